Context: an optimization exercise on an open-source flow, tuned for small area. The choices shown serve that exercise and are no tape-out recipe.
At most, simulation tests tie the RTL to the original design; equivalence was not proved.
Runs are listed by start time; runs that overlapped did not see each other's results, and the first one shown may already differ from the original design.
Some runs may be left out. An edit can pass the tests and still lose a function that they never use.
The RTL of runs 3 to 6, 8 and 11 was laid out without a check of its function.
Power figures rest on the tool's default switching activity, not on a simulated workload.

$ cat flow/run.sh
#!/bin/bash
# synth_recipe.tcl (not shown) runs the flow's synth.tcl, then flattens the netlist and writes it again
# the make line also repeats each setting of config.mk as NAME=value (left out here)
make -C /OpenROAD-flow-scripts/flow DESIGN_CONFIG=/design/flow/config.mk WORK_HOME=/design/flow/orfs CLKGATE_MAP_FILE= SYNTH_SCRIPT=/design/flow/synth_recipe.tcl finish
$ cat flow/config.mk
export PLATFORM = sky130hd
export DESIGN_NAME = veml6035_ctrl
export DESIGN_NICKNAME = veml6035_ctrl
export VERILOG_FILES = /design/flow/design.v
export SDC_FILE = /design/flow/constraint.sdc
export NUM_CORES = 4
export LEC_CHECK = 0
export CAP_MARGIN = 20
export CORE_MARGIN = 2
export CORE_UTILIZATION = 40
export PLACE_DENSITY = 0.6
export SLEW_MARGIN = 20
$ cat flow/constraint.sdc
create_clock -name core_clock -period 35.0 [get_ports {clk}]
set_input_delay 7.0000 -clock core_clock [delete_from_list [all_inputs] [get_ports {clk}]]
set_output_delay 7.0000 -clock core_clock [all_outputs]
set_load 0.01 [all_outputs]
$ cat flow/design.v
module veml6035_word #(
  parameter POLL_LIMIT = 4
) (
  input             clk,
  input             rst,
  input             start,
  input             is_write,
  input      [7:0]  reg_addr,
  input      [15:0] wdata,
  output reg        done,
  output reg        ok,
  output reg [3:0]  cause,
  output reg [15:0] rword,
  output reg        tx_req,
  output reg [1:0]  tx_op,
  output reg [1:0]  tx_len,
  output reg [23:0] tx_wdata,
  output reg        tx_stop,
  input             tx_ack,
  input      [7:0]  tx_rdata,
  input             tx_fail
);
  localparam OP_WRITE = 2'd0, OP_REQUEST = 2'd1, OP_AVAIL = 2'd2, OP_READ = 2'd3;
  localparam C_NONE = 4'd0, C_WRITE_NACK = 4'd1, C_ADDR_PHASE = 4'd2,
             C_READ_PHASE = 4'd3, C_BYTE_COUNT = 4'd4, C_NOT_READY = 4'd5;
  localparam W_IDLE = 3'd0, W_WRITE = 3'd1, W_ADDR = 3'd2, W_REQ = 3'd3,
             W_AVAIL = 3'd4, W_RB0 = 3'd5, W_RB1 = 3'd6;
  reg [2:0] ws;
  reg [2:0] polls;
  reg [7:0] lo;
  always @(posedge clk) begin
    if (rst) begin
      ws     <= W_IDLE;
      tx_req <= 1'b0;
      done   <= 1'b0;
      ok     <= 1'b0;
      cause  <= C_NONE;
    end else begin
      done <= 1'b0;
      case (ws)
        W_IDLE: begin
          if (start) begin
            tx_req <= 1'b1;
            tx_op  <= OP_WRITE;
            if (is_write) begin
              tx_len   <= 2'd3;
              tx_wdata <= {wdata[15:8], wdata[7:0], reg_addr};
              tx_stop  <= 1'b1;
              ws       <= W_WRITE;
            end else begin
              tx_len   <= 2'd1;
              tx_wdata <= {16'h0000, reg_addr};
              tx_stop  <= 1'b0;
              ws       <= W_ADDR;
            end
          end
        end
        W_WRITE: begin
          if (tx_ack) begin
            tx_req <= 1'b0;
            done   <= 1'b1;
            ws     <= W_IDLE;
            if (&tx_rdata[3:0]) begin
              ok    <= 1'b1;
              cause <= C_NONE;
            end else begin
              ok    <= 1'b0;
              cause <= C_WRITE_NACK;
            end
          end
        end
        W_ADDR: begin
          if (tx_ack) begin
            if (tx_rdata[0] && tx_rdata[1]) begin
              tx_op  <= OP_REQUEST;
              tx_len <= 2'd2;
              ws     <= W_REQ;
            end else begin
              tx_req <= 1'b0;
              done   <= 1'b1;
              ok     <= 1'b0;
              cause  <= C_ADDR_PHASE;
              ws     <= W_IDLE;
            end
          end
        end
        W_REQ: begin
          if (tx_ack) begin
            if (tx_fail) begin
              tx_req <= 1'b0;
              done   <= 1'b1;
              ok     <= 1'b0;
              cause  <= C_READ_PHASE;
              ws     <= W_IDLE;
            end else if (tx_rdata != 8'd2) begin
              tx_req <= 1'b0;
              done   <= 1'b1;
              ok     <= 1'b0;
              cause  <= C_BYTE_COUNT;
              ws     <= W_IDLE;
            end else begin
              tx_op <= OP_AVAIL;
              polls <= 3'd0;
              ws    <= W_AVAIL;
            end
          end
        end
        W_AVAIL: begin
          if (tx_ack) begin
            if (tx_rdata >= 8'd2) begin
              tx_op <= OP_READ;
              ws    <= W_RB0;
            end else if (polls == POLL_LIMIT - 1) begin
              tx_req <= 1'b0;
              done   <= 1'b1;
              ok     <= 1'b0;
              cause  <= C_NOT_READY;
              ws     <= W_IDLE;
            end else begin
              polls <= polls + 3'd1;
            end
          end
        end
        W_RB0: begin
          if (tx_ack) begin
            lo <= tx_rdata;
            ws <= W_RB1;
          end
        end
        W_RB1: begin
          if (tx_ack) begin
            tx_req <= 1'b0;
            done   <= 1'b1;
            ok     <= 1'b1;
            cause  <= C_NONE;
            rword  <= {tx_rdata, lo};
            ws     <= W_IDLE;
          end
        end
        default: begin
          tx_req <= 1'b0;
          ws     <= W_IDLE;
        end
      endcase
    end
  end
endmodule
module veml6035_conv (
  input  [15:0] conf,
  input  [15:0] count,
  input  [31:0] lens,
  output [57:0] p
);
  wire [3:0] it   = conf[9:6];
  wire       gain = conf[10];
  wire       dg   = conf[11];
  wire       sens = conf[12];
  reg [2:0] idx;
  always @(*) begin
    if (it <= 4'd3)
      idx = it[2:0] + 3'd2;
    else if ((it & 4'hC) == 4'hC)
      idx = 3'd0;
    else
      idx = 3'd1;
  end
  wire [2:0] res_sh = 3'd5 - idx;
  wire [1:0] dg_sh = dg ? 2'd0 : 2'd1;
  reg  [2:0] gf_sh;
  always @(*) begin
    case ({gain, sens})
      2'b00:   gf_sh = 3'd1;
      2'b01:   gf_sh = 3'd4;
      2'b10:   gf_sh = 3'd0;
      default: gf_sh = 3'd3;
    endcase
  end
  wire [3:0]  k = res_sh + dg_sh + gf_sh;
  wire [25:0] u = {10'd0, count} << k;
  assign p = u * lens;
endmodule
module veml6035_window (
  input  [15:0] count,
  input  [15:0] pct,
  output [15:0] wh,
  output [15:0] wl
);
  wire [31:0] a   = count * (16'd100 + pct);
  wire [31:0] cp  = count * pct;
  wire        inc = cp < 32'd50;
  wire [31:0] ah  = a + (inc ? 32'd100 : 32'd0);
  wire [31:0] whq = ah / 32'd100;
  wire signed [17:0] dm = 18'sd100 - $signed({2'b00, pct});
  wire signed [34:0] b  = $signed({19'd0, count}) * dm;
  wire [31:0] wlq = b[31:0] / 32'd100;
  assign wh = (whq > 32'd65535) ? 16'hFFFF : whq[15:0];
  assign wl = (b <= 0) ? 16'h0000 : wlq[15:0];
endmodule
module veml6035_ctrl (
  input         clk,
  input         rst,
  input         cmd_valid,
  input  [63:0] cmd_word,
  output        cmd_ready,
  output [2:0]  status,
  output [63:0] result,
  output [15:0] err,
  output [1:0]  state,
  output        tx_req,
  output [1:0]  tx_op,
  output [6:0]  tx_addr,
  output [1:0]  tx_len,
  output [23:0] tx_wdata,
  output        tx_stop,
  input         tx_ack,
  input  [7:0]  tx_rdata,
  input         tx_fail
);
  localparam OP_BEGIN = 4'h1, OP_READ_WORD = 4'h2, OP_WRITE_WORD = 4'h3,
             OP_READ_ALS = 4'h4, OP_GET_LUX = 4'h5, OP_SET_INT_EN = 4'h6,
             OP_ARM = 4'h7, OP_READ_FLAGS = 4'h8, OP_GET_LENS = 4'h9,
             OP_SET_LENS = 4'hA, OP_RELEASE = 4'hB;
  localparam ST_OK = 3'd0, ST_BUS_ERROR = 3'd1, ST_ID_MISMATCH = 3'd2,
             ST_INVALID_ARG = 3'd3, ST_ILLEGAL = 3'd4, ST_RUNNING = 3'd6,
             ST_NONE = 3'd7;
  localparam S_UNINIT = 2'd0, S_PROBING = 2'd1, S_CONFIGURED = 2'd2, S_FAILED = 2'd3;
  localparam [63:0] SENTINEL = 64'hFFFF_FFFF_FFFF_FFFF;
  localparam [31:0] LENS_ONE = 32'h0001_0000;
  localparam M_IDLE = 2'd0, M_EXEC = 2'd1, M_WAIT = 2'd2;
  reg [2:0]  status_r;
  reg [63:0] result_r;
  reg [15:0] err_r;
  reg [1:0]  state_r;
  reg [31:0] lens;
  reg [1:0]  ms;
  reg [2:0]  step;
  reg [3:0]  cur_op;
  reg        cur_illegal;
  reg [7:0]  cur_reg;
  reg [15:0] cur_data;
  reg [31:0] cur_arg;
  reg [15:0] conf_w;
  reg [15:0] count;
  assign cmd_ready = (status_r != ST_RUNNING);
  assign status    = status_r;
  assign result    = result_r;
  assign err       = err_r;
  assign state     = state_r;
  assign tx_addr   = 7'h29;
  wire [3:0]  d_op   = cmd_word[3:0];
  wire [3:0]  d_rsv  = cmd_word[7:4];
  wire [7:0]  d_reg  = cmd_word[15:8];
  wire [15:0] d_data = cmd_word[31:16];
  wire [31:0] d_arg  = cmd_word[63:32];
  reg d_legal;
  always @(*) begin
    case (d_op)
      OP_BEGIN, OP_READ_ALS, OP_GET_LUX, OP_READ_FLAGS, OP_GET_LENS, OP_RELEASE:
        d_legal = (d_reg == 8'd0) && (d_data == 16'd0) && (d_arg == 32'd0);
      OP_READ_WORD:  d_legal = (d_data == 16'd0) && (d_arg == 32'd0);
      OP_WRITE_WORD: d_legal = (d_arg == 32'd0);
      OP_SET_INT_EN: d_legal = (d_reg == 8'd0) && (d_data[15:1] == 15'd0) && (d_arg == 32'd0);
      OP_ARM:        d_legal = (d_reg == 8'd0) && (d_arg == 32'd0);
      OP_SET_LENS:   d_legal = (d_reg == 8'd0) && (d_data == 16'd0);
      default:       d_legal = 1'b0;
    endcase
    if (d_rsv != 4'd0)
      d_legal = 1'b0;
  end
  reg         w_start;
  reg         w_is_write;
  reg  [7:0]  w_reg;
  reg  [15:0] w_wdata;
  wire        w_done;
  wire        w_ok;
  wire [3:0]  w_cause;
  wire [15:0] w_rword;
  veml6035_word #(.POLL_LIMIT(4)) u_word (
    .clk      (clk),
    .rst      (rst),
    .start    (w_start),
    .is_write (w_is_write),
    .reg_addr (w_reg),
    .wdata    (w_wdata),
    .done     (w_done),
    .ok       (w_ok),
    .cause    (w_cause),
    .rword    (w_rword),
    .tx_req   (tx_req),
    .tx_op    (tx_op),
    .tx_len   (tx_len),
    .tx_wdata (tx_wdata),
    .tx_stop  (tx_stop),
    .tx_ack   (tx_ack),
    .tx_rdata (tx_rdata),
    .tx_fail  (tx_fail)
  );
  wire [57:0] lux_p;
  veml6035_conv u_conv (
    .conf  (conf_w),
    .count (w_rword),
    .lens  (lens),
    .p     (lux_p)
  );
  wire [15:0] wh_v;
  wire [15:0] wl_v;
  veml6035_window u_window (
    .count (count),
    .pct   (cur_data),
    .wh    (wh_v),
    .wl    (wl_v)
  );
  wire [15:0] conf_int_clr = w_rword & 16'hFFFD;
  wire [15:0] conf_int_set = w_rword | 16'h0002;
  wire [15:0] conf_int_en  = (w_rword & 16'hFFFD) | {14'd0, cur_data[0], 1'b0};
  always @(*) begin
    w_is_write = 1'b0;
    w_reg      = 8'h00;
    w_wdata    = 16'h0000;
    case (cur_op)
      OP_BEGIN: begin
        case (step)
          3'd0, 3'd1: begin w_is_write = 1'b1; w_reg = 8'h02; w_wdata = 16'h0000; end
          3'd2:       begin w_is_write = 1'b0; w_reg = 8'h07; end
          3'd3:       begin w_is_write = 1'b1; w_reg = 8'h00; w_wdata = 16'h1000; end
          3'd4:       begin w_is_write = 1'b1; w_reg = 8'h01; w_wdata = 16'hFFFF; end
          3'd5:       begin w_is_write = 1'b1; w_reg = 8'h02; w_wdata = 16'h0000; end
          default:    begin w_is_write = 1'b1; w_reg = 8'h03; w_wdata = 16'h0000; end
        endcase
      end
      OP_READ_WORD:  begin w_is_write = 1'b0; w_reg = cur_reg; end
      OP_WRITE_WORD: begin w_is_write = 1'b1; w_reg = cur_reg; w_wdata = cur_data; end
      OP_READ_ALS:   begin w_is_write = 1'b0; w_reg = 8'h04; end
      OP_GET_LUX: begin
        w_is_write = 1'b0;
        w_reg      = (step == 3'd0) ? 8'h00 : 8'h04;
      end
      OP_SET_INT_EN: begin
        w_is_write = (step != 3'd0);
        w_reg      = 8'h00;
        w_wdata    = conf_int_en;
      end
      OP_ARM: begin
        case (step)
          3'd0:    begin w_is_write = 1'b0; w_reg = 8'h04; end
          3'd1:    begin w_is_write = 1'b0; w_reg = 8'h00; end
          3'd2:    begin w_is_write = 1'b1; w_reg = 8'h00; w_wdata = conf_int_clr; end
          3'd3:    begin w_is_write = 1'b1; w_reg = 8'h01; w_wdata = wh_v; end
          3'd4:    begin w_is_write = 1'b1; w_reg = 8'h02; w_wdata = wl_v; end
          3'd5:    begin w_is_write = 1'b0; w_reg = 8'h00; end
          default: begin w_is_write = 1'b1; w_reg = 8'h00; w_wdata = conf_int_set; end
        endcase
      end
      OP_READ_FLAGS: begin w_is_write = 1'b0; w_reg = 8'h06; end
      OP_RELEASE: begin
        w_is_write = (step != 3'd0);
        w_reg      = 8'h00;
        w_wdata    = conf_int_clr;
      end
      default: ;
    endcase
  end
  wire arm_bad_arg = cur_data[15] || (cur_data == 16'd0);
  wire no_xact = cur_illegal || (cur_op == OP_GET_LENS) || (cur_op == OP_SET_LENS) ||
                 ((cur_op == OP_ARM) && arm_bad_arg);
  always @(*) begin
    w_start = (ms == M_EXEC) && !no_xact;
  end
  wire [15:0] bus_err = {w_reg, 1'b0, step, w_cause};
  always @(posedge clk) begin
    if (rst) begin
      ms       <= M_IDLE;
      status_r <= ST_NONE;
      result_r <= 64'd0;
      err_r    <= 16'd0;
      state_r  <= S_UNINIT;
      lens     <= LENS_ONE;
    end else begin
      case (ms)
        M_IDLE: begin
          if (cmd_valid) begin
            cur_op      <= d_op;
            cur_illegal <= !d_legal;
            cur_reg     <= d_reg;
            cur_data    <= d_data;
            cur_arg     <= d_arg;
            step        <= 3'd0;
            status_r    <= ST_RUNNING;
            if (d_legal && (d_op == OP_BEGIN))
              state_r <= S_PROBING;
            ms <= M_EXEC;
          end
        end
        M_EXEC: begin
          if (cur_illegal) begin
            status_r <= ST_ILLEGAL;
            result_r <= SENTINEL;
            err_r    <= 16'd0;
            ms       <= M_IDLE;
          end else if (cur_op == OP_GET_LENS) begin
            status_r <= ST_OK;
            result_r <= {32'd0, lens};
            err_r    <= 16'd0;
            ms       <= M_IDLE;
          end else if (cur_op == OP_SET_LENS) begin
            lens     <= cur_arg;
            status_r <= ST_OK;
            result_r <= 64'd0;
            err_r    <= 16'd0;
            ms       <= M_IDLE;
          end else if ((cur_op == OP_ARM) && arm_bad_arg) begin
            status_r <= ST_INVALID_ARG;
            result_r <= SENTINEL;
            err_r    <= 16'd0;
            ms       <= M_IDLE;
          end else begin
            ms <= M_WAIT;
          end
        end
        M_WAIT: begin
          if (w_done) begin
            ms <= M_EXEC;
            step <= step + 3'd1;
            case (cur_op)
              OP_BEGIN: begin
                if (step == 3'd2) begin
                  if (!w_ok) begin
                    state_r  <= S_FAILED;
                    status_r <= ST_BUS_ERROR;
                    result_r <= SENTINEL;
                    err_r    <= bus_err;
                    ms       <= M_IDLE;
                  end else if (w_rword[7:0] != 8'h83) begin
                    state_r  <= S_FAILED;
                    status_r <= ST_ID_MISMATCH;
                    result_r <= SENTINEL;
                    err_r    <= 16'h0726;
                    ms       <= M_IDLE;
                  end
                end else if (step == 3'd6) begin
                  lens     <= LENS_ONE;
                  state_r  <= S_CONFIGURED;
                  status_r <= ST_OK;
                  result_r <= 64'd0;
                  err_r    <= 16'd0;
                  ms       <= M_IDLE;
                end
              end
              OP_READ_WORD, OP_READ_ALS: begin
                ms <= M_IDLE;
                if (w_ok) begin
                  status_r <= ST_OK;
                  result_r <= {48'd0, w_rword};
                  err_r    <= 16'd0;
                end else begin
                  status_r <= ST_BUS_ERROR;
                  result_r <= SENTINEL;
                  err_r    <= bus_err;
                end
              end
              OP_WRITE_WORD: begin
                ms <= M_IDLE;
                if (w_ok) begin
                  status_r <= ST_OK;
                  result_r <= 64'd0;
                  err_r    <= 16'd0;
                end else begin
                  status_r <= ST_BUS_ERROR;
                  result_r <= SENTINEL;
                  err_r    <= bus_err;
                end
              end
              OP_GET_LUX: begin
                if (!w_ok) begin
                  status_r <= ST_BUS_ERROR;
                  result_r <= SENTINEL;
                  err_r    <= bus_err;
                  ms       <= M_IDLE;
                end else if (step == 3'd0) begin
                  conf_w <= w_rword;
                end else begin
                  status_r <= ST_OK;
                  result_r <= {6'd0, lux_p};
                  err_r    <= 16'd0;
                  ms       <= M_IDLE;
                end
              end
              OP_SET_INT_EN: begin
                if (!w_ok) begin
                  status_r <= ST_BUS_ERROR;
                  result_r <= SENTINEL;
                  err_r    <= bus_err;
                  ms       <= M_IDLE;
                end else if (step == 3'd1) begin
                  status_r <= ST_OK;
                  result_r <= 64'd0;
                  err_r    <= 16'd0;
                  ms       <= M_IDLE;
                end
              end
              OP_ARM: begin
                if (step == 3'd0)
                  count <= w_rword;
                if (!w_ok) begin
                  status_r <= ST_BUS_ERROR;
                  result_r <= SENTINEL;
                  err_r    <= bus_err;
                  ms       <= M_IDLE;
                end else if (step == 3'd6) begin
                  status_r <= ST_OK;
                  result_r <= {32'd0, wh_v, wl_v};
                  err_r    <= 16'd0;
                  ms       <= M_IDLE;
                end
              end
              OP_READ_FLAGS: begin
                ms <= M_IDLE;
                if (w_ok) begin
                  status_r <= ST_OK;
                  result_r <= {63'd0, w_rword[14] | w_rword[15]};
                  err_r    <= 16'd0;
                end else begin
                  status_r <= ST_BUS_ERROR;
                  result_r <= SENTINEL;
                  err_r    <= bus_err;
                end
              end
              OP_RELEASE: begin
                if (!w_ok || step == 3'd1) begin
                  state_r  <= S_UNINIT;
                  lens     <= LENS_ONE;
                  status_r <= ST_OK;
                  result_r <= 64'd0;
                  err_r    <= 16'd0;
                  ms       <= M_IDLE;
                end
              end
              default: begin
                ms <= M_IDLE;
              end
            endcase
          end
        end
        default: ms <= M_IDLE;
      endcase
    end
  end
endmodule
==> Flow_metrics.wiki, run 1 <==
{| class="wikitable"
! Metric !! Value
|-
| Post-cts repair resize count || 0
|-
| Number of max-capacitance violations reported || 0
|-
| Placeable core region || 197,000 um^2
|-
| Crit share post-route || 0.900
|-
| Clock sink total || 266
|-
| Wire length of the first global-routing pass || 402,000 um
|-
| Sequential element share of the synthesized area || 0.0853
|-
| Slew Limit Headroom || 0.231
|-
| Worst clock skew || 0.0632 ns
|-
| Total Routing Usage GR || 0.252
|-
| #FFs+latches synth || 266
|-
| Detailed-route vias per instance || 5.57
|-
| Clock Root Buffer || clkbuf_16
|-
| Most used cells in the layout excluding fill and tap cells || inv_1, fa_1, nand2_1, and2_1, ha_1
|-
| CTS clock-pin slew for the worst setup and hold paths || 0.06 ns
|-
| Remaining antenna violation count after routing || 0
|-
| Detailed route wirelength on metal3 || 17,600 um
|-
| Footprint of the multi-input gates || 64,700 um^2
|-
| Storage cell area || 6760 um^2
|-
| Required time worst endpoint || 35.47 ns
|-
| Worst Setup Slack post-DPL || 3.79 ns
|-
| Worst min-delay path endpoint || u_word.rword[6]$_DFFE_PP_
|-
| Via count of the routed design || 65,900
|-
| 1st-pass router iterations || 6
|-
| Met2 Wirelength || 115,000 um
|-
| Die H || 449 um
|-
| Pin slew with the least headroom to its limit || 1.15 ns
|-
| Cell type with the highest aggregate area in the netlist || fa_1
|-
| Final Max Tran Viols || 0
|-
| Routed length per placed instance || 21.4 um
|-
| Top Ports || 200
|-
| Area share of the leading cell type in the synthesized netlist || 0.356
|-
| Hold violation count in the final report || 0
|-
| Overflow left after global routing || 0
|-
| Min setup slack post-route || 3.52 ns
|-
| Top area cells in the synthesized netlist || fa_1, ha_1, inv_1
|-
| Number of library cell types mapped by synthesis || 158
|-
| Primary flip-flop cell chosen by synthesis mapping || edfxtp_1
|-
| Placed instance count || 11,800
|-
| Element type at the critical path end || flop
|-
| Setup tns final || 0 ns
|-
| Count of buffers from port buffering || 192
|-
| Relative area change from synthesis to final layout || 7.67%
|-
| Via count of the first global-routing pass || 68,300
|-
| Worst r2r path cells || 116
|-
| Capturing point of the worst reg2reg path || result_r[16]$_SDFFE_PP0P_
|-
| Total die area || 201,000 um^2
|-
| Top flop regs || result_r (59), cur_arg (32), lens (32)
|-
| Number of placement rows || 163
|-
| Final wirelength || 253,000 um
|-
| Worst setup path category || reg -> reg
|-
| Number of buffers added by the clock tree synthesis step || 36
|-
| Hold buffer count at cts || 0
|-
| Slowest cell on the critical path || edfxtp_1
|-
| Setup slack of the worst register-to-register path || 3.52 ns
|-
| Hold path cells || 0
|-
| Initial Utilization || 0.402
|-
| Flip-flop count of the largest register, all copies and words added || 59
|-
| EDFF count, synth || 143
|-
| Startpoint kind of the worst setup timing path || flop
|-
| Worst skew pair latency || 0.65 ns
|-
| Post CTS Setup Buffer Count || 0
|-
| Achievable Freq || 31.8 MHz
|-
| Cell with the most instances on the worst path || a21oi_1
|-
| First DRT Iteration DRCs || 5,124
|-
| Maximum number of pins on one net before global-route repair || 69
|-
| Unrepaired setup endpoints after global routing || no
|-
| Final critical-path required period || 31.48 ns
|-
| Tightest Hold Check Type || reg -> reg
|-
| CTS H-Tree Depth || 2
|-
| Post-Synthesis Cells || 9,280
|-
| Worst reg2reg path startpoint || cur_data[4]$_DFFE_PP_
|-
| Routed metal-1 wirelength || 105,000 um
|-
| Highest metal used || met5
|-
| Yosys warnings || 3
|-
| Largest register by flop count || result_r
|-
| Worst-case clock buffer depth || 3
|-
| Post-Layout Cell Count || 11,800
|-
| TritonCTS clock tree || built
|-
| Most common cell after layout, fill and taps aside || inv_1
|-
| Initial antenna violation count || 9
|-
| Number of inserted filler cells in the final layout || 19,600
|-
| Final Net Count || 11,200
|-
| Width of the die || 449 um
|-
| Arrival time of the worst setup path || 31.96 ns
|-
| Syn Area/Cell || 8.53 um^2
|-
| Outcome || complete, no violations
|-
| Post-route DRC violation count || 0
|-
| Post-synth ARST share || 0
|-
| Final setup fails || 0
|-
| Peak per-stage delay on the critical path || 0.92 ns
|-
| Ratio of cells with drive above 1 in the final layout || 0.0541
|-
| HPWL reported at the end of detailed placement || 193,000 um
|-
| Weighted congestion at the end of routability-driven global placement || 0.929
|-
| Post-synth design cell area || 79,200 um^2
|-
| Crit path max fanout || 24
|-
| Worst hold path startpoint || u_word.lo[6]$_DFFE_PP_
|}
layout make-up:
class,count,share of cell area
tap,2640,0.0388
antenna,3,0.0000881
clock inverter,24,0.00361
clock buffer,42,0.0114
timing repair buffer,351,0.0370
multi-input combinational,6895,0.759
sequential,266,0.0793
inverter,1608,0.0708
stage by stage:
step                      instance area (um^2)   util  hold slack (ns)
after floorplan                          79200      -            0.400
after global placement                   83800  0.425            0.400
after detailed placement                 83800  0.426            0.405
after CTS                                85100  0.432            0.417
after global routing                     85200  0.433            0.429
final                                    85200  0.433            0.417
cells in the mapped netlist (all sizes together), types with 41 or more instances:
| master | count |
|---|---|
| a211oi | 70 |
| a21o | 96 |
| a21oi | 372 |
| a221oi | 65 |
| a31oi | 56 |
| and2 | 691 |
| and3 | 42 |
| buf | 97 |
| clkbuf | 419 |
| dfxtp | 123 |
| edfxtp | 143 |
| fa | 1407 |
| ha | 520 |
| inv | 1608 |
| mux2i | 79 |
| nand2 | 1276 |
| nand2b | 47 |
| nand3 | 136 |
| nor2 | 428 |
| nor2b | 49 |
| nor3 | 182 |
| nor4 | 52 |
| o211ai | 72 |
| o21a | 54 |
| o21ai | 235 |
| o21bai | 48 |
| or2 | 44 |
| or3 | 41 |
| xnor2 | 186 |
| xor2 | 84 |
logic make-up after synthesis:
| logic type | synth area share |
|---|---|
| AOI/OAI and AO/OA | 0.138 |
| and+or+nand+nor | 0.188 |
| xor gates and xnor gates | 0.0318 |
| buffers and inverters | 0.102 |
| adders and majority gates | 0.439 |
| muxes | 0.0150 |
| other | 0.0000949 |
| DFF | 0.0853 |
metal layers:
layer,GRT usage,vias to the layer above
met1,0.334,33300
met2,0.404,2526
met3,0.0353,552
met5,0,-
met4,0.125,6
li1,-,29600
worst max path at each step:
| stage | depth (start not counted) | slack [ns] | end | startpoint |
|---|---|---|---|---|
| 4_1_cts | 118 | 3.66 | result_r[16]$_SDFFE_PP0P_ | cur_data[5]$_DFFE_PP_ |
| 5_1_grt | 116 | 0.94 | result_r[16]$_SDFFE_PP0P_ | cur_data[5]$_DFFE_PP_ |
| 2_1_floorplan | 121 | 8.14 | u_word.tx_wdata[8]$_SDFFCE_PN0P_ | cur_data[3]$_DFFE_PP_ |
| 3_3_place_gp | 117 | 3.82 | result_r[16]$_SDFFE_PP0P_ | cur_data[5]$_DFFE_PP_ |
| 3_5_place_dp | 116 | 3.79 | result_r[16]$_SDFFE_PP0P_ | cur_data[5]$_DFFE_PP_ |
| 6_report | 116 | 3.52 | result_r[16]$_SDFFE_PP0P_ | cur_data[4]$_DFFE_PP_ |
worst max-delay path: cells and delay by family (launching register included):
family,cells,cell delay (ns)
buffers and inverters,6,0.34
DFF,1,0.92
and+or+nand+nor,30,6.16
xor gates and xnor gates,5,1.86
AOI/OAI and AO/OA,58,14.99
adders and majority gates,12,5.16
muxes,5,1.84
Power of run 1 is left out: the tool's default activity adds up to more than one toggle a clock period on the data nets, which glitch-free logic cannot reach.
==> run 2, diff against run 1 <==
==> flow/design.v (replaced) <==
module veml6035_ctrl (
  input         clk,
  input         rst,
  input         cmd_valid,
  input  [63:0] cmd_word,
  output        cmd_ready,
  output [2:0]  status,
  output [63:0] result,
  output [15:0] err,
  output [1:0]  state,
  output        tx_req,
  output [1:0]  tx_op,
  output [6:0]  tx_addr,
  output [1:0]  tx_len,
  output [23:0] tx_wdata,
  output        tx_stop,
  input         tx_ack,
  input  [7:0]  tx_rdata,
  input         tx_fail
);
  localparam OP_ILL = 4'h0, OP_BEGIN = 4'h1, OP_READ_WORD = 4'h2, OP_WRITE_WORD = 4'h3,
             OP_READ_ALS = 4'h4, OP_GET_LUX = 4'h5, OP_SET_INT_EN = 4'h6,
             OP_ARM = 4'h7, OP_READ_FLAGS = 4'h8, OP_GET_LENS = 4'h9,
             OP_SET_LENS = 4'hA, OP_RELEASE = 4'hB, OP_INV = 4'hC;
  localparam ST_RUNNING = 3'd6, ST_NONE = 3'd7;
  localparam S_UNINIT = 2'd0, S_PROBING = 2'd1, S_CONFIGURED = 2'd2, S_FAILED = 2'd3;
  localparam [31:0] LENS_ONE = 32'h0001_0000;
  localparam O_OK = 2'd0, O_BUS = 2'd1, O_IDM = 2'd2;
  localparam E_IDLE = 4'd0,  E_CLR = 4'd1,  E_FILL = 4'd2,  E_PA1 = 4'd3,
             E_PS15 = 4'd4,  E_PA2 = 4'd5,  E_PS22 = 4'd6,  E_LUX = 4'd7,
             E_KSH = 4'd8,   E_ADDW = 4'd9, E_MULL = 4'd10, E_DIV = 4'd11,
             E_FIN = 4'd12,  E_CLRL = 4'd13, E_FILLL = 4'd14, E_ROT = 4'd15;
  reg [2:0]  status_r;
  reg [58:0] rr;
  reg [7:0]  err_reg;
  reg [2:0]  err_step;
  reg [2:0]  err_cause;
  reg [1:0]  state_r;
  reg [31:0] lens;
  reg [23:0] W;
  reg        treq;
  reg [1:0]  top;
  reg        fx;         
  reg [1:0]  polls;
  reg [3:0]  cop;
  reg [2:0]  step;
  reg        wact;
  reg [1:0]  outcome;
  reg [58:0] P;
  reg [3:0]  eop;
  reg [5:0]  ecnt;
  reg        pass;       
  reg        anyq;
  reg [3:0]  kreg;
  wire running = (status_r == ST_RUNNING);
  assign cmd_ready = !running;
  assign status    = status_r;
  assign result    = {{5{rr[58]}}, rr};
  assign err       = {err_reg, 1'b0, err_step, 1'b0, err_cause};
  assign state     = state_r;
  assign tx_req    = treq;
  assign tx_op     = top;
  assign tx_addr   = 7'h29;
  assign tx_len    = {(top != 2'd0) | fx, top == 2'd0};
  assign tx_wdata  = W;
  assign tx_stop   = fx;
  wire [3:0]  d_op   = cmd_word[3:0];
  wire [7:0]  d_reg  = cmd_word[15:8];
  wire [15:0] d_data = cmd_word[31:16];
  wire [31:0] d_arg  = cmd_word[63:32];
  wire z_reg  = (d_reg == 8'd0);
  wire z_data = (d_data == 16'd0);
  wire z_arg  = (d_arg == 32'd0);
  reg d_legal;
  always @(*) begin
    case (d_op)
      OP_BEGIN, OP_READ_ALS, OP_GET_LUX, OP_READ_FLAGS, OP_GET_LENS, OP_RELEASE:
        d_legal = z_reg && z_data && z_arg;
      OP_READ_WORD:  d_legal = z_data && z_arg;
      OP_WRITE_WORD: d_legal = z_arg;
      OP_SET_INT_EN: d_legal = z_reg && (d_data[15:1] == 15'd0) && z_arg;
      OP_ARM:        d_legal = z_reg && z_arg;
      OP_SET_LENS:   d_legal = z_reg && z_data;
      default:       d_legal = 1'b0;
    endcase
    if (cmd_word[7:4] != 4'd0)
      d_legal = 1'b0;
  end
  wire d_inv = (d_op == OP_ARM) && (d_data[15] || z_data);
  wire [3:0] d_cop = !d_legal ? OP_ILL : d_inv ? OP_INV : d_op;
  wire d_bus = (d_cop != OP_ILL) && (d_cop != OP_INV) && (d_cop != OP_GET_LENS) &&
               (d_cop != OP_SET_LENS);
  function is_wr(input [3:0] op, input [2:0] s);
    case (op)
      OP_BEGIN:      is_wr = (s != 3'd2);
      OP_WRITE_WORD: is_wr = 1'b1;
      OP_SET_INT_EN: is_wr = (s == 3'd1);
      OP_ARM:        is_wr = (s == 3'd2) || (s == 3'd3) || (s == 3'd4) || (s == 3'd6);
      OP_RELEASE:    is_wr = (s == 3'd1);
      default:       is_wr = 1'b0;
    endcase
  endfunction
  reg       last_step;
  reg [7:0] sreg;
  reg       keep_reg;
  reg       wr_p;          
  reg [15:0] wconst;
  always @(*) begin
    last_step = 1'b1;
    sreg      = 8'h00;
    keep_reg  = 1'b0;
    wr_p      = 1'b0;
    wconst    = 16'h0000;
    case (cop)
      OP_BEGIN: begin
        last_step = (step == 3'd6);
        wr_p      = 1'b1;
        case (step)
          3'd0, 3'd1, 3'd5: sreg = 8'h02;
          3'd2:             sreg = 8'h07;
          3'd3:             begin sreg = 8'h00; wconst = 16'h1000; end
          3'd4:             begin sreg = 8'h01; wconst = 16'hFFFF; end
          default:          sreg = 8'h03;
        endcase
      end
      OP_READ_WORD, OP_WRITE_WORD: keep_reg = 1'b1;
      OP_READ_ALS:   sreg = 8'h04;
      OP_GET_LUX: begin
        last_step = (step == 3'd1);
        sreg      = (step == 3'd0) ? 8'h00 : 8'h04;
      end
      OP_SET_INT_EN: last_step = (step == 3'd1);
      OP_ARM: begin
        last_step = (step == 3'd6);
        wr_p      = (step == 3'd3) || (step == 3'd4);
        case (step)
          3'd0:    sreg = 8'h04;
          3'd3:    sreg = 8'h01;
          3'd4:    sreg = 8'h02;
          default: sreg = 8'h00;
        endcase
      end
      OP_READ_FLAGS: sreg = 8'h06;
      OP_RELEASE:    last_step = (step == 3'd1);
      default: ;
    endcase
  end
  reg rb_bit1;
  always @(*) begin
    rb_bit1 = tx_rdata[1];
    if (cop == OP_SET_INT_EN)
      rb_bit1 = W[8];
    else if ((cop == OP_ARM && step == 3'd1) || cop == OP_RELEASE)
      rb_bit1 = 1'b0;
    else if (cop == OP_ARM && step == 3'd5)
      rb_bit1 = 1'b1;
  end
  wire [3:0] it = {tx_rdata[1:0], W[15:14]};
  reg  [3:0] k_res;
  always @(*) begin
    if (it[3:2] == 2'b00)
      k_res = {2'b00, ~it[1:0]};
    else if (it[3:2] == 2'b11)
      k_res = 4'd5;
    else
      k_res = 4'd4;
  end
  reg [3:0] k_gf;
  always @(*) begin
    case ({tx_rdata[2], tx_rdata[4]})
      2'b00:   k_gf = 4'd1;
      2'b01:   k_gf = 4'd4;
      2'b10:   k_gf = 4'd0;
      default: k_gf = 4'd3;
    endcase
  end
  wire [3:0] k_new = k_res + k_gf + {3'd0, ~tx_rdata[3]};
  wire e_idle  = (eop == E_IDLE);
  wire e_whole = (eop == E_CLR) || (eop == E_FILL) || (eop == E_PA1) || (eop == E_PS15) ||
                 (eop == E_PA2) || (eop == E_PS22) || (eop == E_LUX) || (eop == E_KSH) ||
                 (eop == E_ADDW) || (eop == E_ROT);
  wire e_low   = (eop == E_MULL) || (eop == E_DIV) || (eop == E_FIN) ||
                 (eop == E_CLRL) || (eop == E_FILLL);
  wire e_div   = (eop == E_DIV) || (eop == E_FIN);
  wire [7:0] dt   = {P[37:31], P[30]};
  wire       dge  = (dt >= 8'd100);
  wire [6:0] drem = dge ? (dt[6:0] + 7'd28) : dt[6:0];
  wire       dq   = pass ? dge : !dge;
  wire       rnz  = (drem != 7'd0);
  wire       inc  = !anyq && !dge && (dt < 8'd50);
  wire lensbit = lens[ecnt[4:0]];
  reg  mb;
  always @(*) begin
    case (eop)
      E_PA1, E_PA2, E_ADDW, E_FIN: mb = 1'b1;
      E_LUX:  mb = lensbit;
      E_MULL: mb = P[37];
      default: mb = 1'b0;
    endcase
  end
  wire [15:0] bsrc = (eop == E_ADDW && cop == OP_READ_FLAGS) ? {15'd0, W[23] | W[22]} :
                     {W[23:9], W[8] | (cop == OP_GET_LENS)};
  wire [15:0] bop  = mb ? bsrc : 16'd0;
  wire a0 = (eop == E_FILL || eop == E_FILLL) ? 1'b1 :
            (eop == E_ROT) ? P[58] :
            e_div ? dq : 1'b0;
  wire cin = (eop == E_FIN) && (pass ? inc : !rnz);
  wire [58:0] ash = {P[57:0], a0};
  wire [16:0] lo  = {1'b0, ash[15:0]} + {1'b0, bop} + {16'd0, cin};
  wire [31:0] mid = ash[47:16] + {31'd0, lo[16]};
  wire [58:0] snext = {ash[58:48], mid, lo[15:0]};
  wire zhi = (P[30:16] == 15'd0);
  function [5:0] elen(input [3:0] e);
    case (e)
      E_CLR, E_FILL: elen = 6'd58;
      E_PS15:        elen = 6'd14;
      E_PS22:        elen = 6'd21;
      E_LUX:         elen = 6'd31;
      E_MULL:        elen = 6'd15;
      E_DIV:         elen = 6'd29;
      E_CLRL:        elen = 6'd37;
      E_FILLL:       elen = 6'd15;
      default:       elen = 6'd0;
    endcase
  endfunction
  wire ack = running && treq && tx_ack;
  reg  a_fail, a_done;
  always @(*) begin
    a_fail = 1'b0;
    a_done = 1'b0;
    if (ack) begin
      case (top)
        2'd0: begin
          if (fx) begin
            if ((&tx_rdata[3:0]) || cop == OP_BEGIN || cop == OP_RELEASE) a_done = 1'b1;
            else a_fail = 1'b1;
          end else if (!(tx_rdata[0] && tx_rdata[1]))
            a_fail = 1'b1;
        end
        2'd1: a_fail = tx_fail || (tx_rdata != 8'd2);
        2'd2: a_fail = (tx_rdata < 8'd2) && (polls == 2'd3);
        default: a_done = fx;
      endcase
    end
  end
  wire a_idm = a_done && cop == OP_BEGIN && step == 3'd2 && W[15:8] != 8'h83;
  reg [3:0] e_start;
  reg [5:0] e_start_len;
  reg       set_pass;
  always @(*) begin
    e_start = E_IDLE;
    e_start_len = 6'd0;
    set_pass = 1'b0;
    if (ack) begin
      if (cop == OP_ARM && !a_fail) begin
        if (step == 3'd0 && a_done) begin
          e_start = E_MULL; e_start_len = elen(E_MULL);
        end
        if (step == 3'd1) begin
          if (top == 2'd0) begin
            if (zhi) begin e_start = E_ROT; e_start_len = 6'd42; end
            else begin e_start = E_CLRL; e_start_len = elen(E_CLRL); end
          end else if (top == 2'd1) begin
            e_start = E_MULL; e_start_len = elen(E_MULL);
            set_pass = 1'b1;
          end else if (top == 2'd2 && polls == 2'd0 && !zhi) begin
            e_start = E_CLRL; e_start_len = elen(E_CLRL);
          end
        end
        if (step == 3'd3 && a_done) begin
          e_start = E_ROT; e_start_len = 6'd15;
        end
      end
      if ((a_fail && cop != OP_RELEASE) || a_idm) begin
        e_start = E_FILL; e_start_len = elen(E_FILL);
      end else if (a_done && last_step) begin
        if (cop == OP_GET_LUX) begin
          e_start = E_LUX; e_start_len = elen(E_LUX);
        end else if (cop == OP_READ_WORD || cop == OP_READ_ALS || cop == OP_READ_FLAGS) begin
          e_start = E_ADDW; e_start_len = 6'd0;
        end
      end
    end
  end
  wire present  = running && wact && !treq && e_idle;
  wire complete = running && !wact && !treq && e_idle;
  always @(posedge clk) begin
    if (e_whole)
      P <= snext;
    else if (e_low)
      P[37:0] <= {(e_div ? ((eop == E_FIN) ? 7'd0 : drem) : snext[37:31]), snext[30:0]};
    if (eop == E_MULL)
      anyq <= 1'b0;
    else if (e_div && dge)
      anyq <= 1'b1;
    if (e_start == E_MULL)
      pass <= set_pass;
    if (rst) begin
      status_r  <= ST_NONE;
      rr        <= 59'd0;
      err_reg   <= 8'd0;
      err_step  <= 3'd0;
      err_cause <= 3'd0;
      state_r   <= S_UNINIT;
      lens      <= LENS_ONE;
      treq      <= 1'b0;
      wact      <= 1'b0;
      eop       <= E_IDLE;
    end else begin
      if (e_start != E_IDLE) begin
        eop  <= e_start;
        ecnt <= e_start_len;
      end else if (!e_idle) begin
        if (ecnt != 6'd0) begin
          ecnt <= ecnt - 6'd1;
        end else begin
          case (eop)
            E_CLR: begin
              if (cop == OP_ARM) begin eop <= E_PA1; ecnt <= 6'd0; end
              else if (cop == OP_GET_LENS) begin eop <= E_LUX; ecnt <= elen(E_LUX); end
              else eop <= E_IDLE;
            end
            E_PA1:  begin eop <= E_PS15; ecnt <= elen(E_PS15); end
            E_PS15: begin eop <= E_PA2;  ecnt <= 6'd0; end
            E_PA2:  begin eop <= E_PS22; ecnt <= elen(E_PS22); end
            E_LUX: begin
              if (kreg == 4'd0) eop <= E_IDLE;
              else begin eop <= E_KSH; ecnt <= {2'd0, kreg} - 6'd1; end
            end
            E_MULL: begin eop <= E_DIV; ecnt <= elen(E_DIV); end
            E_DIV:  begin eop <= E_FIN; ecnt <= 6'd0; end
            E_CLRL: begin
              if (!pass) begin eop <= E_ROT; ecnt <= 6'd42; end
              else begin eop <= E_FILLL; ecnt <= elen(E_FILLL); end
            end
            default: eop <= E_IDLE;
          endcase
        end
      end
      if (!running && cmd_valid) begin
        cop      <= d_cop;
        step     <= 3'd0;
        status_r <= ST_RUNNING;
        if (d_cop == OP_BEGIN)
          state_r <= S_PROBING;
        if (d_cop == OP_SET_LENS)
          lens <= d_arg;
        W        <= cmd_word[31:8];
        kreg     <= 4'd0;
        wact     <= d_bus;
        top      <= 2'd0;
        fx       <= is_wr(d_cop, 3'd0);
        outcome  <= O_OK;
        eop      <= (d_cop == OP_ILL || d_cop == OP_INV) ? E_FILL : E_CLR;
        ecnt     <= 6'd58;
      end
      if (present) begin
        treq <= 1'b1;
        if (top == 2'd0) begin
          if (!keep_reg)
            W[7:0] <= sreg;
          if (fx && wr_p)
            W[23:8] <= P[15:0] | wconst;
        end
      end
      if (ack) begin
        treq <= 1'b0;
        case (top)
          2'd0: if (!fx && !a_fail) top <= 2'd1;
          2'd1: begin
            polls[0] <= tx_fail;
            if (!a_fail) begin
              top   <= 2'd2;
              polls <= 2'd0;
            end
          end
          2'd2: begin
            if (tx_rdata >= 8'd2) begin
              top <= 2'd3;
              fx  <= 1'b0;
            end else if (!a_fail)
              polls <= polls + 2'd1;
          end
          default: begin
            if (!fx) begin
              W[15:8] <= {tx_rdata[7:2], rb_bit1, tx_rdata[0]};
              fx      <= 1'b1;
            end else begin
              W[23:16] <= tx_rdata;
              if (cop == OP_GET_LUX && step == 3'd0)
                kreg <= k_new;
            end
          end
        endcase
        if (a_fail) begin
          wact <= 1'b0;
          if (cop != OP_RELEASE)
            outcome <= O_BUS;
        end else if (a_idm) begin
          wact    <= 1'b0;
          outcome <= O_IDM;
        end else if (a_done) begin
          if (last_step)
            wact <= 1'b0;
          else begin
            step <= step + 3'd1;
            top  <= 2'd0;
            fx   <= is_wr(cop, step + 3'd1);
          end
        end
      end
      if (complete) begin
        status_r <= (cop == OP_ILL) ? 3'd4 : (cop == OP_INV) ? 3'd3 : {1'b0, outcome};
        rr       <= P;
        if (outcome == O_BUS) begin
          err_reg   <= W[7:0];
          err_step  <= step;
          err_cause <= (top == 2'd0) ? (fx ? 3'd1 : 3'd2) :
                       (top == 2'd1) ? (polls[0] ? 3'd3 : 3'd4) : 3'd5;
        end else if (outcome == O_IDM) begin
          err_reg   <= 8'h07;
          err_step  <= 3'd2;
          err_cause <= 3'd6;
        end else begin
          err_reg   <= 8'd0;
          err_step  <= 3'd0;
          err_cause <= 3'd0;
        end
        if (cop == OP_BEGIN)
          state_r <= (outcome == O_OK) ? S_CONFIGURED : S_FAILED;
        if (cop == OP_RELEASE)
          state_r <= S_UNINIT;
        if ((cop == OP_BEGIN && outcome == O_OK) || cop == OP_RELEASE)
          lens <= LENS_ONE;
      end
    end
  end
endmodule
==> Flow_metrics.wiki, run 2 <==
{| class="wikitable"
! Metric !! Value
|-
| Width of the die || 182 um (-59%)
|-
| Crit share post-route || 0.286 (-0.613)
|-
| Achievable Freq || 99.9 MHz (+210%)
|-
| Combinational cell fraction of total power || 0.161
|-
| Setup slack of the worst register-to-register path || 26.97 ns (+23.45 ns)
|-
| HPWL reported at the end of detailed placement || 27,700 um (-86%)
|-
| Post-Synthesis Cells || 1,493 (-84%)
|-
| Antenna diode count || 0 (-3)
|-
| PD cells || 45.4 nW/um^2
|-
| Startpoint kind of the worst setup timing path || input port
|-
| Worst-case clock buffer depth || 3 (unchanged)
|-
| Most common cell after layout, fill and taps aside || nand2_1
|-
| Static leakage || 5.47 nW
|-
| Total internal power || 515 uW
|-
| Required time worst endpoint || 35.17 ns (-0.30 ns)
|-
| Element type at the critical path end || flop
|-
| Slowest cell on the critical path || clkdlybuf4s50_1
|-
| Cell type with the highest aggregate area in the netlist || edfxtp_1
|-
| Unrepaired setup endpoints after global routing || no
|-
| Relative area change from synthesis to final layout || 23.6%
|-
| Maximum number of pins on one net before global-route repair || 79 (+14%)
|-
| Die H || 182 um (-59%)
|-
| Most used cells in the layout excluding fill and tap cells || nand2_1, clkdlybuf4s50_1, a21oi_1, dfxtp_1, nor2_1
|-
| Routed length per placed instance || 18.9 um (-12%)
|-
| Peak per-stage delay on the critical path || 0.62 ns (-0.30 ns)
|-
| Total Routing Usage GR || 0.229 (-0.0227)
|-
| Via count of the routed design || 11,600 (-82%)
|-
| Yosys warnings || 1 (-2)
|-
| Remaining antenna violation count after routing || 0 (unchanged)
|-
| Min setup slack post-route || 24.99 ns (+21.47 ns)
|-
| CP top delay family || compound AO/OA/AOI/OAI gates
|-
| Final setup fails || 0 (unchanged)
|-
| Worst vdd rail ir drop || 33.5 uV
|-
| Sequential element share of the synthesized area || 0.441 (+0.356)
|-
| Power share of the sequential group || 0.451
|-
| Crit path max fanout || 10 (-58%)
|-
| Via count of the first global-routing pass || 10,900 (-84%)
|-
| Worst setup path category || in -> reg
|-
| Cell with the most instances on the worst path || nor2_1
|-
| Hold buffer count at cts || 0 (unchanged)
|-
| Switching part of the total || 0.275
|-
| Post CTS Setup Buffer Count || 0 (unchanged)
|-
| Switching power total || 196 uW
|-
| Total power || 710 uW
|-
| Clock Root Buffer || clkbuf_16
|-
| Number of buffers added by the clock tree synthesis step || 26 (-28%)
|-
| Most instantiated library cell after synthesis || nand2_1
|-
| Initial Utilization || 0.403 (+0.00130)
|-
| First DRT Iteration DRCs || 1,016 (-80%)
|-
| Count of buffer and inverter cells on the critical path || 1 (-5)
|-
| Outcome || complete, no violations
|-
| 1st-pass router iterations || 5 (-1)
|-
| Post-synth design cell area || 12,700 um^2 (-84%)
|-
| Tightest Hold Check Type || reg -> reg
|-
| Setup tns final || 0 ns (unchanged)
|-
| Clock sink total || 225 (-15%)
|-
| Pin slew with the least headroom to its limit || 1.07 ns (-0.0820 ns)
|-
| Detailed-route vias per instance || 5.65 (+1.4%)
|-
| Arrival time of the worst setup path || 10.19 ns (-21.77 ns)
|-
| Series of cell instances along the critical path || clkdlybuf4s50_1 > and4_1 > a211oi_1 > nor2_1 > a221oi_1 > o221ai_1 > nand3_4 > nor2_1 > a21oi_1
|-
| EDFF count, synth || 108 (-24%)
|-
| Number of library cell types mapped by synthesis || 74 (-53%)
|-
| Worst Setup Slack post-DPL || 24.39 ns (+20.61 ns)
|-
| Post-Layout Cell Count || 2,052 (-83%)
|-
| Post-cts repair resize count || 0 (unchanged)
|-
| Final Net Count || 1,747 (-84%)
|-
| Post-route DRC violation count || 0 (unchanged)
|-
| Post-synth ARST share || 0 (unchanged)
|-
| Final Max Tran Viols || 0 (unchanged)
|-
| Primary flip-flop cell chosen by synthesis mapping || dfxtp_1
|-
| Number of inserted filler cells in the final layout || 3,032 (-85%)
|-
| Wire length of the first global-routing pass || 61,000 um (-85%)
|-
| Ratio of cells with drive above 1 in the final layout || 0.0600 (+0.00590)
|-
| TritonCTS clock tree || built
|-
| Hold slack || 0.449 ns (+0.0325 ns)
|-
| Count of buffers from port buffering || 190 (-1.0%)
|-
| CTS H-Tree Depth || 1 (-1)
|-
| Power share of the clock group || 0.389
|-
| Number of placement rows || 65 (-60%)
|-
| Top area cells in the synthesized netlist || edfxtp_1, dfxtp_1, nand2_1
|-
| Placed instance count || 2,003 (-83%)
|-
| Number of max-capacitance violations reported || 0 (unchanged)
|-
| #FFs+latches synth || 225 (-15%)
|-
| Most instantiated cells after synthesis || nand2_1, a21oi_1, dfxtp_1
|-
| Initial antenna violation count || 0 (-9)
|-
| Overflow left after global routing || 0 (unchanged)
|-
| Total die area || 33,100 um^2 (-84%)
|-
| Slew Limit Headroom || 0.288 (+0.0561)
|-
| Area share of the leading cell type in the synthesized netlist || 0.256 (-0.0995)
|-
| Worst clock skew || 0.0153 ns (-0.0480 ns)
|-
| CTS clock-pin slew for the worst setup and hold paths || 0.06 ns (about the same)
|-
| Hold violation count in the final report || 0 (unchanged)
|-
| Weighted congestion at the end of routability-driven global placement || 0.970 (+4.5%)
|-
| Syn Area/Cell || 8.48 um^2 (-0.64%)
|-
| Top flop regs || P (59), rr (59), lens (32)
|-
| Final critical-path required period || 10.01 ns (-21.47 ns)
|-
| Placeable core region || 31,400 um^2 (-84%)
|-
| Final wirelength || 38,800 um (-85%)
|-
| Top Ports || 200 (unchanged)
|-
| Worst skew pair latency || 0.54 ns (-0.11 ns)
|}
==> run 2: changes by cell type after synthesis, moves of 66 or more <==
cell	delta
a21oi_1	-180
xnor2_1	-141
nor2_1	-312
inv_1	-1573
fa_1	-1403
ha_1	-484
o21ai_0	-104
nand2_1	-965
nor3_1	-142
xor2_1	-66
a21o_1	-90
nand3_1	-82
clkbuf_1	-347
and2_1	-669
==> run 2: worst paths after layout <==
kind	from	to	cells past startpoint
hold / removal	P[49]$_DFFE_PP_	P[50]$_DFFE_PP_	0
setup reg to reg	ecnt[0]$_SDFFCE_PP0P_	P[47]$_DFFE_PP_	28
hold reg to reg	P[49]$_DFFE_PP_	P[50]$_DFFE_PP_	0
setup / recovery	tx_rdata[1]	ecnt[0]$_SDFFCE_PP0P_	9
==> run 2: worst reg2reg max path: cells and delay by family, from the launching register on <==
| kind | cells | cell delay [ns] |
|---|---|---|
| AND/OR/NAND/NOR | 12 | 3.39 |
| AO/OA/AOI/OAI | 10 | 2.04 |
| flip-flops | 1 | 0.80 |
| multiplexers | 3 | 0.72 |
| adder cells (fa/ha/maj) | 2 | 0.70 |
| XOR/XNOR | 1 | 0.12 |
==> run 2: stage by stage <==
| stage | utilization | area (um^2) |
|---|---|---|
| 2_1_floorplan | - | 12700 |
| 3_3_place_gp | 0.469 | 14700 |
| 3_5_place_dp | 0.470 | 14700 |
| 4_1_cts | 0.498 | 15600 |
| 5_1_grt | 0.498 | 15600 |
| 6_report | 0.498 | 15600 |
==> run 2: cells by family (layout without fill, tap and decap cells) <==
kind of cell,after synthesis,in the layout,share of synthesized area
buffers and inverters,139,289,0.0477
adder cells (fa/ha/maj),40,40,0.0419
flip-flops,225,225,0.441
AND/OR/NAND/NOR,639,639,0.231
XOR/XNOR,53,53,0.0367
other,2,9,0.000593
AO/OA/AOI/OAI,378,378,0.178
multiplexers,17,17,0.0233
==> run 2: final cells by class <==
| type | count | area (um^2) | area share |
|---|---|---|---|
| inverters | 35 | 131 | 0.00840 |
| repair buffers | 206 | 2020 | 0.129 |
| well taps | 402 | 503 | 0.0322 |
| multi-input cells | 1136 | 6530 | 0.417 |
| clock inverters | 13 | 128 | 0.00816 |
| clock buffers | 35 | 746 | 0.0477 |
| flip-flops and latches | 225 | 5590 | 0.357 |
==> run 2: power by group through the flow <==
stage                     registers [mW]  clock network, mW  logic, mW
after floorplan                    0.320                  0     0.0639
after global placement             0.325                  0      0.113
after detailed placement           0.325                  0      0.114
after CTS                          0.320              0.281      0.115
after global routing               0.323              0.292      0.126
final                              0.320              0.276      0.114
==> run 2: routing by layer <==
layer / vias to the layer above / track usage / part of all wire
met2: 480 / 0.368 / 0.45
met4: 0 / 0.0552 / 0.022
met3: 69 / 0.0285 / 0.069
met5: - / 0 / 0
met1: 5470 / 0.330 / 0.46
li1: 5576 / - / -
==> run 3, diff against run 2 <==
==> flow/design.v (replaced) <==
module veml6035_ctrl (
  input         clk,
  input         rst,
  input         cmd_valid,
  input  [63:0] cmd_word,
  output        cmd_ready,
  output [2:0]  status,
  output [63:0] result,
  output [15:0] err,
  output [1:0]  state,
  output        tx_req,
  output [1:0]  tx_op,
  output [6:0]  tx_addr,
  output [1:0]  tx_len,
  output [23:0] tx_wdata,
  output        tx_stop,
  input         tx_ack,
  input  [7:0]  tx_rdata,
  input         tx_fail
);
  localparam ST_OK = 3'd0, ST_BUS = 3'd1, ST_IDM = 3'd2, ST_INV = 3'd3, ST_ILL = 3'd4,
             ST_NONE = 3'd7;
  localparam S_UNINIT = 2'd0, S_PROBING = 2'd1, S_CONFIGURED = 2'd2, S_FAILED = 2'd3;
  localparam [31:0] LENS_ONE = 32'h0001_0000;
  localparam PC_S0 = 5'd0,  PC_S1 = 5'd1,  PC_RW = 5'd2,  PC_WW = 5'd3,
             PC_ALS = 5'd4, PC_FLG = 5'd5, PC_FREL = 5'd7,
             PC_A0 = 5'd8,  PC_FIN = 5'd15, PC_B0 = 5'd16, PC_FFLG = 5'd23,
             PC_L0 = 5'd24, PC_L1 = 5'd25, PC_R0 = 5'd26, PC_R1 = 5'd27,
             PC_FLENS = 5'd31;
  localparam E_IDLE = 3'd0, E_PRE = 3'd1, E_LUX = 3'd2, E_ADDW = 3'd3,
             E_ARITH = 3'd4, E_CLRL = 3'd5, E_ROT = 3'd6, E_CLRFILL = 3'd7;
  reg        running;
  reg [2:0]  status_r;      
  reg [58:0] rr;
  reg [7:0]  err_reg;
  reg [2:0]  err_step;
  reg [2:0]  err_cause;
  reg [1:0]  state_r;
  reg [31:0] lens;
  reg [23:0] W;
  reg        treq;
  reg [1:0]  top;
  reg        fx;            
  reg [1:0]  polls;
  reg [4:0]  pc;
  reg [58:0] P;
  reg [2:0]  eop;
  reg [5:0]  cnt;
  reg        pass;          
  reg        anyq;
  reg [3:0]  kreg;
  assign cmd_ready = !running;
  assign status    = running ? 3'd6 : status_r;
  assign result    = {{5{rr[58]}}, rr};
  assign err       = {err_reg, 1'b0, err_step, 1'b0, err_cause};
  assign state     = state_r;
  assign tx_req    = treq;
  assign tx_op     = top;
  assign tx_addr   = 7'h29;
  assign tx_len    = {(top != 2'd0) | fx, top == 2'd0};
  assign tx_wdata  = W;
  assign tx_stop   = fx;
  wire [3:0]  d_op   = cmd_word[3:0];
  wire [15:0] d_data = cmd_word[31:16];
  wire [31:0] d_arg  = cmd_word[63:32];
  wire z_reg  = (cmd_word[15:8] == 8'd0);
  wire z_data = (d_data == 16'd0);
  wire z_arg  = (d_arg == 32'd0);
  reg       d_legal;
  reg [4:0] d_pc;
  always @(*) begin
    d_pc = PC_FIN;
    case (d_op)
      4'h1:    begin d_legal = z_reg && z_data && z_arg; d_pc = PC_B0; end
      4'h2:    begin d_legal = z_data && z_arg;          d_pc = PC_RW; end
      4'h3:    begin d_legal = z_arg;                    d_pc = PC_WW; end
      4'h4:    begin d_legal = z_reg && z_data && z_arg; d_pc = PC_ALS; end
      4'h5:    begin d_legal = z_reg && z_data && z_arg; d_pc = PC_L0; end
      4'h6:    begin d_legal = z_reg && (d_data[15:1] == 15'd0) && z_arg; d_pc = PC_S0; end
      4'h7:    begin d_legal = z_reg && z_arg;           d_pc = PC_A0; end
      4'h8:    begin d_legal = z_reg && z_data && z_arg; d_pc = PC_FLG; end
      4'h9:    begin d_legal = z_reg && z_data && z_arg; d_pc = PC_FLENS; end
      4'hA:    d_legal = z_reg && z_data;
      4'hB:    begin d_legal = z_reg && z_data && z_arg; d_pc = PC_R0; end
      default: d_legal = 1'b0;
    endcase
    if (cmd_word[7:4] != 4'd0)
      d_legal = 1'b0;
  end
  wire d_inv = (d_op == 4'h7) && (d_data[15] || z_data);
  wire d_ok  = d_legal && !d_inv;
  function wr_of(input [4:0] p);
    case (p)
      PC_S1, PC_WW, PC_R1, 5'd10, 5'd11, 5'd12, 5'd14,
      5'd16, 5'd17, 5'd19, 5'd20, 5'd21, 5'd22: wr_of = 1'b1;
      default: wr_of = 1'b0;
    endcase
  endfunction
  wire pcfin = (pc[2:0] == 3'b111);
  reg [4:0] pc_next;
  always @(*) begin
    case (pc)
      PC_S1, PC_RW, PC_WW, PC_ALS, PC_L1: pc_next = PC_FIN;
      PC_FLG:  pc_next = PC_FFLG;
      PC_R1:   pc_next = PC_FREL;
      default: pc_next = pc + 5'd1;
    endcase
  end
  reg [7:0]  sreg;
  reg        keep_reg;
  reg        wr_p;          
  reg [15:0] wconst;
  always @(*) begin
    keep_reg = (pc == PC_RW) || (pc == PC_WW);
    wr_p     = (pc[4:3] == 2'b10) || (pc == 5'd11) || (pc == 5'd12);
    wconst   = (pc == 5'd19) ? 16'h1000 : (pc == 5'd20) ? 16'hFFFF : 16'h0000;
    case (pc)
      PC_ALS, 5'd8, PC_L1:        sreg = 8'h04;
      PC_FLG:                     sreg = 8'h06;
      5'd11, 5'd20:               sreg = 8'h01;
      5'd12, 5'd16, 5'd17, 5'd21: sreg = 8'h02;
      5'd18:                      sreg = 8'h07;
      5'd22:                      sreg = 8'h03;
      default:                    sreg = 8'h00;
    endcase
  end
  reg rb_bit1;
  always @(*) begin
    case (pc)
      PC_S0:        rb_bit1 = W[8];
      5'd9, PC_R0:  rb_bit1 = 1'b0;
      5'd13:        rb_bit1 = 1'b1;
      default:      rb_bit1 = tx_rdata[1];
    endcase
  end
  wire [3:0] it = {tx_rdata[1:0], W[15:14]};
  wire [2:0] k_res = (it[3:2] == 2'b00) ? {1'b0, ~it[1:0]} :
                     (it[3:2] == 2'b11) ? 3'd5 : 3'd4;
  wire [1:0] k_gf  = tx_rdata[4] ? 2'd3 : 2'd0;
  wire [3:0] k_new = {1'b0, k_res} + {2'b0, k_gf} + {3'd0, ~tx_rdata[2]} + {3'd0, ~tx_rdata[3]};
  wire e_idle  = (eop == E_IDLE);
  wire e_whole = (eop == E_PRE) || (eop == E_LUX) || (eop == E_ADDW) || (eop == E_ROT);
  wire e_low   = (eop == E_ARITH) || (eop == E_CLRL) || (eop == E_CLRFILL);
  wire a_mul   = (eop == E_ARITH) && (cnt[5:4] == 2'b00);
  wire a_div   = (eop == E_ARITH) && (cnt[5:4] != 2'b00);
  wire a_fin   = (eop == E_ARITH) && (cnt == 6'd46);
  wire [7:0] dt   = {P[37:31], P[30]};
  wire       dge  = (dt >= 8'd100);
  wire [6:0] drem = dge ? (dt[6:0] + 7'd28) : dt[6:0];
  wire       dq   = pass ? dge : !dge;
  wire       rnz  = (drem != 7'd0);
  wire       inc  = !anyq && !dge && (dt < 8'd50);
  wire arm_pre = (pc == PC_A0) && (status_r == ST_OK);
  reg  mb;
  always @(*) begin
    case (eop)
      E_PRE:   mb = arm_pre && (cnt == 6'd25 || cnt == 6'd41);
      E_LUX:   mb = !cnt[5] && lens[~cnt[4:0]];
      E_ADDW:  mb = 1'b1;
      E_ARITH: mb = a_mul ? P[37] : a_fin;
      default: mb = 1'b0;
    endcase
  end
  wire [15:0] bsrc = (pc == PC_FFLG) ? {15'd0, W[23] | W[22]} :
                     {W[23:9], W[8] | (pc == PC_FLENS)};
  wire [15:0] bop  = mb ? bsrc : 16'd0;
  reg a0;
  always @(*) begin
    case (eop)
      E_PRE:     a0 = (status_r != ST_OK);
      E_ROT:     a0 = P[58];
      E_CLRFILL: a0 = cnt[5] & cnt[4];
      E_ARITH:   a0 = a_div & dq;
      default:   a0 = 1'b0;
    endcase
  end
  wire cin = a_fin && (pass ? inc : !rnz);
  wire [58:0] ash = {P[57:0], a0};
  wire [16:0] lo  = {1'b0, ash[15:0]} + {1'b0, bop} + {16'd0, cin};
  wire [31:0] mid = ash[47:16] + {31'd0, lo[16]};
  wire [58:0] snext = {ash[58:48], mid, lo[15:0]};
  wire zhi = (P[30:16] == 15'd0);
  reg e_last;
  always @(*) begin
    case (eop)
      E_LUX:   e_last = cnt[5] ? (kreg == 4'd1) : (cnt[4:0] == 5'd31 && kreg == 4'd0);
      E_ADDW:  e_last = 1'b1;
      E_ARITH: e_last = (cnt == 6'd46);
      E_ROT:   e_last = pass ? (cnt == 6'd15) : (cnt == 6'd42);
      default: e_last = (cnt == 6'd63);
    endcase
  end
  wire ack = running && treq && tx_ack;
  reg  a_fail, a_done;
  always @(*) begin
    a_fail = 1'b0;
    a_done = 1'b0;
    if (ack) begin
      case (top)
        2'd0: begin
          if (fx) begin
            if ((&tx_rdata[3:0]) || pc[4:3] == 2'b10 || pc == PC_R1) a_done = 1'b1;
            else a_fail = 1'b1;
          end else if (!(tx_rdata[0] && tx_rdata[1]))
            a_fail = 1'b1;
        end
        2'd1: a_fail = tx_fail || (tx_rdata != 8'd2);
        2'd2: a_fail = (tx_rdata < 8'd2) && (polls == 2'd3);
        default: a_done = fx;
      endcase
    end
  end
  wire a_idm = a_done && (pc == 5'd18) && (W[15:8] != 8'h83);
  reg [2:0] e_start;
  always @(*) begin
    e_start = E_IDLE;
    if ((a_fail && pc != PC_R0) || a_idm)
      e_start = E_PRE;                  
    else if (a_done && (pc == PC_RW || pc == PC_ALS || pc == PC_FLG))
      e_start = E_ADDW;
    else if (a_done && pc == PC_L1)
      e_start = E_LUX;
    else if (a_done && pc == 5'd8)
      e_start = E_ARITH;                
    else if (a_done && pc == 5'd11)
      e_start = E_ROT;                  
    else if (ack && !a_fail && pc == 5'd9) begin
      if (top == 2'd0)
        e_start = zhi ? E_ROT : E_CLRL;
      else if (top == 2'd1)
        e_start = E_ARITH;              
      else if (top == 2'd2 && polls == 2'd0 && !zhi)
        e_start = E_CLRFILL;            
    end
  end
  wire present  = running && !treq && e_idle && !pcfin && (status_r == ST_OK);
  wire complete = running && !treq && e_idle &&
                  (pcfin || status_r == ST_BUS || status_r == ST_IDM);
  always @(posedge clk) begin
    if (e_whole)
      P <= snext;
    else if (e_low)
      P[37:0] <= {(a_div ? (a_fin ? 7'd0 : drem) : snext[37:31]), snext[30:0]};
    if (eop == E_ARITH) begin
      if (a_mul)
        anyq <= 1'b0;
      else if (dge)
        anyq <= 1'b1;
    end
    if (eop == E_LUX && cnt[5])
      kreg <= kreg - 4'd1;
    if (e_start == E_ARITH)
      pass <= (pc == 5'd9);
    if (rst) begin
      running   <= 1'b0;
      status_r  <= ST_NONE;
      rr        <= 59'd0;
      err_reg   <= 8'd0;
      err_step  <= 3'd0;
      err_cause <= 3'd0;
      state_r   <= S_UNINIT;
      lens      <= LENS_ONE;
      treq      <= 1'b0;
      eop       <= E_IDLE;
    end else begin
      if (e_start != E_IDLE) begin
        eop <= e_start;
        cnt <= 6'd0;
      end else if (!e_idle) begin
        cnt <= cnt + 6'd1;
        if (e_last) begin
          cnt <= 6'd0;
          if (eop == E_PRE && pc == PC_FLENS && status_r == ST_OK)
            eop <= E_LUX;
          else if (eop == E_CLRL)
            eop <= E_ROT;
          else
            eop <= E_IDLE;
        end
      end
      if (!running && cmd_valid) begin
        running  <= 1'b1;
        status_r <= !d_legal ? ST_ILL : d_inv ? ST_INV : ST_OK;
        pc       <= d_ok ? d_pc : PC_FIN;
        if (d_ok && d_op == 4'h1)
          state_r <= S_PROBING;
        if (d_ok && d_op == 4'hA)
          lens <= d_arg;
        W        <= cmd_word[31:8];
        kreg     <= 4'd0;
        top      <= 2'd0;
        fx       <= wr_of(d_pc);
        eop      <= E_PRE;
        cnt      <= 6'd0;
      end
      if (present) begin
        treq <= 1'b1;
        if (top == 2'd0) begin
          if (!keep_reg)
            W[7:0] <= sreg;
          if (fx && wr_p)
            W[23:8] <= P[15:0] | wconst;
        end
      end
      if (ack) begin
        treq <= 1'b0;
        case (top)
          2'd0: if (!fx && !a_fail) top <= 2'd1;
          2'd1: begin
            polls[0] <= tx_fail;
            if (!a_fail) begin
              top   <= 2'd2;
              polls <= 2'd0;
            end
          end
          2'd2: begin
            if (tx_rdata >= 8'd2) begin
              top <= 2'd3;
              fx  <= 1'b0;
            end else if (!a_fail)
              polls <= polls + 2'd1;
          end
          default: begin
            if (!fx) begin
              W[15:8] <= {tx_rdata[7:2], rb_bit1, tx_rdata[0]};
              fx      <= 1'b1;
            end else begin
              W[23:16] <= tx_rdata;
              if (pc == PC_L0)
                kreg <= k_new;
            end
          end
        endcase
        if (a_fail) begin
          if (pc == PC_R0)
            pc <= PC_FREL;
          else
            status_r <= ST_BUS;
        end else if (a_idm) begin
          status_r <= ST_IDM;
        end else if (a_done) begin
          pc  <= pc_next;
          top <= 2'd0;
          fx  <= wr_of(pc_next);
        end
      end
      if (complete) begin
        running <= 1'b0;
        rr      <= P;
        if (status_r == ST_BUS) begin
          err_reg   <= W[7:0];
          err_step  <= (pc[4:3] != 2'b00) ? pc[2:0] : {2'b00, pc == PC_S1};
          err_cause <= (top == 2'd0) ? (fx ? 3'd1 : 3'd2) :
                       (top == 2'd1) ? (polls[0] ? 3'd3 : 3'd4) : 3'd5;
        end else if (status_r == ST_IDM) begin
          err_reg   <= 8'h07;
          err_step  <= 3'd2;
          err_cause <= 3'd6;
        end else begin
          err_reg   <= 8'd0;
          err_step  <= 3'd0;
          err_cause <= 3'd0;
        end
        if (state_r == S_PROBING)
          state_r <= (status_r == ST_OK) ? S_CONFIGURED : S_FAILED;
        if (pc == PC_FREL)
          state_r <= S_UNINIT;
        if ((state_r == S_PROBING && status_r == ST_OK) || pc == PC_FREL)
          lens <= LENS_ONE;
      end
    end
  end
endmodule
--- a/flow/config.mk
+++ b/flow/config.mk
@@ -7,6 +7,6 @@
 export LEC_CHECK = 0
 export CAP_MARGIN = 20
 export CORE_MARGIN = 2
-export CORE_UTILIZATION = 40
-export PLACE_DENSITY = 0.6
+export CORE_UTILIZATION = 70
+export PLACE_DENSITY = 0.8
 export SLEW_MARGIN = 20
==> Flow_metrics.wiki, run 3 <==
{| class="wikitable"
! Metric !! Value
|-
| Primary flip-flop cell chosen by synthesis mapping || dfxtp_1
|-
| Count of buffers from port buffering || 190 (unchanged)
|-
| Via count of the routed design || 12,000 (+3.8%)
|-
| Required time worst endpoint || 35.41 ns (+0.24 ns)
|-
| Yosys warnings || 1 (unchanged)
|-
| CTS H-Tree Depth || 1 (unchanged)
|-
| First DRT Iteration DRCs || 1,451 (+43%)
|-
| Pin slew with the least headroom to its limit || 1.06 ns (-0.00546 ns)
|-
| Slowest cell on the critical path || nor4b_1
|-
| #FFs+latches synth || 223 (-0.89%)
|-
| Slew Limit Headroom || 0.293 (+0.00510)
|-
| Post CTS Setup Buffer Count || 0 (unchanged)
|-
| Initial antenna violation count || 0 (unchanged)
|-
| Most instantiated library cell after synthesis || nand2_1
|-
| Most used cells in the layout excluding fill and tap cells || nand2_1, clkdlybuf4s50_1, a21oi_1, dfxtp_1, edfxtp_1
|-
| Adder and majority cell fraction of the synthesized area || 0.0510 (+0.00907)
|-
| Final setup fails || 0 (unchanged)
|-
| Number of library cell types mapped by synthesis || 88 (+19%)
|-
| Combinational family with the most area after synthesis || simple AND/OR/NAND/NOR gates
|-
| Mux cell area share after synthesis || 0.0267 (+0.00335)
|-
| Achievable Freq || 94.9 MHz (-4.9%)
|-
| Placeable core region || 17,800 um^2 (-43%)
|-
| Ratio of cells with drive above 1 in the final layout || 0.0556 (-0.00444)
|-
| Crit path max fanout || 9 (-1)
|-
| Overflow left after global routing || 0 (unchanged)
|-
| Core Util, Final || 0.854 (+0.355)
|-
| Number of max-capacitance violations reported || 0 (unchanged)
|-
| Hold buffer count at cts || 0 (unchanged)
|-
| Post-route DRC violation count || 0 (unchanged)
|-
| Tightest Hold Check Type || reg -> reg
|-
| Worst vdd rail ir drop || 45.2 uV (+35%)
|-
| Static leakage || 5.50 nW (+0.49%)
|-
| Remaining antenna violation count after routing || 0 (unchanged)
|-
| Maximum number of pins on one net before global-route repair || 92 (+16%)
|-
| Setup tns final || 0 ns (unchanged)
|-
| Xor and xnor fraction of the mapped netlist area || 0.0354 (-0.00126)
|-
| Final Net Count || 1,710 (-2.1%)
|-
| Cell type with the highest aggregate area in the netlist || edfxtp_1
|-
| Detailed-route vias per instance || 6.58 (+16%)
|-
| Top Ports || 200 (unchanged)
|-
| EDFF count, synth || 101 (-6.5%)
|-
| Worst clock skew || 0.0113 ns (-0.00393 ns)
|-
| Crit share post-route || 0.301 (+0.0149)
|-
| Unrepaired setup endpoints after global routing || no
|-
| Hold slack || 0.452 ns (+0.00243 ns)
|-
| Compound-gate portion of the synthesized area || 0.164 (-0.0136)
|-
| Sequential element share of the synthesized area || 0.434 (-0.00720)
|-
| HPWL reported at the end of detailed placement || 24,100 um (-13%)
|-
| Worst setup path category || in -> reg
|-
| Most common cell after layout, fill and taps aside || nand2_1
|-
| Antenna diode count || 0 (unchanged)
|-
| 1st-pass router iterations || 7 (+2)
|-
| Post-cts repair resize count || 0 (unchanged)
|-
| Relative area change from synthesis to final layout || 20.7%
|-
| Worst skew pair latency || 0.52 ns (-0.02 ns)
|-
| Series of cell instances along the critical path || clkdlybuf4s50_1 > nor2b_1 > o21ai_0 > nor4b_1 > o211ai_2 > a211oi_4 > nand2_1 > o21ai_0 > o2bb2ai_1 > o21ai_0 > ha_1 > mux2i_1 > o21ai_0 > a21o_1
|-
| Hold violation count in the final report || 0 (unchanged)
|-
| Clock Root Buffer || clkbuf_16
|-
| Top flop regs || P (59), rr (59), lens (32)
|-
| Area share of the leading cell type in the synthesized netlist || 0.240 (-0.0158)
|-
| Die H || 138 um (-24%)
|-
| Post-synth ARST share || 0 (unchanged)
|-
| Peak per-stage delay on the critical path || 0.70 ns (+0.08 ns)
|-
| Post-synth design cell area || 12,600 um^2 (-0.35%)
|-
| CTS clock-pin slew for the worst setup and hold paths || 0.06 ns (about the same)
|-
| Cell with the most instances on the worst path || o21ai_0
|-
| Initial Utilization || 0.707 (+0.304)
|-
| Syn Area/Cell || 8.65 um^2 (+2.0%)
|-
| Startpoint kind of the worst setup timing path || input port
|-
| Count of buffer and inverter cells on the critical path || 1 (unchanged)
|-
| Wire length of the first global-routing pass || 59,100 um (-3.0%)
|-
| Width of the die || 138 um (-24%)
|-
| PD cells || 41.7 nW/um^2 (-8.1%)
|-
| Total Routing Usage GR || 0.373 (+0.144)
|-
| Final wirelength || 36,800 um (-5.1%)
|-
| CP top delay family || compound AO/OA/AOI/OAI gates
|-
| Weighted congestion at the end of routability-driven global placement || 0.955 (-1.6%)
|-
| Via count of the first global-routing pass || 11,600 (+6.8%)
|-
| Most instantiated cells after synthesis || nand2_1, a21oi_1, dfxtp_1
|-
| Number of placement rows || 49 (-25%)
|-
| Final critical-path required period || 10.53 ns (+0.520 ns)
|-
| Routed length per placed instance || 20.1 um (+6.4%)
|-
| Total die area || 19,100 um^2 (-42%)
|-
| Final Max Tran Viols || 0 (unchanged)
|-
| Element type at the critical path end || flop
|-
| Post-Synthesis Cells || 1,458 (-2.3%)
|-
| TritonCTS clock tree || built
|-
| Outcome || complete, no violations
|-
| Arrival time of the worst setup path || 10.95 ns (+0.76 ns)
|-
| Clock sink total || 223 (-0.89%)
|-
| Top area cells in the synthesized netlist || edfxtp_1, dfxtp_1, nand2_1
|-
| Worst-case clock buffer depth || 3 (unchanged)
|-
| Area share of and/or/nand/nor cells after synthesis || 0.237 (+0.00626)
|-
| Number of buffers added by the clock tree synthesis step || 24 (-7.7%)
|}
run 3: changes by cell type after synthesis, sizes merged, moves of 10 or more:
cell | previous run | this run
a21oi | 177 | 148
nand3 | 54 | 65
nand2 | 310 | 296
o31ai | 24 | 3
inv | 34 | 48
nor4 | 21 | 33
clkbuf | 68 | 79
o21ai | 78 | 57
nor2 | 113 | 80
buf | 36 | 26
nor2b | 11 | 21
o311ai | 3 | 17
run 3: kinds of logic (layout without fill, tap and decap cells):
family / Yosys count / count (layout)
simple gates: 635 / 635
buf+inv: 153 / 290
mux: 21 / 21
compound gates: 324 / 324
xor+xnor: 51 / 51
fa+ha+maj: 49 / 49
flops: 223 / 223
other cells: 2 / 9
run 3: per-stage QoR:
step	area (um^2)	power (mW)	std cells	setup slack (ns)
after floorplan	12600	0.347	1465	25.45
after global placement	14400	0.381	1787	23.90
after detailed placement	14400	0.384	1787	23.81
after CTS	15200	0.633	1831	24.29
after global routing	15200	0.654	1831	24.44
final	15200	0.636	1831	24.47
run 3: cell type report:
type,instances,area (um^2)
Clock buffer,30,644
Clock inverter,14,131
Fill cell,1005,2610
Inverter,48,180
Multi-Input combinational cell,1089,6550
Sequential cell,223,5480
Tap cell,229,287
Timing Repair Buffer,198,1960
run 3: worst paths after layout:
kind	startpoint	to	slack, ns	cells after the start
setup / recovery	cmd_word[0]	sreg[2]$_DFF_P_	24.47	14
setup reg to reg	cnt[0]$_SDFFCE_PP0P_	P[46]$_DFFE_PP_	27.04	26
hold / removal	rr[8]$_SDFFE_PP0P_	rr[8]$_SDFFE_PP0P_	0.45	2
hold reg to reg	rr[8]$_SDFFE_PP0P_	rr[8]$_SDFFE_PP0P_	0.45	2
run 3: tightest hold or removal path, stage by stage, from the launching register on:
cell,delay (ns)
dfxtp_1,0.30
nand2_1,0.05
a21oi_1,0.05
run 3: metal layers:
| layer | vias to the layer above | wire length (um) | global-route usage | share of wire |
|---|---|---|---|---|
| li1 | 5428 | - | - | - |
| met1 | 5644 | 13700 | 0.477 | 0.37 |
| met2 | 847 | 18300 | 0.648 | 0.50 |
| met3 | 122 | 3590 | 0.0596 | 0.097 |
| met4 | 0 | 1290 | 0.129 | 0.035 |
| met5 | - | 0 | 0 | 0 |
run 3: where the power goes:
group / total (mW) / internal [mW] / switching [mW]
sequential: 0.302 / 0.286 / 0.0161
clock: 0.254 / 0.146 / 0.108
combinational: 0.0796 / 0.0365 / 0.0431
==> run 4, diff against run 3 <==
==> flow/flow/run.sh (new file) <==
#!/bin/bash
set -euo pipefail
export BUFFER_PORTS_ARGS="-buffer_cell sky130_fd_sc_hd__buf_1"
export CTS_ARGS="-sink_clustering_enable -repair_clock_nets -dont_use_dummy_load"
bash standard.sh > layout.log 2>&1
==> flow/standard.sh (new file) <==
#!/bin/bash
# synth_recipe.tcl (not shown) runs the flow's synth.tcl, then flattens the netlist and writes it again
# the make line also repeats each setting of config.mk as NAME=value (left out here)
make -C /OpenROAD-flow-scripts/flow DESIGN_CONFIG=/design/flow/config.mk WORK_HOME=/design/flow/orfs CLKGATE_MAP_FILE= SYNTH_SCRIPT=/design/flow/synth_recipe.tcl "${@:-finish}"
removed: flow/run.sh
==> Flow_metrics.wiki, run 4 <==
{| class="wikitable"
! Metric !! Value
|-
| Setup tns final || 0 ns (unchanged)
|-
| Crit path max fanout || 9 (unchanged)
|-
| Number of buffers added by the clock tree synthesis step || 23 (-4.2%)
|-
| Cell type with the highest aggregate area in the netlist || edfxtp_1
|-
| Switching part of the total || 0.259 (-0.00366)
|-
| Tightest Hold Check Type || reg -> reg
|-
| CTS H-Tree Depth || 1 (unchanged)
|-
| Most instantiated library cell after synthesis || nand2_1
|-
| Top area cells in the synthesized netlist || edfxtp_1, dfxtp_1, nand2_1
|-
| Routed metal-1 wirelength || 13,600 um (-0.64%)
|-
| Pin slew with the least headroom to its limit || 0.915 ns (-0.146 ns)
|-
| Power share of the clock group || 0.360 (-0.039)
|-
| Worst skew pair latency || 0.50 ns (-0.02 ns)
|-
| Post-synth design cell area || 12,600 um^2 (unchanged)
|-
| Highest metal used || met4
|-
| Relative area change from synthesis to final layout || 9.78%
|-
| Maximum number of pins on one net before global-route repair || 79 (-14%)
|-
| Most instantiated cells after synthesis || nand2_1, a21oi_1, dfxtp_1
|-
| Worst vdd rail ir drop || 41.3 uV (-8.7%)
|-
| #FFs+latches synth || 223 (unchanged)
|-
| Count of buffers from port buffering || 190 (unchanged)
|-
| Switching power total || 149 uW (-11%)
|-
| Sequential element share of the synthesized area || 0.434 (unchanged)
|-
| HPWL reported at the end of detailed placement || 22,900 um (-5.0%)
|-
| Ratio of cells with drive above 1 in the final layout || 0.0487 (-0.00685)
|-
| Most used cells in the layout excluding fill and tap cells || nand2_1, buf_1, a21oi_1, dfxtp_1, edfxtp_1
|-
| Top Ports || 200 (unchanged)
|-
| Yosys warnings || 1 (unchanged)
|-
| Hold violation count in the final report || 0 (unchanged)
|-
| Final setup fails || 0 (unchanged)
|-
| Wire length of the first global-routing pass || 53,000 um (-10%)
|-
| Slowest cell on the critical path || nor4b_1
|-
| Width of the die || 138 um (unchanged)
|-
| Arrival time of the worst setup path || 10.34 ns (-0.61 ns)
|-
| Total die area || 19,100 um^2 (unchanged)
|-
| Number of max-capacitance violations reported || 0 (unchanged)
|-
| Top flop regs || P (59), rr (59), lens (32)
|-
| Post-cts repair resize count || 0 (unchanged)
|-
| Antenna diode count || 0 (unchanged)
|-
| Achievable Freq || 101 MHz (+5.9%)
|-
| Hold buffer count at cts || 0 (unchanged)
|-
| First DRT Iteration DRCs || 1,209 (-17%)
|-
| Via count of the routed design || 11,400 (-5.4%)
|-
| Slew Limit Headroom || 0.374 (+0.0813)
|-
| Number of placement rows || 49 (unchanged)
|-
| Via count of the first global-routing pass || 10,500 (-9.2%)
|-
| Crit share post-route || 0.284 (-0.0168)
|-
| Combinational cell fraction of total power || 0.114 (-0.011)
|-
| Final critical-path required period || 9.95 ns (-0.588 ns)
|-
| Clock sink total || 223 (unchanged)
|-
| Final wirelength || 33,000 um (-10%)
|-
| Most common cell after layout, fill and taps aside || nand2_1
|-
| Weighted congestion at the end of routability-driven global placement || 0.997 (+4.4%)
|-
| PD cells || 41.4 nW/um^2 (-0.79%)
|-
| Post-Synthesis Cells || 1,458 (unchanged)
|-
| Placeable core region || 17,800 um^2 (unchanged)
|-
| CTS clock-pin slew for the worst setup and hold paths || 0.06 ns (about the same)
|-
| Post-synth ARST share || 0 (unchanged)
|-
| Clock Root Buffer || clkbuf_16
|-
| Post CTS Setup Buffer Count || 0 (unchanged)
|-
| Startpoint kind of the worst setup timing path || input port
|-
| Routed length per placed instance || 18.2 um (-9.3%)
|-
| Met2 Wirelength || 15,900 um (-13%)
|-
| EDFF count, synth || 101 (unchanged)
|-
| Worst-case clock buffer depth || 3 (unchanged)
|-
| Die H || 138 um (unchanged)
|-
| TritonCTS clock tree || built
|-
| Post-route DRC violation count || 0 (unchanged)
|-
| Series of cell instances along the critical path || buf_1 > nor2b_1 > o21ai_0 > nor4b_1 > o211ai_2 > a211oi_4 > nand2_1 > o21ai_0 > o2bb2ai_1 > o21ai_0 > ha_1 > mux2i_1 > o21ai_0 > a21o_1
|-
| Worst clock skew || 0.0152 ns (+0.00382 ns)
|-
| Core Util, Final || 0.776 (-0.0775)
|-
| Power share of the sequential group || 0.526 (+0.051)
|-
| Outcome || complete, no violations
|-
| CP top delay family || compound AO/OA/AOI/OAI gates
|-
| Unrepaired setup endpoints after global routing || no
|-
| Initial antenna violation count || 0 (unchanged)
|-
| Initial Utilization || 0.707 (unchanged)
|-
| Final Net Count || 1,709 (-0.058%)
|-
| 1st-pass router iterations || 5 (-2)
|-
| Static leakage || 4.93 nW (-10%)
|-
| Primary flip-flop cell chosen by synthesis mapping || dfxtp_1
|-
| Overflow left after global routing || 0 (unchanged)
|-
| Peak per-stage delay on the critical path || 0.58 ns (-0.12 ns)
|-
| Element type at the critical path end || flop
|-
| Number of inserted filler cells in the final layout || 1,308 (+30%)
|-
| Syn Area/Cell || 8.65 um^2 (unchanged)
|-
| Area share of the leading cell type in the synthesized netlist || 0.240 (unchanged)
|-
| Detailed route wirelength on metal3 || 2590 um (-28%)
|-
| Total Routing Usage GR || 0.333 (-0.0403)
|-
| Detailed-route vias per instance || 6.29 (-4.4%)
|-
| Worst setup path category || in -> reg
|-
| Remaining antenna violation count after routing || 0 (unchanged)
|-
| Count of buffer and inverter cells on the critical path || 1 (unchanged)
|-
| Final Max Tran Viols || 0 (unchanged)
|-
| Required time worst endpoint || 35.39 ns (-0.02 ns)
|-
| Cell with the most instances on the worst path || o21ai_0
|-
| Number of library cell types mapped by synthesis || 88 (unchanged)
|-
| Total internal power || 425 uW (-9.3%)
|}
## run 4: cell types whose count changed in the layout (fill, tap and decap cells not counted), sizes merged, moves of 7 or more
cell / before / now
clkdlybuf4s50: 189 / 0
buf: 9 / 198
clkbuf: 30 / 23
clkinv: 8 / 0
## run 4: power groups by stage
stage               clock [mW]  combinational (mW)  sequential, mW
global route             0.216              0.0723           0.303
finish                   0.207              0.0652           0.302
detailed placement           0              0.0637           0.306
global placement             0              0.0618           0.306
floorplan                    0              0.0463           0.301
CTS                      0.207              0.0643           0.301
## run 4: worst paths after layout
path / startpoint / endpoint / slack [ns] / cells past startpoint
setup / recovery: cmd_word[0] / sreg[2]$_DFF_P_ / 25.05 / 14
hold / removal: lens[12]$_SDFF_PP0_ / lens[12]$_SDFF_PP0_ / 0.45 / 2
setup reg to reg: cnt[0]$_SDFFCE_PP0P_ / P[46]$_DFFE_PP_ / 27.38 / 26
hold reg to reg: lens[12]$_SDFF_PP0_ / lens[12]$_SDFF_PP0_ / 0.45 / 2
## run 4: tightest hold or removal path, stage by stage (launching register included)
cell     delay, ns
dfxtp_1       0.31
nand2_1       0.05
a21oi_1       0.05
## run 4: logic make-up after synthesis
logic type,Yosys count,synth area share
simple gates,635,0.237
compound gates,324,0.164
buf+inv,153,0.0510
other cells,2,0.000595
fa+ha+maj,49,0.0510
xor+xnor,51,0.0354
flops,223,0.434
mux,21,0.0267
## run 4: layer usage
| layer | vias to the layer above | global-route usage |
|---|---|---|
| met2 | 560 | 0.563 |
| met5 | - | 0 |
| met1 | 5336 | 0.448 |
| met4 | 0 | 0.0951 |
| met3 | 80 | 0.0509 |
| li1 | 5409 | - |
## run 4: metrics by stage
stage               area [um^2]  hold slack (ns)  total power [mW]  setup slack (ns)  cells
floorplan                 12600            0.426             0.347             25.45   1465
global placement          13300            0.430             0.368             24.36   1787
detailed placement        13300            0.439             0.370             24.24   1787
CTS                       13800            0.450             0.573             24.77   1810
global route              13800            0.464             0.592             24.85   1810
finish                    13800            0.450             0.573             25.05   1810
## run 4: final cells by class
cell class	instances	area, um^2	area share
Clock buffer	23	576	0.0416
Inverter	48	180	0.0130
Multi-Input combinational cell	1089	6550	0.473
Sequential cell	223	5480	0.395
Tap cell	229	287	0.0207
Timing Repair Buffer	198	774	0.0559
==> run 5, diff against run 4 <==
--- a/flow/design.v
+++ b/flow/design.v
@@ -58,7 +58,7 @@
   assign tx_op     = top;
   assign tx_addr   = 7'h29;
   assign tx_len    = {(top != 2'd0) | fx, top == 2'd0};
-  assign tx_wdata  = W;
+  assign tx_wdata  = {wr_p ? (P[15:0] | wconst) : W[23:8], keep_reg ? W[7:0] : sreg};
   assign tx_stop   = fx;
   wire [3:0]  d_op   = cmd_word[3:0];
   wire [15:0] d_data = cmd_word[31:16];
@@ -90,21 +90,20 @@
   wire d_inv = (d_op == 4'h7) && (d_data[15] || z_data);
   wire d_ok  = d_legal && !d_inv;
   function wr_of(input [4:0] p);
-    case (p)
-      PC_S1, PC_WW, PC_R1, 5'd10, 5'd11, 5'd12, 5'd14,
-      5'd16, 5'd17, 5'd19, 5'd20, 5'd21, 5'd22: wr_of = 1'b1;
-      default: wr_of = 1'b0;
-    endcase
+    wr_of = p == PC_S1 || p == PC_WW || p == PC_R1 || p == 5'd10 || p == 5'd11 ||
+            p == 5'd12 || p == 5'd14 || (p[4:3] == 2'b10 && p[2:0] != 3'd2);
   endfunction
   wire pcfin = (pc[2:0] == 3'b111);
   reg [4:0] pc_next;
   always @(*) begin
-    case (pc)
-      PC_S1, PC_RW, PC_WW, PC_ALS, PC_L1: pc_next = PC_FIN;
-      PC_FLG:  pc_next = PC_FFLG;
-      PC_R1:   pc_next = PC_FREL;
-      default: pc_next = pc + 5'd1;
-    endcase
+    if (pc == PC_S1 || pc == PC_RW || pc == PC_WW || pc == PC_ALS || pc == PC_L1)
+      pc_next = PC_FIN;
+    else if (pc == PC_FLG)
+      pc_next = PC_FFLG;
+    else if (pc == PC_R1)
+      pc_next = PC_FREL;
+    else
+      pc_next = pc + 5'd1;
   end
   reg [7:0]  sreg;
   reg        keep_reg;
@@ -114,15 +113,11 @@
     keep_reg = (pc == PC_RW) || (pc == PC_WW);
     wr_p     = (pc[4:3] == 2'b10) || (pc == 5'd11) || (pc == 5'd12);
     wconst   = (pc == 5'd19) ? 16'h1000 : (pc == 5'd20) ? 16'hFFFF : 16'h0000;
-    case (pc)
-      PC_ALS, 5'd8, PC_L1:        sreg = 8'h04;
-      PC_FLG:                     sreg = 8'h06;
-      5'd11, 5'd20:               sreg = 8'h01;
-      5'd12, 5'd16, 5'd17, 5'd21: sreg = 8'h02;
-      5'd18:                      sreg = 8'h07;
-      5'd22:                      sreg = 8'h03;
-      default:                    sreg = 8'h00;
-    endcase
+    sreg = {5'd0,
+            pc == PC_ALS || pc == 5'd8 || pc == PC_L1 || pc == PC_FLG || pc == 5'd18,
+            pc == PC_FLG || pc == 5'd12 || pc == 5'd16 || pc == 5'd17 || pc == 5'd21 ||
+              pc == 5'd18 || pc == 5'd22,
+            pc == 5'd11 || pc == 5'd20 || pc == 5'd18 || pc == 5'd22};
   end
   reg rb_bit1;
   always @(*) begin
@@ -295,12 +290,6 @@
       end
       if (present) begin
         treq <= 1'b1;
-        if (top == 2'd0) begin
-          if (!keep_reg)
-            W[7:0] <= sreg;
-          if (fx && wr_p)
-            W[23:8] <= P[15:0] | wconst;
-        end
       end
       if (ack) begin
         treq <= 1'b0;
@@ -348,7 +337,7 @@
         running <= 1'b0;
         rr      <= P;
         if (status_r == ST_BUS) begin
-          err_reg   <= W[7:0];
+          err_reg   <= tx_wdata[7:0];
           err_step  <= (pc[4:3] != 2'b00) ? pc[2:0] : {2'b00, pc == PC_S1};
           err_cause <= (top == 2'd0) ? (fx ? 3'd1 : 3'd2) :
                        (top == 2'd1) ? (polls[0] ? 3'd3 : 3'd4) : 3'd5;
==> flow/flow/run.sh (replaced) <==
#!/bin/bash
set -euo pipefail
export BUFFER_PORTS_ARGS="-buffer_cell sky130_fd_sc_hd__buf_1"
export CTS_ARGS="-sink_clustering_enable -repair_clock_nets -dont_use_dummy_load -buf_list sky130_fd_sc_hd__clkbuf_4"
bash standard.sh > layout.log 2>&1
--- a/flow/config.mk
+++ b/flow/config.mk
@@ -7,6 +7,6 @@
 export LEC_CHECK = 0
 export CAP_MARGIN = 20
 export CORE_MARGIN = 2
-export CORE_UTILIZATION = 70
-export PLACE_DENSITY = 0.8
+export CORE_UTILIZATION = 50
+export PLACE_DENSITY = 0.7
 export SLEW_MARGIN = 20
==> Flow_metrics.wiki, run 5 <==
{| class="wikitable"
! Metric !! Value
|-
| Outcome || complete, no violations
|-
| Crit path max fanout || 31 (+22)
|-
| Relative area change from synthesis to final layout || 10.7%
|-
| Post-Synthesis Cells || 1,360 (-6.7%)
|-
| Initial Utilization || 0.505 (-0.201)
|-
| Number of max-capacitance violations reported || 0 (unchanged)
|-
| Peak per-stage delay on the critical path || 0.64 ns (+0.06 ns)
|-
| Die H || 160 um (+16%)
|-
| Area share of the leading cell type in the synthesized netlist || 0.248 (+0.00771)
|-
| Hold slack || 0.447 ns (-0.00315 ns)
|-
| Ratio of cells with drive above 1 in the final layout || 0.0723 (+0.0236)
|-
| Cell type with the highest aggregate area in the netlist || edfxtp_1
|-
| Top area cells in the synthesized netlist || edfxtp_1, dfxtp_1, nand2_1
|-
| Worst-case clock buffer depth || 3 (unchanged)
|-
| Detailed-route vias per instance || 5.72 (-9.1%)
|-
| PD cells || 38.7 nW/um^2 (-6.6%)
|-
| Worst clock skew || 0.0462 ns (+0.0310 ns)
|-
| Most common cell after layout, fill and taps aside || nand2_1
|-
| Weighted congestion at the end of routability-driven global placement || 0.972 (-2.5%)
|-
| Final setup fails || 0 (unchanged)
|-
| EDFF count, synth || 101 (unchanged)
|-
| Arrival time of the worst setup path || 3.20 ns (-7.14 ns)
|-
| Top Ports || 200 (unchanged)
|-
| Total power || 523 uW (-8.7%)
|-
| CP top delay family || compound AO/OA/AOI/OAI gates
|-
| Number of placement rows || 57 (+16%)
|-
| Total die area || 25,700 um^2 (+35%)
|-
| Overflow left after global routing || 0 (unchanged)
|-
| Slew Limit Headroom || 0.310 (-0.0642)
|-
| TritonCTS clock tree || built
|-
| Final wirelength || 31,600 um (-4.2%)
|-
| Tightest Hold Check Type || reg -> reg
|-
| Setup tns final || 0 ns (unchanged)
|-
| Clock Root Buffer || clkbuf_4
|-
| Number of buffers added by the clock tree synthesis step || 57 (+150%)
|-
| Post-synth ARST share || 0 (unchanged)
|-
| Primary flip-flop cell chosen by synthesis mapping || dfxtp_1
|-
| Worst vdd rail ir drop || 23.3 uV (-44%)
|-
| #FFs+latches synth || 220 (-1.3%)
|-
| Wire length of the first global-routing pass || 50,800 um (-4.0%)
|-
| Most used cells in the layout excluding fill and tap cells || nand2_1, buf_1, nor2_1, dfxtp_1, a21oi_1
|-
| Clock sink total || 220 (-1.3%)
|-
| Post CTS Setup Buffer Count || 0 (unchanged)
|-
| Count of buffers from port buffering || 190 (unchanged)
|-
| Required time worst endpoint || 28.00 ns (-7.39 ns)
|-
| Post-route DRC violation count || 0 (unchanged)
|-
| Remaining antenna violation count after routing || 0 (unchanged)
|-
| Worst skew pair latency || 0.68 ns (+0.18 ns)
|-
| Pin slew with the least headroom to its limit || 1.03 ns (+0.116 ns)
|-
| Static leakage || 4.87 nW (-1.3%)
|-
| Initial antenna violation count || 1 (+1)
|-
| Post-cts repair resize count || 0 (unchanged)
|-
| Final Max Tran Viols || 0 (unchanged)
|-
| HPWL reported at the end of detailed placement || 22,400 um (-2.4%)
|-
| Series of cell instances along the critical path || inv_1 > ha_1 > and2_1 > nor2_1 > o21ai_4 > o21ai_0 > o21ai_0 > buf_1
|-
| Top flop regs || P (59), rr (59), lens (32)
|-
| Placeable core region || 24,200 um^2 (+36%)
|-
| CTS H-Tree Depth || 2 (+1)
|-
| Most instantiated cells after synthesis || nand2_1, nor2_1, dfxtp_1
|-
| Count of buffer and inverter cells on the critical path || 2 (+1)
|-
| Slowest cell on the critical path || o21ai_4
|-
| Hold violation count in the final report || 0 (unchanged)
|-
| Yosys warnings || 1 (unchanged)
|-
| Post-synth design cell area || 12,200 um^2 (-3.1%)
|-
| Hold buffer count at cts || 0 (unchanged)
|-
| Startpoint kind of the worst setup timing path || flop
|-
| Total Routing Usage GR || 0.242 (-0.0907)
|-
| Sequential element share of the synthesized area || 0.443 (+0.00900)
|-
| Worst setup path category || reg -> out
|-
| Storage cell area || 5420 um^2 (-1.1%)
|-
| Element type at the critical path end || output pin
|-
| Routed length per placed instance || 17.0 um (-6.8%)
|-
| Via count of the first global-routing pass || 10,200 (-3.2%)
|-
| Final Net Count || 1,658 (-3.0%)
|-
| Unrepaired setup endpoints after global routing || no
|-
| First DRT Iteration DRCs || 899 (-26%)
|-
| Final critical-path required period || 10.20 ns (+0.255 ns)
|-
| Maximum number of pins on one net before global-route repair || 73 (-7.6%)
|-
| Footprint of the multi-input gates || 6290 um^2 (-4.1%)
|-
| Number of inserted filler cells in the final layout || 2,303 (+76%)
|-
| 1st-pass router iterations || 6 (+1)
|-
| Number of library cell types mapped by synthesis || 87 (-1.1%)
|-
| Via count of the routed design || 10,600 (-6.6%)
|-
| Cell with the most instances on the worst path || o21ai_0
|-
| Width of the die || 160 um (+16%)
|-
| CTS clock-pin slew for the worst setup and hold paths || 0.05 ns (about the same)
|-
| Achievable Freq || 98.0 MHz (-2.5%)
|-
| Most instantiated library cell after synthesis || nand2_1
|-
| Crit share post-route || 0.291 (+0.00728)
|-
| Syn Area/Cell || 8.99 um^2 (+3.9%)
|}
-- run 5: cell types whose count changed after synthesis, sizes merged, moves of 14 or more --
cell	before	now
clkbuf	79	61
nand2	296	217
nor2	80	140
a21oi	148	105
mux2i	10	44
o311ai	17	3
nand3	65	44
-- run 5: where the power goes --
group	total [mW]	internal (mW)	leakage, nW	switching (mW)
clock	0.166	0.0733	0.262	0.0926
sequential	0.295	0.282	1.92	0.0132
combinational	0.0627	0.0225	2.68	0.0402
total	0.523	0.377	4.87	0.146
-- run 5: through the flow --
| step | setup WS, ns | utilization | area (um^2) | instances |
|---|---|---|---|---|
| after detailed placement | 25.05 | 0.540 | 13100 | 1801 |
| after global placement | 25.16 | 0.540 | 13000 | 1801 |
| after global routing | 24.53 | 0.559 | 13500 | 1860 |
| after CTS | 24.51 | 0.558 | 13500 | 1858 |
| final | 24.80 | 0.559 | 13500 | 1860 |
| after floorplan | 25.85 | - | 12200 | 1367 |
-- run 5: per-layer routing --
layer / part of all wire / vias up / GRT usage
met4: 0.022 / 0 / 0.0815
met1: 0.45 / 5014 / 0.321
li1: - / 5180 / -
met3: 0.061 / 54 / 0.0444
met2: 0.47 / 386 / 0.402
met5: 0 / - / 0
-- run 5: worst paths after layout --
kind	startpoint	end	slack (ns)	cells after the start
max	pc[0]$_DFFE_PN_	tx_wdata[8]	24.80	8
min	err_reg[1]$_SDFFE_PP0P_	err_reg[1]$_SDFFE_PP0P_	0.45	2
max reg2reg	P[32]$_DFFE_PP_	P[47]$_DFFE_PP_	28.22	25
min reg2reg	err_reg[1]$_SDFFE_PP0P_	err_reg[1]$_SDFFE_PP0P_	0.45	2
-- run 5: tightest hold or removal path: cells and delay by family (launching register included) --
kind             cells  cell delay [ns]
AO/OA/AOI/OAI        1             0.05
AND/OR/NAND/NOR      1             0.04
flip-flops           1             0.32
-- run 5: cells by family after synthesis --
family | after synthesis | share of synthesized area
AOI/OAI and AO/OA | 300 | 0.159
adders and majority gates | 44 | 0.0475
muxes | 55 | 0.0554
xor gates and xnor gates | 49 | 0.0351
and+or+nand+nor | 554 | 0.211
DFF | 220 | 0.443
buffers and inverters | 136 | 0.0485
other | 2 | 0.000615
-- run 5: area by class of cell --
class | count | area share
Inverter | 47 | 0.0130
Sequential cell | 220 | 0.400
Tap cell | 324 | 0.0300
Multi-Input combinational cell | 1011 | 0.465
Clock buffer | 57 | 0.0316
Timing Repair Buffer | 200 | 0.0599
Antenna cell | 1 | 0.000185
==> run 6, diff against run 5 <==
==> flow/flow/run.sh (replaced) <==
#!/bin/bash
set -euo pipefail
export BUFFER_PORTS_ARGS="-buffer_cell sky130_fd_sc_hd__buf_1"
export CTS_ARGS="-sink_clustering_enable -repair_clock_nets -dont_use_dummy_load -buf_list sky130_fd_sc_hd__clkbuf_2"
bash standard.sh > layout.log 2>&1
==> Flow_metrics.wiki, run 6 <==
{| class="wikitable"
! Metric !! Value
|-
| Outcome || complete, no violations
|-
| Worst skew pair latency || 0.86 ns (+0.18 ns)
|-
| Static leakage || 4.84 nW (-0.53%)
|-
| Initial antenna violation count || 1 (unchanged)
|-
| Via count of the routed design || 10,600 (-0.15%)
|-
| Most instantiated library cell after synthesis || nand2_1
|-
| Top area cells in the synthesized netlist || edfxtp_1, dfxtp_1, nand2_1
|-
| Min setup slack post-route || 24.71 ns (-0.0929 ns)
|-
| Capturing point of the worst reg2reg path || P[47]$_DFFE_PP_
|-
| CTS clock-pin slew for the worst setup and hold paths || 0.10 ns (+0.05 ns)
|-
| Power share of the sequential group || 0.597 (+0.034)
|-
| Worst clock skew || 0.120 ns (+0.0743 ns)
|-
| HPWL reported at the end of detailed placement || 22,400 um (unchanged)
|-
| Remaining antenna violation count after routing || 0 (unchanged)
|-
| Setup tns final || 0 ns (unchanged)
|-
| Final Net Count || 1,658 (unchanged)
|-
| Post-synth ARST share || 0 (unchanged)
|-
| Number of max-capacitance violations reported || 0 (unchanged)
|-
| Worst hold path startpoint || P[49]$_DFFE_PP_
|-
| Post-Synthesis Cells || 1,360 (unchanged)
|-
| Total die area || 25,700 um^2 (unchanged)
|-
| Yosys warnings || 1 (unchanged)
|-
| Sequential element share of the synthesized area || 0.443 (unchanged)
|-
| Overflow left after global routing || 0 (unchanged)
|-
| Number of inserted filler cells in the final layout || 2,321 (+0.78%)
|-
| Slew Limit Headroom || 0.394 (+0.0838)
|-
| Power share of the clock group || 0.276 (-0.041)
|-
| Post CTS Setup Buffer Count || 0 (unchanged)
|-
| Pin slew with the least headroom to its limit || 0.901 ns (-0.130 ns)
|-
| Tightest Hold Check Type || reg -> reg
|-
| Top flop regs || P (59), rr (59), lens (32)
|-
| Number of buffers added by the clock tree synthesis step || 57 (unchanged)
|-
| Count of buffers from port buffering || 190 (unchanged)
|-
| Number of placement rows || 57 (unchanged)
|-
| Post-cts repair resize count || 0 (unchanged)
|-
| Most common cell after layout, fill and taps aside || nand2_1
|-
| Element type at the critical path end || output pin
|-
| Switching power total || 147 uW (+0.67%)
|-
| Switching part of the total || 0.298 (+0.0193)
|-
| Area of all placed cells without fillers || 13,400 um^2 (-1.0%)
|-
| TritonCTS clock tree || built
|-
| Unrepaired setup endpoints after global routing || no
|-
| Footprint of the multi-input gates || 6290 um^2 (about the same)
|-
| Total power || 493 uW (-5.8%)
|-
| Area share of the leading cell type in the synthesized netlist || 0.248 (unchanged)
|-
| Via count of the first global-routing pass || 10,200 (-0.088%)
|-
| Worst vdd rail ir drop || 20.6 uV (-11%)
|-
| Clock Root Buffer || clkbuf_2
|-
| Setup slack of the worst register-to-register path || 28.24 ns (+0.02 ns)
|-
| Final setup fails || 0 (unchanged)
|-
| Routed length per placed instance || 17.0 um (-0.17%)
|-
| Final critical-path required period || 10.29 ns (+0.0929 ns)
|-
| Storage cell area || 5420 um^2 (unchanged)
|-
| Syn Area/Cell || 8.99 um^2 (unchanged)
|-
| Cell type with the highest aggregate area in the netlist || edfxtp_1
|-
| Primary flip-flop cell chosen by synthesis mapping || dfxtp_1
|-
| Worst-case clock buffer depth || 3 (unchanged)
|-
| Hold path cells || 0 (-2)
|-
| 1st-pass router iterations || 8 (+2)
|-
| Combinational cell fraction of total power || 0.127 (+0.007)
|-
| Weighted congestion at the end of routability-driven global placement || 0.972 (unchanged)
|-
| Width of the die || 160 um (unchanged)
|-
| Die H || 160 um (unchanged)
|-
| Maximum number of pins on one net before global-route repair || 73 (unchanged)
|-
| Worst reg2reg path startpoint || P[33]$_DFFE_PP_
|-
| Required time worst endpoint || 28.00 ns (about the same)
|-
| Post-route DRC violation count || 0 (unchanged)
|-
| Post-synth design cell area || 12,200 um^2 (unchanged)
|-
| Core Util, Final || 0.554 (-0.00580)
|-
| #FFs+latches synth || 220 (unchanged)
|-
| Wire length of the first global-routing pass || 50,900 um (about the same)
|-
| Crit share post-route || 0.294 (+0.00265)
|-
| Detailed-route vias per instance || 5.71 (-0.15%)
|-
| Number of library cell types mapped by synthesis || 87 (unchanged)
|-
| Area after detailed placement || 13,100 um^2 (unchanged)
|-
| Hold violation count in the final report || 0 (unchanged)
|-
| Final wirelength || 31,600 um (-0.17%)
|-
| Most used cells in the layout excluding fill and tap cells || nand2_1, buf_1, nor2_1, dfxtp_1, a21oi_1
|-
| PD cells || 36.8 nW/um^2 (-4.9%)
|-
| Total Routing Usage GR || 0.242 (about the same)
|-
| Top Ports || 200 (unchanged)
|-
| Total internal power || 346 uW (-8.4%)
|-
| Achievable Freq || 97.1 MHz (-0.90%)
|-
| Worst Setup Slack post-DPL || 25.05 ns (unchanged)
|-
| Ratio of cells with drive above 1 in the final layout || 0.0730 (+0.000651)
|-
| First DRT Iteration DRCs || 852 (-5.2%)
|-
| Placeable core region || 24,200 um^2 (unchanged)
|-
| Hold buffer count at cts || 0 (unchanged)
|-
| Worst min-delay path endpoint || P[50]$_DFFE_PP_
|-
| EDFF count, synth || 101 (unchanged)
|-
| Arrival time of the worst setup path || 3.29 ns (+0.09 ns)
|-
| Initial Utilization || 0.505 (unchanged)
|-
| Worst r2r path cells || 25 (unchanged)
|-
| Most instantiated cells after synthesis || nand2_1, nor2_1, dfxtp_1
|-
| CTS H-Tree Depth || 2 (unchanged)
|-
| Clock sink total || 220 (unchanged)
|-
| Final Max Tran Viols || 0 (unchanged)
|-
| Startpoint kind of the worst setup timing path || flop
|-
| Crit path max fanout || 31 (unchanged)
|-
| Worst setup path category || reg -> out
|-
| Relative area change from synthesis to final layout || 9.51%
|}
[run 6: layout make-up]
type / count / share of cell area
multi-input combinational: 1011 / 0.470
clock buffer: 57 / 0.0213
timing repair buffer: 200 / 0.0605
inverter: 47 / 0.0132
tap: 324 / 0.0303
sequential: 220 / 0.405
antenna: 1 / 0.000187
[run 6: worst max-delay path, cell delays in order (launching register included)]
cell and delay, ns:
edfxtp_1 0.52, inv_1 0.15, ha_1 0.33, and2_1 0.28, nor2_1 0.13, o21ai_4 0.64
o21ai_0 0.17, o21ai_0 0.13, buf_1 0.18
[run 6: how the worst max path moves through the flow]
| stage | start | slack [ns] | endpoint |
|---|---|---|---|
| 3_3_place_gp | cmd_word[24] | 25.16 | pc[2]$_DFFE_PN_ |
| 3_5_place_dp | cmd_word[31] | 25.05 | pc[1]$_DFFE_PN_ |
| 6_report | pc[0]$_DFFE_PN_ | 24.71 | tx_wdata[8] |
| 2_1_floorplan | tx_ack | 25.85 | cnt[0]$_SDFFCE_PP0P_ |
| 4_1_cts | pc[0]$_DFFE_PN_ | 24.37 | tx_wdata[8] |
| 5_1_grt | pc[0]$_DFFE_PN_ | 24.39 | tx_wdata[8] |
[run 6: routing by layer]
| metal | vias up | GRT usage | routed length [um] |
|---|---|---|---|
| met5 | - | 0 | 0 |
| met4 | 0 | 0.0762 | 640 |
| met3 | 60 | 0.0478 | 2130 |
| met2 | 432 | 0.401 | 14700 |
| met1 | 4955 | 0.322 | 14100 |
| li1 | 5171 | - | - |
[run 6: cells by family (layout without fill, tap and decap cells)]
| family | after synthesis | count (layout) | synth area share |
|---|---|---|---|
| AO/OA/AOI/OAI | 300 | 300 | 0.159 |
| XOR/XNOR | 49 | 49 | 0.0351 |
| adder cells (fa/ha/maj) | 44 | 44 | 0.0475 |
| buffers and inverters | 136 | 304 | 0.0485 |
| flip-flops | 220 | 220 | 0.443 |
| multiplexers | 55 | 55 | 0.0554 |
| other | 2 | 10 | 0.000615 |
| AND/OR/NAND/NOR | 554 | 554 | 0.211 |
[run 6: stage by stage]
stage	instances	hold WS, ns
after floorplan	1367	0.426
after global placement	1801	0.430
after detailed placement	1801	0.444
after CTS	1858	0.449
after global routing	1860	0.465
final	1860	0.448
[run 6: power groups by stage]
stage               logic, mW  registers (mW)  clock network (mW)
finish                 0.0625           0.294               0.136
CTS                    0.0621           0.294               0.142
floorplan              0.0452           0.294                   0
global placement       0.0609           0.300                   0
detailed placement     0.0618           0.300                   0
global route           0.0696           0.296               0.152
==> run 7, diff against run 6 <==
--- a/flow/design.v
+++ b/flow/design.v
@@ -132,14 +132,15 @@
   wire [2:0] k_res = (it[3:2] == 2'b00) ? {1'b0, ~it[1:0]} :
                      (it[3:2] == 2'b11) ? 3'd5 : 3'd4;
   wire [1:0] k_gf  = tx_rdata[4] ? 2'd3 : 2'd0;
-  wire [3:0] k_new = {1'b0, k_res} + {2'b0, k_gf} + {3'd0, ~tx_rdata[2]} + {3'd0, ~tx_rdata[3]};
+  wire [3:0] k_new = {1'b0, k_res} + {2'b0, k_gf} + {3'd0, ~tx_rdata[2]} + {3'd0, ~tx_rdata[3]} - 4'd1;
   wire e_idle  = (eop == E_IDLE);
   wire e_whole = (eop == E_PRE) || (eop == E_LUX) || (eop == E_ADDW) || (eop == E_ROT);
   wire e_low   = (eop == E_ARITH) || (eop == E_CLRL) || (eop == E_CLRFILL);
-  wire a_mul   = (eop == E_ARITH) && (cnt[5:4] == 2'b00);
-  wire a_div   = (eop == E_ARITH) && (cnt[5:4] != 2'b00);
-  wire a_fin   = (eop == E_ARITH) && (cnt == 6'd46);
-  wire [7:0] dt   = {P[37:31], P[30]};
+  wire c63     = (cnt == 6'd63);
+  wire a_mul   = (eop == E_ARITH) && !cnt[5];
+  wire a_div   = (eop == E_ARITH) && cnt[5];
+  wire a_fin   = (eop == E_ARITH) && c63;
+  wire [7:0] dt   = {P[38:32], P[31]};
   wire       dge  = (dt >= 8'd100);
   wire [6:0] drem = dge ? (dt[6:0] + 7'd28) : dt[6:0];
   wire       dq   = pass ? dge : !dge;
@@ -149,16 +150,14 @@
   reg  mb;
   always @(*) begin
     case (eop)
-      E_PRE:   mb = arm_pre && (cnt == 6'd25 || cnt == 6'd41);
+      E_PRE:   mb = arm_pre && (cnt[3:0] == 4'd8) && (cnt[5] != cnt[4]);   
       E_LUX:   mb = !cnt[5] && lens[~cnt[4:0]];
-      E_ADDW:  mb = 1'b1;
-      E_ARITH: mb = a_mul ? P[37] : a_fin;
+      E_ADDW:  mb = (pc != PC_FFLG);
+      E_ARITH: mb = a_mul ? P[38] : a_fin;
       default: mb = 1'b0;
     endcase
   end
-  wire [15:0] bsrc = (pc == PC_FFLG) ? {15'd0, W[23] | W[22]} :
-                     {W[23:9], W[8] | (pc == PC_FLENS)};
-  wire [15:0] bop  = mb ? bsrc : 16'd0;
+  wire [15:0] bop  = mb ? W[23:8] : 16'd0;
   reg a0;
   always @(*) begin
     case (eop)
@@ -166,6 +165,8 @@
       E_ROT:     a0 = P[58];
       E_CLRFILL: a0 = cnt[5] & cnt[4];
       E_ARITH:   a0 = a_div & dq;
+      E_ADDW:    a0 = (pc == PC_FFLG) && (W[23] | W[22]);
+      E_LUX:     a0 = (pc == PC_FLENS) && mb;
       default:   a0 = 1'b0;
     endcase
   end
@@ -174,17 +175,17 @@
   wire [16:0] lo  = {1'b0, ash[15:0]} + {1'b0, bop} + {16'd0, cin};
   wire [31:0] mid = ash[47:16] + {31'd0, lo[16]};
   wire [58:0] snext = {ash[58:48], mid, lo[15:0]};
-  wire zhi = (P[30:16] == 15'd0);
-  reg e_last;
-  always @(*) begin
-    case (eop)
-      E_LUX:   e_last = cnt[5] ? (kreg == 4'd1) : (cnt[4:0] == 5'd31 && kreg == 4'd0);
-      E_ADDW:  e_last = 1'b1;
-      E_ARITH: e_last = (cnt == 6'd46);
-      E_ROT:   e_last = pass ? (cnt == 6'd15) : (cnt == 6'd42);
-      default: e_last = (cnt == 6'd63);
+  wire zhi = (P[31:16] == 16'd0);
+  wire e_last = (eop == E_LUX) ? (cnt[5] ? (cnt[3:0] == kreg) : (cnt[4:0] == 5'd31 && kreg == 4'd15)) :
+                c63;
+  function [5:0] e_first(input [2:0] e, input p);
+    case (e)
+      E_ADDW:  e_first = 6'd63;
+      E_ARITH: e_first = 6'd16;           
+      E_ROT:   e_first = p ? 6'd48 : 6'd21;   
+      default: e_first = 6'd0;
     endcase
-  end
+  endfunction
   wire ack = running && treq && tx_ack;
   reg  a_fail, a_done;
   always @(*) begin
@@ -235,15 +236,13 @@
     if (e_whole)
       P <= snext;
     else if (e_low)
-      P[37:0] <= {(a_div ? (a_fin ? 7'd0 : drem) : snext[37:31]), snext[30:0]};
+      P[38:0] <= {(a_div ? (a_fin ? 7'd0 : drem) : snext[38:32]), snext[31:0]};
     if (eop == E_ARITH) begin
       if (a_mul)
         anyq <= 1'b0;
       else if (dge)
         anyq <= 1'b1;
     end
-    if (eop == E_LUX && cnt[5])
-      kreg <= kreg - 4'd1;
     if (e_start == E_ARITH)
       pass <= (pc == 5'd9);
     if (rst) begin
@@ -260,16 +259,17 @@
     end else begin
       if (e_start != E_IDLE) begin
         eop <= e_start;
-        cnt <= 6'd0;
+        cnt <= e_first(e_start, e_start == E_ROT ? pc == 5'd11 : 1'b0);
       end else if (!e_idle) begin
         cnt <= cnt + 6'd1;
         if (e_last) begin
-          cnt <= 6'd0;
-          if (eop == E_PRE && pc == PC_FLENS && status_r == ST_OK)
+          if (eop == E_PRE && pc == PC_FLENS && status_r == ST_OK) begin
             eop <= E_LUX;
-          else if (eop == E_CLRL)
+            cnt <= 6'd0;
+          end else if (eop == E_CLRL) begin
             eop <= E_ROT;
-          else
+            cnt <= 6'd21;
+          end else
             eop <= E_IDLE;
         end
       end
@@ -282,7 +282,7 @@
         if (d_ok && d_op == 4'hA)
           lens <= d_arg;
         W        <= cmd_word[31:8];
-        kreg     <= 4'd0;
+        kreg     <= 4'd15;            
         top      <= 2'd0;
         fx       <= wr_of(d_pc);
         eop      <= E_PRE;
==> Flow_metrics.wiki, run 7 <==
{| class="wikitable"
! Metric !! Value
|-
| Power share of the clock group || 0.274 (-0.002)
|-
| Element type at the critical path end || output pin
|-
| Worst Setup Slack post-DPL || 25.24 ns (+0.186 ns)
|-
| Switching part of the total || 0.298 (-0.000359)
|-
| Series of cell instances along the critical path || inv_1 > ha_1 > nand2_1 > nor2_1 > nor2_1 > a21oi_1 > buf_1
|-
| #FFs+latches synth || 220 (unchanged)
|-
| Post-cts repair resize count || 0 (unchanged)
|-
| Remaining antenna violation count after routing || 0 (unchanged)
|-
| Worst setup path category || reg -> out
|-
| Placed instance count || 1,795 (-0.33%)
|-
| Final critical-path required period || 10.39 ns (+0.101 ns)
|-
| PD cells || 36.9 nW/um^2 (+0.19%)
|-
| Post-synth ARST share || 0 (unchanged)
|-
| Arrival time of the worst setup path || 3.39 ns (+0.10 ns)
|-
| Achievable Freq || 96.2 MHz (-0.97%)
|-
| Setup tns final || 0 ns (unchanged)
|-
| Combinational cell fraction of total power || 0.126 (about the same)
|-
| Routed length per placed instance || 17.5 um (+3.3%)
|-
| Post-Synthesis Cells || 1,355 (-0.37%)
|-
| Worst vdd rail ir drop || 21.9 uV (+6.0%)
|-
| Worst skew pair latency || 0.84 ns (-0.02 ns)
|-
| Wire length of the first global-routing pass || 51,400 um (+1.1%)
|-
| Area after detailed placement || 13,100 um^2 (about the same)
|-
| Worst clock skew || 0.0560 ns (-0.0645 ns)
|-
| Crit path max fanout || 15 (-52%)
|-
| Via count of the routed design || 10,700 (+0.97%)
|-
| Post CTS Setup Buffer Count || 0 (unchanged)
|-
| Slew Limit Headroom || 0.257 (-0.137)
|-
| Total die area || 25,800 um^2 (+0.24%)
|-
| Pin slew with the least headroom to its limit || 1.11 ns (+0.210 ns)
|-
| Cell type with the highest aggregate area in the netlist || edfxtp_1
|-
| TritonCTS clock tree || built
|-
| Clock sink total || 220 (unchanged)
|-
| Primary flip-flop cell chosen by synthesis mapping || dfxtp_1
|-
| HPWL reported at the end of detailed placement || 23,200 um (+3.9%)
|-
| Final Net Count || 1,647 (-0.66%)
|-
| Worst reg2reg path startpoint || cnt[0]$_SDFFCE_PP0P_
|-
| Peak per-stage delay on the critical path || 0.87 ns (+0.23 ns)
|-
| CTS H-Tree Depth || 2 (unchanged)
|-
| Min setup slack post-route || 24.61 ns (-0.101 ns)
|-
| EDFF count, synth || 105 (+4.0%)
|-
| Most common cell after layout, fill and taps aside || nand2_1
|-
| Hold violation count in the final report || 0 (unchanged)
|-
| Area of all placed cells without fillers || 13,400 um^2 (-0.19%)
|-
| Most instantiated library cell after synthesis || nand2_1
|-
| Overflow left after global routing || 0 (unchanged)
|-
| Placeable core region || 24,200 um^2 (unchanged)
|-
| Top area cells in the synthesized netlist || edfxtp_1, dfxtp_1, nand2_1
|-
| Tightest Hold Check Type || reg -> reg
|-
| Detailed-route vias per instance || 5.79 (+1.4%)
|-
| Power share of the sequential group || 0.600 (+0.003)
|-
| Total power || 493 uW (about the same)
|-
| Hold slack || 0.432 ns (-0.0166 ns)
|-
| Clock Root Buffer || clkbuf_2
|-
| Syn Area/Cell || 9.04 um^2 (+0.62%)
|-
| Crit share post-route || 0.297 (+0.00288)
|-
| Final setup fails || 0 (unchanged)
|-
| Static leakage || 4.68 nW (-3.3%)
|-
| 1st-pass router iterations || 5 (-3)
|-
| Relative area change from synthesis to final layout || 9.04%
|-
| Hold path cells || 0 (unchanged)
|-
| Required time worst endpoint || 28.00 ns (about the same)
|-
| Width of the die || 161 um (+0.12%)
|-
| Number of placement rows || 57 (unchanged)
|-
| Switching power total || 147 uW (-0.12%)
|-
| Area share of the leading cell type in the synthesized netlist || 0.257 (+0.00920)
|-
| Number of library cell types mapped by synthesis || 86 (-1.1%)
|-
| Worst min-delay path endpoint || P[58]$_DFFE_PP_
|-
| First DRT Iteration DRCs || 932 (+9.4%)
|-
| Top Ports || 200 (unchanged)
|-
| Initial Utilization || 0.507 (+0.00124)
|-
| Yosys warnings || 1 (unchanged)
|-
| Total internal power || 346 uW (about the same)
|-
| Met1 usage || 0.329 (+0.00754)
|-
| Worst r2r path cells || 25 (unchanged)
|-
| Hold buffer count at cts || 0 (unchanged)
|-
| Top flop regs || P (59), rr (59), lens (32)
|-
| Initial antenna violation count || 1 (unchanged)
|-
| Ratio of cells with drive above 1 in the final layout || 0.0753 (+0.00235)
|-
| Via count of the first global-routing pass || 10,000 (-1.7%)
|-
| Weighted congestion at the end of routability-driven global placement || 0.953 (-2.0%)
|-
| Die H || 161 um (+0.12%)
|-
| Worst hold path startpoint || P[57]$_DFFE_PP_
|-
| Worst-case clock buffer depth || 3 (unchanged)
|-
| Met2 demand-to-capacity share in global routing || 0.402 (+0.00121)
|-
| Count of buffers from port buffering || 190 (unchanged)
|-
| Slowest cell on the critical path || nor2_1
|-
| Number of max-capacitance violations reported || 0 (unchanged)
|-
| Final Max Tran Viols || 0 (unchanged)
|-
| Most used cells in the layout excluding fill and tap cells || nand2_1, buf_1, nor2_1, a21oi_1, dfxtp_1
|-
| Most instantiated cells after synthesis || nand2_1, nor2_1, a21oi_1
|-
| Outcome || complete, no violations
|-
| Maximum number of pins on one net before global-route repair || 71 (-2.7%)
|-
| CTS clock-pin slew for the worst setup and hold paths || 0.11 ns (about the same)
|-
| GR Layer Usage met3 || 0.0385 (-0.00930)
|-
| Unrepaired setup endpoints after global routing || no
|-
| Final wirelength || 32,500 um (+2.8%)
|-
| Sequential element share of the synthesized area || 0.445 (+0.00218)
|-
| Startpoint kind of the worst setup timing path || flop
|-
| Core Util, Final || 0.553 (-0.00103)
|-
| Number of buffers added by the clock tree synthesis step || 56 (-1.8%)
|-
| Post-route DRC violation count || 0 (unchanged)
|-
| Total Routing Usage GR || 0.246 (+0.00372)
|-
| Global-route layer with the greatest usage || met2
|-
| Setup slack of the worst register-to-register path || 27.55 ns (-0.69 ns)
|-
| Post-synth design cell area || 12,300 um^2 (+0.25%)
|-
| Cell with the most instances on the worst path || nor2_1
|-
| Capturing point of the worst reg2reg path || P[47]$_DFFE_PP_
|-
| Post-Layout Cell Count || 1,852 (-0.43%)
|}
## run 7: changes by cell type after synthesis, sizes merged, moves of 6 or more
cell,before,now
a21o,12,6
a21oi,105,119
and3,11,17
buf,28,42
clkbuf,61,48
inv,46,38
nand3,44,25
nor2,140,152
o2111ai,7,1
o31ai,4,11
xnor2,20,28
xor2,29,19
## run 7: worst max-delay path, delay by kind of cell (launching register included)
family                   cells  cell delay [ns]
adder cells (fa/ha/maj)      1             0.43
AND/OR/NAND/NOR              3             1.09
buffers and inverters        2             0.34
flip-flops                   1             0.51
AO/OA/AOI/OAI                1             0.23
## run 7: layout make-up
class                           instances  area, um^2
Tap cell                              324         405
Fill cell                            2324       10800
Inverter                               38         143
Antenna cell                            1        2.50
Timing Repair Buffer                  199         782
Sequential cell                       220        5460
Clock buffer                           56         280
Multi-Input combinational cell       1014        6290
## run 7: how the worst max path moves through the flow
stage / startpoint / cells after the start / endpoint
detailed placement: tx_rdata[1] / 8 / cnt[0]$_SDFFCE_PP0P_
global placement: tx_rdata[1] / 8 / cnt[0]$_SDFFCE_PP0P_
finish: pc[0]$_DFFE_PN_ / 7 / tx_wdata[11]
CTS: pc[0]$_DFFE_PN_ / 7 / tx_wdata[11]
floorplan: tx_rdata[0] / 8 / cnt[0]$_SDFFCE_PP0P_
global route: pc[0]$_DFFE_PN_ / 7 / tx_wdata[8]
## run 7: logic make-up after synthesis
family	count (synthesis)	synth area share
adders and majority gates	41	0.0443
other	2	0.000613
xor gates and xnor gates	47	0.0336
buffers and inverters	128	0.0482
and+or+nand+nor	560	0.212
muxes	57	0.0572
AOI/OAI and AO/OA	300	0.158
DFF	220	0.445
## run 7: metal layers
metal  vias to the layer above  part of all wire
met1                      5071              0.43
met4                         0             0.031
met2                       396              0.47
li1                       5180                 -
met3                        74             0.066
met5                         -                 0
## run 7: power groups by stage
stage / Sequential (mW) / Clock, mW / Combinational, mW
4_1_cts: 0.296 / 0.141 / 0.0616
3_5_place_dp: 0.301 / 0 / 0.0613
6_report: 0.296 / 0.135 / 0.0622
2_1_floorplan: 0.295 / 0 / 0.0452
5_1_grt: 0.298 / 0.151 / 0.0690
3_3_place_gp: 0.301 / 0 / 0.0604
==> run 8, diff against run 7 <==
--- a/flow/design.v
+++ b/flow/design.v
@@ -28,7 +28,7 @@
              PC_L0 = 5'd24, PC_L1 = 5'd25, PC_R0 = 5'd26, PC_R1 = 5'd27,
              PC_FLENS = 5'd31;
   localparam E_IDLE = 3'd0, E_PRE = 3'd1, E_LUX = 3'd2, E_ADDW = 3'd3,
-             E_ARITH = 3'd4, E_CLRL = 3'd5, E_ROT = 3'd6, E_CLRFILL = 3'd7;
+             E_ARITH = 3'd4, E_CLAMP = 3'd5, E_ROT = 3'd6;
   reg        running;
   reg [2:0]  status_r;      
   reg [58:0] rr;
@@ -40,26 +40,22 @@
   reg [23:0] W;
   reg        treq;
   reg [1:0]  top;
-  reg        fx;            
-  reg [1:0]  polls;
+  reg [1:0]  polls;         
   reg [4:0]  pc;
-  reg [58:0] P;
+  reg [57:0] P;
   reg [2:0]  eop;
   reg [5:0]  cnt;
-  reg        pass;          
-  reg        anyq;
-  reg [3:0]  kreg;
   assign cmd_ready = !running;
   assign status    = running ? 3'd6 : status_r;
-  assign result    = {{5{rr[58]}}, rr};
+  assign result    = {{5{rr[58]}}, rr};    
   assign err       = {err_reg, 1'b0, err_step, 1'b0, err_cause};
   assign state     = state_r;
   assign tx_req    = treq;
   assign tx_op     = top;
   assign tx_addr   = 7'h29;
-  assign tx_len    = {(top != 2'd0) | fx, top == 2'd0};
+  assign tx_len    = {(top != 2'd0) | wrp, top == 2'd0};
   assign tx_wdata  = {wr_p ? (P[15:0] | wconst) : W[23:8], keep_reg ? W[7:0] : sreg};
-  assign tx_stop   = fx;
+  assign tx_stop   = wrp;
   wire [3:0]  d_op   = cmd_word[3:0];
   wire [15:0] d_data = cmd_word[31:16];
   wire [31:0] d_arg  = cmd_word[63:32];
@@ -94,6 +90,7 @@
             p == 5'd12 || p == 5'd14 || (p[4:3] == 2'b10 && p[2:0] != 3'd2);
   endfunction
   wire pcfin = (pc[2:0] == 3'b111);
+  wire wrp   = wr_of(pc);       
   reg [4:0] pc_next;
   always @(*) begin
     if (pc == PC_S1 || pc == PC_RW || pc == PC_WW || pc == PC_ALS || pc == PC_L1)
@@ -135,7 +132,7 @@
   wire [3:0] k_new = {1'b0, k_res} + {2'b0, k_gf} + {3'd0, ~tx_rdata[2]} + {3'd0, ~tx_rdata[3]} - 4'd1;
   wire e_idle  = (eop == E_IDLE);
   wire e_whole = (eop == E_PRE) || (eop == E_LUX) || (eop == E_ADDW) || (eop == E_ROT);
-  wire e_low   = (eop == E_ARITH) || (eop == E_CLRL) || (eop == E_CLRFILL);
+  wire e_low   = (eop == E_ARITH) || (eop == E_CLAMP);
   wire c63     = (cnt == 6'd63);
   wire a_mul   = (eop == E_ARITH) && !cnt[5];
   wire a_div   = (eop == E_ARITH) && cnt[5];
@@ -143,9 +140,10 @@
   wire [7:0] dt   = {P[38:32], P[31]};
   wire       dge  = (dt >= 8'd100);
   wire [6:0] drem = dge ? (dt[6:0] + 7'd28) : dt[6:0];
+  wire       pass = top[1];
   wire       dq   = pass ? dge : !dge;
   wire       rnz  = (drem != 7'd0);
-  wire       inc  = !anyq && !dge && (dt < 8'd50);
+  wire       inc  = (P[30:0] == 31'd0) && !dge && (dt < 8'd50);
   wire arm_pre = (pc == PC_A0) && (status_r == ST_OK);
   reg  mb;
   always @(*) begin
@@ -162,8 +160,8 @@
   always @(*) begin
     case (eop)
       E_PRE:     a0 = (status_r != ST_OK);
-      E_ROT:     a0 = P[58];
-      E_CLRFILL: a0 = cnt[5] & cnt[4];
+      E_ROT:     a0 = P[57];
+      E_CLAMP:   a0 = pass & cnt[5] & cnt[4];
       E_ARITH:   a0 = a_div & dq;
       E_ADDW:    a0 = (pc == PC_FFLG) && (W[23] | W[22]);
       E_LUX:     a0 = (pc == PC_FLENS) && mb;
@@ -171,18 +169,18 @@
     endcase
   end
   wire cin = a_fin && (pass ? inc : !rnz);
-  wire [58:0] ash = {P[57:0], a0};
+  wire [57:0] ash = {P[56:0], a0};
   wire [16:0] lo  = {1'b0, ash[15:0]} + {1'b0, bop} + {16'd0, cin};
   wire [31:0] mid = ash[47:16] + {31'd0, lo[16]};
-  wire [58:0] snext = {ash[58:48], mid, lo[15:0]};
+  wire [57:0] snext = {ash[57:48], mid, lo[15:0]};
   wire zhi = (P[31:16] == 16'd0);
-  wire e_last = (eop == E_LUX) ? (cnt[5] ? (cnt[3:0] == kreg) : (cnt[4:0] == 5'd31 && kreg == 4'd15)) :
+  wire e_last = (eop == E_LUX) ? (cnt[5] ? ((cnt[3:0] ^ W[3:0]) == 4'hF) : (cnt[4:0] == 5'd31 && W[3:0] == 4'd0)) :
                 c63;
   function [5:0] e_first(input [2:0] e, input p);
     case (e)
       E_ADDW:  e_first = 6'd63;
       E_ARITH: e_first = 6'd16;           
-      E_ROT:   e_first = p ? 6'd48 : 6'd21;   
+      E_ROT:   e_first = p ? 6'd48 : 6'd22;   
       default: e_first = 6'd0;
     endcase
   endfunction
@@ -194,7 +192,7 @@
     if (ack) begin
       case (top)
         2'd0: begin
-          if (fx) begin
+          if (wrp) begin
             if ((&tx_rdata[3:0]) || pc[4:3] == 2'b10 || pc == PC_R1) a_done = 1'b1;
             else a_fail = 1'b1;
           end else if (!(tx_rdata[0] && tx_rdata[1]))
@@ -202,7 +200,7 @@
         end
         2'd1: a_fail = tx_fail || (tx_rdata != 8'd2);
         2'd2: a_fail = (tx_rdata < 8'd2) && (polls == 2'd3);
-        default: a_done = fx;
+        default: a_done = polls[0];
       endcase
     end
   end
@@ -222,11 +220,11 @@
       e_start = E_ROT;                  
     else if (ack && !a_fail && pc == 5'd9) begin
       if (top == 2'd0)
-        e_start = zhi ? E_ROT : E_CLRL;
+        e_start = zhi ? E_ROT : E_CLAMP;   
       else if (top == 2'd1)
         e_start = E_ARITH;              
       else if (top == 2'd2 && polls == 2'd0 && !zhi)
-        e_start = E_CLRFILL;            
+        e_start = E_CLAMP;              
     end
   end
   wire present  = running && !treq && e_idle && !pcfin && (status_r == ST_OK);
@@ -237,14 +235,6 @@
       P <= snext;
     else if (e_low)
       P[38:0] <= {(a_div ? (a_fin ? 7'd0 : drem) : snext[38:32]), snext[31:0]};
-    if (eop == E_ARITH) begin
-      if (a_mul)
-        anyq <= 1'b0;
-      else if (dge)
-        anyq <= 1'b1;
-    end
-    if (e_start == E_ARITH)
-      pass <= (pc == 5'd9);
     if (rst) begin
       running   <= 1'b0;
       status_r  <= ST_NONE;
@@ -266,9 +256,9 @@
           if (eop == E_PRE && pc == PC_FLENS && status_r == ST_OK) begin
             eop <= E_LUX;
             cnt <= 6'd0;
-          end else if (eop == E_CLRL) begin
+          end else if (eop == E_CLAMP && !pass) begin
             eop <= E_ROT;
-            cnt <= 6'd21;
+            cnt <= 6'd22;
           end else
             eop <= E_IDLE;
         end
@@ -282,9 +272,7 @@
         if (d_ok && d_op == 4'hA)
           lens <= d_arg;
         W        <= cmd_word[31:8];
-        kreg     <= 4'd15;            
         top      <= 2'd0;
-        fx       <= wr_of(d_pc);
         eop      <= E_PRE;
         cnt      <= 6'd0;
       end
@@ -294,7 +282,7 @@
       if (ack) begin
         treq <= 1'b0;
         case (top)
-          2'd0: if (!fx && !a_fail) top <= 2'd1;
+          2'd0: if (!wrp && !a_fail) top <= 2'd1;
           2'd1: begin
             polls[0] <= tx_fail;
             if (!a_fail) begin
@@ -304,19 +292,19 @@
           end
           2'd2: begin
             if (tx_rdata >= 8'd2) begin
-              top <= 2'd3;
-              fx  <= 1'b0;
+              top      <= 2'd3;
+              polls[0] <= 1'b0;
             end else if (!a_fail)
               polls <= polls + 2'd1;
           end
           default: begin
-            if (!fx) begin
-              W[15:8] <= {tx_rdata[7:2], rb_bit1, tx_rdata[0]};
-              fx      <= 1'b1;
+            if (!polls[0]) begin
+              W[15:8]  <= {tx_rdata[7:2], rb_bit1, tx_rdata[0]};
+              polls[0] <= 1'b1;
             end else begin
               W[23:16] <= tx_rdata;
               if (pc == PC_L0)
-                kreg <= k_new;
+                W[3:0] <= ~k_new;
             end
           end
         endcase
@@ -330,16 +318,15 @@
         end else if (a_done) begin
           pc  <= pc_next;
           top <= 2'd0;
-          fx  <= wr_of(pc_next);
         end
       end
       if (complete) begin
         running <= 1'b0;
-        rr      <= P;
+        rr      <= {status_r != ST_OK, P};
         if (status_r == ST_BUS) begin
           err_reg   <= tx_wdata[7:0];
           err_step  <= (pc[4:3] != 2'b00) ? pc[2:0] : {2'b00, pc == PC_S1};
-          err_cause <= (top == 2'd0) ? (fx ? 3'd1 : 3'd2) :
+          err_cause <= (top == 2'd0) ? (wrp ? 3'd1 : 3'd2) :
                        (top == 2'd1) ? (polls[0] ? 3'd3 : 3'd4) : 3'd5;
         end else if (status_r == ST_IDM) begin
           err_reg   <= 8'h07;
==> flow/flow/run.sh (replaced) <==
#!/bin/bash
set -euo pipefail
export BUFFER_PORTS_ARGS="-buffer_cell sky130_fd_sc_hd__buf_1"
export CTS_ARGS="-sink_clustering_enable -repair_clock_nets -dont_use_dummy_load -buf_list sky130_fd_sc_hd__clkbuf_8 -sink_clustering_size 16 -sink_clustering_max_diameter 120"
bash standard.sh > layout.log 2>&1
==> Flow_metrics.wiki, run 8 <==
{| class="wikitable"
! Metric !! Value
|-
| Post-synth design cell area || 12,100 um^2 (-1.4%)
|-
| Post-cts repair resize count || 0 (unchanged)
|-
| Setup slack of the worst register-to-register path || 27.92 ns (+0.37 ns)
|-
| Number of placement rows || 56 (-1.8%)
|-
| Detailed-route vias per instance || 5.82 (+0.45%)
|-
| Power share of the clock group || 0.257 (-0.017)
|-
| Weighted congestion at the end of routability-driven global placement || 0.921 (-3.4%)
|-
| CTS clock-pin slew for the worst setup and hold paths || 0.11 ns (about the same)
|-
| Worst Setup Slack post-DPL || 24.99 ns (-0.253 ns)
|-
| Most used cells in the layout excluding fill and tap cells || nand2_1, buf_1, a21oi_1, dfxtp_1, nor2_1
|-
| Total power || 473 uW (-4.1%)
|-
| Final critical-path required period || 10.0 ns (-0.399 ns)
|-
| Element type at the critical path end || output pin
|-
| Worst clock skew || 0.0562 ns (+0.000245 ns)
|-
| Routed length per placed instance || 18.2 um (+4.0%)
|-
| Met2 demand-to-capacity share in global routing || 0.407 (+0.00488)
|-
| #FFs+latches synth || 212 (-3.6%)
|-
| Crit path launch || pc[3]$_DFFE_PN_
|-
| Pin slew with the least headroom to its limit || 0.994 ns (-0.117 ns)
|-
| Largest register by flop count || rr
|-
| Worst vdd rail ir drop || 24.9 uV (+14%)
|-
| Number of inserted filler cells in the final layout || 2,227 (-4.2%)
|-
| Capturing point of the worst reg2reg path || P[40]$_DFFE_PP_
|-
| GR Layer Usage met3 || 0.0367 (-0.00175)
|-
| Worst hold path startpoint || rr[37]$_SDFFE_PP0P_
|-
| Required time worst endpoint || 28.00 ns (about the same)
|-
| Number of max-capacitance violations reported || 0 (unchanged)
|-
| Power share of the sequential group || 0.605 (+0.005)
|-
| Post-route DRC violation count || 0 (unchanged)
|-
| Via count of the first global-routing pass || 9,877 (-1.3%)
|-
| Post CTS Setup Buffer Count || 0 (unchanged)
|-
| PD cells || 35.8 nW/um^2 (-3.0%)
|-
| Tightest Hold Check Type || reg -> reg
|-
| Width of the die || 159 um (-0.70%)
|-
| Clock sink total || 212 (-3.6%)
|-
| Count of buffer and inverter cells on the critical path || 1 (-1)
|-
| Startpoint kind of the worst setup timing path || flop
|-
| Met1 usage || 0.357 (+0.0282)
|-
| Global-route layer with the greatest usage || met2
|-
| Footprint of the multi-input gates || 6380 um^2 (+1.4%)
|-
| Static leakage || 4.54 nW (-2.9%)
|-
| CTS H-Tree Depth || 1 (-1)
|-
| Slowest cell on the critical path || edfxtp_1
|-
| CP top delay family || simple AND/OR/NAND/NOR gates
|-
| Top Ports || 200 (unchanged)
|-
| Most common cell after layout, fill and taps aside || nand2_1
|-
| Total die area || 25,400 um^2 (-1.4%)
|-
| Switching part of the total || 0.282 (-0.0159)
|-
| Total Routing Usage GR || 0.253 (+0.00687)
|-
| Remaining antenna violation count after routing || 0 (unchanged)
|-
| Arrival time of the worst setup path || 3.00 ns (-0.39 ns)
|-
| Sequential element share of the synthesized area || 0.432 (-0.0134)
|-
| Hold path cells || 2 (+2)
|-
| Storage cell area || 5220 um^2 (-4.4%)
|-
| Setup tns final || 0 ns (unchanged)
|-
| Series of cell instances along the critical path || or2_2 > nor3_2 > a221oi_1 > a21oi_1 > buf_1
|-
| Hold violation count in the final report || 0 (unchanged)
|-
| Worst min-delay path endpoint || rr[37]$_SDFFE_PP0P_
|-
| Hold buffer count at cts || 0 (unchanged)
|-
| Most instantiated cells after synthesis || nand2_1, a21oi_1, dfxtp_1
|-
| Top area cells in the synthesized netlist || edfxtp_1, dfxtp_1, nand2_1
|-
| Worst r2r path cells || 30 (+20%)
|-
| Worst setup path category || reg -> out
|-
| Final wirelength || 33,000 um (+1.8%)
|-
| Most instantiated library cell after synthesis || nand2_1
|-
| Unrepaired setup endpoints after global routing || no
|-
| Initial antenna violation count || 0 (-1)
|-
| First DRT Iteration DRCs || 931 (-0.11%)
|-
| Antenna diode count || 0 (-1)
|-
| Top flop regs || rr (59), P (58), lens (32)
|-
| Worst skew pair latency || 0.53 ns (-0.31 ns)
|-
| Overflow left after global routing || 0 (unchanged)
|-
| Relative area change from synthesis to final layout || 9.33%
|-
| Crit share post-route || 0.286 (-0.0114)
|-
| Area share of the leading cell type in the synthesized netlist || 0.241 (-0.0161)
|-
| Primary flip-flop cell chosen by synthesis mapping || dfxtp_1
|-
| Worst reg2reg path startpoint || cnt[0]$_SDFFCE_PP0P_
|-
| Maximum number of pins on one net before global-route repair || 73 (+2.8%)
|-
| Post-synth ARST share || 0 (unchanged)
|-
| Die H || 159 um (-0.70%)
|-
| Number of buffers added by the clock tree synthesis step || 17 (-70%)
|-
| Min setup slack post-route || 25.00 ns (+0.399 ns)
|-
| EDFF count, synth || 97 (-7.6%)
|-
| TritonCTS clock tree || built
|-
| Slew Limit Headroom || 0.337 (+0.0805)
|-
| 1st-pass router iterations || 5 (unchanged)
|-
| Ratio of cells with drive above 1 in the final layout || 0.0482 (-0.0271)
|-
| Placeable core region || 23,600 um^2 (-2.3%)
|-
| Via count of the routed design || 10,500 (-1.7%)
|-
| Total internal power || 339 uW (-1.9%)
|-
| Worst-case clock buffer depth || 3 (unchanged)
|-
| Post-Synthesis Cells || 1,357 (+0.15%)
|-
| Peak per-stage delay on the critical path || 0.75 ns (-0.12 ns)
|-
| Outcome || complete, no violations
|-
| Cell type with the highest aggregate area in the netlist || edfxtp_1
|-
| HPWL reported at the end of detailed placement || 24,300 um (+4.8%)
|-
| Final Net Count || 1,619 (-1.7%)
|-
| Wire length of the first global-routing pass || 52,600 um (+2.2%)
|-
| Crit path max fanout || 26 (+11)
|-
| Number of library cell types mapped by synthesis || 87 (+1.2%)
|-
| Count of buffers from port buffering || 190 (unchanged)
|-
| Core Util, Final || 0.559 (+0.00653)
|-
| Switching power total || 133 uW (-9.2%)
|-
| Final Max Tran Viols || 0 (unchanged)
|-
| Final setup fails || 0 (unchanged)
|-
| Initial Utilization || 0.511 (+0.00464)
|-
| Combinational cell fraction of total power || 0.138 (+0.012)
|-
| Yosys warnings || 1 (unchanged)
|-
| Flip-flop count of the largest register, all copies and words added || 59
|-
| Clock Root Buffer || clkbuf_8
|-
| Achievable Freq || 100 MHz (+4.0%)
|-
| Syn Area/Cell || 8.90 um^2 (-1.6%)
|}
-- run 8: metal layers --
layer	wire, um	part of all wire	up-vias
met4	731	0.022	0
met2	14800	0.45	426
met3	2470	0.075	48
li1	-	-	5105
met1	15000	0.45	4958
met5	0	0	-
-- run 8: worst max-delay path by stage --
stage,depth (start not counted),slack (ns),end
floorplan,9,25.60,cnt[0]$_SDFFCE_PP0P_
global route,5,24.85,tx_wdata[1]
detailed placement,9,24.99,cnt[0]$_SDFFCE_PP0P_
CTS,5,24.68,tx_wdata[1]
global placement,9,25.06,cnt[0]$_SDFFCE_PP0P_
finish,5,25.00,tx_wdata[1]
-- run 8: worst register-to-register path, delay by kind of cell, from the launching register on --
family                     cells  cell delay [ns]
adders and majority gates      5             1.58
and+or+nand+nor               13             2.38
buffers and inverters          1             0.21
AOI/OAI and AO/OA             10             1.65
DFF                            1             0.87
xor gates and xnor gates       1             0.14
-- run 8: kinds of logic (layout without fill, tap and decap cells) --
group | count (synthesis) | after routing | synth area share
simple gates | 544 | 544 | 0.213
xor+xnor | 46 | 46 | 0.0334
buf+inv | 134 | 263 | 0.0471
compound gates | 310 | 310 | 0.161
flops | 212 | 212 | 0.432
mux | 62 | 62 | 0.0619
other cells | 2 | 9 | 0.000622
fa+ha+maj | 47 | 47 | 0.0512
-- run 8: cell type report --
type                    count  share of cell area
well taps                 319              0.0302
clock buffers              17              0.0177
multi-input cells        1018               0.483
repair buffers            203              0.0615
flip-flops and latches    212               0.395
inverters                  43              0.0122
-- run 8: power groups by stage --
| stage | registers (mW) | logic (mW) | clock network [mW] |
|---|---|---|---|
| floorplan | 0.285 | 0.0451 | 0 |
| global placement | 0.291 | 0.0638 | 0 |
| detailed placement | 0.292 | 0.0645 | 0 |
| CTS | 0.286 | 0.0647 | 0.126 |
| global route | 0.288 | 0.0719 | 0.134 |
| finish | 0.286 | 0.0651 | 0.121 |
-- run 8: stage by stage --
| stage | instance area [um^2] | hold WS (ns) | instances |
|---|---|---|---|
| floorplan | 12100 | 0.426 | 1364 |
| global placement | 13000 | 0.433 | 1795 |
| detailed placement | 13000 | 0.434 | 1795 |
| CTS | 13200 | 0.459 | 1812 |
| global route | 13200 | 0.478 | 1812 |
| finish | 13200 | 0.456 | 1812 |
==> run 9, diff against run 8 <==
--- a/flow/design.v
+++ b/flow/design.v
@@ -38,10 +38,10 @@
   reg [1:0]  state_r;
   reg [31:0] lens;
   reg [23:0] W;
-  reg        treq;
   reg [1:0]  top;
   reg [1:0]  polls;         
   reg [4:0]  pc;
+  wire       treq;
   reg [57:0] P;
   reg [2:0]  eop;
   reg [5:0]  cnt;
@@ -50,7 +50,7 @@
   assign result    = {{5{rr[58]}}, rr};    
   assign err       = {err_reg, 1'b0, err_step, 1'b0, err_cause};
   assign state     = state_r;
-  assign tx_req    = treq;
+  assign tx_req    = treq;           
   assign tx_op     = top;
   assign tx_addr   = 7'h29;
   assign tx_len    = {(top != 2'd0) | wrp, top == 2'd0};
@@ -100,7 +100,7 @@
     else if (pc == PC_R1)
       pc_next = PC_FREL;
     else
-      pc_next = pc + 5'd1;
+      pc_next = {pc[4:3], pc[2:0] + 3'd1};    
   end
   reg [7:0]  sreg;
   reg        keep_reg;
@@ -128,8 +128,20 @@
   wire [3:0] it = {tx_rdata[1:0], W[15:14]};
   wire [2:0] k_res = (it[3:2] == 2'b00) ? {1'b0, ~it[1:0]} :
                      (it[3:2] == 2'b11) ? 3'd5 : 3'd4;
-  wire [1:0] k_gf  = tx_rdata[4] ? 2'd3 : 2'd0;
-  wire [3:0] k_new = {1'b0, k_res} + {2'b0, k_gf} + {3'd0, ~tx_rdata[2]} + {3'd0, ~tx_rdata[3]} - 4'd1;
+  wire       kg    = ~tx_rdata[2];
+  wire       ks    = tx_rdata[4];
+  wire [3:0] ka;                        
+  wire [3:0] kc;
+  assign kc[0] = kg;
+  assign ka[0] = k_res[0] ^ ks ^ kc[0];
+  assign kc[1] = (k_res[0] & ks) | (kc[0] & (k_res[0] ^ ks));
+  assign ka[1] = k_res[1] ^ ks ^ kc[1];
+  assign kc[2] = (k_res[1] & ks) | (kc[1] & (k_res[1] ^ ks));
+  assign ka[2] = k_res[2] ^ kc[2];
+  assign kc[3] = k_res[2] & kc[2];
+  assign ka[3] = kc[3];
+  wire [3:0] kd    = {ka[3] ^ (ka[2] & ka[1] & ka[0]), ka[2] ^ (ka[1] & ka[0]), ka[1] ^ ka[0], ~ka[0]};
+  wire [3:0] k_new = tx_rdata[3] ? ka : kd;    
   wire e_idle  = (eop == E_IDLE);
   wire e_whole = (eop == E_PRE) || (eop == E_LUX) || (eop == E_ADDW) || (eop == E_ROT);
   wire e_low   = (eop == E_ARITH) || (eop == E_CLAMP);
@@ -138,12 +150,18 @@
   wire a_div   = (eop == E_ARITH) && cnt[5];
   wire a_fin   = (eop == E_ARITH) && c63;
   wire [7:0] dt   = {P[38:32], P[31]};
-  wire       dge  = (dt >= 8'd100);
-  wire [6:0] drem = dge ? (dt[6:0] + 7'd28) : dt[6:0];
+  wire       dge  = dt[7] | (dt[6] & dt[5] & (dt[4] | dt[3] | dt[2]));    
+  wire       dc3  = dt[2];
+  wire       dc4  = dt[3] | dc3;
+  wire       dc5  = dt[4] | dc4;
+  wire       dc6  = dt[5] & dc5;
+  wire [6:0] drem = dge ? {dt[6] ^ dc6, dt[5] ^ dc5, ~(dt[4] ^ dc4), ~(dt[3] ^ dc3), ~dt[2], dt[1:0]} :
+                          dt[6:0];
   wire       pass = top[1];
   wire       dq   = pass ? dge : !dge;
   wire       rnz  = (drem != 7'd0);
-  wire       inc  = (P[30:0] == 31'd0) && !dge && (dt < 8'd50);
+  wire       inc  = (P[30:0] == 31'd0) && !dt[7] && !dt[6] &&
+                    (!dt[5] || !dt[4] || !(dt[3] | dt[2] | dt[1]));    
   wire arm_pre = (pc == PC_A0) && (status_r == ST_OK);
   reg  mb;
   always @(*) begin
@@ -170,11 +188,34 @@
   end
   wire cin = a_fin && (pass ? inc : !rnz);
   wire [57:0] ash = {P[56:0], a0};
-  wire [16:0] lo  = {1'b0, ash[15:0]} + {1'b0, bop} + {16'd0, cin};
-  wire [31:0] mid = ash[47:16] + {31'd0, lo[16]};
+  wire [48:0] cy;
+  wire [47:0] sm;
+  assign cy[0] = cin;
+  genvar gi;
+  generate
+    for (gi = 0; gi < 16; gi = gi + 1) begin : g_add
+      assign sm[gi]   = ash[gi] ^ bop[gi] ^ cy[gi];
+      assign cy[gi+1] = (ash[gi] & bop[gi]) | (ash[gi] & cy[gi]) | (bop[gi] & cy[gi]);
+    end
+    for (gi = 16; gi < 48; gi = gi + 1) begin : g_inc
+      assign sm[gi]   = ash[gi] ^ cy[gi];
+      assign cy[gi+1] = ash[gi] & cy[gi];
+    end
+  endgenerate
+  wire [16:0] lo  = {cy[16], sm[15:0]};
+  wire [31:0] mid = sm[47:16];
   wire [57:0] snext = {ash[57:48], mid, lo[15:0]};
   wire zhi = (P[31:16] == 16'd0);
-  wire e_last = (eop == E_LUX) ? (cnt[5] ? ((cnt[3:0] ^ W[3:0]) == 4'hF) : (cnt[4:0] == 5'd31 && W[3:0] == 4'd0)) :
+  wire [6:0] ccy;
+  wire [5:0] cnt1;                      
+  assign ccy[0] = 1'b1;
+  generate
+    for (gi = 0; gi < 6; gi = gi + 1) begin : g_cnt
+      assign cnt1[gi]  = cnt[gi] ^ ccy[gi];
+      assign ccy[gi+1] = cnt[gi] & ccy[gi];
+    end
+  endgenerate
+  wire e_last = (eop == E_LUX) ? (cnt[5] ? (cnt1[3:0] == W[3:0]) : (cnt[4:0] == 5'd31 && W[3:0] == 4'd0)) :
                 c63;
   function [5:0] e_first(input [2:0] e, input p);
     case (e)
@@ -184,7 +225,8 @@
       default: e_first = 6'd0;
     endcase
   endfunction
-  wire ack = running && treq && tx_ack;
+  assign treq = running && e_idle && !pcfin && (status_r == ST_OK);
+  wire ack = treq && tx_ack;
   reg  a_fail, a_done;
   always @(*) begin
     a_fail = 1'b0;
@@ -227,8 +269,7 @@
         e_start = E_CLAMP;              
     end
   end
-  wire present  = running && !treq && e_idle && !pcfin && (status_r == ST_OK);
-  wire complete = running && !treq && e_idle &&
+  wire complete = running && e_idle &&
                   (pcfin || status_r == ST_BUS || status_r == ST_IDM);
   always @(posedge clk) begin
     if (e_whole)
@@ -244,14 +285,13 @@
       err_cause <= 3'd0;
       state_r   <= S_UNINIT;
       lens      <= LENS_ONE;
-      treq      <= 1'b0;
       eop       <= E_IDLE;
     end else begin
       if (e_start != E_IDLE) begin
         eop <= e_start;
         cnt <= e_first(e_start, e_start == E_ROT ? pc == 5'd11 : 1'b0);
       end else if (!e_idle) begin
-        cnt <= cnt + 6'd1;
+        cnt <= cnt1;
         if (e_last) begin
           if (eop == E_PRE && pc == PC_FLENS && status_r == ST_OK) begin
             eop <= E_LUX;
@@ -276,11 +316,7 @@
         eop      <= E_PRE;
         cnt      <= 6'd0;
       end
-      if (present) begin
-        treq <= 1'b1;
-      end
       if (ack) begin
-        treq <= 1'b0;
         case (top)
           2'd0: if (!wrp && !a_fail) top <= 2'd1;
           2'd1: begin
@@ -304,7 +340,7 @@
             end else begin
               W[23:16] <= tx_rdata;
               if (pc == PC_L0)
-                W[3:0] <= ~k_new;
+                W[3:0] <= k_new;
             end
           end
         endcase
--- a/flow/config.mk
+++ b/flow/config.mk
@@ -5,8 +5,8 @@
 export SDC_FILE = /design/flow/constraint.sdc
 export NUM_CORES = 4
 export LEC_CHECK = 0
-export CAP_MARGIN = 20
+export CAP_MARGIN = 0
 export CORE_MARGIN = 2
 export CORE_UTILIZATION = 50
 export PLACE_DENSITY = 0.7
-export SLEW_MARGIN = 20
+export SLEW_MARGIN = 0
==> Flow_metrics.wiki, run 9 <==
{| class="wikitable"
! Metric !! Value
|-
| Mux cell area share after synthesis || 0.0305 (-0.0314)
|-
| Crit path launch || cnt[0]$_SDFFCE_PP0P_
|-
| #FFs+latches synth || 211 (-0.47%)
|-
| Compound-gate portion of the synthesized area || 0.151 (-0.00928)
|-
| Initial antenna violation count || 0 (unchanged)
|-
| Area share of the leading cell type in the synthesized netlist || 0.255 (+0.0142)
|-
| 1st-pass router iterations || 5 (unchanged)
|-
| Post-synth design cell area || 11,400 um^2 (-5.6%)
|-
| Hold violation count in the final report || 0 (unchanged)
|-
| Adder and majority cell fraction of the synthesized area || 0.0909 (+0.0397)
|-
| HPWL reported at the end of detailed placement || 22,000 um (-9.5%)
|-
| Detailed-route vias per instance || 5.76 (-0.97%)
|-
| Most common cell after layout, fill and taps aside || nand2_1
|-
| Arrival time of the worst setup path || 15.97 ns (+12.97 ns)
|-
| Flip-flop count of the largest register, all copies and words added || 59 (unchanged)
|-
| CTS H-Tree Depth || 1 (unchanged)
|-
| Worst min-delay path endpoint || rr[56]$_SDFFE_PP0P_
|-
| Antenna diode count || 0 (unchanged)
|-
| Achievable Freq || 63.8 MHz (-36%)
|-
| Top flop regs || rr (59), P (58), lens (32)
|-
| Core Util, Final || 0.553 (-0.00579)
|-
| Syn Area/Cell || 9.14 um^2 (+2.8%)
|-
| Relative area change from synthesis to final layout || 9.20%
|-
| Worst vdd rail ir drop || 21.3 uV (-14%)
|-
| Top area cells in the synthesized netlist || edfxtp_1, dfxtp_1, nand2_1
|-
| Placeable core region || 22,500 um^2 (-4.7%)
|-
| Post CTS Setup Buffer Count || 0 (unchanged)
|-
| Post-Synthesis Cells || 1,247 (-8.1%)
|-
| Required time worst endpoint || 35.29 ns (+7.29 ns)
|-
| Count of buffers from port buffering || 190 (unchanged)
|-
| Hold path cells || 2 (unchanged)
|-
| Slew Limit Headroom || 0.248 (-0.0886)
|-
| Width of the die || 155 um (-2.8%)
|-
| Capturing point of the worst reg2reg path || P[47]$_DFFE_PP_
|-
| Clock sink total || 211 (-0.47%)
|-
| Outcome || complete, no violations
|-
| Element type at the critical path end || flop
|-
| Sequential element share of the synthesized area || 0.456 (+0.0237)
|-
| Number of max-capacitance violations reported || 0 (unchanged)
|-
| Cell type with the highest aggregate area in the netlist || edfxtp_1
|-
| Worst setup path category || reg -> reg
|-
| CTS clock-pin slew for the worst setup and hold paths || 0.12 ns (about the same)
|-
| Remaining antenna violation count after routing || 0 (unchanged)
|-
| Post-cts repair resize count || 0 (unchanged)
|-
| Number of buffers added by the clock tree synthesis step || 17 (unchanged)
|-
| Final setup fails || 0 (unchanged)
|-
| Die H || 155 um (-2.8%)
|-
| TritonCTS clock tree || built
|-
| Worst Setup Slack post-DPL || 19.26 ns (-5.73 ns)
|-
| Tightest Hold Check Type || reg -> reg
|-
| Final critical-path required period || 15.68 ns (+5.69 ns)
|-
| Crit path max fanout || 17 (-35%)
|-
| Worst skew pair latency || 0.54 ns (about the same)
|-
| Total die area || 24,000 um^2 (-5.4%)
|-
| Crit share post-route || 0.448 (+0.162)
|-
| Unrepaired setup endpoints after global routing || no
|-
| Final Max Tran Viols || 0 (unchanged)
|-
| Maximum number of pins on one net before global-route repair || 77 (+5.5%)
|-
| Placed instance count || 1,656 (-7.7%)
|-
| Setup slack of the worst register-to-register path || 19.32 ns (-8.60 ns)
|-
| Peak per-stage delay on the critical path || 0.78 ns (+0.03 ns)
|-
| Overflow left after global routing || 0 (unchanged)
|-
| Combinational family with the most area after synthesis || simple AND/OR/NAND/NOR gates
|-
| Cell with the most instances on the worst path || ha_1
|-
| Count of buffer and inverter cells on the critical path || 2 (+1)
|-
| PD cells || 37.5 nW/um^2 (+4.7%)
|-
| Hold buffer count at cts || 0 (unchanged)
|-
| CP top delay family || adder cells
|-
| Total Routing Usage GR || 0.241 (-0.0116)
|-
| Total power || 467 uW (-1.2%)
|-
| Worst hold path startpoint || rr[56]$_SDFFE_PP0P_
|-
| Min setup slack post-route || 19.32 ns (-5.69 ns)
|-
| Largest register by flop count || rr
|-
| Ratio of cells with drive above 1 in the final layout || 0.0454 (-0.00284)
|-
| Most used cells in the layout excluding fill and tap cells || nand2_1, buf_1, a21oi_1, dfxtp_1, edfxtp_1
|-
| Worst-case clock buffer depth || 3 (unchanged)
|-
| Final wirelength || 29,800 um (-9.7%)
|-
| Weighted congestion at the end of routability-driven global placement || 0.901 (-2.2%)
|-
| Clock Root Buffer || clkbuf_8
|-
| Post-synth ARST share || 0 (unchanged)
|-
| First DRT Iteration DRCs || 791 (-15%)
|-
| Static leakage || 4.37 nW (-3.8%)
|-
| Setup tns final || 0 ns (unchanged)
|-
| Via count of the first global-routing pass || 8,754 (-11%)
|-
| Startpoint kind of the worst setup timing path || flop
|-
| Number of library cell types mapped by synthesis || 83 (-4.6%)
|-
| Worst clock skew || 0.0669 ns (+0.0107 ns)
|-
| Primary flip-flop cell chosen by synthesis mapping || dfxtp_1
|-
| Post-Layout Cell Count || 1,673 (-7.7%)
|-
| Most instantiated cells after synthesis || nand2_1, a21oi_1, dfxtp_1
|-
| Final Net Count || 1,539 (-4.9%)
|-
| Yosys warnings || 1 (unchanged)
|-
| Via count of the routed design || 9,634 (-8.6%)
|-
| Xor and xnor fraction of the mapped netlist area || 0.00845 (-0.0249)
|-
| Worst r2r path cells || 57 (+90%)
|-
| Initial Utilization || 0.507 (-0.00470)
|-
| Slowest cell on the critical path || edfxtp_1
|-
| Number of placement rows || 55 (-1.8%)
|-
| Post-route DRC violation count || 0 (unchanged)
|-
| Area share of and/or/nand/nor cells after synthesis || 0.218 (+0.00446)
|-
| EDFF count, synth || 97 (unchanged)
|-
| Wire length of the first global-routing pass || 46,600 um (-11%)
|-
| Top Ports || 200 (unchanged)
|-
| Pin slew with the least headroom to its limit || 1.11 ns (+0.118 ns)
|-
| Routed length per placed instance || 17.8 um (-2.2%)
|-
| Worst reg2reg path startpoint || cnt[0]$_SDFFCE_PP0P_
|-
| Most instantiated library cell after synthesis || nand2_1
|}
## run 9: changes by cell type after synthesis, sizes merged, moves of 15 or more
cell and change:
nand2 +46, mux2i -41, nand3 -34, xnor2 -25
o21ai -23, nor2 -15
## run 9: per-layer routing
| metal | GRT usage | share of wire | up-vias | wire (um) |
|---|---|---|---|---|
| met3 | 0.0390 | 0.065 | 59 | 1940 |
| li1 | - | - | 4715 | - |
| met4 | 0.0772 | 0.028 | 0 | 836 |
| met1 | 0.336 | 0.45 | 4492 | 13400 |
| met5 | 0 | 0 | - | 0 |
| met2 | 0.387 | 0.46 | 368 | 13700 |
## run 9: cells by family (layout without fill, tap and decap cells)
family | after synthesis | in the layout
AND/OR/NAND/NOR | 527 | 527
AO/OA/AOI/OAI | 284 | 284
flip-flops | 211 | 211
buffers and inverters | 118 | 252
adder cells (fa/ha/maj) | 72 | 72
multiplexers | 22 | 22
XOR/XNOR | 11 | 11
other | 2 | 9
## run 9: power breakdown
group | internal (mW) | switching, mW
sequential | 0.271 | 0.0131
combinational | 0.0226 | 0.0393
clock | 0.0439 | 0.0768
## run 9: worst max path at each step
stage	to	slack (ns)	cells past startpoint
floorplan	P[47]$_DFFE_PP_	20.00	57
global placement	P[47]$_DFFE_PP_	19.46	57
detailed placement	P[47]$_DFFE_PP_	19.26	57
CTS	P[47]$_DFFE_PP_	19.21	57
global route	P[47]$_DFFE_PP_	18.62	57
finish	P[47]$_DFFE_PP_	19.32	57
## run 9: stage by stage
step           instance area (um^2)  hold WS (ns)
2_1_floorplan                 11400         0.426
3_3_place_gp                  12200         0.433
3_5_place_dp                  12200         0.432
4_1_cts                       12400         0.459
5_1_grt                       12400         0.466
6_report                      12400         0.456
## run 9: final cells by class
| class | count | area (um^2) |
|---|---|---|
| Inverter | 38 | 143 |
| Fill cell | 2094 | 10100 |
| Clock buffer | 17 | 234 |
| Multi-Input combinational cell | 925 | 5750 |
| Sequential cell | 211 | 5190 |
| Tap cell | 285 | 357 |
| Timing Repair Buffer | 197 | 767 |
## run 9: worst register-to-register path: cells and delay by family, from the launching register on
kind | cells | cell delay [ns]
muxes | 3 | 1.30
and+or+nand+nor | 2 | 0.17
DFF | 1 | 0.78
buffers and inverters | 2 | 0.30
AOI/OAI and AO/OA | 2 | 0.45
xor gates and xnor gates | 1 | 0.14
adders and majority gates | 47 | 12.31
==> run 10, diff against run 9 <==
==> flow/flow/run.sh (replaced) <==
#!/bin/bash
set -euo pipefail
export BUFFER_PORTS_ARGS="-buffer_cell sky130_fd_sc_hd__buf_1"
export CTS_ARGS="-sink_clustering_enable -repair_clock_nets -dont_use_dummy_load -buf_list sky130_fd_sc_hd__clkbuf_8 -sink_clustering_size 12 -sink_clustering_max_diameter 100"
bash standard.sh > layout.log 2>&1
==> Flow_metrics.wiki, run 10 <==
{| class="wikitable"
! Metric !! Value
|-
| Outcome || complete, no violations
|-
| Post-Layout Cell Count || 1,677 (+0.24%)
|-
| Crit path max fanout || 17 (unchanged)
|-
| Final Net Count || 1,543 (+0.26%)
|-
| Setup tns final || 0 ns (unchanged)
|-
| Antenna diode count || 0 (unchanged)
|-
| Most used cells in the layout excluding fill and tap cells || nand2_1, buf_1, a21oi_1, dfxtp_1, edfxtp_1
|-
| Hold buffer count at cts || 0 (unchanged)
|-
| Min setup slack post-route || 19.33 ns (+0.00700 ns)
|-
| Final Max Tran Viols || 0 (unchanged)
|-
| Remaining antenna violation count after routing || 0 (unchanged)
|-
| Hold path cells || 2 (unchanged)
|-
| Die H || 155 um (unchanged)
|-
| Total Routing Usage GR || 0.242 (+0.000542)
|-
| Sequential element share of the synthesized area || 0.456 (unchanged)
|-
| EDFF count, synth || 97 (unchanged)
|-
| Slew Limit Headroom || 0.236 (-0.0124)
|-
| Ratio of cells with drive above 1 in the final layout || 0.0481 (+0.00274)
|-
| Unrepaired setup endpoints after global routing || no
|-
| Pin slew with the least headroom to its limit || 1.13 ns (+0.0184 ns)
|-
| TritonCTS clock tree || built
|-
| Worst hold path startpoint || rr[56]$_SDFFE_PP0P_
|-
| Via count of the routed design || 9,717 (+0.86%)
|-
| Most instantiated cells after synthesis || nand2_1, a21oi_1, dfxtp_1
|-
| Post-cts repair resize count || 0 (unchanged)
|-
| Peak per-stage delay on the critical path || 0.78 ns (about the same)
|-
| Worst min-delay path endpoint || rr[56]$_SDFFE_PP0P_
|-
| Worst Setup Slack post-DPL || 19.26 ns (unchanged)
|-
| Post-Synthesis Cells || 1,247 (unchanged)
|-
| Crit share post-route || 0.448 (about the same)
|-
| Worst reg2reg path startpoint || cnt[0]$_SDFFCE_PP0P_
|-
| Most common cell after layout, fill and taps aside || nand2_1
|-
| Setup slack of the worst register-to-register path || 19.33 ns (about the same)
|-
| Tightest Hold Check Type || reg -> reg
|-
| Final critical-path required period || 15.67 ns (-0.00700 ns)
|-
| Required time worst endpoint || 35.27 ns (-0.02 ns)
|-
| Post-synth ARST share || 0 (unchanged)
|-
| Most instantiated library cell after synthesis || nand2_1
|-
| Placed instance count || 1,656 (unchanged)
|-
| Clock Root Buffer || clkbuf_8
|-
| Final wirelength || 29,900 um (about the same)
|-
| Initial Utilization || 0.507 (unchanged)
|-
| Startpoint kind of the worst setup timing path || flop
|-
| Routed length per placed instance || 17.8 um (-0.19%)
|-
| PD cells || 38.3 nW/um^2 (+2.1%)
|-
| Worst r2r path cells || 57 (unchanged)
|-
| Number of library cell types mapped by synthesis || 83 (unchanged)
|-
| Largest register by flop count || rr
|-
| Initial antenna violation count || 0 (unchanged)
|-
| Worst clock skew || 0.0351 ns (-0.0318 ns)
|-
| Worst skew pair latency || 0.52 ns (-0.02 ns)
|-
| Post-synth design cell area || 11,400 um^2 (unchanged)
|-
| Via count of the first global-routing pass || 8,799 (+0.51%)
|-
| Static leakage || 4.40 nW (+0.66%)
|-
| Cell type with the highest aggregate area in the netlist || edfxtp_1
|-
| Number of buffers added by the clock tree synthesis step || 21 (+4)
|-
| Slowest cell on the critical path || edfxtp_1
|-
| Top area cells in the synthesized netlist || edfxtp_1, dfxtp_1, nand2_1
|-
| Post CTS Setup Buffer Count || 0 (unchanged)
|-
| Relative area change from synthesis to final layout || 9.68%
|-
| Primary flip-flop cell chosen by synthesis mapping || dfxtp_1
|-
| Arrival time of the worst setup path || 15.95 ns (-0.02 ns)
|-
| Count of buffers from port buffering || 190 (unchanged)
|-
| Hold violation count in the final report || 0 (unchanged)
|-
| Wire length of the first global-routing pass || 46,700 um (+0.19%)
|-
| Detailed-route vias per instance || 5.79 (+0.62%)
|-
| Weighted congestion at the end of routability-driven global placement || 0.901 (unchanged)
|-
| Number of placement rows || 55 (unchanged)
|-
| CTS clock-pin slew for the worst setup and hold paths || 0.09 ns (-0.03 ns)
|-
| 1st-pass router iterations || 5 (unchanged)
|-
| Worst-case clock buffer depth || 3 (unchanged)
|-
| CTS H-Tree Depth || 1 (unchanged)
|-
| Number of max-capacitance violations reported || 0 (unchanged)
|-
| Capturing point of the worst reg2reg path || P[47]$_DFFE_PP_
|-
| Achievable Freq || 63.8 MHz (about the same)
|-
| Flip-flop count of the largest register, all copies and words added || 59 (unchanged)
|-
| Worst setup path category || reg -> reg
|-
| Yosys warnings || 1 (unchanged)
|-
| #FFs+latches synth || 211 (unchanged)
|-
| Clock sink total || 211 (unchanged)
|-
| First DRT Iteration DRCs || 734 (-7.2%)
|-
| Top flop regs || rr (59), P (58), lens (32)
|-
| Syn Area/Cell || 9.14 um^2 (unchanged)
|-
| Crit path launch || cnt[0]$_SDFFCE_PP0P_
|-
| Cell with the most instances on the worst path || ha_1
|-
| Width of the die || 155 um (unchanged)
|-
| Overflow left after global routing || 0 (unchanged)
|-
| Post-route DRC violation count || 0 (unchanged)
|-
| Maximum number of pins on one net before global-route repair || 77 (unchanged)
|-
| Worst vdd rail ir drop || 24.1 uV (+13%)
|-
| Top Ports || 200 (unchanged)
|-
| Area share of the leading cell type in the synthesized netlist || 0.255 (unchanged)
|-
| Element type at the critical path end || flop
|-
| Placeable core region || 22,500 um^2 (unchanged)
|-
| Final setup fails || 0 (unchanged)
|-
| Total die area || 24,000 um^2 (unchanged)
|-
| HPWL reported at the end of detailed placement || 22,000 um (unchanged)
|}
## run 10: changes by cell type in the layout (fill, tap and decap cells not counted), sizes merged
| cell | change |
|---|---|
| clkbuf | +4 |
## run 10: where the power goes
group	switching (mW)	total, mW	leakage, nW	internal, mW
logic	0.0393	0.0620	2.41	0.0226
clock network	0.0789	0.133	0.151	0.0537
registers	0.0131	0.284	1.84	0.271
## run 10: layer usage
metal,GRT usage,share of wire,vias up
met3,0.0376,0.064,61
met1,0.334,0.45,4555
met2,0.391,0.46,374
met5,0,0,-
met4,0.0776,0.031,0
li1,-,-,4727
## run 10: cell families after synthesis
| kind of cell | Yosys count | share of synthesized area |
|---|---|---|
| mux | 22 | 0.0305 |
| other cells | 2 | 0.000659 |
| fa+ha+maj | 72 | 0.0909 |
| buf+inv | 118 | 0.0448 |
| flops | 211 | 0.456 |
| compound gates | 284 | 0.151 |
| xor+xnor | 11 | 0.00845 |
| simple gates | 527 | 0.218 |
## run 10: through the flow
stage / util / hold slack (ns) / instance area (um^2) / power, mW
finish: 0.556 / 0.453 / 12500 / 0.479
global placement: 0.543 / 0.433 / 12200 / 0.350
global route: 0.556 / 0.468 / 12500 / 0.500
CTS: 0.556 / 0.456 / 12500 / 0.483
detailed placement: 0.543 / 0.432 / 12200 / 0.352
floorplan: - / 0.426 / 11400 / 0.328
## run 10: cell type report
type / instances / area (um^2)
repair buffers: 197 / 767
well taps: 285 / 357
flip-flops and latches: 211 / 5190
inverters: 38 / 143
clock buffers: 21 / 289
fillers: 2089 / 10000
multi-input cells: 925 / 5750
## run 10: worst max-delay path by stage
stage                 endpoint  slack, ns  cells past startpoint
2_1_floorplan  P[47]$_DFFE_PP_      20.00                     57
3_3_place_gp   P[47]$_DFFE_PP_      19.46                     57
3_5_place_dp   P[47]$_DFFE_PP_      19.26                     57
4_1_cts        P[47]$_DFFE_PP_      19.22                     57
5_1_grt        P[47]$_DFFE_PP_      18.64                     57
6_report       P[47]$_DFFE_PP_      19.33                     57
## run 10: worst max-delay path, delay by kind of cell (launching register included)
kind / cells / cell delay (ns)
compound gates: 2 / 0.45
xor+xnor: 1 / 0.14
fa+ha+maj: 47 / 12.31
buf+inv: 2 / 0.30
flops: 1 / 0.78
mux: 3 / 1.30
simple gates: 2 / 0.16
==> run 11, diff against run 10 <==
--- a/flow/design.v
+++ b/flow/design.v
@@ -269,8 +269,7 @@
         e_start = E_CLAMP;              
     end
   end
-  wire complete = running && e_idle &&
-                  (pcfin || status_r == ST_BUS || status_r == ST_IDM);
+  wire complete = running && e_idle && !treq;
   always @(posedge clk) begin
     if (e_whole)
       P <= snext;
@@ -359,15 +358,12 @@
       if (complete) begin
         running <= 1'b0;
         rr      <= {status_r != ST_OK, P};
-        if (status_r == ST_BUS) begin
+        if (!status_r[2] && (status_r[1] ^ status_r[0])) begin
           err_reg   <= tx_wdata[7:0];
           err_step  <= (pc[4:3] != 2'b00) ? pc[2:0] : {2'b00, pc == PC_S1};
-          err_cause <= (top == 2'd0) ? (wrp ? 3'd1 : 3'd2) :
+          err_cause <= status_r[1] ? 3'd6 :
+                       (top == 2'd0) ? (wrp ? 3'd1 : 3'd2) :
                        (top == 2'd1) ? (polls[0] ? 3'd3 : 3'd4) : 3'd5;
-        end else if (status_r == ST_IDM) begin
-          err_reg   <= 8'h07;
-          err_step  <= 3'd2;
-          err_cause <= 3'd6;
         end else begin
           err_reg   <= 8'd0;
           err_step  <= 3'd0;
==> flow/flow/run.sh (replaced) <==
#!/bin/bash
set -euo pipefail
export BUFFER_PORTS_ARGS="-buffer_cell sky130_fd_sc_hd__buf_1"
export CTS_ARGS="-sink_clustering_enable -repair_clock_nets -dont_use_dummy_load -buf_list sky130_fd_sc_hd__clkbuf_8 -sink_clustering_size 14 -sink_clustering_max_diameter 110"
bash standard.sh > layout.log 2>&1
==> Flow_metrics.wiki, run 11 <==
{| class="wikitable"
! Metric !! Value
|-
| Total die area || 24,100 um^2 (+0.41%)
|-
| Worst clock skew || 0.0607 ns (+0.0256 ns)
|-
| Post-synth design cell area || 11,400 um^2 (+0.42%)
|-
| Remaining antenna violation count after routing || 0 (unchanged)
|-
| Crit share post-route || 0.459 (+0.0115)
|-
| Startpoint kind of the worst setup timing path || flop
|-
| Count of buffers from port buffering || 190 (unchanged)
|-
| Routed metal-1 wirelength || 13,400 um (about the same)
|-
| TritonCTS clock tree || built
|-
| HPWL reported at the end of detailed placement || 21,800 um (-1.2%)
|-
| CTS H-Tree Depth || 1 (unchanged)
|-
| Most used cells in the layout excluding fill and tap cells || nand2_1, buf_1, nor2_1, dfxtp_1
|-
| Highest metal used || met4
|-
| Worst setup path category || reg -> reg
|-
| Cell type with the highest aggregate area in the netlist || edfxtp_1
|-
| Flip-flop count of the largest register, all copies and words added || 59 (unchanged)
|-
| Number of placement rows || 55 (unchanged)
|-
| Clock sink total || 211 (unchanged)
|-
| Sequential element share of the synthesized area || 0.454 (-0.00189)
|-
| Via count of the first global-routing pass || 8,661 (-1.6%)
|-
| Number of library cell types mapped by synthesis || 83 (unchanged)
|-
| Pin slew with the least headroom to its limit || 1.24 ns (+0.111 ns)
|-
| Total power || 481 uW (+0.52%)
|-
| Final Net Count || 1,504 (-2.5%)
|-
| Compound-gate portion of the synthesized area || 0.147 (-0.00424)
|-
| Required time worst endpoint || 35.29 ns (+0.02 ns)
|-
| Mux cell area share after synthesis || 0.0565 (+0.0260)
|-
| Yosys warnings || 1 (unchanged)
|-
| Overflow left after global routing || 0 (unchanged)
|-
| Syn Area/Cell || 9.48 um^2 (+3.7%)
|-
| Post-cts repair resize count || 0 (unchanged)
|-
| Xor and xnor fraction of the mapped netlist area || 0.00842 (-0.0000351)
|-
| 1st-pass router iterations || 5 (unchanged)
|-
| Area share of the leading cell type in the synthesized netlist || 0.254 (-0.00106)
|-
| Most instantiated cells after synthesis || nand2_1, nor2_1, dfxtp_1
|-
| First DRT Iteration DRCs || 619 (-16%)
|-
| Arrival time of the worst setup path || 16.36 ns (+0.41 ns)
|-
| Via count of the routed design || 9,445 (-2.8%)
|-
| Area share of and/or/nand/nor cells after synthesis || 0.196 (-0.0219)
|-
| Post CTS Setup Buffer Count || 0 (unchanged)
|-
| Adder and majority cell fraction of the synthesized area || 0.0927 (+0.00181)
|-
| Cell with the most instances on the worst path || ha_1
|-
| Number of max-capacitance violations reported || 0 (unchanged)
|-
| Post-synth ARST share || 0 (unchanged)
|-
| PD cells || 38.4 nW/um^2 (+0.31%)
|-
| Total Routing Usage GR || 0.240 (-0.00197)
|-
| Ratio of cells with drive above 1 in the final layout || 0.0481 (about the same)
|-
| Static leakage || 4.52 nW (+2.7%)
|-
| Weighted congestion at the end of routability-driven global placement || 0.961 (+6.6%)
|-
| Routed length per placed instance || 18.1 um (+1.8%)
|-
| Number of inserted filler cells in the final layout || 2,116 (+1.3%)
|-
| Met2 Wirelength || 13,500 um (-0.96%)
|-
| Achievable Freq || 62.2 MHz (-2.5%)
|-
| Final wirelength || 29,700 um (-0.67%)
|-
| Worst vdd rail ir drop || 29.5 uV (+22%)
|-
| Final critical-path required period || 16.08 ns (+0.403 ns)
|-
| Worst skew pair latency || 0.54 ns (+0.02 ns)
|-
| Final setup fails || 0 (unchanged)
|-
| Clock Root Buffer || clkbuf_8
|-
| Maximum number of pins on one net before global-route repair || 72 (-6.5%)
|-
| Tightest Hold Check Type || reg -> reg
|-
| Detailed route wirelength on metal3 || 1970 um (+2.4%)
|-
| Wire length of the first global-routing pass || 46,500 um (-0.39%)
|-
| Top area cells in the synthesized netlist || edfxtp_1, dfxtp_1, nand2_1
|-
| Post-route DRC violation count || 0 (unchanged)
|-
| #FFs+latches synth || 211 (unchanged)
|-
| Top Ports || 200 (unchanged)
|-
| Unrepaired setup endpoints after global routing || no
|-
| Antenna diode count || 0 (unchanged)
|-
| Slowest cell on the critical path || a211oi_2
|-
| Relative area change from synthesis to final layout || 9.45%
|-
| Initial Utilization || 0.507 (+0.000562)
|-
| Element type at the critical path end || flop
|-
| Most instantiated library cell after synthesis || nand2_1
|-
| Width of the die || 155 um (+0.20%)
|-
| Primary flip-flop cell chosen by synthesis mapping || dfxtp_1
|-
| Worst-case clock buffer depth || 3 (unchanged)
|-
| Final Max Tran Viols || 0 (unchanged)
|-
| Setup tns final || 0 ns (unchanged)
|-
| Hold buffer count at cts || 0 (unchanged)
|-
| Top flop regs || rr (59), P (58), lens (32)
|-
| Initial antenna violation count || 0 (unchanged)
|-
| Detailed-route vias per instance || 5.77 (-0.36%)
|-
| Crit path max fanout || 17 (unchanged)
|-
| Die H || 155 um (+0.20%)
|-
| Most common cell after layout, fill and taps aside || nand2_1
|-
| Hold violation count in the final report || 0 (unchanged)
|-
| Slew Limit Headroom || 0.172 (-0.0643)
|-
| Post-Synthesis Cells || 1,208 (-3.1%)
|-
| Number of buffers added by the clock tree synthesis step || 19 (-9.5%)
|-
| Placeable core region || 22,600 um^2 (+0.31%)
|-
| Peak per-stage delay on the critical path || 0.84 ns (+0.06 ns)
|-
| Outcome || complete, no violations
|-
| Combinational family with the most area after synthesis || simple AND/OR/NAND/NOR gates
|-
| CTS clock-pin slew for the worst setup and hold paths || 0.10 ns (about the same)
|-
| Largest register by flop count || rr
|-
| EDFF count, synth || 97 (unchanged)
|}
[run 11: cell types whose count changed after synthesis, moves of 5 or more]
| cell | delta |
|---|---|
| a211oi_1 | -6 |
| or3_1 | -6 |
| mux2i_1 | +31 |
| a21oi_1 | -44 |
| o211ai_1 | -6 |
| a22oi_1 | +5 |
| nand2_1 | -54 |
| nor2_1 | +32 |
| nor4_1 | -5 |
[run 11: cells by family (layout without fill, tap and decap cells)]
logic type,after synthesis,in the layout
adder cells (fa/ha/maj),74,74
AO/OA/AOI/OAI,259,259
multiplexers,52,52
buffers and inverters,116,252
XOR/XNOR,11,11
other,2,9
AND/OR/NAND/NOR,483,483
flip-flops,211,211
[run 11: cell type report]
| class | count | area [um^2] | area share |
|---|---|---|---|
| Timing Repair Buffer | 197 | 767 | 0.0612 |
| Sequential cell | 211 | 5190 | 0.415 |
| Tap cell | 285 | 357 | 0.0285 |
| Clock buffer | 19 | 262 | 0.0209 |
| Multi-Input combinational cell | 888 | 5820 | 0.464 |
| Inverter | 36 | 135 | 0.0108 |
[run 11: per-layer routing]
layer / vias up / GRT usage
met5: - / 0
met4: 0 / 0.0782
met3: 50 / 0.0365
met2: 336 / 0.384
met1: 4478 / 0.335
li1: 4581 / -
[run 11: metrics by stage]
| stage | std cells | worst slack [ns] | utilization | cell area [um^2] | hold WS (ns) |
|---|---|---|---|---|---|
| after floorplan | 1215 | 20.27 | - | 11500 | 0.426 |
| after detailed placement | 1617 | 18.81 | 0.544 | 12300 | 0.433 |
| after CTS | 1636 | 18.76 | 0.555 | 12500 | 0.457 |
| after global routing | 1636 | 18.11 | 0.555 | 12500 | 0.473 |
| after global placement | 1617 | 19.13 | 0.544 | 12300 | 0.433 |
| final | 1636 | 18.92 | 0.555 | 12500 | 0.455 |
[run 11: worst paths after layout]
| path | startpoint | end | slack (ns) | cells past startpoint |
|---|---|---|---|---|
| worst max-delay path | cnt[0]$_SDFFCE_PP0P_ | P[47]$_DFFE_PP_ | 18.92 | 56 |
| worst min-delay path | P[54]$_DFFE_PP_ | P[55]$_DFFE_PP_ | 0.45 | 0 |
| worst max register to register | cnt[0]$_SDFFCE_PP0P_ | P[47]$_DFFE_PP_ | 18.92 | 56 |
| worst min register to register | P[54]$_DFFE_PP_ | P[55]$_DFFE_PP_ | 0.45 | 0 |
[run 11: worst max-delay path: cells and delay by family, from the launching register on]
family,cells,cell delay (ns)
xor gates and xnor gates,1,0.15
and+or+nand+nor,2,0.18
muxes,3,1.27
AOI/OAI and AO/OA,2,1.10
DFF,1,0.79
buffers and inverters,1,0.05
adders and majority gates,47,12.29
[run 11: report_power, final]
part | internal [mW] | total [mW] | leakage (nW) | switching, mW
sequential | 0.272 | 0.286 | 1.85 | 0.0133
combinational | 0.0238 | 0.0676 | 2.53 | 0.0438
clock | 0.0487 | 0.128 | 0.137 | 0.0793
total | 0.345 | 0.481 | 4.52 | 0.136
==> run 12, diff against run 11 <==
--- a/flow/design.v
+++ b/flow/design.v
@@ -269,7 +269,8 @@
         e_start = E_CLAMP;              
     end
   end
-  wire complete = running && e_idle && !treq;
+  wire complete = running && e_idle &&
+                  (pcfin || status_r == ST_BUS || status_r == ST_IDM);
   always @(posedge clk) begin
     if (e_whole)
       P <= snext;
@@ -358,12 +359,15 @@
       if (complete) begin
         running <= 1'b0;
         rr      <= {status_r != ST_OK, P};
-        if (!status_r[2] && (status_r[1] ^ status_r[0])) begin
+        if (status_r == ST_BUS) begin
           err_reg   <= tx_wdata[7:0];
           err_step  <= (pc[4:3] != 2'b00) ? pc[2:0] : {2'b00, pc == PC_S1};
-          err_cause <= status_r[1] ? 3'd6 :
-                       (top == 2'd0) ? (wrp ? 3'd1 : 3'd2) :
+          err_cause <= (top == 2'd0) ? (wrp ? 3'd1 : 3'd2) :
                        (top == 2'd1) ? (polls[0] ? 3'd3 : 3'd4) : 3'd5;
+        end else if (status_r == ST_IDM) begin
+          err_reg   <= 8'h07;
+          err_step  <= 3'd2;
+          err_cause <= 3'd6;
         end else begin
           err_reg   <= 8'd0;
           err_step  <= 3'd0;
==> flow/flow/run.sh (replaced) <==
#!/bin/bash
set -euo pipefail
export BUFFER_PORTS_ARGS="-buffer_cell sky130_fd_sc_hd__buf_1"
export CTS_ARGS="-sink_clustering_enable -repair_clock_nets -dont_use_dummy_load -buf_list sky130_fd_sc_hd__clkbuf_8 -sink_clustering_size 16 -sink_clustering_max_diameter 120"
bash standard.sh > layout.log 2>&1
--- a/flow/config.mk
+++ b/flow/config.mk
@@ -7,6 +7,6 @@
 export LEC_CHECK = 0
 export CAP_MARGIN = 0
 export CORE_MARGIN = 2
-export CORE_UTILIZATION = 50
-export PLACE_DENSITY = 0.7
+export CORE_UTILIZATION = 65
+export PLACE_DENSITY = 0.8
 export SLEW_MARGIN = 0
==> Flow_metrics.wiki, run 12 <==
{| class="wikitable"
! Metric !! Value
|-
| Maximum number of pins on one net before global-route repair || 77 (+6.9%)
|-
| Routed length per placed instance || 17.9 um (-1.4%)
|-
| Achievable Freq || 63.4 MHz (+1.9%)
|-
| Top Ports || 200 (unchanged)
|-
| Post-cts repair resize count || 0 (unchanged)
|-
| TritonCTS clock tree || built
|-
| Peak per-stage delay on the critical path || 0.79 ns (-0.05 ns)
|-
| Switching part of the total || 0.275 (-0.00854)
|-
| Unrepaired setup endpoints after global routing || no
|-
| Clock sink total || 211 (unchanged)
|-
| Overflow left after global routing || 0 (unchanged)
|-
| EDFF count, synth || 97 (unchanged)
|-
| Area share of the leading cell type in the synthesized netlist || 0.255 (+0.00106)
|-
| Clock Root Buffer || clkbuf_8
|-
| Element type at the critical path end || flop
|-
| Required time worst endpoint || 35.28 ns (about the same)
|-
| Total Routing Usage GR || 0.307 (+0.0677)
|-
| Antenna diode count || 0 (unchanged)
|-
| Total die area || 18,600 um^2 (-23%)
|-
| Core Util, Final || 0.718 (+0.163)
|-
| Ratio of cells with drive above 1 in the final layout || 0.0461 (-0.00204)
|-
| Post-Synthesis Cells || 1,247 (+3.2%)
|-
| Number of placement rows || 48 (-13%)
|-
| Worst hold path startpoint || rr[23]$_SDFFE_PP0P_
|-
| CTS clock-pin slew for the worst setup and hold paths || 0.10 ns (about the same)
|-
| Cell with the most instances on the worst path || ha_1
|-
| Static leakage || 4.38 nW (-3.1%)
|-
| Via count of the routed design || 9,854 (+4.3%)
|-
| Total internal power || 338 uW (-2.1%)
|-
| Relative area change from synthesis to final layout || 8.60%
|-
| CP top delay family || adder cells
|-
| Wire length of the first global-routing pass || 45,300 um (-2.5%)
|-
| Worst clock skew || 0.0602 ns (-0.000557 ns)
|-
| Worst reg2reg path startpoint || cnt[0]$_SDFFCE_PP0P_
|-
| Worst setup path category || reg -> reg
|-
| Flip-flop count of the largest register, all copies and words added || 59 (unchanged)
|-
| PD cells || 37.6 nW/um^2 (-2.1%)
|-
| Switching power total || 128 uW (-6.2%)
|-
| Startpoint kind of the worst setup timing path || flop
|-
| Combinational cell fraction of total power || 0.133 (-0.008)
|-
| Outcome || complete, no violations
|-
| Setup tns final || 0 ns (unchanged)
|-
| Power share of the clock group || 0.256 (-0.010)
|-
| Hold violation count in the final report || 0 (unchanged)
|-
| Initial antenna violation count || 0 (unchanged)
|-
| Placeable core region || 17,200 um^2 (-24%)
|-
| Worst min-delay path endpoint || rr[23]$_SDFFE_PP0P_
|-
| Final setup fails || 0 (unchanged)
|-
| Crit path max fanout || 17 (unchanged)
|-
| Remaining antenna violation count after routing || 0 (unchanged)
|-
| Post-route DRC violation count || 0 (unchanged)
|-
| HPWL reported at the end of detailed placement || 21,400 um (-1.8%)
|-
| Primary flip-flop cell chosen by synthesis mapping || dfxtp_1
|-
| Final Max Tran Viols || 0 (unchanged)
|-
| Total power || 466 uW (-3.2%)
|-
| Tightest Hold Check Type || reg -> reg
|-
| Most instantiated library cell after synthesis || nand2_1
|-
| Worst skew pair latency || 0.52 ns (-0.02 ns)
|-
| Yosys warnings || 1 (unchanged)
|-
| Capturing point of the worst reg2reg path || P[47]$_DFFE_PP_
|-
| Count of buffers from port buffering || 190 (unchanged)
|-
| Number of library cell types mapped by synthesis || 83 (unchanged)
|-
| Width of the die || 136 um (-12%)
|-
| Area of all placed cells without fillers || 12,400 um^2 (-1.2%)
|-
| Initial Utilization || 0.661 (+0.154)
|-
| Hold buffer count at cts || 0 (unchanged)
|-
| Most common cell after layout, fill and taps aside || nand2_1
|-
| Arrival time of the worst setup path || 16.05 ns (-0.31 ns)
|-
| Worst vdd rail ir drop || 33.2 uV (+13%)
|-
| #FFs+latches synth || 211 (unchanged)
|-
| Hold slack || 0.456 ns (+0.00163 ns)
|-
| Post-synth ARST share || 0 (unchanged)
|-
| Final critical-path required period || 15.78 ns (-0.299 ns)
|-
| Die H || 136 um (-12%)
|-
| Post-synth design cell area || 11,400 um^2 (-0.42%)
|-
| Worst-case clock buffer depth || 3 (unchanged)
|-
| Final Net Count || 1,540 (+2.4%)
|-
| Largest register by flop count || rr
|-
| Slew Limit Headroom || 0.279 (+0.107)
|-
| Slowest cell on the critical path || edfxtp_1
|-
| Count of buffer and inverter cells on the critical path || 2 (+1)
|-
| Hold path cells || 2 (+2)
|-
| Most instantiated cells after synthesis || nand2_1, a21oi_1, dfxtp_1
|-
| Top area cells in the synthesized netlist || edfxtp_1, dfxtp_1, nand2_1
|-
| Detailed-route vias per instance || 6.11 (+5.8%)
|-
| Area after detailed placement || 12,100 um^2 (-0.99%)
|-
| First DRT Iteration DRCs || 852 (+38%)
|-
| Number of max-capacitance violations reported || 0 (unchanged)
|-
| Setup slack of the worst register-to-register path || 19.22 ns (+0.30 ns)
|-
| Most used cells in the layout excluding fill and tap cells || nand2_1, buf_1, a21oi_1, dfxtp_1, edfxtp_1
|-
| Worst r2r path cells || 57 (+1.8%)
|-
| Instance count on the critical path || 57 (+1.8%)
|-
| 1st-pass router iterations || 5 (unchanged)
|-
| CTS H-Tree Depth || 1 (unchanged)
|-
| Number of inserted filler cells in the final layout || 1,378 (-35%)
|-
| Cell type with the highest aggregate area in the netlist || edfxtp_1
|-
| Post CTS Setup Buffer Count || 0 (unchanged)
|-
| Sequential element share of the synthesized area || 0.456 (+0.00189)
|-
| Weighted congestion at the end of routability-driven global placement || 0.989 (+3.0%)
|-
| Crit share post-route || 0.451 (-0.00853)
|-
| Top flop regs || rr (59), P (58), lens (32)
|-
| Power share of the sequential group || 0.611 (+0.017)
|-
| Via count of the first global-routing pass || 8,815 (+1.8%)
|-
| Pin slew with the least headroom to its limit || 1.08 ns (-0.164 ns)
|-
| Final wirelength || 28,800 um (-2.7%)
|-
| Number of buffers added by the clock tree synthesis step || 17 (-2)
|-
| Syn Area/Cell || 9.14 um^2 (-3.5%)
|}
run 12: cell types whose count changed after synthesis, sizes merged, moves of 6 or more:
cell / previous run / this run
nand2: 203 / 257
a21oi: 97 / 141
mux2i: 41 / 10
nor2: 126 / 95
o211ai: 3 / 9
or3: 4 / 10
run 12: cells by family (layout without fill, tap and decap cells):
kind of cell             count (synthesis)  count (layout)  synth area share
adder cells (fa/ha/maj)                 72              72            0.0909
AO/OA/AOI/OAI                          284             284             0.151
other                                    2               9          0.000659
buffers and inverters                  118             253            0.0448
multiplexers                            22              22            0.0305
flip-flops                             211             211             0.456
XOR/XNOR                                11              11           0.00845
AND/OR/NAND/NOR                        527             527             0.218
run 12: per-stage QoR:
| stage | instances | worst slack, ns |
|---|---|---|
| 2_1_floorplan | 1254 | 20.00 |
| 3_3_place_gp | 1597 | 19.48 |
| 3_5_place_dp | 1597 | 19.18 |
| 4_1_cts | 1614 | 19.16 |
| 5_1_grt | 1614 | 18.50 |
| 6_report | 1614 | 19.22 |
run 12: power groups by stage:
| stage | Clock, mW | Sequential [mW] | Combinational, mW |
|---|---|---|---|
| 2_1_floorplan | 0 | 0.285 | 0.0435 |
| 3_3_place_gp | 0 | 0.289 | 0.0600 |
| 3_5_place_dp | 0 | 0.290 | 0.0612 |
| 4_1_cts | 0.121 | 0.284 | 0.0615 |
| 5_1_grt | 0.129 | 0.286 | 0.0688 |
| 6_report | 0.119 | 0.284 | 0.0620 |
run 12: how the worst max path moves through the flow:
stage	start	endpoint	slack [ns]
floorplan	cnt[0]$_SDFFCE_PP0P_	P[47]$_DFFE_PP_	20.00
global placement	cnt[0]$_SDFFCE_PP0P_	P[47]$_DFFE_PP_	19.48
detailed placement	cnt[0]$_SDFFCE_PP0P_	P[47]$_DFFE_PP_	19.18
CTS	cnt[0]$_SDFFCE_PP0P_	P[47]$_DFFE_PP_	19.16
global route	cnt[0]$_SDFFCE_PP0P_	P[47]$_DFFE_PP_	18.50
finish	cnt[0]$_SDFFCE_PP0P_	P[47]$_DFFE_PP_	19.22
run 12: cell type report:
type | count | area, um^2 | area share
multi-input combinational | 925 | 5750 | 0.465
timing repair buffer | 198 | 774 | 0.0626
sequential | 211 | 5190 | 0.420
tap | 225 | 282 | 0.0227
inverter | 38 | 143 | 0.0115
clock buffer | 17 | 234 | 0.0189
run 12: layer usage:
layer / GRT usage / wire (um)
met1: 0.439 / 12400
met5: 0 / 0
met2: 0.494 / 13600
met4: 0.0810 / 657
met3: 0.0436 / 2240
run 12: worst register-to-register path: cells and delay by family (launching register included):
family          cells  cell delay (ns)
mux                 3             1.36
compound gates      2             0.46
xor+xnor            1             0.14
buf+inv             2             0.31
fa+ha+maj          47            12.29
flops               1             0.79
simple gates        2             0.17
==> run 13, diff against run 12 <==
==> flow/flow/run.sh (replaced) <==
#!/bin/bash
set -euo pipefail
export BUFFER_PORTS_ARGS="-buffer_cell sky130_fd_sc_hd__buf_1"
export CTS_ARGS="-sink_clustering_enable -repair_clock_nets -dont_use_dummy_load -buf_list sky130_fd_sc_hd__clkbuf_8 -sink_clustering_size 18 -sink_clustering_max_diameter 120"
bash standard.sh > layout.log 2>&1
==> Flow_metrics.wiki, run 13 <==
{| class="wikitable"
! Metric !! Value
|-
| Setup tns final || 0 ns (unchanged)
|-
| Required time worst endpoint || 35.28 ns (about the same)
|-
| CTS H-Tree Depth || 1 (unchanged)
|-
| Number of max-capacitance violations reported || 0 (unchanged)
|-
| Worst r2r path cells || 57 (unchanged)
|-
| Slowest cell on the critical path || edfxtp_1
|-
| Maximum number of pins on one net before global-route repair || 77 (unchanged)
|-
| Number of library cell types mapped by synthesis || 83 (unchanged)
|-
| Capturing point of the worst reg2reg path || P[47]$_DFFE_PP_
|-
| Top Ports || 200 (unchanged)
|-
| Footprint of the multi-input gates || 5750 um^2 (unchanged)
|-
| Most used cells in the layout excluding fill and tap cells || nand2_1, buf_1, a21oi_1, dfxtp_1, edfxtp_1
|-
| Post-cts repair resize count || 0 (unchanged)
|-
| Largest register by flop count || rr
|-
| Final setup fails || 0 (unchanged)
|-
| Worst Setup Slack post-DPL || 19.18 ns (unchanged)
|-
| Final critical-path required period || 15.84 ns (+0.0604 ns)
|-
| Peak per-stage delay on the critical path || 0.81 ns (+0.02 ns)
|-
| Crit share post-route || 0.453 (+0.00173)
|-
| Min setup slack post-route || 19.16 ns (-0.0604 ns)
|-
| First DRT Iteration DRCs || 920 (+8.0%)
|-
| Detailed-route vias per instance || 6.13 (+0.41%)
|-
| Storage cell area || 5190 um^2 (unchanged)
|-
| Primary flip-flop cell chosen by synthesis mapping || dfxtp_1
|-
| Worst hold path startpoint || rr[23]$_SDFFE_PP0P_
|-
| HPWL reported at the end of detailed placement || 21,400 um (unchanged)
|-
| Clock Root Buffer || clkbuf_8
|-
| Number of placement rows || 48 (unchanged)
|-
| Worst vdd rail ir drop || 29.9 uV (-10%)
|-
| Worst clock skew || 0.0518 ns (-0.00838 ns)
|-
| Post-Layout Cell Count || 1,612 (-0.12%)
|-
| Relative area change from synthesis to final layout || 8.36%
|-
| Startpoint kind of the worst setup timing path || flop
|-
| Unrepaired setup endpoints after global routing || no
|-
| Pin slew with the least headroom to its limit || 1.09 ns (+0.00698 ns)
|-
| Hold path cells || 2 (unchanged)
|-
| Post-route DRC violation count || 0 (unchanged)
|-
| Die H || 136 um (unchanged)
|-
| Top flop regs || rr (59), P (58), lens (32)
|-
| Syn Area/Cell || 9.14 um^2 (unchanged)
|-
| Remaining antenna violation count after routing || 0 (unchanged)
|-
| Post-Synthesis Cells || 1,247 (unchanged)
|-
| Top area cells in the synthesized netlist || edfxtp_1, dfxtp_1, nand2_1
|-
| TritonCTS clock tree || built
|-
| 1st-pass router iterations || 6 (+1)
|-
| Crit path max fanout || 17 (unchanged)
|-
| Slew Limit Headroom || 0.274 (-0.00466)
|-
| Ratio of cells with drive above 1 in the final layout || 0.0447 (-0.00138)
|-
| Cell with the most instances on the worst path || ha_1
|-
| Total Routing Usage GR || 0.307 (-0.000377)
|-
| Worst min-delay path endpoint || rr[23]$_SDFFE_PP0P_
|-
| Final wirelength || 29,000 um (+0.63%)
|-
| Outcome || complete, no violations
|-
| Post CTS Setup Buffer Count || 0 (unchanged)
|-
| Worst skew pair latency || 0.53 ns (about the same)
|-
| Most instantiated cells after synthesis || nand2_1, a21oi_1, dfxtp_1
|-
| Hold buffer count at cts || 0 (unchanged)
|-
| Final Max Tran Viols || 0 (unchanged)
|-
| Most common cell after layout, fill and taps aside || nand2_1
|-
| Worst setup path category || reg -> reg
|-
| Hold violation count in the final report || 0 (unchanged)
|-
| Count of buffers from port buffering || 190 (unchanged)
|-
| Most instantiated library cell after synthesis || nand2_1
|-
| Post-synth ARST share || 0 (unchanged)
|-
| PD cells || 37.2 nW/um^2 (-1.0%)
|-
| Routed length per placed instance || 18.0 um (+0.76%)
|-
| Number of buffers added by the clock tree synthesis step || 15 (-2)
|-
| Weighted congestion at the end of routability-driven global placement || 0.989 (unchanged)
|-
| Initial antenna violation count || 0 (unchanged)
|-
| Sequential element share of the synthesized area || 0.456 (unchanged)
|-
| Placeable core region || 17,200 um^2 (unchanged)
|-
| Tightest Hold Check Type || reg -> reg
|-
| Overflow left after global routing || 0 (unchanged)
|-
| Final Net Count || 1,538 (-0.13%)
|-
| Element type at the critical path end || flop
|-
| Width of the die || 136 um (unchanged)
|-
| Via count of the routed design || 9,882 (+0.28%)
|-
| Yosys warnings || 1 (unchanged)
|-
| Worst-case clock buffer depth || 3 (unchanged)
|-
| Area share of the leading cell type in the synthesized netlist || 0.255 (unchanged)
|-
| Total die area || 18,600 um^2 (unchanged)
|-
| Number of inserted filler cells in the final layout || 1,384 (+0.44%)
|-
| Worst reg2reg path startpoint || cnt[0]$_SDFFCE_PP0P_
|-
| Static leakage || 4.36 nW (-0.33%)
|-
| Placed instance count || 1,597 (unchanged)
|-
| Antenna diode count || 0 (unchanged)
|-
| Via count of the first global-routing pass || 8,790 (-0.28%)
|-
| Achievable Freq || 63.1 MHz (-0.38%)
|-
| Setup slack of the worst register-to-register path || 19.16 ns (-0.06 ns)
|-
| Flip-flop count of the largest register, all copies and words added || 59 (unchanged)
|-
| Initial Utilization || 0.661 (unchanged)
|-
| Core Util, Final || 0.717 (-0.00160)
|-
| Clock sink total || 211 (unchanged)
|-
| Post-synth design cell area || 11,400 um^2 (unchanged)
|-
| #FFs+latches synth || 211 (unchanged)
|-
| EDFF count, synth || 97 (unchanged)
|-
| CTS clock-pin slew for the worst setup and hold paths || 0.12 ns (+0.02 ns)
|-
| Arrival time of the worst setup path || 16.12 ns (+0.07 ns)
|-
| Wire length of the first global-routing pass || 45,200 um (-0.24%)
|-
| Cell type with the highest aggregate area in the netlist || edfxtp_1
|}
run 13: logic make-up (layout without fill, tap and decap cells):
family / Yosys count / in the layout / share of synthesized area
and+or+nand+nor: 527 / 527 / 0.218
AOI/OAI and AO/OA: 284 / 284 / 0.151
DFF: 211 / 211 / 0.456
buffers and inverters: 118 / 251 / 0.0448
adders and majority gates: 72 / 72 / 0.0909
muxes: 22 / 22 / 0.0305
xor gates and xnor gates: 11 / 11 / 0.00845
other: 2 / 9 / 0.000659
run 13: metal layers:
metal	vias to the layer above	share of wire	track usage
met3	65	0.072	0.0436
met1	4687	0.44	0.442
met4	0	0.029	0.0799
li1	4688	-	-
met2	442	0.46	0.489
met5	-	0	0
run 13: critical path, delay by kind of cell, from the launching register on:
| family | cells | cell delay (ns) |
|---|---|---|
| adders and majority gates | 47 | 12.37 |
| muxes | 3 | 1.35 |
| DFF | 1 | 0.81 |
| AOI/OAI and AO/OA | 2 | 0.46 |
| buffers and inverters | 2 | 0.30 |
| and+or+nand+nor | 2 | 0.17 |
| xor gates and xnor gates | 1 | 0.14 |
run 13: stage by stage:
step / cell area [um^2] / hold slack [ns] / total power, mW
after detailed placement: 12100 / 0.440 / 0.351
final: 12400 / 0.457 / 0.460
after CTS: 12400 / 0.458 / 0.460
after global routing: 12400 / 0.474 / 0.478
after global placement: 12100 / 0.431 / 0.349
after floorplan: 11400 / 0.426 / 0.328
run 13: final cells by class:
type,count,area share
multi-input combinational,925,0.466
sequential,211,0.420
timing repair buffer,198,0.0627
tap,225,0.0228
clock buffer,15,0.0167
inverter,38,0.0115
run 13: where the power goes:
| group | internal (mW) | switching (mW) | leakage [nW] | total [mW] |
|---|---|---|---|---|
| Combinational | 0.0227 | 0.0393 | 2.41 | 0.0620 |
| Sequential | 0.271 | 0.0135 | 1.84 | 0.285 |
| Clock | 0.0391 | 0.0742 | 0.108 | 0.113 |
run 13: worst max path at each step:
stage | from | endpoint | slack, ns | depth (start not counted)
global placement | cnt[0]$_SDFFCE_PP0P_ | P[47]$_DFFE_PP_ | 19.48 | 57
global route | cnt[0]$_SDFFCE_PP0P_ | P[47]$_DFFE_PP_ | 18.47 | 57
finish | cnt[0]$_SDFFCE_PP0P_ | P[47]$_DFFE_PP_ | 19.16 | 57
CTS | cnt[0]$_SDFFCE_PP0P_ | P[47]$_DFFE_PP_ | 19.13 | 57
floorplan | cnt[0]$_SDFFCE_PP0P_ | P[47]$_DFFE_PP_ | 20.00 | 57
detailed placement | cnt[0]$_SDFFCE_PP0P_ | P[47]$_DFFE_PP_ | 19.18 | 57
==> run 14, diff against run 13 <==
--- a/flow/design.v
+++ b/flow/design.v
@@ -24,7 +24,7 @@
   localparam [31:0] LENS_ONE = 32'h0001_0000;
   localparam PC_S0 = 5'd0,  PC_S1 = 5'd1,  PC_RW = 5'd2,  PC_WW = 5'd3,
              PC_ALS = 5'd4, PC_FLG = 5'd5, PC_FREL = 5'd7,
-             PC_A0 = 5'd8,  PC_FIN = 5'd15, PC_B0 = 5'd16, PC_FFLG = 5'd23,
+             PC_A0 = 5'd8,  PC_FIN = 5'd15, PC_B0 = 5'd16, PC_FFLG = 5'd31,    
              PC_L0 = 5'd24, PC_L1 = 5'd25, PC_R0 = 5'd26, PC_R1 = 5'd27,
              PC_FLENS = 5'd31;
   localparam E_IDLE = 3'd0, E_PRE = 3'd1, E_LUX = 3'd2, E_ADDW = 3'd3,
@@ -49,7 +49,8 @@
   assign status    = running ? 3'd6 : status_r;
   assign result    = {{5{rr[58]}}, rr};    
   assign err       = {err_reg, 1'b0, err_step, 1'b0, err_cause};
-  assign state     = state_r;
+  wire   probing   = running && (pc[4:3] == 2'b10);    
+  assign state     = probing ? S_PROBING : state_r;
   assign tx_req    = treq;           
   assign tx_op     = top;
   assign tx_addr   = 7'h29;
@@ -307,8 +308,6 @@
         running  <= 1'b1;
         status_r <= !d_legal ? ST_ILL : d_inv ? ST_INV : ST_OK;
         pc       <= d_ok ? d_pc : PC_FIN;
-        if (d_ok && d_op == 4'h1)
-          state_r <= S_PROBING;
         if (d_ok && d_op == 4'hA)
           lens <= d_arg;
         W        <= cmd_word[31:8];
@@ -373,11 +372,11 @@
           err_step  <= 3'd0;
           err_cause <= 3'd0;
         end
-        if (state_r == S_PROBING)
+        if (probing)
           state_r <= (status_r == ST_OK) ? S_CONFIGURED : S_FAILED;
         if (pc == PC_FREL)
           state_r <= S_UNINIT;
-        if ((state_r == S_PROBING && status_r == ST_OK) || pc == PC_FREL)
+        if ((probing && status_r == ST_OK) || pc == PC_FREL)
           lens <= LENS_ONE;
       end
     end
==> Flow_metrics.wiki, run 14 <==
{| class="wikitable"
! Metric !! Value
|-
| Total die area || 18,500 um^2 (-0.47%)
|-
| Worst vdd rail ir drop || 26.5 uV (-11%)
|-
| Post-cts repair resize count || 0 (unchanged)
|-
| Static leakage || 4.69 nW (+7.4%)
|-
| Cell with the most instances on the worst path || ha_1
|-
| Tightest Hold Check Type || reg -> reg
|-
| Met1 usage || 0.444 (+0.00124)
|-
| Arrival time of the worst setup path || 15.80 ns (-0.32 ns)
|-
| Post-synth ARST share || 0 (unchanged)
|-
| CTS clock-pin slew for the worst setup and hold paths || 0.11 ns (about the same)
|-
| Global-route layer with the greatest usage || met2
|-
| Most instantiated cells after synthesis || nand2_1, nor2_1, a21oi_1
|-
| Area after detailed placement || 12,100 um^2 (-0.27%)
|-
| Number of library cell types mapped by synthesis || 71 (-14%)
|-
| Achievable Freq || 64.3 MHz (+1.9%)
|-
| Placed instance count || 1,565 (-2.0%)
|-
| Pin slew with the least headroom to its limit || 1.20 ns (+0.114 ns)
|-
| Slew Limit Headroom || 0.184 (-0.0903)
|-
| Routed length per placed instance || 18.1 um (+0.31%)
|-
| Flip-flop count of the largest register, all copies and words added || 59 (unchanged)
|-
| Syn Area/Cell || 9.36 um^2 (+2.4%)
|-
| Number of inserted filler cells in the final layout || 1,387 (+0.22%)
|-
| Worst skew pair latency || 0.51 ns (-0.02 ns)
|-
| Post CTS Setup Buffer Count || 0 (unchanged)
|-
| Outcome || complete, no violations
|-
| GR Layer Usage met3 || 0.0485 (+0.00485)
|-
| Clock sink total || 211 (unchanged)
|-
| Core Util, Final || 0.717 (about the same)
|-
| Most common cell after layout, fill and taps aside || buf_1
|-
| Antenna diode count || 0 (unchanged)
|-
| Largest register by flop count || rr
|-
| Yosys warnings || 1 (unchanged)
|-
| Sequential element share of the synthesized area || 0.458 (+0.00221)
|-
| Final Net Count || 1,506 (-2.1%)
|-
| Met2 demand-to-capacity share in global routing || 0.480 (-0.00921)
|-
| Remaining antenna violation count after routing || 0 (unchanged)
|-
| Width of the die || 136 um (-0.23%)
|-
| Slowest cell on the critical path || edfxtp_1
|-
| Count of buffers from port buffering || 190 (unchanged)
|-
| Ratio of cells with drive above 1 in the final layout || 0.0487 (+0.00401)
|-
| Number of buffers added by the clock tree synthesis step || 15 (unchanged)
|-
| Initial antenna violation count || 0 (unchanged)
|-
| Weighted congestion at the end of routability-driven global placement || 0.982 (-0.75%)
|-
| Relative area change from synthesis to final layout || 8.60%
|-
| Via count of the routed design || 9,544 (-3.4%)
|-
| Total Routing Usage GR || 0.305 (-0.00226)
|-
| Via count of the first global-routing pass || 8,681 (-1.2%)
|-
| Worst-case clock buffer depth || 3 (unchanged)
|-
| TritonCTS clock tree || built
|-
| Unrepaired setup endpoints after global routing || no
|-
| Crit path max fanout || 17 (unchanged)
|-
| Final critical-path required period || 15.54 ns (-0.298 ns)
|-
| #FFs+latches synth || 211 (unchanged)
|-
| Top flop regs || rr (59), P (58), lens (32)
|-
| Post-route DRC violation count || 0 (unchanged)
|-
| Final wirelength || 28,500 um (-1.7%)
|-
| Crit share post-route || 0.444 (-0.00850)
|-
| Number of placement rows || 48 (unchanged)
|-
| Worst clock skew || 0.0330 ns (-0.0188 ns)
|-
| Final Max Tran Viols || 0 (unchanged)
|-
| Startpoint kind of the worst setup timing path || flop
|-
| PD cells || 37.1 nW/um^2 (-0.27%)
|-
| Top Ports || 200 (unchanged)
|-
| Number of max-capacitance violations reported || 0 (unchanged)
|-
| Maximum number of pins on one net before global-route repair || 69 (-10%)
|-
| Primary flip-flop cell chosen by synthesis mapping || dfxtp_1
|-
| Top area cells in the synthesized netlist || edfxtp_1, dfxtp_1, nand2_1
|-
| Worst setup path category || reg -> reg
|-
| Area share of the leading cell type in the synthesized netlist || 0.257 (+0.00124)
|-
| 1st-pass router iterations || 5 (-1)
|-
| Total power || 457 uW (-0.53%)
|-
| CTS H-Tree Depth || 1 (unchanged)
|-
| Initial Utilization || 0.661 (-0.000892)
|-
| Final setup fails || 0 (unchanged)
|-
| Overflow left after global routing || 0 (unchanged)
|-
| HPWL reported at the end of detailed placement || 21,200 um (-0.62%)
|-
| Element type at the critical path end || flop
|-
| Post-synth design cell area || 11,300 um^2 (-0.48%)
|-
| Footprint of the multi-input gates || 5700 um^2 (-0.96%)
|-
| EDFF count, synth || 97 (unchanged)
|-
| Clock Root Buffer || clkbuf_8
|-
| Wire length of the first global-routing pass || 44,900 um (-0.69%)
|-
| Cell type with the highest aggregate area in the netlist || edfxtp_1
|-
| Required time worst endpoint || 35.26 ns (-0.02 ns)
|-
| Hold violation count in the final report || 0 (unchanged)
|-
| First DRT Iteration DRCs || 837 (-9.0%)
|-
| Most used cells in the layout excluding fill and tap cells || buf_1, nand2_1, nor2_1, a21oi_1, dfxtp_1
|-
| Most instantiated library cell after synthesis || nand2_1
|-
| Setup tns final || 0 ns (unchanged)
|-
| Post-Synthesis Cells || 1,212 (-2.8%)
|-
| Post-Layout Cell Count || 1,580 (-2.0%)
|-
| Die H || 136 um (-0.23%)
|-
| Storage cell area || 5190 um^2 (unchanged)
|-
| Placeable core region || 17,200 um^2 (-0.35%)
|-
| Detailed-route vias per instance || 6.04 (-1.5%)
|-
| Peak per-stage delay on the critical path || 0.75 ns (-0.06 ns)
|-
| Area of all placed cells without fillers || 12,300 um^2 (-0.26%)
|-
| Hold buffer count at cts || 0 (unchanged)
|}
## run 14: cell count changes after synthesis, sizes merged, moves of 4 or more
| cell | before | now |
|---|---|---|
| a211oi | 8 | 12 |
| a21oi | 141 | 128 |
| a22o | 13 | 6 |
| a31oi | 23 | 11 |
| mux2i | 10 | 52 |
| nand2 | 257 | 183 |
| nand3 | 16 | 30 |
| nand4 | 11 | 15 |
| nand4b | 6 | 1 |
| nor2 | 95 | 131 |
| nor2b | 27 | 23 |
| o21ai | 39 | 34 |
| or3 | 10 | 5 |
## run 14: area by class of cell
cell class,count,share of cell area
clock buffer,15,0.0168
inverter,40,0.0122
multi-input combinational,889,0.463
sequential,211,0.422
tap,225,0.0228
timing repair buffer,200,0.0641
## run 14: cell families (layout without fill, tap and decap cells)
group,Yosys count,count (layout),synth area share
AND/OR/NAND/NOR,498,498,0.207
AO/OA/AOI/OAI,235,235,0.122
flip-flops,211,211,0.458
buffers and inverters,119,255,0.0450
adder cells (fa/ha/maj),72,72,0.0913
multiplexers,64,64,0.0677
XOR/XNOR,11,11,0.00849
other,2,9,0.000662
## run 14: report_power, final
| group | leakage [nW] | internal [mW] | switching, mW | total [mW] |
|---|---|---|---|---|
| Combinational | 2.74 | 0.0223 | 0.0386 | 0.0609 |
| Sequential | 1.84 | 0.270 | 0.0134 | 0.284 |
| Clock | 0.108 | 0.0390 | 0.0736 | 0.113 |
| Total | 4.69 | 0.332 | 0.126 | 0.457 |
## run 14: stage by stage
| stage | hold slack, ns | setup slack, ns |
|---|---|---|
| 4_1_cts | 0.455 | 19.37 |
| 5_1_grt | 0.468 | 18.76 |
| 3_3_place_gp | 0.433 | 19.75 |
| 2_1_floorplan | 0.426 | 19.79 |
| 6_report | 0.455 | 19.46 |
| 3_5_place_dp | 0.438 | 19.41 |
## run 14: worst max-delay path, delay by kind of cell, from the launching register on
family | cells | cell delay [ns]
buffers and inverters | 2 | 0.31
AO/OA/AOI/OAI | 1 | 0.20
flip-flops | 1 | 0.75
multiplexers | 3 | 1.30
AND/OR/NAND/NOR | 3 | 0.27
adder cells (fa/ha/maj) | 47 | 12.31
XOR/XNOR | 1 | 0.14
## run 14: layer usage
metal / share of wire / routed length (um)
met5: 0 / 0
met4: 0.020 / 564
met3: 0.077 / 2210
met2: 0.46 / 13200
met1: 0.44 / 12600
## run 14: path summary, 6_finish.rpt
check / from / to / slack (ns) / depth (start not counted)
worst max-delay path: cnt[0]$_SDFFCE_PP0P_ / P[47]$_DFFE_PP_ / 19.46 / 57
worst max register to register: cnt[0]$_SDFFCE_PP0P_ / P[47]$_DFFE_PP_ / 19.46 / 57
worst min-delay path: err_reg[7]$_SDFFE_PP0P_ / err_reg[7]$_SDFFE_PP0P_ / 0.45 / 2
worst min register to register: err_reg[7]$_SDFFE_PP0P_ / err_reg[7]$_SDFFE_PP0P_ / 0.45 / 2
==> run 15, diff against run 14 <==
==> flow/flow/run.sh (replaced) <==
#!/bin/bash
set -euo pipefail
export BUFFER_PORTS_ARGS="-buffer_cell sky130_fd_sc_hd__buf_1"
export CTS_ARGS="-sink_clustering_enable -repair_clock_nets -dont_use_dummy_load -buf_list sky130_fd_sc_hd__clkbuf_8 -sink_clustering_size 16 -sink_clustering_max_diameter 120"
bash standard.sh > layout.log 2>&1
==> Flow_metrics.wiki, run 15 <==
{| class="wikitable"
! Metric !! Value
|-
| Final wirelength || 28,600 um (+0.29%)
|-
| Worst clock skew || 0.0808 ns (+0.0478 ns)
|-
| Most instantiated library cell after synthesis || nand2_1
|-
| Outcome || complete, no violations
|-
| Crit path max fanout || 17 (unchanged)
|-
| Detailed-route vias per instance || 6.06 (+0.29%)
|-
| Startpoint kind of the worst setup timing path || flop
|-
| Yosys warnings || 1 (unchanged)
|-
| Top area cells in the synthesized netlist || edfxtp_1, dfxtp_1, nand2_1
|-
| Maximum number of pins on one net before global-route repair || 69 (unchanged)
|-
| Antenna diode count || 0 (unchanged)
|-
| Total die area || 18,500 um^2 (unchanged)
|-
| Required time worst endpoint || 35.29 ns (+0.03 ns)
|-
| Overflow left after global routing || 0 (unchanged)
|-
| Hold violation count in the final report || 0 (unchanged)
|-
| Pin slew with the least headroom to its limit || 1.23 ns (+0.0297 ns)
|-
| Setup slack of the worst register-to-register path || 19.43 ns (-0.02 ns)
|-
| Most common cell after layout, fill and taps aside || buf_1
|-
| Number of library cell types mapped by synthesis || 71 (unchanged)
|-
| Final Max Tran Viols || 0 (unchanged)
|-
| Top Ports || 200 (unchanged)
|-
| Unrepaired setup endpoints after global routing || no
|-
| Remaining antenna violation count after routing || 0 (unchanged)
|-
| Worst Setup Slack post-DPL || 19.41 ns (unchanged)
|-
| Crit path launch || cnt[0]$_SDFFCE_PP0P_
|-
| Total Routing Usage GR || 0.307 (+0.00225)
|-
| Cell with the most instances on the worst path || ha_1
|-
| Worst reg2reg path startpoint || cnt[0]$_SDFFCE_PP0P_
|-
| Width of the die || 136 um (unchanged)
|-
| Die H || 136 um (unchanged)
|-
| Number of placement rows || 48 (unchanged)
|-
| Tightest Hold Check Type || reg -> reg
|-
| Crit share post-route || 0.445 (+0.000706)
|-
| Post-Synthesis Cells || 1,212 (unchanged)
|-
| Clock sink total || 211 (unchanged)
|-
| Weighted congestion at the end of routability-driven global placement || 0.982 (unchanged)
|-
| Post CTS Setup Buffer Count || 0 (unchanged)
|-
| Primary flip-flop cell chosen by synthesis mapping || dfxtp_1
|-
| CTS H-Tree Depth || 1 (unchanged)
|-
| Hold buffer count at cts || 0 (unchanged)
|-
| Via count of the routed design || 9,584 (+0.42%)
|-
| First DRT Iteration DRCs || 867 (+3.6%)
|-
| Initial Utilization || 0.661 (unchanged)
|-
| Count of buffers from port buffering || 190 (unchanged)
|-
| Post-synth ARST share || 0 (unchanged)
|-
| Cell type with the highest aggregate area in the netlist || edfxtp_1
|-
| Syn Area/Cell || 9.36 um^2 (unchanged)
|-
| Peak per-stage delay on the critical path || 0.75 ns (about the same)
|-
| Static leakage || 4.70 nW (+0.31%)
|-
| Sequential element share of the synthesized area || 0.458 (unchanged)
|-
| #FFs+latches synth || 211 (unchanged)
|-
| Post-synth design cell area || 11,300 um^2 (unchanged)
|-
| Adder and majority cell fraction of the synthesized area || 0.0913 (unchanged)
|-
| Number of buffers added by the clock tree synthesis step || 17 (+2)
|-
| EDFF count, synth || 97 (unchanged)
|-
| CTS clock-pin slew for the worst setup and hold paths || 0.10 ns (about the same)
|-
| Routed length per placed instance || 18.1 um (+0.16%)
|-
| Compound-gate portion of the synthesized area || 0.122 (unchanged)
|-
| Top flop regs || rr (59), P (58), lens (32)
|-
| Most used cells in the layout excluding fill and tap cells || buf_1, nand2_1, nor2_1, a21oi_1, dfxtp_1
|-
| Wire length of the first global-routing pass || 45,100 um (+0.40%)
|-
| Largest register by flop count || rr
|-
| Worst r2r path cells || 57 (unchanged)
|-
| Worst skew pair latency || 0.52 ns (about the same)
|-
| Area share of and/or/nand/nor cells after synthesis || 0.207 (unchanged)
|-
| Total power || 464 uW (+1.5%)
|-
| Capture point of the worst path || P[47]$_DFFE_PP_
|-
| Clock Root Buffer || clkbuf_8
|-
| Arrival time of the worst setup path || 15.85 ns (+0.05 ns)
|-
| Capturing point of the worst reg2reg path || P[47]$_DFFE_PP_
|-
| Post-cts repair resize count || 0 (unchanged)
|-
| Achievable Freq || 64.2 MHz (-0.16%)
|-
| Element type at the critical path end || flop
|-
| Worst vdd rail ir drop || 29.2 uV (+10%)
|-
| Relative area change from synthesis to final layout || 8.84%
|-
| Final setup fails || 0 (unchanged)
|-
| Flip-flop count of the largest register, all copies and words added || 59 (unchanged)
|-
| TritonCTS clock tree || built
|-
| Final critical-path required period || 15.57 ns (+0.0247 ns)
|-
| Area share of the leading cell type in the synthesized netlist || 0.257 (unchanged)
|-
| Final Net Count || 1,508 (+0.13%)
|-
| Min setup slack post-route || 19.43 ns (-0.0247 ns)
|-
| 1st-pass router iterations || 5 (unchanged)
|-
| Worst setup path category || reg -> reg
|-
| PD cells || 37.6 nW/um^2 (+1.3%)
|-
| Mux cell area share after synthesis || 0.0677 (unchanged)
|-
| Most instantiated cells after synthesis || nand2_1, nor2_1, a21oi_1
|-
| Slew Limit Headroom || 0.173 (-0.0115)
|-
| Number of max-capacitance violations reported || 0 (unchanged)
|-
| Xor and xnor fraction of the mapped netlist area || 0.00849 (unchanged)
|-
| Via count of the first global-routing pass || 8,714 (+0.38%)
|-
| Worst-case clock buffer depth || 3 (unchanged)
|-
| Core Util, Final || 0.719 (+0.00160)
|-
| Setup tns final || 0 ns (unchanged)
|-
| HPWL reported at the end of detailed placement || 21,200 um (unchanged)
|-
| Combinational family with the most area after synthesis || simple AND/OR/NAND/NOR gates
|-
| Post-route DRC violation count || 0 (unchanged)
|-
| Slowest cell on the critical path || edfxtp_1
|-
| Initial antenna violation count || 0 (unchanged)
|-
| Placeable core region || 17,200 um^2 (unchanged)
|-
| Ratio of cells with drive above 1 in the final layout || 0.0501 (+0.00140)
|}
[run 15: logic make-up after synthesis]
kind of cell             after synthesis
buffers and inverters                119
multiplexers                          64
XOR/XNOR                              11
AND/OR/NAND/NOR                      498
adder cells (fa/ha/maj)               72
other                                  2
AO/OA/AOI/OAI                        235
flip-flops                           211
[run 15: area by class of cell]
type,instances,area [um^2]
clock buffer,17,234
fill,1385,4830
timing repair buffer,200,790
sequential,211,5190
inverter,40,150
multi-input combinational,889,5700
tap,225,282
[run 15: worst min path at each step]
stage | from | to | slack, ns | cells after the start
finish | P[49]$_DFFE_PP_ | P[50]$_DFFE_PP_ | 0.45 | 0
global route | P[49]$_DFFE_PP_ | P[50]$_DFFE_PP_ | 0.46 | 0
CTS | P[49]$_DFFE_PP_ | P[50]$_DFFE_PP_ | 0.45 | 0
detailed placement | P[53]$_DFFE_PP_ | P[54]$_DFFE_PP_ | 0.44 | 0
global placement | P[53]$_DFFE_PP_ | P[54]$_DFFE_PP_ | 0.43 | 0
floorplan | P[47]$_DFFE_PP_ | P[48]$_DFFE_PP_ | 0.43 | 0
[run 15: stage by stage]
| stage | hold WS [ns] | cells | area (um^2) |
|---|---|---|---|
| after global routing | 0.462 | 1582 | 12300 |
| after floorplan | 0.426 | 1219 | 11400 |
| after global placement | 0.433 | 1565 | 12100 |
| after detailed placement | 0.438 | 1565 | 12100 |
| after CTS | 0.453 | 1582 | 12300 |
| final | 0.454 | 1582 | 12300 |
[run 15: critical path, delay by kind of cell (launching register included)]
kind	cells	cell delay, ns
muxes	3	1.32
buffers and inverters	2	0.32
DFF	1	0.75
adders and majority gates	47	12.34
and+or+nand+nor	3	0.26
xor gates and xnor gates	1	0.14
AOI/OAI and AO/OA	1	0.22
[run 15: report_power, final]
part	total, mW	internal, mW	switching, mW
logic	0.0608	0.0223	0.0385
registers	0.284	0.270	0.0133
clock network	0.120	0.0439	0.0757
total	0.464	0.337	0.128
[run 15: layer usage]
metal | vias to the layer above | global-route usage | routed length, um
met1 | 4528 | 0.449 | 12300
met2 | 439 | 0.477 | 13200
met5 | - | 0 | 0
met4 | 0 | 0.0833 | 684
met3 | 51 | 0.0481 | 2390
li1 | 4566 | - | -
==> run 16, diff against run 15 <==
==> flow/flow/run.sh (replaced) <==
#!/bin/bash
set -euo pipefail
export BUFFER_PORTS_ARGS="-buffer_cell sky130_fd_sc_hd__buf_1"
export CTS_ARGS="-sink_clustering_enable -repair_clock_nets -dont_use_dummy_load -buf_list sky130_fd_sc_hd__clkbuf_8 -sink_clustering_size 18 -sink_clustering_max_diameter 120"
bash standard.sh > layout.log 2>&1
--- a/flow/config.mk
+++ b/flow/config.mk
@@ -7,6 +7,6 @@
 export LEC_CHECK = 0
 export CAP_MARGIN = 0
 export CORE_MARGIN = 2
-export CORE_UTILIZATION = 65
-export PLACE_DENSITY = 0.8
+export CORE_UTILIZATION = 70
+export PLACE_DENSITY = 0.85
 export SLEW_MARGIN = 0
==> Flow_metrics.wiki, run 16 <==
{| class="wikitable"
! Metric !! Value
|-
| Via count of the first global-routing pass || 8,863 (+1.7%)
|-
| Initial Utilization || 0.714 (+0.0537)
|-
| Unrepaired setup endpoints after global routing || no
|-
| Worst setup path category || reg -> reg
|-
| Total power || 458 uW (-1.3%)
|-
| Clock Root Buffer || clkbuf_8
|-
| Area share of the leading cell type in the synthesized netlist || 0.257 (unchanged)
|-
| Count of buffer and inverter cells on the critical path || 2 (unchanged)
|-
| Largest register by flop count || rr
|-
| Tightest Hold Check Type || reg -> reg
|-
| Setup slack of the worst register-to-register path || 19.54 ns (+0.11 ns)
|-
| Achievable Freq || 64.7 MHz (+0.71%)
|-
| Sequential element share of the synthesized area || 0.458 (unchanged)
|-
| Primary flip-flop cell chosen by synthesis mapping || dfxtp_1
|-
| Number of buffers added by the clock tree synthesis step || 15 (-2)
|-
| Crit share post-route || 0.442 (-0.00313)
|-
| Total die area || 17,200 um^2 (-6.9%)
|-
| Flip-flop count of the largest register, all copies and words added || 59 (unchanged)
|-
| Slowest cell on the critical path || edfxtp_1
|-
| Element type at the critical path end || flop
|-
| Instance count on the critical path || 57 (unchanged)
|-
| Peak per-stage delay on the critical path || 0.73 ns (-0.02 ns)
|-
| Number of inserted filler cells in the final layout || 1,164 (-16%)
|-
| Worst reg2reg path startpoint || cnt[0]$_SDFFCE_PP0P_
|-
| Placeable core region || 15,900 um^2 (-7.5%)
|-
| Placed instance count || 1,556 (-0.58%)
|-
| Post-Synthesis Cells || 1,212 (unchanged)
|-
| Wire length of the first global-routing pass || 45,600 um (+1.0%)
|-
| CP top delay family || adder cells
|-
| Clock sink total || 211 (unchanged)
|-
| Final setup fails || 0 (unchanged)
|-
| Capturing point of the worst reg2reg path || P[47]$_DFFE_PP_
|-
| Post-synth design cell area || 11,300 um^2 (unchanged)
|-
| Cell with the most instances on the worst path || ha_1
|-
| Hold buffer count at cts || 0 (unchanged)
|-
| HPWL reported at the end of detailed placement || 20,900 um (-1.4%)
|-
| Worst-case clock buffer depth || 3 (unchanged)
|-
| Syn Area/Cell || 9.36 um^2 (unchanged)
|-
| Worst clock skew || 0.0315 ns (-0.0493 ns)
|-
| Final critical-path required period || 15.46 ns (-0.110 ns)
|-
| Required time worst endpoint || 35.26 ns (-0.03 ns)
|-
| Crit path max fanout || 17 (unchanged)
|-
| Worst min-delay path endpoint || err_reg[3]$_SDFFE_PP0P_
|-
| Number of placement rows || 46 (-4.2%)
|-
| Arrival time of the worst setup path || 15.72 ns (-0.13 ns)
|-
| Hold violation count in the final report || 0 (unchanged)
|-
| Top Ports || 200 (unchanged)
|-
| First DRT Iteration DRCs || 1,033 (+19%)
|-
| CTS H-Tree Depth || 1 (unchanged)
|-
| Total Routing Usage GR || 0.324 (+0.0169)
|-
| Die H || 131 um (-3.5%)
|-
| Top flop regs || rr (59), P (58), lens (32)
|-
| Ratio of cells with drive above 1 in the final layout || 0.0487 (-0.00140)
|-
| Count of buffers from port buffering || 190 (unchanged)
|-
| PD cells || 37.2 nW/um^2 (-1.0%)
|-
| Startpoint kind of the worst setup timing path || flop
|-
| Weighted congestion at the end of routability-driven global placement || 0.998 (+1.7%)
|-
| CTS clock-pin slew for the worst setup and hold paths || 0.11 ns (about the same)
|-
| Final Max Tran Viols || 0 (unchanged)
|-
| Via count of the routed design || 9,793 (+2.2%)
|-
| Final wirelength || 28,400 um (-0.66%)
|-
| Post CTS Setup Buffer Count || 0 (unchanged)
|-
| Setup tns final || 0 ns (unchanged)
|-
| Most used cells in the layout excluding fill and tap cells || buf_1, nand2_1, nor2_1, a21oi_1, dfxtp_1
|-
| Hold path cells || 2 (+2)
|-
| 1st-pass router iterations || 8 (+3)
|-
| Most common cell after layout, fill and taps aside || buf_1
|-
| Core Util, Final || 0.775 (+0.0560)
|-
| Number of max-capacitance violations reported || 0 (unchanged)
|-
| #FFs+latches synth || 211 (unchanged)
|-
| Post-Layout Cell Count || 1,571 (-0.70%)
|-
| Post-cts repair resize count || 0 (unchanged)
|-
| Top area cells in the synthesized netlist || edfxtp_1, dfxtp_1, nand2_1
|-
| Width of the die || 131 um (-3.5%)
|-
| Cell type with the highest aggregate area in the netlist || edfxtp_1
|-
| Final Net Count || 1,506 (-0.13%)
|-
| Most instantiated cells after synthesis || nand2_1, nor2_1, a21oi_1
|-
| Worst skew pair latency || 0.50 ns (-0.02 ns)
|-
| Number of library cell types mapped by synthesis || 71 (unchanged)
|-
| Detailed-route vias per instance || 6.23 (+2.9%)
|-
| Worst hold path startpoint || err_reg[3]$_SDFFE_PP0P_
|-
| TritonCTS clock tree || built
|-
| Pin slew with the least headroom to its limit || 1.26 ns (+0.0303 ns)
|-
| Overflow left after global routing || 0 (unchanged)
|-
| Outcome || complete, no violations
|-
| Min setup slack post-route || 19.54 ns (+0.110 ns)
|-
| Remaining antenna violation count after routing || 0 (unchanged)
|-
| EDFF count, synth || 97 (unchanged)
|-
| Most instantiated library cell after synthesis || nand2_1
|-
| Maximum number of pins on one net before global-route repair || 73 (+5.8%)
|-
| Antenna diode count || 0 (unchanged)
|-
| Relative area change from synthesis to final layout || 8.50%
|-
| Static leakage || 4.69 nW (-0.29%)
|-
| Post-route DRC violation count || 0 (unchanged)
|-
| Routed length per placed instance || 18.1 um (about the same)
|-
| Worst Setup Slack post-DPL || 19.51 ns (+0.0974 ns)
|-
| Worst r2r path cells || 57 (unchanged)
|-
| Initial antenna violation count || 0 (unchanged)
|-
| Slew Limit Headroom || 0.143 (-0.0293)
|-
| Yosys warnings || 1 (unchanged)
|-
| Post-synth ARST share || 0 (unchanged)
|-
| Worst vdd rail ir drop || 32.9 uV (+13%)
|}
-- run 16: how the worst max path moves through the flow --
stage | from | endpoint | slack (ns)
floorplan | cnt[0]$_SDFFCE_PP0P_ | P[47]$_DFFE_PP_ | 19.79
global placement | cnt[0]$_SDFFCE_PP0P_ | P[47]$_DFFE_PP_ | 19.80
detailed placement | cnt[0]$_SDFFCE_PP0P_ | P[47]$_DFFE_PP_ | 19.51
CTS | cnt[0]$_SDFFCE_PP0P_ | P[47]$_DFFE_PP_ | 19.52
global route | cnt[0]$_SDFFCE_PP0P_ | P[47]$_DFFE_PP_ | 18.85
finish | cnt[0]$_SDFFCE_PP0P_ | P[47]$_DFFE_PP_ | 19.54
-- run 16: layout make-up --
| cell class | count | area [um^2] | share of cell area |
|---|---|---|---|
| tap | 216 | 270 | 0.0220 |
| inverter | 40 | 150 | 0.0122 |
| clock buffer | 15 | 206 | 0.0168 |
| multi-input combinational | 889 | 5700 | 0.463 |
| sequential | 211 | 5190 | 0.422 |
| timing repair buffer | 200 | 790 | 0.0641 |
-- run 16: report_power, final --
part	switching, mW	internal (mW)
Combinational	0.0384	0.0222
Sequential	0.0132	0.270
Clock	0.0746	0.0391
Total	0.126	0.332
-- run 16: metrics by stage --
| stage | instance area, um^2 | hold WS [ns] |
|---|---|---|
| finish | 12300 | 0.456 |
| CTS | 12300 | 0.458 |
| global route | 12300 | 0.473 |
| global placement | 12100 | 0.433 |
| detailed placement | 12100 | 0.438 |
| floorplan | 11400 | 0.426 |
-- run 16: worst min-delay path, delay by kind of cell (launching register included) --
kind	cells	cell delay [ns]
AOI/OAI and AO/OA	1	0.05
and+or+nand+nor	1	0.05
DFF	1	0.32
-- run 16: layer usage --
| metal | up-vias | global-route usage | routed length (um) |
|---|---|---|---|
| met5 | - | 0 | 0 |
| met4 | 0 | 0.102 | 841 |
| met3 | 77 | 0.0478 | 2320 |
| met2 | 507 | 0.513 | 13100 |
| met1 | 4649 | 0.465 | 12100 |
| li1 | 4560 | - | - |
-- run 16: logic make-up (layout without fill, tap and decap cells) --
kind of cell    after synthesis  in the layout  synth area share
flops                       211            211             0.458
fa+ha+maj                    72             72            0.0913
other cells                   2              9          0.000662
buf+inv                     119            255            0.0450
mux                          64             64            0.0677
compound gates              235            235             0.122
xor+xnor                     11             11           0.00849
simple gates                498            498             0.207

re-timing with driven ports:
The flow's constraints put no driver on any port. The routed layouts listed below were extracted and timed again, unchanged, in two steps. Step 1, drivers: a clkbuf_16 drives clk and a buf_2 each remaining input, both assumed. Step 2 moves the port delays by t, midway between the first and last clock arrival at a register: inputs arrive t later, outputs are due t later. That takes back most of the time a late clock gives input paths. a / b / c = no drivers / after step 1 / after step 2; a / b = the first two.
run	shift t [ns]	setup WS [ns]	hold WS [ns]
run 1	0.694	3.517 / 3.517 / 3.517	0.417 / 0.417 / 0.417
run 2	0.582	24.986 / 25.017 / 24.435	0.449 / 0.449 / 0.449
run 3	0.562	24.466 / 24.486 / 23.924	0.452 / 0.452 / 0.452
run 4	0.543	25.054 / 25.079 / 24.536	0.450 / 0.450 / 0.450
run 5	0.709	24.799 / 24.752 / 25.171	0.447 / 0.447 / 0.447
run 6	0.847	24.706 / 24.660 / 25.227	0.448 / 0.448 / 0.448
run 7	0.852	24.605 / 24.560 / 25.116	0.432 / 0.432 / 0.432
run 8	0.545	25.004 / 24.958 / 24.922	0.456 / 0.456 / 0.456
run 9	0.544	19.318 / 19.318 / 19.318	0.456 / 0.456 / 0.456
run 10	0.545	19.325 / 19.325 / 19.325	0.453 / 0.453 / 0.453
run 11	0.555	18.922 / 18.922 / 18.922	0.455 / 0.455 / 0.455
run 12	0.536	19.221 / 19.221 / 19.221	0.456 / 0.456 / 0.456
run 13	0.544	19.161 / 19.161 / 19.161	0.457 / 0.457 / 0.457
run 14	0.533	19.458 / 19.458 / 19.458	0.455 / 0.455 / 0.455
run 15	0.525	19.433 / 19.433 / 19.433	0.454 / 0.454 / 0.454
run 16	0.530	19.543 / 19.543 / 19.543	0.456 / 0.456 / 0.456
After both steps setup and hold are still met in every run listed. For run 2, which loses most, drivers alone change the setup slack by +0.031 ns; drivers and shift together by -0.551 ns.
